From an optimization exercise on the open Yosys and OpenROAD flow, aimed at small area; shortcuts taken in it are not production practice.
At most, simulation tests tie the RTL to the original design; equivalence was not proved.
Runs are listed by start time; runs that overlapped did not see each other's results, and the first one shown may already differ from the original design.
Not every run is shown, and edits may drop behaviour that the tests do not exercise.
No functional check of the RTL was part of runs 9, 10 and 15.
Power and IR drop assume default switching activity. No driver is modelled on the clock port, so clocking that relies on it looks cheaper here than on a real chip.

===== flow/run.sh =====
#!/bin/bash
# synth_recipe.tcl (not shown) runs the flow's synth.tcl, then flattens the netlist and writes it again
# the make line also repeats each setting of config.mk as NAME=value (left out here)
make -C /OpenROAD-flow-scripts/flow DESIGN_CONFIG=/design/flow/config.mk WORK_HOME=/design/flow/orfs CLKGATE_MAP_FILE= SYNTH_SCRIPT=/design/flow/synth_recipe.tcl finish

===== flow/config.mk =====
export PLATFORM = sky130hd
export DESIGN_NAME = kfs
export DESIGN_NICKNAME = kfs
export VERILOG_FILES = /design/flow/design.v
export SDC_FILE = /design/flow/constraint.sdc
export NUM_CORES = 4
export LEC_CHECK = 0
export CAP_MARGIN = 20
export CORE_MARGIN = 2
export CORE_UTILIZATION = 30
export PLACE_DENSITY = 0.5
export SLEW_MARGIN = 20

===== flow/constraint.sdc =====
create_clock -name core_clock -period 20.0 [get_ports {clk}]
set_input_delay 4.0000 -clock core_clock [delete_from_list [all_inputs] [get_ports {clk}]]
set_output_delay 4.0000 -clock core_clock [all_outputs]
set_load 0.01 [all_outputs]

===== flow/design.v =====
module kfs_fs (
    input  wire         clk,
    input  wire         rst,
    input  wire         op_start,      
    input  wire         op_push,       
    input  wire [7:0]   b,
    output wire         ev_frame,      
    output wire         ev_bad,        
    output wire [3:0]   fs_idx_o,
    output wire         frame_done,
    output wire         dpt_ok,
    output wire [4:0]   rd_d1,
    output wire [4:0]   rd_d2,
    output wire [4:0]   rd_d3,
    output wire         rd_dp,
    output wire         rd_ind,
    output reg  [4:0]   dpt_len,
    output reg  [159:0] dpt_out
);
    function [7:0] lut2_row;
        input [3:0] d;
        case (d)
            4'd0: lut2_row = 8'hFC;  4'd1: lut2_row = 8'h60;
            4'd2: lut2_row = 8'hDA;  4'd3: lut2_row = 8'hF2;
            4'd4: lut2_row = 8'h66;  4'd5: lut2_row = 8'hB6;
            4'd6: lut2_row = 8'hBE;  4'd7: lut2_row = 8'hE0;
            4'd8: lut2_row = 8'hFE;  default: lut2_row = 8'hF6;
        endcase
    endfunction
    function [7:0] lut3_row;
        input [3:0] d;
        case (d)
            4'd0: lut3_row = 8'hBE;  4'd1: lut3_row = 8'h30;
            4'd2: lut3_row = 8'hAD;  4'd3: lut3_row = 8'hB9;
            4'd4: lut3_row = 8'h33;  4'd5: lut3_row = 8'h9B;
            4'd6: lut3_row = 8'h9F;  4'd7: lut3_row = 8'hB0;
            4'd8: lut3_row = 8'hBF;  default: lut3_row = 8'hBB;
        endcase
    endfunction
    function [15:0] lut1_row;    
        input [3:0] d;
        case (d)
            4'd0: lut1_row = 16'h2F80;  4'd1: lut1_row = 16'h0C00;
            4'd2: lut1_row = 16'h2B40;  4'd3: lut1_row = 16'h2E40;
            4'd4: lut1_row = 16'h0CC0;  4'd5: lut1_row = 16'h26C0;
            4'd6: lut1_row = 16'h27C0;  4'd7: lut1_row = 16'h2C00;
            4'd8: lut1_row = 16'h2FC0;  default: lut1_row = 16'h2EC0;
        endcase
    endfunction
    function [4:0] dig2_of;
        input [7:0] p0;
        integer d;
        begin
            dig2_of = 5'd0;
            for (d = 9; d >= 0; d = d - 1)
                if ((p0 & 8'hFE) == lut2_row(d))
                    dig2_of = {1'b1, d[3:0]};
        end
    endfunction
    function [4:0] dig3_of;
        input [7:0] p1;
        integer d;
        begin
            dig3_of = 5'd0;
            for (d = 9; d >= 0; d = d - 1)
                if ((p1 & 8'hBF) == lut3_row(d))
                    dig3_of = {1'b1, d[3:0]};
        end
    endfunction
    function [4:0] dig1_of;
        input [7:0] p4;
        input [7:0] p5;
        integer d;
        begin
            dig1_of = 5'd0;
            for (d = 9; d >= 0; d = d - 1)
                if ({p4 & 8'h2F, p5 & 8'hC0} == lut1_row(d))
                    dig1_of = {1'b1, d[3:0]};
        end
    endfunction
    function [7:0] hex_char;
        input [3:0] v;
        hex_char = (v < 4'd10) ? (8'h30 + {4'd0, v}) : (8'h37 + {4'd0, v});
    endfunction
    reg [3:0] fs_idx;
    reg [7:0] payload [0:5];
    wire [7:0] pre_byte = (fs_idx == 4'd0) ? 8'hCE :
                          (fs_idx == 4'd1) ? 8'h80 :
                          (fs_idx == 4'd2) ? 8'hE0 :
                          (fs_idx == 4'd3) ? 8'hF8 : 8'h70;
    wire [4:0] nx_d1 = dig1_of(payload[4], b);
    wire [4:0] nx_d2 = dig2_of(payload[0]);
    wire [4:0] nx_d3 = dig3_of(payload[1]);
    wire       nx_emit = payload[0][0] & (nx_d1[4] | nx_d2[4] | nx_d3[4]);
    wire completing = op_push && (fs_idx == 4'd10);
    assign ev_frame = completing && nx_emit;
    assign ev_bad   = completing && !nx_emit;
    always @(posedge clk) begin
        if (rst) begin
            fs_idx <= 4'd0;
        end else if (op_start) begin
            fs_idx <= 4'd0;
        end else if (op_push) begin
            if (fs_idx <= 4'd4) begin
                if (b == pre_byte)
                    fs_idx <= fs_idx + 4'd1;
                else
                    fs_idx <= 4'd0;
            end else if (fs_idx <= 4'd10) begin
                payload[fs_idx - 4'd5] <= b;
                fs_idx <= fs_idx + 4'd1;
            end
        end
    end
    assign fs_idx_o   = fs_idx;
    assign frame_done = (fs_idx == 4'd11);
    assign rd_d1  = dig1_of(payload[4], payload[5]);
    assign rd_d2  = dig2_of(payload[0]);
    assign rd_d3  = dig3_of(payload[1]);
    assign rd_dp  = payload[3][7];
    assign rd_ind = payload[0][0];
    assign dpt_ok = frame_done && rd_ind && (rd_d1[4] || rd_d2[4] || rd_d3[4]);
    reg [7:0] s [0:19];
    reg [7:0] cs;
    integer   p;
    integer   i;
    always @* begin
        for (i = 0; i < 20; i = i + 1)
            s[i] = 8'h00;
        s[0] = "$"; s[1] = "S"; s[2] = "D"; s[3] = "D";
        s[4] = "P"; s[5] = "T"; s[6] = ",";
        p = 7;
        if (rd_d1[4]) begin s[p] = 8'h30 + {4'd0, rd_d1[3:0]}; p = p + 1; end
        if (rd_d2[4]) begin s[p] = 8'h30 + {4'd0, rd_d2[3:0]}; p = p + 1; end
        if (rd_dp)    begin s[p] = ".";                        p = p + 1; end
        if (rd_d3[4]) begin s[p] = 8'h30 + {4'd0, rd_d3[3:0]}; p = p + 1; end
        s[p] = ","; s[p+1] = "0"; s[p+2] = "."; s[p+3] = "0";
        cs = 8'h00;
        for (i = 1; i < 20; i = i + 1)
            if (i < p + 4)
                cs = cs ^ s[i];
        s[p+4] = "*";
        s[p+5] = hex_char(cs[7:4]);
        s[p+6] = hex_char(cs[3:0]);
        s[p+7] = 8'h0D;
        s[p+8] = 8'h0A;
        for (i = 0; i < 20; i = i + 1)
            dpt_out[8*i +: 8] = s[i];
        dpt_len = dpt_ok ? p[4:0] + 5'd9 : 5'd0;
    end
endmodule
module kfs_cv #(
    parameter BLOCK_CAP = 64,
    parameter LW        = 7           
) (
    input  wire          clk,
    input  wire          rst,
    input  wire          op_start,     
    input  wire          op_push,      
    input  wire [7:0]    b,
    input  wire [LW-2:0] buf_addr,
    output wire          ev_ok,        
    output wire          ev_discard,   
    output wire [1:0]    cv_st_o,
    output wire [LW-1:0] cv_len_o,
    output wire [7:0]    cv_sum_o,
    output wire          cv_hold,
    output wire          cv_trunc_o,
    output wire [7:0]    buf_rd
);
    localparam ST_ACC  = 2'd0;
    localparam ST_CKB  = 2'd1;
    localparam ST_HOLD = 2'd2;
    localparam [63:0] MARK8 = 64'h43_68_65_63_6B_73_75_6D;    
    localparam [7:0]  MARK_LAST = 8'h09;
    localparam        MK_LEN = 9;
    reg [1:0]    cv_st;
    reg [LW-1:0] cv_len;
    reg [7:0]    cv_sum;
    reg          cv_trunc;
    reg [7:0]    buf_mem [0:BLOCK_CAP-1];
    reg [63:0]   hist;                   
    wire [LW-1:0] n = cv_len + 1'b1;
    wire [7:0]    s = cv_sum + b;
    wire          at_cap = (n == BLOCK_CAP);
    wire          ended  = (cv_st == ST_CKB) || at_cap;
    wire          marker = (n >= MK_LEN) && (hist == MARK8) && (b == MARK_LAST);
    wire          active = op_push && (cv_st != ST_HOLD);
    assign ev_ok      = active && ended && (s == 8'd0);
    assign ev_discard = active && ended && (s != 8'd0);
    always @(posedge clk) begin
        if (active)
            buf_mem[cv_len[LW-2:0]] <= b;
    end
    always @(posedge clk) begin
        if (active)
            hist <= {hist[55:0], b};
    end
    always @(posedge clk) begin
        if (rst || op_start) begin
            cv_st    <= ST_ACC;
            cv_len   <= {LW{1'b0}};
            cv_sum   <= 8'd0;
            cv_trunc <= 1'b0;
        end else if (active) begin
            if (!ended) begin
                cv_len <= n;
                cv_sum <= s;
                if (marker)
                    cv_st <= ST_CKB;
            end else if (s == 8'd0) begin
                cv_len   <= n;
                cv_sum   <= 8'd0;
                cv_st    <= ST_HOLD;
                cv_trunc <= (cv_st == ST_ACC);
            end else begin
                cv_len   <= {LW{1'b0}};
                cv_sum   <= 8'd0;
                cv_st    <= ST_ACC;
                cv_trunc <= 1'b0;
            end
        end
    end
    assign cv_st_o    = cv_st;
    assign cv_len_o   = cv_len;
    assign cv_sum_o   = cv_sum;
    assign cv_hold    = (cv_st == ST_HOLD);
    assign cv_trunc_o = cv_trunc;
    assign buf_rd     = buf_mem[buf_addr];
endmodule
module kfs_sc (
    input  wire        clk,
    input  wire        rst,
    input  wire        op_clr,       
    input  wire        op_push,      
    input  wire        op_fmt,       
    input  wire [7:0]  c,
    input  wire [1:0]  kind,         
    input  wire        prec,         
    output wire        ev_done,
    output wire        ev_missing,
    output wire        ev_badtok,
    output wire [1:0]  sc_stat_o,
    output wire [3:0]  sc_olen_o,
    output wire [95:0] sc_out_o
);
    localparam TOK_MAX = 10;
    localparam OUT_MAX = 12;
    localparam K_V = 2'd0;
    localparam K_I = 2'd1;
    localparam K_P = 2'd2;
    localparam K_E = 2'd3;
    localparam STAT_NONE    = 2'd0;
    localparam STAT_OK      = 2'd1;
    localparam STAT_MISSING = 2'd2;
    localparam STAT_BADTOK  = 2'd3;
    reg        sc_neg;
    reg [3:0]  sc_n;
    reg [3:0]  sc_dig [0:TOK_MAX-1];
    reg        sc_bad;
    reg [1:0]  sc_stat;
    reg [3:0]  sc_olen;
    reg [7:0]  sc_out [0:OUT_MAX-1];
    wire is_minus = (c == 8'h2D);
    wire is_digit = (c >= 8'h30) && (c <= 8'h39);
    reg [3:0]  pd [0:TOK_MAX-1];      
    reg [3:0]  m;                     
    reg [3:0]  shift;                 
    reg [7:0]  o [0:OUT_MAX-1];
    reg [3:0]  olen;
    integer    p;
    integer    i;
    always @* begin
        shift = (sc_n < 4'd4) ? (4'd4 - sc_n) : 4'd0;
        m     = sc_n + shift;
        for (i = 0; i < TOK_MAX; i = i + 1)
            pd[i] = (i < shift) ? 4'd0 : sc_dig[i - shift];
        for (i = 0; i < OUT_MAX; i = i + 1)
            o[i] = 8'h00;
        p = 0;
        case (kind)
            K_V: begin
                for (i = 0; i < TOK_MAX; i = i + 1) begin
                    if (i < m) begin
                        if (i == m - 3) begin
                            o[p] = "."; p = p + 1;
                        end
                        if (!(prec && i == m - 1)) begin
                            o[p] = {4'h3, pd[i]}; p = p + 1;
                        end
                    end
                end
            end
            K_I: begin
                if (sc_neg) begin
                    o[p] = "-"; p = p + 1;
                end
                if (!prec) begin
                    for (i = 0; i < TOK_MAX; i = i + 1)
                        if (i < sc_n) begin
                            o[p] = {4'h3, sc_dig[i]}; p = p + 1;
                        end
                end else begin
                    for (i = 0; i < TOK_MAX; i = i + 1) begin
                        if (i < m - 2) begin
                            if (i == m - 3) begin
                                o[p] = "."; p = p + 1;
                            end
                            o[p] = {4'h3, pd[i]}; p = p + 1;
                        end
                    end
                end
            end
            K_P: begin
                for (i = 0; i < TOK_MAX; i = i + 1)
                    if (i < sc_n) begin
                        o[p] = {4'h3, sc_dig[i]}; p = p + 1;
                    end
                o[p] = "."; o[p+1] = "0"; p = p + 2;
            end
            default: begin    
                for (i = 0; i < TOK_MAX; i = i + 1)
                    if (i < sc_n) begin
                        o[p] = {4'h3, sc_dig[i]}; p = p + 1;
                    end
                o[p] = "0"; p = p + 1;
            end
        endcase
        olen = p[3:0];
    end
    wire fmt_bad     = sc_bad || (sc_neg && kind != K_I);
    wire fmt_missing = !fmt_bad && (sc_n == 4'd0);
    wire fmt_ok      = !fmt_bad && !fmt_missing;
    assign ev_done    = op_fmt && fmt_ok;
    assign ev_missing = op_fmt && fmt_missing;
    assign ev_badtok  = op_fmt && fmt_bad;
    always @(posedge clk) begin
        if (rst || op_clr) begin
            sc_neg  <= 1'b0;
            sc_n    <= 4'd0;
            sc_bad  <= 1'b0;
            sc_stat <= STAT_NONE;
            sc_olen <= 4'd0;
        end else if (op_push) begin
            sc_stat <= STAT_NONE;
            sc_olen <= 4'd0;
            if (is_minus) begin
                if (sc_n == 4'd0 && !sc_neg)
                    sc_neg <= 1'b1;
                else
                    sc_bad <= 1'b1;
            end else if (is_digit) begin
                if (sc_n < TOK_MAX) begin
                    sc_dig[sc_n] <= c[3:0];
                    sc_n <= sc_n + 4'd1;
                end else begin
                    sc_bad <= 1'b1;
                end
            end else begin
                sc_bad <= 1'b1;
            end
        end else if (op_fmt) begin
            if (fmt_bad) begin
                sc_stat <= STAT_BADTOK;
                sc_olen <= 4'd0;
            end else if (fmt_missing) begin
                sc_stat <= STAT_MISSING;
                sc_olen <= 4'd0;
            end else begin
                sc_stat <= STAT_OK;
                sc_olen <= olen;
                for (i = 0; i < OUT_MAX; i = i + 1)
                    sc_out[i] <= o[i];
            end
        end
    end
    assign sc_stat_o = sc_stat;
    assign sc_olen_o = sc_olen;
    genvar g;
    generate
        for (g = 0; g < OUT_MAX; g = g + 1) begin : g_out
            assign sc_out_o[8*g +: 8] = sc_out[g];
        end
    endgenerate
endmodule
module kfs (
    input  wire         clk,
    input  wire         rst,           
    input  wire         in_valid,
    input  wire [15:0]  in_word,
    input  wire [5:0]   buf_addr,
    output reg  [3:0]   ev,
    output reg          st_ill,
    output wire [3:0]   fs_idx,
    output wire         frame_done,
    output wire         dpt_ok,
    output wire [4:0]   rd_d1,
    output wire [4:0]   rd_d2,
    output wire [4:0]   rd_d3,
    output wire         rd_dp,
    output wire         rd_ind,
    output wire [4:0]   dpt_len,
    output wire [159:0] dpt_out,
    output wire [1:0]   cv_st,
    output wire [6:0]   cv_len,
    output wire [7:0]   cv_sum,
    output wire         cv_hold,
    output wire         cv_trunc,
    output wire [7:0]   buf_rd,
    output wire [1:0]   sc_stat,
    output wire [3:0]   sc_olen,
    output wire [95:0]  sc_out
);
    localparam EV_NONE          = 4'd0;
    localparam EV_FRAME         = 4'd1;
    localparam EV_BAD_DATA      = 4'd2;
    localparam EV_BLOCK_OK      = 4'd3;
    localparam EV_BLOCK_DISCARD = 4'd4;
    localparam EV_SC_DONE       = 4'd5;
    localparam EV_SC_MISSING    = 4'd6;
    localparam EV_SC_BADTOK     = 4'd7;
    localparam EV_ILLEGAL       = 4'd8;
    wire [3:0] op  = in_word[15:12];
    wire       mbz = (in_word[11:8] == 4'd0);
    wire       lo0 = (in_word[7:0] == 8'd0);
    wire w_fs_start = mbz && op == 4'h1 && lo0;
    wire w_fs_push  = mbz && op == 4'h2;
    wire w_cv_start = mbz && op == 4'h3 && lo0;
    wire w_cv_push  = mbz && op == 4'h4;
    wire w_sc_clr   = mbz && op == 4'h5 && lo0;
    wire w_sc_push  = mbz && op == 4'h6;
    wire w_sc_fmt   = mbz && op == 4'h7 && in_word[7:4] == 4'd0 && in_word[2] == 1'b0;
    wire w_legal    = w_fs_start | w_fs_push | w_cv_start | w_cv_push |
                      w_sc_clr | w_sc_push | w_sc_fmt;
    wire do_fs_start = in_valid && w_fs_start;
    wire do_fs_push  = in_valid && w_fs_push;
    wire do_cv_start = in_valid && w_cv_start;
    wire do_cv_push  = in_valid && w_cv_push;
    wire do_sc_clr   = in_valid && w_sc_clr;
    wire do_sc_push  = in_valid && w_sc_push;
    wire do_sc_fmt   = in_valid && w_sc_fmt;
    wire fs_ev_frame, fs_ev_bad;
    wire cv_ev_ok, cv_ev_discard;
    wire sc_ev_done, sc_ev_missing, sc_ev_badtok;
    kfs_fs u_fs (
        .clk        (clk),
        .rst        (rst),
        .op_start   (do_fs_start),
        .op_push    (do_fs_push),
        .b          (in_word[7:0]),
        .ev_frame   (fs_ev_frame),
        .ev_bad     (fs_ev_bad),
        .fs_idx_o   (fs_idx),
        .frame_done (frame_done),
        .dpt_ok     (dpt_ok),
        .rd_d1      (rd_d1),
        .rd_d2      (rd_d2),
        .rd_d3      (rd_d3),
        .rd_dp      (rd_dp),
        .rd_ind     (rd_ind),
        .dpt_len    (dpt_len),
        .dpt_out    (dpt_out)
    );
    kfs_cv #(.BLOCK_CAP(64), .LW(7)) u_cv (
        .clk        (clk),
        .rst        (rst),
        .op_start   (do_cv_start),
        .op_push    (do_cv_push),
        .b          (in_word[7:0]),
        .buf_addr   (buf_addr),
        .ev_ok      (cv_ev_ok),
        .ev_discard (cv_ev_discard),
        .cv_st_o    (cv_st),
        .cv_len_o   (cv_len),
        .cv_sum_o   (cv_sum),
        .cv_hold    (cv_hold),
        .cv_trunc_o (cv_trunc),
        .buf_rd     (buf_rd)
    );
    kfs_sc u_sc (
        .clk        (clk),
        .rst        (rst),
        .op_clr     (do_sc_clr),
        .op_push    (do_sc_push),
        .op_fmt     (do_sc_fmt),
        .c          (in_word[7:0]),
        .kind       (in_word[1:0]),
        .prec       (in_word[3]),
        .ev_done    (sc_ev_done),
        .ev_missing (sc_ev_missing),
        .ev_badtok  (sc_ev_badtok),
        .sc_stat_o  (sc_stat),
        .sc_olen_o  (sc_olen),
        .sc_out_o   (sc_out)
    );
    always @(posedge clk) begin
        if (rst) begin
            ev     <= EV_NONE;
            st_ill <= 1'b0;
        end else if (in_valid) begin
            if (!w_legal) begin
                ev     <= EV_ILLEGAL;
                st_ill <= 1'b1;
            end else if (fs_ev_frame)   ev <= EV_FRAME;
            else if (fs_ev_bad)         ev <= EV_BAD_DATA;
            else if (cv_ev_ok)          ev <= EV_BLOCK_OK;
            else if (cv_ev_discard)     ev <= EV_BLOCK_DISCARD;
            else if (sc_ev_done)        ev <= EV_SC_DONE;
            else if (sc_ev_missing)     ev <= EV_SC_MISSING;
            else if (sc_ev_badtok)      ev <= EV_SC_BADTOK;
            else                        ev <= EV_NONE;
        end
    end
endmodule

==> results by group, run 1 <==
Status
  – Result of the run: finished clean

Flow run
  – Max Cap Violations: 0

Synthesis
  – Top post-synthesis cells by count: 1044 x nand2_1, 994 x nor2_1, 735 x edfxtp_1, 626 x a21oi_1, 472 x o21ai_0
  – Number of synthesized flops with an enable pin: 735
  – Distinct cells, synth: 135
  – Fraction of synthesized cell area taken by the top area cell type: 0.296
  – Portion of the post-synthesis area used by sequential elements: 0.306
  – Largest area contributor in the synthesized netlist: edfxtp_1
  – Average instance area after synthesis: roughly 8.5 um2
  – Total of warnings raised by yosys: 8
  – Synthesized netlist cell count: 8773
  – Most common flop cell mapped by yosys: edfxtp_1
  – Synthesis-stage register bit count: just under 800
  – Most numerous cell in the Yosys netlist: nand2_1
  – Async set or reset register ratio after synthesis: 0
  – Cell types with the largest area share after synthesis: edfxtp_1 30%, mux4_2 6.9%, nand2_1 5.3%
  – Post-Syn Area: 74600 um2

Layout
  – Filler Cells Inserted: 25823
  – Combined area of the multi-input logic cells: approximately 49000 um2
  – Post-synthesis to final-layout area growth: 14.3%
  – Fin area: ~85000 um2
  – Total number of nets in the final design: 9265
  – Layout cell share with drive strength beyond 1: 0.105
  – Sequential Area: between 20000 and 25000 um2

STA
  – Actual transition at the worst max-transition pin: 1.33 ns
  – Top achievable clock speed: 0.0531 GHz
  – Final number of hold-violating endpoints: 0
  – Final WS setup: 1.17 ns
  – Period utilisation layout: 0.941
  – Unrepaired setup endpoints after global routing: no
  – Finish-stage setup viols: 0
  – Total negative slack for setup checks: 0 ns
  – Final slew viol count: 0
  – Final critical-path required period: 18.83 ns
  – Slew headroom: 0.105
  – Worst Skew: 0.0577 ns

Global route
  – Aggregate global routing overflow: 0
  – Largest net degree at the start of global routing: 78
  – Initial antenna violation count: 57
  – Total Routing Usage GR: 0.357
  – First-pass GRT wire length: 634 mm
  – Via count of the first global-routing pass: between 70000 and 80000

Power
  – Leakage component of the power: 0.0296 uW
  – Worst voltage drop across the vdd grid: 61.4 uV
  – Cell Pwr Density: 43.6 nW/um2

Die
  – Die boundary height: 503 um
  – Number of core rows: 183
  – Floorplan die area: 253000 um2
  – Count of boundary I/O pins: 347
  – Floorplan core area: 248000 um2
  – Effective utilization at floorplan: 0.301
  – Die width: 503 um

Critical path
  – Number of cell instances on the worst register-to-register path: 57
  – Critical Path Start: in_word[3]
  – End of the critical path: u_sc.sc_out[5][3]
  – Cell at the slowest stage of the critical path: nor4b_1
  – Worst Path Arrival: 19.28 ns
  – Required time worst endpoint: 20.45 ns
  – Highest fanout seen on the critical path: 7
  – Total number of cells along the worst setup path: 65
  – Most Frequent Cell on Critical Path: ha_1
  – Origin of the critical flop-to-flop path: u_sc.sc_n[0]
  – Type of the setup path with the least slack: input pin to register
  – Family of cells with the greatest summed delay on the critical path: adder cells
  – Endpoint of the lowest-slack register-to-register path: u_sc.sc_out[10][3]
  – Crit path launch type: input pin
  – Worst Path Buf+Inv: 8
  – Setup slack of the worst register-to-register path: 1.63 ns
  – Largest stage delay, worst path: around 0.67 ns
  – Critical Path Sink Type: register

CTS
  – Number of setup buffers added after CTS: 0
  – Clock-pin slew of the registers on the worst-case setup and hold paths: roughly 0.1 ns
  – Number of gates resized after cts: 0
  – Maximum level of the CTS H-tree: 3
  – CTS sink count: around 770
  – Clock Latency Late Sink: 0.74 ns
  – Root buffer cell: clkbuf_16
  – Clock tree buffer depth: 3
  – Post-CTS Hold Fix Bufs: 0
  – TritonCTS clock tree: built
  – Num CTS Buffers: 85

Route
  – Routed length per instance: 38.0 um
  – Final wirelength: 469 mm
  – Via count: 80828
  – Count of TritonRoute iterations in the first routing pass: 9
  – Residual DRC count: 0
  – Ratio of routed vias to standard cells: 6.54
  – Number of DRC violations after detailed-routing iteration 0: 12250
  – Number of nets with antenna violations after detailed routing: 0

Place
  – Post-detail-place hpwl: 372 mm
  – Placed cell area: 82300 um2
  – Final GP Congestion: 1.05
  – Total of buffers placed on input and output ports: 302
  – Worst slack at placement: 0.760 ns

Hold path
  – Type of the worst min-delay path: register to register
## metrics by stage
step	cells	hold slack, ns	utilization	power, uW
finish	12363	0.421	0.344	3720
global route	12354	0.444	0.344	3810
CTS	12352	0.434	0.343	3740
detailed placement	12192	0.426	0.332	2080
global placement	12190	0.425	0.331	2080
floorplan	8835	0.417	-	1950
## cell type report
type                            count  share of cell area
Clock buffer                       99              0.0256
Multi-Input combinational cell   7247               0.575
Clock inverter                     61             0.00846
Sequential cell                   774               0.268
Tap cell                         3330              0.0489
Antenna cell                        9            0.000264
Inverter                          223             0.00982
Timing Repair Buffer              620              0.0634
## kinds of logic (layout without fill, tap and decap cells)
family / Yosys count / in the layout / share of synthesized area
compound gates: 2640 / 2640 / 0.239
xor+xnor: 262 / 262 / 0.0392
fa+ha+maj: 290 / 290 / 0.0489
buf+inv: 814 / 1003 / 0.0449
flops: 774 / 774 / 0.306
mux: 433 / 433 / 0.0972
other cells: 2 / 73 / 0.000101
simple gates: 3558 / 3558 / 0.224
## worst min-delay path by stage
stage                  startpoint             to  depth (start not counted)
CTS                 u_cv.hist[48]  u_cv.hist[56]                          0
detailed placement  u_cv.hist[38]  u_cv.hist[46]                          0
floorplan            u_cv.hist[4]  u_cv.hist[12]                          0
global route        u_cv.hist[48]  u_cv.hist[56]                          0
finish              u_cv.hist[48]  u_cv.hist[56]                          0
global placement    u_cv.hist[38]  u_cv.hist[46]                          0
## placed cells by master, fill, tap and decap left out, types with 284 or more instances in the layout
master,count
nor3_1,324
buf_4,316
edfxtp_1,735
nor2_1,984
nand3_1,369
ha_1,284
o21ai_0,466
clkdlybuf4s50_1,290
nand2_1,1044
a21oi_1,625
## where the power goes
part | internal (uW) | switching (uW)
clock network | 916 | 751
logic | 85.3 | 190
registers | 1770 | 1.88
total | 2770 | 943
## worst register-to-register path: cells and delay by family (launching register included)
kind	cells	cell delay (ns)
buffers and inverters	3	0.86
flip-flops	1	0.36
adder cells (fa/ha/maj)	14	4.70
multiplexers	3	1.17
AND/OR/NAND/NOR	17	3.38
AO/OA/AOI/OAI	17	6.11
XOR/XNOR	3	1.64
## flip-flops by register name, summed over array words and instances, names as in the netlist, 7 cells and up
signal	flops
u_cv.hist	64
u_sc.sc_out	72
u_cv.buf_mem	512
u_cv.cv_len	7
u_cv.cv_sum	8
u_sc.sc_dig	64
u_fs.payload	23
## metal layers
metal,up-vias,share of wire,wire length [um],GRT usage
li1,33981,-,-,-
met1,40705,0.43,201000,0.501
met2,5206,0.42,196000,0.524
met3,882,0.11,50600,0.0895
met4,54,0.044,20800,0.131
met5,-,0.00075,354,0
==> run 2, diff against run 1 <==
==> flow/design.v (replaced) <==
module kfs_fs (
    input  wire         clk,
    input  wire         rst,
    input  wire         op_start,      
    input  wire         op_push,       
    input  wire [7:0]   b,
    output wire         ev_frame,      
    output wire         ev_bad,        
    output wire [3:0]   fs_idx_o,
    output wire         frame_done,
    output wire         dpt_ok,
    output wire [4:0]   rd_d1,
    output wire [4:0]   rd_d2,
    output wire [4:0]   rd_d3,
    output wire         rd_dp,
    output wire         rd_ind,
    output wire [4:0]   dpt_len,
    output reg  [159:0] dpt_out
);
    function [4:0] dig2_of;
        input [6:0] v;               
        case (v)
            7'h7E: dig2_of = 5'h10;  7'h30: dig2_of = 5'h11;
            7'h6D: dig2_of = 5'h12;  7'h79: dig2_of = 5'h13;
            7'h33: dig2_of = 5'h14;  7'h5B: dig2_of = 5'h15;
            7'h5F: dig2_of = 5'h16;  7'h70: dig2_of = 5'h17;
            7'h7F: dig2_of = 5'h18;  7'h7B: dig2_of = 5'h19;
            default: dig2_of = 5'h00;
        endcase
    endfunction
    function [4:0] dig3_of;
        input [6:0] v;               
        case (v)
            7'h7E: dig3_of = 5'h10;  7'h30: dig3_of = 5'h11;
            7'h6D: dig3_of = 5'h12;  7'h79: dig3_of = 5'h13;
            7'h33: dig3_of = 5'h14;  7'h5B: dig3_of = 5'h15;
            7'h5F: dig3_of = 5'h16;  7'h70: dig3_of = 5'h17;
            7'h7F: dig3_of = 5'h18;  7'h7B: dig3_of = 5'h19;
            default: dig3_of = 5'h00;
        endcase
    endfunction
    function [2:0] cls_of;
        input [4:0] v;               
        case (v)
            5'h1F: cls_of = 3'd1;    
            5'h0C: cls_of = 3'd2;    
            5'h1B: cls_of = 3'd3;    
            5'h1E: cls_of = 3'd4;    
            5'h16: cls_of = 3'd5;    
            5'h17: cls_of = 3'd6;    
            5'h1C: cls_of = 3'd7;    
            default: cls_of = 3'd0;
        endcase
    endfunction
    function [4:0] dig1_of;
        input [2:0] c;
        input [1:0] t;
        case ({c, t})
            5'b001_10: dig1_of = 5'h10;
            5'b001_11: dig1_of = 5'h18;
            5'b010_00: dig1_of = 5'h11;
            5'b010_11: dig1_of = 5'h14;
            5'b011_01: dig1_of = 5'h12;
            5'b100_01: dig1_of = 5'h13;
            5'b100_11: dig1_of = 5'h19;
            5'b101_11: dig1_of = 5'h15;
            5'b110_11: dig1_of = 5'h16;
            5'b111_00: dig1_of = 5'h17;
            default:   dig1_of = 5'h00;
        endcase
    endfunction
    function [7:0] hex_char;
        input [3:0] v;
        hex_char = (v < 4'd10) ? {4'h3, v} : (8'h37 + {4'd0, v});
    endfunction
    reg [3:0] fs_idx;
    reg [4:0] d1, d2, d3;            
    reg       dp, ind;
    wire [7:0] pre_byte = (fs_idx == 4'd0) ? 8'hCE :
                          (fs_idx == 4'd1) ? 8'h80 :
                          (fs_idx == 4'd2) ? 8'hE0 :
                          (fs_idx == 4'd3) ? 8'hF8 : 8'h70;
    wire [4:0] nx_d1   = dig1_of(d1[2:0], b[7:6]);
    wire       nx_emit = ind & (nx_d1[4] | d2[4] | d3[4]);
    wire completing = op_push && (fs_idx == 4'd10);
    assign ev_frame = completing && nx_emit;
    assign ev_bad   = completing && !nx_emit;
    always @(posedge clk) begin
        if (rst || op_start) begin
            fs_idx <= 4'd0;
        end else if (op_push) begin
            if (fs_idx <= 4'd4) begin
                if (b == pre_byte)
                    fs_idx <= fs_idx + 4'd1;
                else
                    fs_idx <= 4'd0;
            end else if (fs_idx <= 4'd10) begin
                fs_idx <= fs_idx + 4'd1;
            end
        end
    end
    always @(posedge clk) begin
        if (op_push) begin
            case (fs_idx)
                4'd5:  begin d2 <= dig2_of(b[7:1]); ind <= b[0]; end
                4'd6:  d3 <= dig3_of({b[7], b[5:0]});
                4'd8:  dp <= b[7];
                4'd9:  d1 <= {2'b00, cls_of({b[5], b[3:0]})};
                4'd10: d1 <= nx_d1;
                default: ;
            endcase
        end
    end
    assign fs_idx_o   = fs_idx;
    assign frame_done = (fs_idx == 4'd11);
    assign rd_d1  = d1;
    assign rd_d2  = d2;
    assign rd_d3  = d3;
    assign rd_dp  = dp;
    assign rd_ind = ind;
    assign dpt_ok = frame_done && ind && (d1[4] || d2[4] || d3[4]);
    wire a = d1[4], bq = d2[4], c = dp, e = d3[4];
    wire [7:0] ch1 = {4'h3, d1[3:0]};
    wire [7:0] ch2 = {4'h3, d2[3:0]};
    wire [7:0] ch3 = {4'h3, d3[3:0]};
    wire [2:0] k = {2'b00, a} + {2'b00, bq} + {2'b00, c} + {2'b00, e};
    wire [7:0] it1 = a ? ch1 : bq ? ch2 : c ? "." : ch3;
    wire [7:0] it2 = a ? (bq ? ch2 : c ? "." : ch3) : bq ? (c ? "." : ch3) : ch3;
    wire [7:0] it3 = (a && bq && c) ? "." : ch3;
    wire       par = a ^ bq ^ e;
    wire [7:0] csh = {6'b001101, ~(par ^ c), ~par};
    wire [7:0] csl = hex_char(4'h9 ^ d1[3:0] ^ d2[3:0] ^ d3[3:0] ^ {c, c, c, 1'b0});
    reg [7:0] t [0:8];
    reg [7:0] s [0:19];
    integer   i;
    always @* begin
        t[0] = ","; t[1] = "0"; t[2] = "."; t[3] = "0"; t[4] = "*";
        t[5] = csh; t[6] = csl; t[7] = 8'h0D; t[8] = 8'h0A;
        s[0] = "$"; s[1] = "S"; s[2] = "D"; s[3] = "D";
        s[4] = "P"; s[5] = "T"; s[6] = ",";
        s[7] = it1;
        case (k)
            3'd1: begin
                s[8] = t[0]; s[9] = t[1]; s[10] = t[2]; s[11] = t[3]; s[12] = t[4];
                s[13] = t[5]; s[14] = t[6]; s[15] = t[7]; s[16] = t[8];
                s[17] = t[8]; s[18] = t[8];
            end
            3'd2: begin
                s[8] = it2; s[9] = t[0]; s[10] = t[1]; s[11] = t[2]; s[12] = t[3];
                s[13] = t[4]; s[14] = t[5]; s[15] = t[6]; s[16] = t[7];
                s[17] = t[8]; s[18] = t[8];
            end
            3'd3: begin
                s[8] = it2; s[9] = it3; s[10] = t[0]; s[11] = t[1]; s[12] = t[2];
                s[13] = t[3]; s[14] = t[4]; s[15] = t[5]; s[16] = t[6];
                s[17] = t[7]; s[18] = t[8];
            end
            default: begin
                s[8] = it2; s[9] = it3; s[10] = ch3; s[11] = t[0]; s[12] = t[1];
                s[13] = t[2]; s[14] = t[3]; s[15] = t[4]; s[16] = t[5];
                s[17] = t[6]; s[18] = t[7];
            end
        endcase
        s[19] = t[8];
        for (i = 0; i < 20; i = i + 1)
            dpt_out[8*i +: 8] = s[i];
    end
    assign dpt_len = dpt_ok ? {2'b10, k} + 5'd0 : 5'd0;
endmodule
module kfs_cv (
    input  wire          clk,
    input  wire          rst,
    input  wire          op_start,     
    input  wire          op_push,      
    input  wire [7:0]    b,
    input  wire [5:0]    buf_addr,
    output wire          ev_ok,        
    output wire          ev_discard,   
    output wire [1:0]    cv_st_o,
    output wire [6:0]    cv_len_o,
    output wire [7:0]    cv_sum_o,
    output wire          cv_hold,
    output wire          cv_trunc_o,
    output wire [7:0]    buf_rd
);
    localparam ST_ACC  = 2'd0;
    localparam ST_CKB  = 2'd1;
    localparam ST_HOLD = 2'd2;
    localparam [63:0] MARK8 = 64'h43_68_65_63_6B_73_75_6D;    
    localparam [7:0]  MARK_LAST = 8'h09;
    reg [1:0]   cv_st;
    reg [6:0]   cv_len;
    reg [7:0]   cv_sum;
    reg         cv_trunc;
    reg [511:0] sr;                      
    wire [6:0] n = cv_len + 1'b1;
    wire [7:0] s = cv_sum + b;
    wire       at_cap = (cv_len[5:0] == 6'd63);
    wire       ended  = (cv_st == ST_CKB) || at_cap;
    wire       marker = (cv_len[5:3] != 3'd0) && (sr[63:0] == MARK8) && (b == MARK_LAST);
    wire       active = op_push && (cv_st != ST_HOLD);
    assign ev_ok      = active && ended && (s == 8'd0);
    assign ev_discard = active && ended && (s != 8'd0);
    always @(posedge clk) begin
        if (active)
            sr <= {sr[503:0], b};
    end
    always @(posedge clk) begin
        if (rst || op_start) begin
            cv_st    <= ST_ACC;
            cv_len   <= 7'd0;
            cv_sum   <= 8'd0;
            cv_trunc <= 1'b0;
        end else if (active) begin
            if (!ended) begin
                cv_len <= n;
                cv_sum <= s;
                if (marker)
                    cv_st <= ST_CKB;
            end else if (s == 8'd0) begin
                cv_len   <= n;
                cv_sum   <= 8'd0;
                cv_st    <= ST_HOLD;
                cv_trunc <= (cv_st == ST_ACC);
            end else begin
                cv_len   <= 7'd0;
                cv_sum   <= 8'd0;
                cv_st    <= ST_ACC;
                cv_trunc <= 1'b0;
            end
        end
    end
    wire [5:0] depth = cv_len[5:0] + ~buf_addr;
    assign cv_st_o    = cv_st;
    assign cv_len_o   = cv_len;
    assign cv_sum_o   = cv_sum;
    assign cv_hold    = (cv_st == ST_HOLD);
    assign cv_trunc_o = cv_trunc;
    assign buf_rd     = sr[8*depth +: 8];
endmodule
module kfs_sc (
    input  wire        clk,
    input  wire        rst,
    input  wire        op_clr,       
    input  wire        op_push,      
    input  wire        op_fmt,       
    input  wire [7:0]  c,
    input  wire [1:0]  kind,         
    input  wire        prec,         
    output wire        ev_done,
    output wire        ev_missing,
    output wire        ev_badtok,
    output wire [1:0]  sc_stat_o,
    output wire [3:0]  sc_olen_o,
    output wire [95:0] sc_out_o
);
    localparam K_V = 2'd0;
    localparam K_I = 2'd1;
    localparam K_P = 2'd2;
    localparam K_E = 2'd3;
    localparam STAT_NONE    = 2'd0;
    localparam STAT_OK      = 2'd1;
    localparam STAT_MISSING = 2'd2;
    localparam STAT_BADTOK  = 2'd3;
    reg [3:0]  slot [0:10];
    reg [3:0]  p;                    
    reg        sg;                   
    reg        bad;
    reg [1:0]  sc_stat;
    reg [1:0]  fk;                   
    reg        fp;
    wire [3:0] n = p - {3'd0, sg};   
    wire is_minus = (c == 8'h2D);
    wire is_digit = (c[7:4] == 4'h3) && (c[3:0] <= 4'd9);
    wire fmt_bad     = bad || (sg && kind != K_I);
    wire fmt_missing = !fmt_bad && (n == 4'd0);
    wire fmt_ok      = !fmt_bad && !fmt_missing;
    assign ev_done    = op_fmt && fmt_ok;
    assign ev_missing = op_fmt && fmt_missing;
    assign ev_badtok  = op_fmt && fmt_bad;
    wire take = op_push && ((is_minus && p == 4'd0) || (is_digit && n != 4'd10));
    integer i;
    always @(posedge clk) begin
        if (take)
            slot[p] <= c[3:0];
    end
    always @(posedge clk) begin
        if (rst || op_clr) begin
            p       <= 4'd0;
            sg      <= 1'b0;
            bad     <= 1'b0;
            sc_stat <= STAT_NONE;
        end else if (op_push) begin
            sc_stat <= STAT_NONE;
            if (take) begin
                p <= p + 4'd1;
                if (is_minus)
                    sg <= 1'b1;
            end else begin
                bad <= 1'b1;
            end
        end else if (op_fmt) begin
            sc_stat <= fmt_bad ? STAT_BADTOK : fmt_missing ? STAT_MISSING : STAT_OK;
        end
    end
    always @(posedge clk) begin
        if (op_fmt) begin
            fk <= kind;
            fp <= prec;
        end
    end
    wire [7:0] ch [0:10];
    genvar g;
    generate
        for (g = 0; g <= 10; g = g + 1) begin : g_ch
            assign ch[g] = {3'b001, !(g == 0 && sg), slot[g]};
        end
    endgenerate
    wire point = (fk == K_V) || (fk == K_I && fp);    
    wire few = (n < 4'd4);
    reg [7:0] o [0:11];
    reg [3:0] olen;
    integer   j;
    always @* begin
        for (j = 0; j < 12; j = j + 1)
            o[j] = "0";
        if (!point) begin
            for (j = 0; j < 11; j = j + 1)
                if (j < p) o[j] = ch[j];
                else if (j == p) o[j] = (fk == K_P) ? "." : "0";
            olen = p + ((fk == K_P) ? 4'd2 : (fk == K_E) ? 4'd1 : 4'd0);
        end else if (!few) begin
            for (j = 0; j < 11; j = j + 1)
                if (j + 3 < p) o[j] = ch[j];
                else if (j + 3 == p) o[j] = ".";
                else o[j] = ch[j-1];
            olen = p + ((fk == K_V) ? (fp ? 4'd0 : 4'd1) : 4'hF);
        end else if (fk == K_V) begin
            o[0] = "0";
            o[1] = ".";
            o[2] = (n == 4'd3) ? ch[0] : "0";
            o[3] = (n == 4'd3) ? ch[1] : (n == 4'd2) ? ch[0] : "0";
            o[4] = (n == 4'd3) ? ch[2] : (n == 4'd2) ? ch[1] : ch[0];
            olen = fp ? 4'd4 : 4'd5;
        end else begin
            if (sg) begin
                o[0] = ch[0];
                o[1] = "0";
                o[2] = ".";
                o[3] = (n == 4'd3) ? ch[1] : "0";
                olen = 4'd4;
            end else begin
                o[0] = "0";
                o[1] = ".";
                o[2] = (n == 4'd3) ? ch[0] : "0";
                olen = 4'd3;
            end
        end
    end
    assign sc_stat_o = sc_stat;
    assign sc_olen_o = (sc_stat == STAT_OK) ? olen : 4'd0;
    generate
        for (g = 0; g < 12; g = g + 1) begin : g_out
            assign sc_out_o[8*g +: 8] = o[g];
        end
    endgenerate
endmodule
module kfs (
    input  wire         clk,
    input  wire         rst,           
    input  wire         in_valid,
    input  wire [15:0]  in_word,
    input  wire [5:0]   buf_addr,
    output reg  [3:0]   ev,
    output reg          st_ill,
    output wire [3:0]   fs_idx,
    output wire         frame_done,
    output wire         dpt_ok,
    output wire [4:0]   rd_d1,
    output wire [4:0]   rd_d2,
    output wire [4:0]   rd_d3,
    output wire         rd_dp,
    output wire         rd_ind,
    output wire [4:0]   dpt_len,
    output wire [159:0] dpt_out,
    output wire [1:0]   cv_st,
    output wire [6:0]   cv_len,
    output wire [7:0]   cv_sum,
    output wire         cv_hold,
    output wire         cv_trunc,
    output wire [7:0]   buf_rd,
    output wire [1:0]   sc_stat,
    output wire [3:0]   sc_olen,
    output wire [95:0]  sc_out
);
    localparam EV_NONE          = 4'd0;
    localparam EV_FRAME         = 4'd1;
    localparam EV_BAD_DATA      = 4'd2;
    localparam EV_BLOCK_OK      = 4'd3;
    localparam EV_BLOCK_DISCARD = 4'd4;
    localparam EV_SC_DONE       = 4'd5;
    localparam EV_SC_MISSING    = 4'd6;
    localparam EV_SC_BADTOK     = 4'd7;
    localparam EV_ILLEGAL       = 4'd8;
    wire [3:0] op  = in_word[15:12];
    wire       mbz = (in_word[11:8] == 4'd0);
    wire       lo0 = (in_word[7:0] == 8'd0);
    wire w_fs_start = mbz && op == 4'h1 && lo0;
    wire w_fs_push  = mbz && op == 4'h2;
    wire w_cv_start = mbz && op == 4'h3 && lo0;
    wire w_cv_push  = mbz && op == 4'h4;
    wire w_sc_clr   = mbz && op == 4'h5 && lo0;
    wire w_sc_push  = mbz && op == 4'h6;
    wire w_sc_fmt   = mbz && op == 4'h7 && in_word[7:4] == 4'd0 && in_word[2] == 1'b0;
    wire w_legal    = w_fs_start | w_fs_push | w_cv_start | w_cv_push |
                      w_sc_clr | w_sc_push | w_sc_fmt;
    wire do_fs_start = in_valid && w_fs_start;
    wire do_fs_push  = in_valid && w_fs_push;
    wire do_cv_start = in_valid && w_cv_start;
    wire do_cv_push  = in_valid && w_cv_push;
    wire do_sc_clr   = in_valid && w_sc_clr;
    wire do_sc_push  = in_valid && w_sc_push;
    wire do_sc_fmt   = in_valid && w_sc_fmt;
    wire fs_ev_frame, fs_ev_bad;
    wire cv_ev_ok, cv_ev_discard;
    wire sc_ev_done, sc_ev_missing, sc_ev_badtok;
    kfs_fs u_fs (
        .clk        (clk),
        .rst        (rst),
        .op_start   (do_fs_start),
        .op_push    (do_fs_push),
        .b          (in_word[7:0]),
        .ev_frame   (fs_ev_frame),
        .ev_bad     (fs_ev_bad),
        .fs_idx_o   (fs_idx),
        .frame_done (frame_done),
        .dpt_ok     (dpt_ok),
        .rd_d1      (rd_d1),
        .rd_d2      (rd_d2),
        .rd_d3      (rd_d3),
        .rd_dp      (rd_dp),
        .rd_ind     (rd_ind),
        .dpt_len    (dpt_len),
        .dpt_out    (dpt_out)
    );
    kfs_cv u_cv (
        .clk        (clk),
        .rst        (rst),
        .op_start   (do_cv_start),
        .op_push    (do_cv_push),
        .b          (in_word[7:0]),
        .buf_addr   (buf_addr),
        .ev_ok      (cv_ev_ok),
        .ev_discard (cv_ev_discard),
        .cv_st_o    (cv_st),
        .cv_len_o   (cv_len),
        .cv_sum_o   (cv_sum),
        .cv_hold    (cv_hold),
        .cv_trunc_o (cv_trunc),
        .buf_rd     (buf_rd)
    );
    kfs_sc u_sc (
        .clk        (clk),
        .rst        (rst),
        .op_clr     (do_sc_clr),
        .op_push    (do_sc_push),
        .op_fmt     (do_sc_fmt),
        .c          (in_word[7:0]),
        .kind       (in_word[1:0]),
        .prec       (in_word[3]),
        .ev_done    (sc_ev_done),
        .ev_missing (sc_ev_missing),
        .ev_badtok  (sc_ev_badtok),
        .sc_stat_o  (sc_stat),
        .sc_olen_o  (sc_olen),
        .sc_out_o   (sc_out)
    );
    always @(posedge clk) begin
        if (rst) begin
            ev     <= EV_NONE;
            st_ill <= 1'b0;
        end else if (in_valid) begin
            if (!w_legal) begin
                ev     <= EV_ILLEGAL;
                st_ill <= 1'b1;
            end else if (fs_ev_frame)   ev <= EV_FRAME;
            else if (fs_ev_bad)         ev <= EV_BAD_DATA;
            else if (cv_ev_ok)          ev <= EV_BLOCK_OK;
            else if (cv_ev_discard)     ev <= EV_BLOCK_DISCARD;
            else if (sc_ev_done)        ev <= EV_SC_DONE;
            else if (sc_ev_missing)     ev <= EV_SC_MISSING;
            else if (sc_ev_badtok)      ev <= EV_SC_BADTOK;
            else                        ev <= EV_NONE;
        end
    end
endmodule
==> run 2 against run 1 <==
Still clean on timing, DRC and antenna; non-clock buffer count shrank 382; sequential power shrank 22%; combinational power shrank 55%; global-route usage shrank 21 points; die area shrank 60%; critical endpoint is now buf_rd[6]; largest cell class is now sequential cells.
==> results by group, run 2 <==
Die
  – Die boundary height: 316 um (-37%)
  – Number of core rows: 114 (-38%)
  – Floorplan core area: 96600 um2 (-61%)
  – Die width: 316 um (-37%)
  – Effective utilization at floorplan: 0.303 (+0.00175)
  – Count of boundary I/O pins: 347 (unchanged)
  – Floorplan die area: 99900 um2 (-60%)

Route
  – Number of DRC violations after detailed-routing iteration 0: 2085 (-83%)
  – Number of nets with antenna violations after detailed routing: 0 (unchanged)
  – Residual DRC count: 0 (unchanged)
  – Count of TritonRoute iterations in the first routing pass: 6 (-3)
  – Routed length per instance: 21.8 um (-43%)
  – Final wirelength: 78.0 mm (-83%)
  – Via count: 18418 (-77%)
  – Ratio of routed vias to standard cells: 5.14 (-21%)

Layout
  – Max FFs per register: 512 (unchanged)
  – Filler Cells Inserted: 9215 (-64%)
  – Layout cell share with drive strength beyond 1: 0.129 (+0.0240)
  – Total number of nets in the final design: 2319 (-75%)
  – Count of inserted antenna diode cells: 0 (-9)
  – Fin area: 34400 um2 (-60%)
  – Most frequent cells in the layout: 576 x edfxtp_1, 208 x clkdlybuf4s50_1, 138 x conb_1
  – Most common library cell in the layout ignoring fill and taps: edfxtp_1
  – Post-synthesis to final-layout area growth: 17.6%

Critical path
  – Ordered cell list for the critical path: clkdlybuf4s50_1, inv_1, ha_4, inv_1, fa_4, buf_4, mux4_2, mux2_1, o211ai_1, o221ai_1, clkdlybuf4s50_1
  – Required time worst endpoint: 16.00 ns (-4.45 ns)
  – Type of the setup path with the least slack: input pin to output port
  – Setup slack of the worst register-to-register path: 15.84 ns (+14.21 ns)
  – Largest stage delay, worst path: 1.27 ns (+0.60 ns)
  – Worst Path Arrival: 8.64 ns (-10.64 ns)
  – Origin of the critical flop-to-flop path: u_cv.cv_st[1]
  – Family of cells with the greatest summed delay on the critical path: buffers and inverters
  – Cell at the slowest stage of the critical path: fa_4
  – Critical Path Start: buf_addr[0]
  – Critical Path Sink Type: output port
  – Worst Path Buf+Inv: 5 (-3)
  – Highest fanout seen on the critical path: 48 (+41)
  – Crit path launch type: input pin

Synthesis
  – Synthesized netlist cell count: 2072 (-76%)
  – Most numerous cell in the Yosys netlist: edfxtp_1
  – Synthesis-stage register bit count: 611 (-21%)
  – Portion of the post-synthesis area used by sequential elements: 0.616 (+0.310)
  – Cell types with the largest area share after synthesis: edfxtp_1 59%, mux4_2 9.9%, buf_4 3.8%
  – Fraction of synthesized cell area taken by the top area cell type: 0.592 (+0.296)
  – Total of warnings raised by yosys: 7 (-1)
  – Post-Syn Area: 29200 um2 (-61%)
  – Distinct cells, synth: 88 (-35%)
  – Async set or reset register ratio after synthesis: 0 (unchanged)
  – Top post-synthesis cells by count: 576 x edfxtp_1, 146 x buf_4, 128 x mux4_2, 104 x nand3_1, 104 x o21ai_0
  – Number of synthesized flops with an enable pin: 576 (-22%)
  – Average instance area after synthesis: 14.1 um2 (+66%)
  – Largest area contributor in the synthesized netlist: edfxtp_1
  – Most common flop cell mapped by yosys: edfxtp_1

Hold path
  – Hold path startpoint: u_cv.sr[388]
  – Type of the worst min-delay path: register to register

Power
  – Cell Pwr Density: 79.5 nW/um2 (+82%)
  – Leakage component of the power: 0.0109 uW (-63%)
  – Worst voltage drop across the vdd grid: 51.8 uV (-16%)

Place
  – Total of buffers placed on input and output ports: 208 (-31%)
  – Post-detail-place hpwl: 51.1 mm (-86%)
  – Final GP Congestion: 0.877 (-16%)
  – Placed cell area: 32100 um2 (-61%)

STA
  – Unrepaired setup endpoints after global routing: no
  – Top achievable clock speed: 0.0791 GHz (+49%)
  – Slew headroom: 0.252 (+0.147)
  – Worst hold margin: 0.431 ns (+0.00995 ns)
  – Actual transition at the worst max-transition pin: 1.12 ns (-0.206 ns)
  – Finish-stage setup viols: 0 (unchanged)
  – Final slew viol count: 0 (unchanged)
  – Final number of hold-violating endpoints: 0 (unchanged)
  – Total negative slack for setup checks: 0 ns (unchanged)
  – Period utilisation layout: 0.632 (-0.310)
  – Final critical-path required period: 12.64 ns (-6.19 ns)
  – Worst Skew: 0.0243 ns (-0.0334 ns)

Global route
  – Via count of the first global-routing pass: 18330 (-76%)
  – Total Routing Usage GR: 0.152 (-0.205)
  – Largest net degree at the start of global routing: 133 (+71%)
  – Initial antenna violation count: 3 (-95%)
  – Aggregate global routing overflow: 0 (unchanged)
  – First-pass GRT wire length: 116 mm (-82%)

CTS
  – Root buffer cell: clkbuf_16
  – Number of setup buffers added after CTS: 0 (unchanged)
  – Clock-pin slew of the registers on the worst-case setup and hold paths: 0.06 ns (-0.04 ns)
  – CTS sink count: 611 (-21%)
  – TritonCTS clock tree: built
  – Number of gates resized after cts: 0 (unchanged)
  – Post-CTS Hold Fix Bufs: 0 (unchanged)
  – Clock Latency Late Sink: 0.63 ns (-0.11 ns)
  – Clock tree buffer depth: 3 (unchanged)
  – Maximum level of the CTS H-tree: 3 (unchanged)
  – Num CTS Buffers: 69 (-19%)

Status
  – Result of the run: finished clean

Flow run
  – Max Cap Violations: 0 (unchanged)
==> run 2: cell type report <==
cell class                      count  area, um2  area share
Clock buffer                       85       1790      0.0520
Clock inverter                     38        412      0.0120
Tap cell                         1276       1600      0.0465
Timing Repair Buffer              238       2320      0.0676
Multi-Input combinational cell   1286      10100       0.293
Inverter                           47        184     0.00535
Sequential cell                   611      18000       0.524
==> run 2: through the flow <==
stage	setup slack, ns	std cells	util	power (uW)
2_1_floorplan	8.18	2208	-	1510
3_3_place_gp	7.27	3458	0.333	1530
3_5_place_dp	7.33	3458	0.333	1530
4_1_cts	7.32	3581	0.356	2770
5_1_grt	7.17	3581	0.356	2830
6_report	7.36	3581	0.356	2730
==> run 2: where the power goes <==
group	switching (uW)	leakage, uW	internal [uW]	total [uW]
clock	529	0.00105	699	1230
combinational	76.3	0.00476	47.5	124
sequential	0.222	0.00508	1380	1380
total	606	0.0109	2130	2730
==> run 2: logic make-up (layout without fill, tap and decap cells) <==
logic type / count (synthesis) / after routing / share of synthesized area
other cells: 2 / 138 / 0.000257
buf+inv: 311 / 408 / 0.0602
xor+xnor: 45 / 45 / 0.0137
flops: 611 / 611 / 0.616
fa+ha+maj: 42 / 42 / 0.0192
simple gates: 493 / 493 / 0.0887
mux: 174 / 174 / 0.115
compound gates: 394 / 394 / 0.0866
==> run 2: worst paths after layout <==
path / depth (start not counted) / end
worst min register to register: 0 / u_cv.sr[396]
worst min-delay path: 0 / u_cv.sr[396]
worst max-delay path: 11 / buf_rd[6]
worst max register to register: 5 / u_cv.sr[168]
==> run 2: layer usage <==
layer | share of wire | track usage | vias up | routed length, um
met4 | 0.025 | 0.0516 | 0 | 1990
met5 | 0 | 0 | - | 0
met3 | 0.063 | 0.0284 | 121 | 4930
met2 | 0.46 | 0.229 | 677 | 35600
met1 | 0.45 | 0.219 | 9413 | 35400
li1 | - | - | 8207 | -
==> run 3, diff against run 2 <==
==> flow/design.v (replaced) <==
module kfs_dpt (
    input  wire [4:0]  d1,           
    input  wire [4:0]  d2,
    input  wire [4:0]  d3,
    input  wire        dp,
    input  wire [2:0]  k,
    output reg  [83:0] dv
);
    function [7:0] hex_char;
        input [3:0] v;
        hex_char = (v < 4'd10) ? {4'h3, v} : (8'h37 + {4'd0, v});
    endfunction
    wire a = d1[4], bq = d2[4], c = dp, e = d3[4];
    wire [7:0] ch1 = {4'h3, d1[3:0]};
    wire [7:0] ch2 = {4'h3, d2[3:0]};
    wire [7:0] ch3 = {4'h3, d3[3:0]};
    wire [7:0] it1 = a ? ch1 : bq ? ch2 : c ? "." : ch3;
    wire [7:0] it2 = a ? (bq ? ch2 : c ? "." : ch3) : bq ? (c ? "." : ch3) : ch3;
    wire [7:0] it3 = (a && bq && c) ? "." : ch3;
    wire       par = a ^ bq ^ e;
    wire [7:0] csh = {6'b001101, ~(par ^ c), ~par};
    wire [7:0] csl = hex_char(4'h9 ^ d1[3:0] ^ d2[3:0] ^ d3[3:0] ^ {c, c, c, 1'b0});
    reg [7:0] t [0:8];
    reg [7:0] s [7:18];
    integer   i;
    always @* begin
        t[0] = ","; t[1] = "0"; t[2] = "."; t[3] = "0"; t[4] = "*";
        t[5] = csh; t[6] = csl; t[7] = 8'h0D; t[8] = 8'h0A;
        s[7] = it1;
        case (k)
            3'd1: begin
                s[8] = t[0]; s[9] = t[1]; s[10] = t[2]; s[11] = t[3]; s[12] = t[4];
                s[13] = t[5]; s[14] = t[6]; s[15] = t[7]; s[16] = t[8];
                s[17] = t[8]; s[18] = t[8];
            end
            3'd2: begin
                s[8] = it2; s[9] = t[0]; s[10] = t[1]; s[11] = t[2]; s[12] = t[3];
                s[13] = t[4]; s[14] = t[5]; s[15] = t[6]; s[16] = t[7];
                s[17] = t[8]; s[18] = t[8];
            end
            3'd3: begin
                s[8] = it2; s[9] = it3; s[10] = t[0]; s[11] = t[1]; s[12] = t[2];
                s[13] = t[3]; s[14] = t[4]; s[15] = t[5]; s[16] = t[6];
                s[17] = t[7]; s[18] = t[8];
            end
            default: begin
                s[8] = it2; s[9] = it3; s[10] = ch3; s[11] = t[0]; s[12] = t[1];
                s[13] = t[2]; s[14] = t[3]; s[15] = t[4]; s[16] = t[5];
                s[17] = t[6]; s[18] = t[7];
            end
        endcase
        for (i = 7; i <= 18; i = i + 1)
            dv[7*(i-7) +: 7] = s[i][6:0];
    end
endmodule
module kfs_rdmux (
    input  wire [511:0] sr,          
    input  wire [5:0]   depth,
    output wire [7:0]   rd
);
    wire [63:0] sel;
    genvar gi, gk;
    generate
        for (gi = 0; gi < 64; gi = gi + 1) begin : g_sel
            assign sel[gi] = (depth == gi);
        end
        for (gk = 0; gk < 8; gk = gk + 1) begin : g_bit
            wire [21:0] t;
            for (gi = 0; gi < 21; gi = gi + 1) begin : g_ao
                kfs_ao3 u_ao (.a(sr[8*(3*gi)+gk]),   .b(sel[3*gi]),
                              .c(sr[8*(3*gi+1)+gk]), .d(sel[3*gi+1]),
                              .e(sr[8*(3*gi+2)+gk]), .f(sel[3*gi+2]), .y(t[gi]));
            end
            assign t[21] = ~(sr[8*63+gk] & sel[63]);
            assign rd[gk] = ~&t;
        end
    endgenerate
endmodule
module kfs_ao3 (
    input  wire a, b, c, d, e, f,
    output wire y
);
    assign y = ~((a & b) | (c & d) | (e & f));
endmodule
module kfs_txt (
    input  wire [43:0] slot,
    input  wire [3:0]  sp,
    input  wire        sg,
    input  wire [1:0]  fk,           
    input  wire        fp,           
    output reg  [54:0] tv,
    output reg  [3:0]  tlen
);
    localparam K_V = 2'd0;
    localparam K_I = 2'd1;
    localparam K_P = 2'd2;
    localparam K_E = 2'd3;
    localparam [4:0] C_DOT  = 5'h0E;     
    localparam [4:0] C_ZERO = 5'h10;     
    wire [4:0] ch [0:10];
    genvar g;
    generate
        for (g = 0; g <= 10; g = g + 1) begin : g_ch
            assign ch[g] = {!(g == 0 && sg), slot[4*g +: 4]};
        end
    endgenerate
    wire [3:0] n     = sp - {3'd0, sg};
    wire       point = (fk == K_V) || (fk == K_I && fp);    
    wire       few   = (n < 4'd4);
    reg [4:0] o [0:10];
    integer   j;
    always @* begin
        for (j = 0; j <= 10; j = j + 1)
            o[j] = C_ZERO;
        if (!point) begin
            for (j = 0; j <= 10; j = j + 1)
                if (j < sp) o[j] = ch[j];
                else if (j == sp) o[j] = (fk == K_P) ? C_DOT : C_ZERO;
            tlen = sp + ((fk == K_P) ? 4'd2 : (fk == K_E) ? 4'd1 : 4'd0);
        end else if (!few) begin
            for (j = 0; j <= 10; j = j + 1)
                if (j + 3 < sp) o[j] = ch[j];
                else if (j + 3 == sp) o[j] = C_DOT;
                else o[j] = ch[j-1];
            tlen = sp + ((fk == K_V) ? (fp ? 4'd0 : 4'd1) : 4'hF);
        end else if (fk == K_V) begin
            o[0] = C_ZERO;
            o[1] = C_DOT;
            o[2] = (n == 4'd3) ? ch[0] : C_ZERO;
            o[3] = (n == 4'd3) ? ch[1] : (n == 4'd2) ? ch[0] : C_ZERO;
            o[4] = (n == 4'd3) ? ch[2] : (n == 4'd2) ? ch[1] : ch[0];
            tlen = fp ? 4'd4 : 4'd5;
        end else begin
            if (sg) begin
                o[0] = ch[0];
                o[1] = C_ZERO;
                o[2] = C_DOT;
                o[3] = (n == 4'd3) ? ch[1] : C_ZERO;
                tlen = 4'd4;
            end else begin
                o[0] = C_ZERO;
                o[1] = C_DOT;
                o[2] = (n == 4'd3) ? ch[0] : C_ZERO;
                tlen = 4'd3;
            end
        end
        for (j = 0; j <= 10; j = j + 1)
            tv[5*j +: 5] = o[j];
    end
endmodule
module kfs (
    input  wire         clk,
    input  wire         rst,           
    input  wire         in_valid,
    input  wire [15:0]  in_word,
    input  wire [5:0]   buf_addr,
    output reg  [3:0]   ev,
    output reg          st_ill,
    output wire [3:0]   fs_idx,
    output wire         frame_done,
    output wire         dpt_ok,
    output wire [4:0]   rd_d1,
    output wire [4:0]   rd_d2,
    output wire [4:0]   rd_d3,
    output wire         rd_dp,
    output wire         rd_ind,
    output wire [4:0]   dpt_len,
    output wire [159:0] dpt_out,
    output wire [1:0]   cv_st,
    output wire [6:0]   cv_len,
    output wire [7:0]   cv_sum,
    output wire         cv_hold,
    output wire         cv_trunc,
    output wire [7:0]   buf_rd,
    output wire [1:0]   sc_stat,
    output wire [3:0]   sc_olen,
    output wire [95:0]  sc_out
);
    localparam EV_NONE          = 4'd0;
    localparam EV_FRAME         = 4'd1;
    localparam EV_BAD_DATA      = 4'd2;
    localparam EV_BLOCK_OK      = 4'd3;
    localparam EV_BLOCK_DISCARD = 4'd4;
    localparam EV_SC_DONE       = 4'd5;
    localparam EV_SC_MISSING    = 4'd6;
    localparam EV_SC_BADTOK     = 4'd7;
    localparam EV_ILLEGAL       = 4'd8;
    wire [3:0] op  = in_word[15:12];
    wire       mbz = (in_word[11:8] == 4'd0);
    wire       lo0 = (in_word[7:0] == 8'd0);
    wire [7:0] b   = in_word[7:0];
    wire w_fs_start = mbz && op == 4'h1 && lo0;
    wire w_fs_push  = mbz && op == 4'h2;
    wire w_cv_start = mbz && op == 4'h3 && lo0;
    wire w_cv_push  = mbz && op == 4'h4;
    wire w_sc_clr   = mbz && op == 4'h5 && lo0;
    wire w_sc_push  = mbz && op == 4'h6;
    wire w_sc_fmt   = mbz && op == 4'h7 && in_word[7:4] == 4'd0 && in_word[2] == 1'b0;
    wire w_legal    = w_fs_start | w_fs_push | w_cv_start | w_cv_push |
                      w_sc_clr | w_sc_push | w_sc_fmt;
    wire do_fs_start = in_valid && w_fs_start;
    wire do_fs_push  = in_valid && w_fs_push;
    wire do_cv_start = in_valid && w_cv_start;
    wire do_cv_push  = in_valid && w_cv_push;
    wire do_sc_clr   = in_valid && w_sc_clr;
    wire do_sc_push  = in_valid && w_sc_push;
    wire do_sc_fmt   = in_valid && w_sc_fmt;
    function [4:0] dig2_of;
        input [6:0] v;               
        case (v)
            7'h7E: dig2_of = 5'h10;  7'h30: dig2_of = 5'h11;
            7'h6D: dig2_of = 5'h12;  7'h79: dig2_of = 5'h13;
            7'h33: dig2_of = 5'h14;  7'h5B: dig2_of = 5'h15;
            7'h5F: dig2_of = 5'h16;  7'h70: dig2_of = 5'h17;
            7'h7F: dig2_of = 5'h18;  7'h7B: dig2_of = 5'h19;
            default: dig2_of = 5'h00;
        endcase
    endfunction
    function [4:0] dig3_of;
        input [6:0] v;               
        case (v)
            7'h7E: dig3_of = 5'h10;  7'h30: dig3_of = 5'h11;
            7'h6D: dig3_of = 5'h12;  7'h79: dig3_of = 5'h13;
            7'h33: dig3_of = 5'h14;  7'h5B: dig3_of = 5'h15;
            7'h5F: dig3_of = 5'h16;  7'h70: dig3_of = 5'h17;
            7'h7F: dig3_of = 5'h18;  7'h7B: dig3_of = 5'h19;
            default: dig3_of = 5'h00;
        endcase
    endfunction
    function [2:0] cls_of;
        input [4:0] v;               
        case (v)
            5'h1F: cls_of = 3'd1;    
            5'h0C: cls_of = 3'd2;    
            5'h1B: cls_of = 3'd3;    
            5'h1E: cls_of = 3'd4;    
            5'h16: cls_of = 3'd5;    
            5'h17: cls_of = 3'd6;    
            5'h1C: cls_of = 3'd7;    
            default: cls_of = 3'd0;
        endcase
    endfunction
    function [4:0] dig1_of;
        input [2:0] c;
        input [1:0] t;
        case ({c, t})
            5'b001_10: dig1_of = 5'h10;
            5'b001_11: dig1_of = 5'h18;
            5'b010_00: dig1_of = 5'h11;
            5'b010_11: dig1_of = 5'h14;
            5'b011_01: dig1_of = 5'h12;
            5'b100_01: dig1_of = 5'h13;
            5'b100_11: dig1_of = 5'h19;
            5'b101_11: dig1_of = 5'h15;
            5'b110_11: dig1_of = 5'h16;
            5'b111_00: dig1_of = 5'h17;
            default:   dig1_of = 5'h00;
        endcase
    endfunction
    reg [3:0] fs_i;
    reg [4:0] d1, d2, d3;            
    reg       dp, ind;
    wire [7:0] pre_byte = (fs_i == 4'd0) ? 8'hCE :
                          (fs_i == 4'd1) ? 8'h80 :
                          (fs_i == 4'd2) ? 8'hE0 :
                          (fs_i == 4'd3) ? 8'hF8 : 8'h70;
    wire [4:0] nx_d1   = dig1_of(d1[2:0], b[7:6]);
    wire       nx_emit = ind & (nx_d1[4] | d2[4] | d3[4]);
    wire completing  = do_fs_push && (fs_i == 4'd10);
    wire fs_ev_frame = completing && nx_emit;
    wire fs_ev_bad   = completing && !nx_emit;
    always @(posedge clk) begin
        if (rst || do_fs_start) begin
            fs_i <= 4'd0;
        end else if (do_fs_push) begin
            if (fs_i <= 4'd4) begin
                if (b == pre_byte)
                    fs_i <= fs_i + 4'd1;
                else
                    fs_i <= 4'd0;
            end else if (fs_i <= 4'd10) begin
                fs_i <= fs_i + 4'd1;
            end
        end
    end
    always @(posedge clk) begin
        if (do_fs_push) begin
            case (fs_i)
                4'd5:  begin d2 <= dig2_of(b[7:1]); ind <= b[0]; end
                4'd6:  d3 <= dig3_of({b[7], b[5:0]});
                4'd8:  dp <= b[7];
                4'd9:  d1 <= {2'b00, cls_of({b[5], b[3:0]})};
                4'd10: d1 <= nx_d1;
                default: ;
            endcase
        end
    end
    assign fs_idx     = fs_i;
    assign frame_done = (fs_i == 4'd11);
    assign rd_d1  = d1;
    assign rd_d2  = d2;
    assign rd_d3  = d3;
    assign rd_dp  = dp;
    assign rd_ind = ind;
    assign dpt_ok = frame_done && ind && (d1[4] || d2[4] || d3[4]);
    wire [2:0]  k = {2'b00, d1[4]} + {2'b00, d2[4]} + {2'b00, dp} + {2'b00, d3[4]};
    wire [83:0] dv;                  
    kfs_dpt u_dpt (.d1(d1), .d2(d2), .d3(d3), .dp(dp), .k(k), .dv(dv));
    genvar g;
    assign dpt_out[55:0] = "\054TPDDS$";
    generate
        for (g = 0; g < 12; g = g + 1) begin : g_dpt
            assign dpt_out[8*(g+7) +: 8] = {1'b0, dv[7*g +: 7]};
        end
    endgenerate
    assign dpt_out[159:152] = 8'h0A;
    assign dpt_len = dpt_ok ? {2'b10, k} : 5'd0;
    localparam ST_ACC  = 2'd0;
    localparam ST_CKB  = 2'd1;
    localparam ST_HOLD = 2'd2;
    localparam [63:0] MARK8 = 64'h43_68_65_63_6B_73_75_6D;    
    localparam [7:0]  MARK_LAST = 8'h09;
    reg [1:0]   cst;
    reg [5:0]   clen;                
    reg [7:0]   csum;
    reg         ctrunc;
    reg [511:0] sr;                  
    wire [5:0] cn     = clen + 6'd1;
    wire [7:0] cs     = csum + b;
    wire       at_cap = (clen == 6'd63);
    wire       ended  = (cst == ST_CKB) || at_cap;
    wire       marker = (clen[5:3] != 3'd0) && (sr[63:0] == MARK8) && (b == MARK_LAST);
    wire       active = do_cv_push && (cst != ST_HOLD);
    wire cv_ev_ok      = active && ended && (cs == 8'd0);
    wire cv_ev_discard = active && ended && (cs != 8'd0);
    always @(posedge clk) begin
        if (active)
            sr <= {sr[503:0], b};
    end
    always @(posedge clk) begin
        if (rst || do_cv_start) begin
            cst    <= ST_ACC;
            clen   <= 6'd0;
            csum   <= 8'd0;
            ctrunc <= 1'b0;
        end else if (active) begin
            if (!ended) begin
                clen <= cn;
                csum <= cs;
                if (marker)
                    cst <= ST_CKB;
            end else if (cs == 8'd0) begin
                clen   <= cn;
                csum   <= 8'd0;
                cst    <= ST_HOLD;
                ctrunc <= (cst == ST_ACC);
            end else begin
                clen   <= 6'd0;
                csum   <= 8'd0;
                cst    <= ST_ACC;
                ctrunc <= 1'b0;
            end
        end
    end
    assign cv_st    = cst;
    assign cv_hold  = (cst == ST_HOLD);
    assign cv_len   = {cv_hold && (clen == 6'd0), clen};
    assign cv_sum   = csum;
    assign cv_trunc = ctrunc;
    wire [5:0] depth = clen + ~buf_addr;
    kfs_rdmux u_rd (.sr(sr), .depth(depth), .rd(buf_rd));
    localparam K_I = 2'd1;
    localparam STAT_NONE    = 2'd0;
    localparam STAT_OK      = 2'd1;
    localparam STAT_MISSING = 2'd2;
    localparam STAT_BADTOK  = 2'd3;
    reg [43:0] slot;                 
    reg [3:0]  sp;                   
    reg        sg;                   
    reg        bad;
    reg [1:0]  sst;
    reg [1:0]  fk;                   
    reg        fp;
    wire [3:0] sn       = sp - {3'd0, sg};       
    wire       is_minus = (b == 8'h2D);
    wire       is_digit = (b[7:4] == 4'h3) && (b[3:0] <= 4'd9);
    wire fmt_bad     = bad || (sg && in_word[1:0] != K_I);
    wire fmt_missing = !fmt_bad && (sn == 4'd0);
    wire fmt_ok      = !fmt_bad && !fmt_missing;
    wire sc_ev_done    = do_sc_fmt && fmt_ok;
    wire sc_ev_missing = do_sc_fmt && fmt_missing;
    wire sc_ev_badtok  = do_sc_fmt && fmt_bad;
    wire take = do_sc_push && ((is_minus && sp == 4'd0) || (is_digit && sn != 4'd10));
    integer j;
    always @(posedge clk) begin
        for (j = 0; j < 11; j = j + 1)
            if (take && sp == j)
                slot[4*j +: 4] <= b[3:0];
    end
    always @(posedge clk) begin
        if (rst || do_sc_clr) begin
            sp  <= 4'd0;
            sg  <= 1'b0;
            bad <= 1'b0;
            sst <= STAT_NONE;
        end else if (do_sc_push) begin
            sst <= STAT_NONE;
            if (take) begin
                sp <= sp + 4'd1;
                if (is_minus)
                    sg <= 1'b1;
            end else begin
                bad <= 1'b1;
            end
        end else if (do_sc_fmt) begin
            sst <= fmt_bad ? STAT_BADTOK : fmt_missing ? STAT_MISSING : STAT_OK;
        end
    end
    always @(posedge clk) begin
        if (do_sc_fmt) begin
            fk <= in_word[1:0];
            fp <= in_word[3];
        end
    end
    wire [54:0] tv;                  
    wire [3:0]  tlen;
    kfs_txt u_txt (.slot(slot), .sp(sp), .sg(sg), .fk(fk), .fp(fp), .tv(tv), .tlen(tlen));
    generate
        for (g = 0; g < 11; g = g + 1) begin : g_txt
            assign sc_out[8*g +: 8] = {3'b001, tv[5*g +: 5]};
        end
    endgenerate
    assign sc_out[95:88] = "0";
    assign sc_stat = sst;
    assign sc_olen = (sst == STAT_OK) ? tlen : 4'd0;
    always @(posedge clk) begin
        if (rst) begin
            ev     <= EV_NONE;
            st_ill <= 1'b0;
        end else if (in_valid) begin
            if (!w_legal) begin
                ev     <= EV_ILLEGAL;
                st_ill <= 1'b1;
            end else if (fs_ev_frame)   ev <= EV_FRAME;
            else if (fs_ev_bad)         ev <= EV_BAD_DATA;
            else if (cv_ev_ok)          ev <= EV_BLOCK_OK;
            else if (cv_ev_discard)     ev <= EV_BLOCK_DISCARD;
            else if (sc_ev_done)        ev <= EV_SC_DONE;
            else if (sc_ev_missing)     ev <= EV_SC_MISSING;
            else if (sc_ev_badtok)      ev <= EV_SC_BADTOK;
            else                        ev <= EV_NONE;
        end
    end
endmodule
--- a/flow/config.mk
+++ b/flow/config.mk
@@ -10,3 +10,4 @@
 export CORE_UTILIZATION = 30
 export PLACE_DENSITY = 0.5
 export SLEW_MARGIN = 20
+export SYNTH_HIERARCHICAL = 1
==> run 3 against run 2 <==
Global-route usage up 1.8 points; highest routed layer unchanged; count of clock-buffer cells in the layout up 5; first-iteration DRC count up 59%; total power down 1.6%; largest power group unchanged; clock power about the same.
==> results by group, run 3 <==
Status
  – Result of the run: finished clean

Place
  – Total of buffers placed on input and output ports: 208 (unchanged)
  – Post-detail-place hpwl: 58.0 mm (+13%)
  – Number of cells after detailed placement: 3361 (-2.8%)
  – Worst slack at placement: 6.80 ns (-0.531 ns)
  – Final GP Congestion: 0.904 (+3.2%)

Synthesis
  – Top post-synthesis cells by count: 576 x edfxtp_1, 168 x a222oi_1, 163 x nor2_1, 146 x buf_4, 123 x nand2_1
  – Total of warnings raised by yosys: 12 (+5)
  – Average instance area after synthesis: 13.6 um2 (-3.7%)
  – Portion of the post-synthesis area used by sequential elements: 0.654 (+0.0382)
  – Number of synthesized flops with an enable pin: 576 (unchanged)
  – Post-Syn Area: 27500 um2 (-5.9%)
  – Cell types with the largest area share after synthesis: edfxtp_1 63%, a222oi_1 6.1%, buf_4 4.0%
  – Synthesized netlist cell count: 2023 (-2.4%)
  – Most numerous cell in the Yosys netlist: edfxtp_1
  – Synthesis-stage register bit count: 610 (-0.16%)
  – Largest area contributor in the synthesized netlist: edfxtp_1
  – Fraction of synthesized cell area taken by the top area cell type: 0.629 (+0.0374)
  – Distinct cells, synth: 98 (+11%)
  – Most common flop cell mapped by yosys: edfxtp_1
  – Async set or reset register ratio after synthesis: 0 (unchanged)

CTS
  – Clock Latency Late Sink: 0.62 ns (about the same)
  – TritonCTS clock tree: built
  – Maximum level of the CTS H-tree: 3 (unchanged)
  – Number of gates resized after cts: 0 (unchanged)
  – Clock-pin slew of the registers on the worst-case setup and hold paths: 0.06 ns (about the same)
  – Root buffer cell: clkbuf_16
  – Clock tree buffer depth: 3 (unchanged)
  – Number of setup buffers added after CTS: 0 (unchanged)
  – CTS sink count: 610 (-0.16%)
  – Num CTS Buffers: 67 (-2.9%)
  – Post-CTS Hold Fix Bufs: 0 (unchanged)

Route
  – Routed length per instance: 23.8 um (+9.3%)
  – Via count: 19163 (+4.0%)
  – Residual DRC count: 0 (unchanged)
  – Count of TritonRoute iterations in the first routing pass: 15 (+9)
  – Number of nets with antenna violations after detailed routing: 0 (unchanged)
  – Number of DRC violations after detailed-routing iteration 0: 3319 (+59%)
  – Ratio of routed vias to standard cells: 5.50 (+6.9%)
  – Final wirelength: 82.9 mm (+6.3%)

STA
  – Top achievable clock speed: 0.0760 GHz (-3.9%)
  – Slew headroom: 0.271 (+0.0184)
  – Period utilisation layout: 0.658 (+0.0257)
  – Final slew viol count: 0 (unchanged)
  – Actual transition at the worst max-transition pin: 1.09 ns (-0.0296 ns)
  – Final number of hold-violating endpoints: 0 (unchanged)
  – Total negative slack for setup checks: 0 ns (unchanged)
  – Finish-stage setup viols: 0 (unchanged)
  – Final WS setup: 6.85 ns (-0.515 ns)
  – Worst Skew: 0.0267 ns (+0.00240 ns)
  – Unrepaired setup endpoints after global routing: no
  – Final critical-path required period: 13.15 ns (+0.515 ns)

Die
  – Effective utilization at floorplan: 0.301 (-0.00140)
  – Die width: 307 um (-3.0%)
  – Die boundary height: 307 um (-3.0%)
  – Floorplan core area: 91200 um2 (-5.5%)
  – Count of boundary I/O pins: 347 (unchanged)
  – Number of core rows: 111 (-2.6%)
  – Floorplan die area: 94000 um2 (-5.9%)

Critical path
  – Ordered cell list for the critical path: clkdlybuf4s50_1, inv_1, ha_1, a21o_1, a21oi_1, o21bai_1, a21oi_1, xnor2_1, nand2b_1, nor2_1, a222oi_1, nand4_1, or4_1, a2111o_1, clkdlybuf4s50_1
  – Worst Path Arrival: 9.15 ns (+0.51 ns)
  – Type of the setup path with the least slack: input pin to output port
  – Worst Path Buf+Inv: 3 (-2)
  – Highest fanout seen on the critical path: 16 (-67%)
  – Critical Path Start: buf_addr[1]
  – Family of cells with the greatest summed delay on the critical path: simple AND/OR/NAND/NOR gates
  – Cell at the slowest stage of the critical path: nand2b_1
  – Crit path launch type: input pin
  – Origin of the critical flop-to-flop path: cst[1]
  – Required time worst endpoint: 16.00 ns (about the same)
  – Critical Path Sink Type: output port
  – Largest stage delay, worst path: 0.67 ns (-0.60 ns)

Layout
  – Total number of nets in the final design: 2312 (-0.30%)
  – Non-filler cells, final: 3484 (-2.7%)
  – Max FFs per register: 512 (unchanged)
  – Fin util: 0.356 (+0.000455)
  – Most frequent cells in the layout: 576 x edfxtp_1, 208 x clkdlybuf4s50_1, 168 x a222oi_1
  – Most common library cell in the layout ignoring fill and taps: edfxtp_1
  – Count of inserted antenna diode cells: 0 (unchanged)
  – Post-synthesis to final-layout area growth: 18.3%
  – Layout cell share with drive strength beyond 1: 0.0731 (-0.0562)

Global route
  – Largest net degree at the start of global routing: 126 (-5.3%)
  – First-pass GRT wire length: 122 mm (+4.4%)
  – Initial antenna violation count: 0 (-3)
  – Via count of the first global-routing pass: 18482 (+0.83%)
  – Aggregate global routing overflow: 0 (unchanged)
  – Total Routing Usage GR: 0.170 (+0.0185)

Hold path
  – Hold path startpoint: sr[284]
  – Type of the worst min-delay path: register to register

Power
  – Worst voltage drop across the vdd grid: 71.6 uV (+38%)
  – Leakage component of the power: 0.0104 uW (-4.1%)
  – Cell Pwr Density: 82.7 nW/um2 (+4.0%)
  – Overall power consumption: 2690 uW (-1.6%)

Flow run
  – Max Cap Violations: 0 (unchanged)
[run 3: logic make-up (layout without fill, tap and decap cells)]
group,Yosys count,after routing,share of synthesized area
other,4,138,0.000546
flip-flops,610,610,0.654
XOR/XNOR,44,44,0.0154
AND/OR/NAND/NOR,556,556,0.105
adder cells (fa/ha/maj),43,43,0.0209
AO/OA/AOI/OAI,493,493,0.143
buffers and inverters,264,405,0.0571
multiplexers,9,9,0.00342
[run 3: per-stage QoR]
| step | area, um2 | hold WS (ns) |
|---|---|---|
| 2_1_floorplan | 28000 | 0.426 |
| 3_3_place_gp | 30300 | 0.433 |
| 3_5_place_dp | 30300 | 0.434 |
| 4_1_cts | 32500 | 0.427 |
| 5_1_grt | 32500 | 0.434 |
| 6_report | 32500 | 0.426 |
[run 3: final timing paths]
path / cells past startpoint / to / slack [ns]
max: 15 / buf_rd[1] / 6.85
min: 0 / sr[292] / 0.43
max reg2reg: 5 / sr[156] / 15.91
min reg2reg: 0 / sr[292] / 0.43
[run 3: per-module statistics from Yosys, one instance, submodules excluded]
module     cell area (um2)  times used
kfs                  21800           1
kfs_rdmux              900           1
kfs_ao3               10.0         168
kfs_dpt                966           1
kfs_txt               2130           1
[run 3: worst register-to-register path: cells and delay by family, from the launching register on]
family	cells	cell delay (ns)
DFF	1	0.35
buffers and inverters	3	2.28
and+or+nand+nor	2	0.97
[run 3: cell type report]
| class | instances | area, um2 |
|---|---|---|
| clock inverters | 33 | 287 |
| fillers | 8783 | 58700 |
| multi-input cells | 1283 | 8440 |
| clock buffers | 90 | 1870 |
| repair buffers | 226 | 2230 |
| well taps | 1186 | 1480 |
| inverters | 56 | 218 |
| flip-flops and latches | 610 | 18000 |
[run 3: metal layers]
metal  share of wire  global-route usage  up-vias
li1                -                   -     8367
met1            0.42               0.228     9629
met2            0.47               0.274     1012
met3           0.081              0.0359      155
met4           0.030              0.0562        0
met5               0                   0        -
[run 3: power breakdown]
part | internal, uW | switching (uW)
registers | 1380 | 0.238
logic | 29.2 | 61.3
clock network | 711 | 508
total | 2120 | 570
==> run 4, diff against run 3 <==
--- a/flow/config.mk
+++ b/flow/config.mk
@@ -7,7 +7,8 @@
 export LEC_CHECK = 0
 export CAP_MARGIN = 20
 export CORE_MARGIN = 2
-export CORE_UTILIZATION = 30
-export PLACE_DENSITY = 0.5
+export CORE_UTILIZATION = 60
+export CTS_BUF_LIST = sky130_fd_sc_hd__clkbuf_4 sky130_fd_sc_hd__clkbuf_8
+export PLACE_DENSITY = 0.7
 export SLEW_MARGIN = 20
 export SYNTH_HIERARCHICAL = 1
==> run 4 against run 3 <==
Still clean; count of clock-buffer cells in the layout increased by 51; via count rose by 1.8%; critical path depth did not move; die area down 49%; combinational power decreased by 3.1%; clock power decreased by 12%; synthesized cell count did not move; utilization up 34 points; sequential share of layout area increased by 1.7 points; critical endpoint is now buf_rd[3].
==> results by group, run 4 <==
Critical path
  – Worst Path Buf+Inv: 3 (unchanged)
  – Required time worst endpoint: 16.00 ns (about the same)
  – Type of the setup path with the least slack: input pin to output port
  – Crit path launch type: input pin
  – Largest stage delay, worst path: 0.71 ns (+0.04 ns)
  – Cell at the slowest stage of the critical path: nand2b_1
  – Family of cells with the greatest summed delay on the critical path: simple AND/OR/NAND/NOR gates
  – Ordered cell list for the critical path: clkdlybuf4s50_1, inv_1, ha_1, a21o_1, a21oi_1, o21bai_1, a21oi_1, xnor2_1, nand2b_1, nor2_1, a222oi_1, nand4_1, or4_1, a2111o_1, clkdlybuf4s50_1
  – Worst Path Arrival: 9.09 ns (-0.06 ns)
  – Critical Path Sink Type: output port
  – Highest fanout seen on the critical path: 16 (unchanged)

Global route
  – Initial antenna violation count: 3 (+3)
  – Total Routing Usage GR: 0.310 (+0.140)
  – GRT met3 Usage: 0.0653 (+0.0294)
  – Aggregate global routing overflow: 0 (unchanged)
  – GR met1 Demand/Resource: 0.426 (+0.197)
  – Top Usage Layer GRT: met2
  – Via count of the first global-routing pass: 18125 (-1.9%)
  – Largest net degree at the start of global routing: 210 (+67%)
  – First-pass GRT wire length: 111 mm (-8.6%)
  – Met2 Use GR: 0.495 (+0.221)

Route
  – Ratio of routed vias to standard cells: 6.62 (+20%)
  – Count of TritonRoute iterations in the first routing pass: 13 (-2)
  – Via count: 19506 (+1.8%)
  – Number of nets with antenna violations after detailed routing: 0 (unchanged)
  – Final wirelength: 75.0 mm (-9.5%)
  – Routed length per instance: 25.4 um (+7.0%)
  – Number of DRC violations after detailed-routing iteration 0: 3637 (+9.6%)
  – Residual DRC count: 0 (unchanged)

STA
  – Final slew viol count: 0 (unchanged)
  – Unrepaired setup endpoints after global routing: no
  – Period utilisation layout: 0.654 (-0.00323)
  – Finish-stage setup viols: 0 (unchanged)
  – Slew headroom: 0.245 (-0.0254)
  – Worst Skew: 0.0326 ns (+0.00590 ns)
  – Final WS setup: 6.91 ns (+0.0646 ns)
  – Final critical-path required period: 13.09 ns (-0.0647 ns)
  – Total negative slack for setup checks: 0 ns (unchanged)
  – Actual transition at the worst max-transition pin: 1.13 ns (+0.0421 ns)
  – Top achievable clock speed: 0.0764 GHz (+0.49%)
  – Final number of hold-violating endpoints: 0 (unchanged)
  – Worst hold margin: 0.423 ns (-0.00236 ns)

Layout
  – Most frequent cells in the layout: 576 x edfxtp_1, 208 x clkdlybuf4s50_1, 168 x a222oi_1
  – Filler Cells Inserted: 3198 (-64%)
  – Max FFs per register: 512 (unchanged)
  – Most common library cell in the layout ignoring fill and taps: edfxtp_1
  – Fin util: 0.697 (+0.341)
  – Layout cell share with drive strength beyond 1: 0.0967 (+0.0236)
  – Post-synthesis to final-layout area growth: 14.8%
  – Total number of nets in the final design: 2337 (+1.1%)

Synthesis
  – Async set or reset register ratio after synthesis: 0 (unchanged)
  – Portion of the post-synthesis area used by sequential elements: 0.654 (unchanged)
  – Post-Syn Area: 27500 um2 (unchanged)
  – Synthesized netlist cell count: 2023 (unchanged)
  – Fraction of synthesized cell area taken by the top area cell type: 0.629 (unchanged)
  – Top post-synthesis cells by count: 576 x edfxtp_1, 168 x a222oi_1, 163 x nor2_1, 146 x buf_4, 123 x nand2_1
  – Most numerous cell in the Yosys netlist: edfxtp_1
  – Distinct cells, synth: 98 (unchanged)
  – Most common flop cell mapped by yosys: edfxtp_1
  – Average instance area after synthesis: 13.6 um2 (unchanged)
  – Largest area contributor in the synthesized netlist: edfxtp_1
  – Total of warnings raised by yosys: 12 (unchanged)
  – Cell types with the largest area share after synthesis: edfxtp_1 63%, a222oi_1 6.1%, buf_4 4.0%
  – Synthesis-stage register bit count: 610 (unchanged)
  – Number of synthesized flops with an enable pin: 576 (unchanged)

Power
  – Overall power consumption: 2540 uW (-5.5%)
  – Leakage component of the power: 0.0104 uW (-0.28%)
  – Cell Pwr Density: 80.5 nW/um2 (-2.7%)
  – Worst voltage drop across the vdd grid: 72.0 uV (+0.48%)

Flow run
  – Max Cap Violations: 0 (unchanged)

Die
  – Die boundary height: 218 um (-29%)
  – Floorplan core area: 45300 um2 (-50%)
  – Count of boundary I/O pins: 347 (unchanged)
  – Effective utilization at floorplan: 0.607 (+0.306)
  – Floorplan die area: 47500 um2 (-49%)
  – Die width: 218 um (-29%)
  – Number of core rows: 78 (-30%)

CTS
  – Clock-pin slew of the registers on the worst-case setup and hold paths: 0.08 ns (+0.02 ns)
  – Number of gates resized after cts: 0 (unchanged)
  – Maximum level of the CTS H-tree: 3 (unchanged)
  – Number of setup buffers added after CTS: 0 (unchanged)
  – Num CTS Buffers: 95 (+42%)
  – TritonCTS clock tree: built
  – Root buffer cell: clkbuf_8
  – CTS sink count: 610 (unchanged)
  – Clock Latency Late Sink: 0.69 ns (+0.07 ns)
  – Clock tree buffer depth: 3 (unchanged)
  – Post-CTS Hold Fix Bufs: 0 (unchanged)

Place
  – Total of buffers placed on input and output ports: 208 (unchanged)
  – Post-detail-place hpwl: 52.0 mm (-10%)
  – Worst slack at placement: 6.93 ns (+0.125 ns)
  – Final GP Congestion: 0.953 (+5.3%)

Hold path
  – Type of the worst min-delay path: register to register

Status
  – Result of the run: finished clean
==> run 4: where the power goes <==
group          switching [uW]  internal, uW
Sequential              0.241          1380
Combinational            58.9          28.8
Clock                     488           587
Total                     547          1990
==> run 4: cells by family (layout without fill, tap and decap cells) <==
kind of cell / Yosys count / count (layout) / synth area share
flops: 610 / 610 / 0.654
simple gates: 556 / 556 / 0.105
compound gates: 493 / 493 / 0.143
buf+inv: 264 / 454 / 0.0571
xor+xnor: 44 / 44 / 0.0154
fa+ha+maj: 43 / 43 / 0.0209
mux: 9 / 9 / 0.00342
other cells: 4 / 139 / 0.000546
==> run 4: final timing paths <==
kind          startpoint        end  slack [ns]  cells past startpoint
max          buf_addr[1]  buf_rd[3]        6.91                     15
min              sr[299]    sr[307]        0.42                      0
max reg2reg       cst[1]    sr[208]       15.72                      5
min reg2reg      sr[299]    sr[307]        0.42                      0
==> run 4: modules after synthesis, one instance, submodules excluded <==
| module | copies in the design | area [um2] |
|---|---|---|
| kfs_rdmux | 1 | 900 |
| kfs_ao3 | 168 | 10.0 |
| kfs | 1 | 21800 |
| kfs_txt | 1 | 2130 |
| kfs_dpt | 1 | 966 |
==> run 4: through the flow <==
stage | instance area (um2) | std cells
floorplan | 28000 | 2157
global placement | 29600 | 2772
detailed placement | 29600 | 2772
CTS | 31600 | 2947
global route | 31600 | 2947
finish | 31600 | 2948
==> run 4: final cells by class <==
cell class                 instances  area, um2  share of cell area
inverter                          56        218             0.00690
timing repair buffer             223       2210              0.0699
clock buffer                     141       1700              0.0538
sequential                       610      18000               0.570
antenna                            1       2.50           0.0000793
multi-input combinational       1283       8430               0.267
tap                              600        751              0.0238
clock inverter                    34        269             0.00853
==> run 4: per-layer routing <==
metal  share of wire  routed length [um]  up-vias
met1            0.39               29000     9535
met3            0.10                7660      191
met4           0.032                2430        4
met5         0.00036                  27        -
met2            0.48               35900     1330
li1                -                   -     8446
==> run 5, diff against run 4 <==
--- a/flow/design.v
+++ b/flow/design.v
@@ -95,57 +95,73 @@
     localparam K_I = 2'd1;
     localparam K_P = 2'd2;
     localparam K_E = 2'd3;
-    localparam [4:0] C_DOT  = 5'h0E;     
-    localparam [4:0] C_ZERO = 5'h10;     
-    wire [4:0] ch [0:10];
+    wire [14:0] th;
     genvar g;
+    assign th[0] = 1'b1;
     generate
-        for (g = 0; g <= 10; g = g + 1) begin : g_ch
-            assign ch[g] = {!(g == 0 && sg), slot[4*g +: 4]};
+        for (g = 0; g < 14; g = g + 1) begin : g_th
+            assign th[g+1] = (sp > g);
         end
     endgenerate
     wire [3:0] n     = sp - {3'd0, sg};
     wire       point = (fk == K_V) || (fk == K_I && fp);    
     wire       few   = (n < 4'd4);
-    reg [4:0] o [0:10];
-    integer   j;
+    wire       mA    = !point;                   
+    wire       mB    = point && !few;            
+    wire       mV    = point && few && (fk == K_V);    
+    wire       mI    = point && few && (fk == K_I);    
+    wire       isP   = (fk == K_P);
+    wire       n3    = (n == 4'd3);
+    wire       n2    = (n == 4'd2);
+    reg [10:0] s0, s1, s2, s3, s4, sdot;
+    integer j;
     always @* begin
-        for (j = 0; j <= 10; j = j + 1)
-            o[j] = C_ZERO;
-        if (!point) begin
-            for (j = 0; j <= 10; j = j + 1)
-                if (j < sp) o[j] = ch[j];
-                else if (j == sp) o[j] = (fk == K_P) ? C_DOT : C_ZERO;
-            tlen = sp + ((fk == K_P) ? 4'd2 : (fk == K_E) ? 4'd1 : 4'd0);
-        end else if (!few) begin
-            for (j = 0; j <= 10; j = j + 1)
-                if (j + 3 < sp) o[j] = ch[j];
-                else if (j + 3 == sp) o[j] = C_DOT;
-                else o[j] = ch[j-1];
-            tlen = sp + ((fk == K_V) ? (fp ? 4'd0 : 4'd1) : 4'hF);
-        end else if (fk == K_V) begin
-            o[0] = C_ZERO;
-            o[1] = C_DOT;
-            o[2] = (n == 4'd3) ? ch[0] : C_ZERO;
-            o[3] = (n == 4'd3) ? ch[1] : (n == 4'd2) ? ch[0] : C_ZERO;
-            o[4] = (n == 4'd3) ? ch[2] : (n == 4'd2) ? ch[1] : ch[0];
-            tlen = fp ? 4'd4 : 4'd5;
-        end else begin
-            if (sg) begin
-                o[0] = ch[0];
-                o[1] = C_ZERO;
-                o[2] = C_DOT;
-                o[3] = (n == 4'd3) ? ch[1] : C_ZERO;
-                tlen = 4'd4;
-            end else begin
-                o[0] = C_ZERO;
-                o[1] = C_DOT;
-                o[2] = (n == 4'd3) ? ch[0] : C_ZERO;
-                tlen = 4'd3;
-            end
+        for (j = 0; j <= 10; j = j + 1) begin
+            s0[j]   = (mA && th[j+1]) || (mB && th[j+4]);
+            s1[j]   = mB && !th[j+3];
+            sdot[j] = (mA && isP && !th[j+1] && th[j]) ||
+                      (mB && !th[j+4] && th[j+3]);
+            s2[j] = 1'b0;
+            s3[j] = 1'b0;
+            s4[j] = 1'b0;
+        end
+        s0[0]   = s0[0] || (mI && sg);
+        sdot[1] = sdot[1] || ((mV || mI) && !sg);
+        sdot[2] = sdot[2] || (mI && sg);
+        s2[2]   = (mV || (mI && !sg)) && n3;
+        s2[3]   = (mV && n3) || (mI && sg && n3);
+        s3[3]   = mV && n2;
+        s2[4]   = mV && n3;
+        s3[4]   = mV && n2;
+        s4[4]   = mV && !n3 && !n2;
+    end
+    wire [3:0] sl [0:10];
+    generate
+        for (g = 0; g <= 10; g = g + 1) begin : g_sl
+            assign sl[g] = slot[4*g +: 4];
+        end
+    endgenerate
+    reg [3:0] nib;
+    always @* begin
+        for (j = 0; j <= 10; j = j + 1) begin
+            nib = ({4{s0[j]}} & sl[j]) |
+                  ((j >= 1) ? ({4{s1[j]}} & sl[j >= 1 ? j-1 : 0]) : 4'd0) |
+                  ((j >= 2) ? ({4{s2[j]}} & sl[j >= 2 ? j-2 : 0]) : 4'd0) |
+                  ((j >= 3) ? ({4{s3[j]}} & sl[j >= 3 ? j-3 : 0]) : 4'd0) |
+                  ((j >= 4) ? ({4{s4[j]}} & sl[j >= 4 ? j-4 : 0]) : 4'd0) |
+                  ({4{sdot[j]}} & 4'hE);
+            tv[5*j +: 5] = {(j == 0) ? !(sg && s0[0]) : !sdot[j], nib};
         end
-        for (j = 0; j <= 10; j = j + 1)
-            tv[5*j +: 5] = o[j];
+    end
+    always @* begin
+        if (mA)
+            tlen = sp + (isP ? 4'd2 : (fk == K_E) ? 4'd1 : 4'd0);
+        else if (mB)
+            tlen = sp + ((fk == K_V) ? {3'd0, !fp} : 4'hF);
+        else if (mV)
+            tlen = fp ? 4'd4 : 4'd5;
+        else
+            tlen = sg ? 4'd4 : 4'd3;
     end
 endmodule
 module kfs (
==> flow/config.mk (replaced) <==
export PLATFORM = sky130hd
export DESIGN_NAME = kfs
export DESIGN_NICKNAME = kfs
export VERILOG_FILES = /design/flow/design.v
export SDC_FILE = /design/flow/constraint.sdc
export NUM_CORES = 4
export LEC_CHECK = 0
export CAP_MARGIN = 20
export CORE_MARGIN = 2
export CORE_UTILIZATION = 30
export CTS_BUF_LIST = sky130_fd_sc_hd__clkbuf_8 sky130_fd_sc_hd__clkbuf_16
export CTS_CLUSTER_DIAMETER = 100
export CTS_CLUSTER_SIZE = 30
export PLACE_DENSITY = 0.5
export SLEW_MARGIN = 20
export SYNTH_HIERARCHICAL = 1
==> run 5 against run 4 <==
Still clean on timing, DRC and antenna; register-to-register slack improved by 0.12 ns; fmax fell by 1.1%; flip-flop and latch count did not move; via count fell by 6.4%.
==> results by group, run 5 <==
Synthesis
  – Number of synthesized flops with an enable pin: 576 (unchanged)
  – Most numerous cell in the Yosys netlist: edfxtp_1
  – Total of warnings raised by yosys: 11 (-1)
  – Main combinational cell family by area after synthesis: compound AO/OA/AOI/OAI gates
  – Portion of the post-synthesis area used by sequential elements: 0.660 (+0.00541)
  – Adder-cell area share of the yosys netlist: 0.0211 (+0.000173)
  – Distinct cells, synth: 93 (-5.1%)
  – Area share of and/or/nand/nor cells after synthesis: 0.106 (+0.00137)
  – Top post-synthesis cells by count: 576 x edfxtp_1, 168 x a222oi_1, 159 x nor2_1, 144 x buf_4, 103 x nand2_1
  – Xor and xnor fraction of the mapped netlist area: 0.0146 (-0.000791)
  – Async set or reset register ratio after synthesis: 0 (unchanged)
  – Fraction of synthesized cell area taken by the top area cell type: 0.635 (+0.00520)
  – Cell types with the largest area share after synthesis: edfxtp_1 63%, a222oi_1 6.2%, buf_4 4.0%
  – Post-synthesis compound-gate area fraction: 0.134 (-0.00924)
  – Largest area contributor in the synthesized netlist: edfxtp_1
  – Synthesized netlist cell count: 1972 (-2.5%)
  – Most common flop cell mapped by yosys: edfxtp_1
  – Average instance area after synthesis: 13.8 um2 (+1.7%)
  – Synthesis-stage register bit count: 610 (unchanged)
  – Post-Syn Area: 27300 um2 (-0.82%)
  – Mux contribution to synthesized area: 0.00560 (+0.00219)

Power
  – Cell Pwr Density: 70.2 nW/um2 (-13%)
  – Leakage component of the power: 0.00988 uW (-5.1%)
  – Worst voltage drop across the vdd grid: 71.3 uV (-0.97%)
  – Overall power consumption: 2180 uW (-14%)

CTS
  – Num CTS Buffers: 28 (-71%)
  – Clock tree buffer depth: 3 (unchanged)
  – Number of setup buffers added after CTS: 0 (unchanged)
  – Post-CTS Hold Fix Bufs: 0 (unchanged)
  – TritonCTS clock tree: built
  – Maximum level of the CTS H-tree: 1 (-2)
  – Clock Latency Late Sink: 0.63 ns (-0.06 ns)
  – Root buffer cell: clkbuf_16
  – Clock-pin slew of the registers on the worst-case setup and hold paths: 0.10 ns (+0.02 ns)
  – Number of gates resized after cts: 0 (unchanged)
  – CTS sink count: 610 (unchanged)

STA
  – Slew headroom: 0.332 (+0.0871)
  – Final number of hold-violating endpoints: 0 (unchanged)
  – Final critical-path required period: 13.24 ns (+0.148 ns)
  – Final slew viol count: 0 (unchanged)
  – Worst hold margin: 0.453 ns (+0.0297 ns)
  – Worst Skew: 0.0240 ns (-0.00857 ns)
  – Final WS setup: 6.76 ns (-0.148 ns)
  – Actual transition at the worst max-transition pin: 0.998 ns (-0.134 ns)
  – Total negative slack for setup checks: 0 ns (unchanged)
  – Unrepaired setup endpoints after global routing: no
  – Finish-stage setup viols: 0 (unchanged)
  – Top achievable clock speed: 0.0756 GHz (-1.1%)
  – Period utilisation layout: 0.662 (+0.00741)

Die
  – Effective utilization at floorplan: 0.303 (-0.304)
  – Die boundary height: 305 um (+40%)
  – Floorplan core area: 90000 um2 (+99%)
  – Die width: 305 um (+40%)
  – Count of boundary I/O pins: 347 (unchanged)
  – Floorplan die area: 93300 um2 (+96%)
  – Number of core rows: 110 (+41%)

Hold path
  – Type of the worst min-delay path: register to register
  – Hold Path Cell Cnt: 0 (unchanged)
  – Hold path startpoint: sr[391]

Global route
  – GRT met3 Usage: 0.0220 (-0.0433)
  – Via count of the first global-routing pass: 17524 (-3.3%)
  – Total Routing Usage GR: 0.161 (-0.148)
  – Met2 Use GR: 0.271 (-0.224)
  – First-pass GRT wire length: 116 mm (+4.7%)
  – Initial antenna violation count: 0 (-3)
  – GR met1 Demand/Resource: 0.223 (-0.203)
  – Aggregate global routing overflow: 0 (unchanged)
  – Top Usage Layer GRT: met2
  – Largest net degree at the start of global routing: 213 (+1.4%)

Place
  – Final GP Congestion: 0.906 (-4.9%)
  – Worst slack at placement: 6.85 ns (-0.0743 ns)
  – Post-detail-place hpwl: 56.7 mm (+9.2%)
  – Total of buffers placed on input and output ports: 208 (unchanged)

Critical path
  – Required time worst endpoint: 16.00 ns (about the same)
  – Family of cells with the greatest summed delay on the critical path: simple AND/OR/NAND/NOR gates
  – Cell at the slowest stage of the critical path: nand2b_1
  – Crit path launch type: input pin
  – Type of the setup path with the least slack: input pin to output port
  – Total number of cells along the worst setup path: 15 (unchanged)
  – Critical Path Sink Type: output port
  – Critical Path Start: buf_addr[1]
  – Worst Path Buf+Inv: 3 (unchanged)
  – Ordered cell list for the critical path: clkdlybuf4s50_1, inv_1, ha_1, a21o_1, a21oi_1, o21bai_1, a21oi_1, xnor2_1, nand2b_1, nor2_1, a222oi_1, nand4_1, or4_1, a2111o_1, clkdlybuf4s50_1
  – Highest fanout seen on the critical path: 16 (unchanged)
  – Origin of the critical flop-to-flop path: cst[1]
  – Largest stage delay, worst path: 0.71 ns (about the same)
  – Number of cell instances on the worst register-to-register path: 6 (+1)
  – Worst Path Arrival: 9.24 ns (+0.15 ns)

Route
  – Number of DRC violations after detailed-routing iteration 0: 2704 (-26%)
  – Count of TritonRoute iterations in the first routing pass: 11 (-2)
  – Routed length per instance: 23.7 um (-6.9%)
  – Final wirelength: 79.2 mm (+5.6%)
  – Number of nets with antenna violations after detailed routing: 0 (unchanged)
  – Ratio of routed vias to standard cells: 5.47 (-17%)
  – Via count: 18259 (-6.4%)
  – Residual DRC count: 0 (unchanged)

Flow run
  – Max Cap Violations: 0 (unchanged)

Layout
  – Count of inserted antenna diode cells: 0 (-1)
  – Max FFs per register: 512 (unchanged)
  – Most common library cell in the layout ignoring fill and taps: edfxtp_1
  – Most frequent cells in the layout: 576 x edfxtp_1, 208 x clkdlybuf4s50_1, 168 x a222oi_1
  – Post-synthesis to final-layout area growth: 14.0%
  – Fin util: 0.345 (-0.352)
  – Total number of nets in the final design: 2221 (-5.0%)
  – Layout cell share with drive strength beyond 1: 0.0453 (-0.0515)

Status
  – Result of the run: finished clean
==> run 5: power by group <==
part           internal [uW]  switching [uW]  leakage (uW)  total (uW)
Combinational           29.3            60.8       0.00436        90.1
Sequential              1380           0.230       0.00507        1380
Clock                    288             427      0.000457         714
Total                   1690             488       0.00988        2180
==> run 5: worst paths after layout <==
| path | end | slack [ns] |
|---|---|---|
| worst max register to register | sr[444] | 15.84 |
| worst min register to register | sr[399] | 0.45 |
| worst min-delay path | sr[399] | 0.45 |
| worst max-delay path | buf_rd[5] | 6.76 |
==> run 5: kinds of logic after synthesis <==
family,Yosys count
mux,15
buf+inv,268
compound gates,443
fa+ha+maj,43
flops,610
xor+xnor,42
simple gates,547
other cells,4
==> run 5: layout make-up <==
cell class,count,area (um2)
clock buffer,28,701
clock inverter,14,224
fill,8814,59000
inverter,62,240
multi-input combinational,1228,8200
sequential,610,18000
tap,1176,1470
timing repair buffer,223,2240
==> run 5: worst register-to-register path, delay by kind of cell (launching register included) <==
kind | cells | cell delay [ns]
flip-flops | 1 | 0.40
AND/OR/NAND/NOR | 2 | 0.97
buffers and inverters | 4 | 2.30
==> run 5: per-module statistics from Yosys (local to each module, per instance) <==
module	copies in the design	flops+latches
kfs	1	610
kfs_txt	1	0
kfs_rdmux	1	0
kfs_dpt	1	0
kfs_ao3	168	0
==> run 5: per-stage QoR <==
stage,area (um2),instances
final,31100,3341
after global routing,31100,3341
after CTS,31000,3340
after detailed placement,30100,3298
after global placement,30100,3298
after floorplan,27800,2106
==> run 5: layer usage <==
layer  share of wire  up-vias
met5               0        -
met4           0.021        0
met3           0.073       88
met2            0.49      853
met1            0.42     9297
li1                -     8021
==> run 6, diff against run 5 <==
==> flow/flow/run.sh (new file) <==
#!/bin/bash
# Standard layout, with the smallest buffer on each input and output port
# in place of the default port buffer.
set -euo pipefail
export BUFFER_PORTS_ARGS="-buffer_cell sky130_fd_sc_hd__buf_1"
bash standard.sh > standard.log 2>&1
==> flow/standard.sh (new file) <==
#!/bin/bash
# synth_recipe.tcl (not shown) runs the flow's synth.tcl, then flattens the netlist and writes it again
# the make line also repeats each setting of config.mk as NAME=value (left out here)
make -C /OpenROAD-flow-scripts/flow DESIGN_CONFIG=/design/flow/config.mk WORK_HOME=/design/flow/orfs CLKGATE_MAP_FILE= SYNTH_SCRIPT=/design/flow/synth_recipe.tcl "${@:-finish}"
--- a/flow/config.mk
+++ b/flow/config.mk
@@ -8,9 +8,6 @@
 export CAP_MARGIN = 20
 export CORE_MARGIN = 2
 export CORE_UTILIZATION = 30
-export CTS_BUF_LIST = sky130_fd_sc_hd__clkbuf_8 sky130_fd_sc_hd__clkbuf_16
-export CTS_CLUSTER_DIAMETER = 100
-export CTS_CLUSTER_SIZE = 30
 export PLACE_DENSITY = 0.5
 export SLEW_MARGIN = 20
 export SYNTH_HIERARCHICAL = 1
removed: flow/run.sh
==> run 6 against run 5 <==
Die area unchanged; routed wire length up 1.9%; critical endpoint is now buf_rd[0]; hold slack worse by 0.017 ns; sequential share of layout area down 0.40 points; critical path depth unchanged; still clean; largest cell class unchanged; total power up 29%; cell count up 2.7%; synthesized area unchanged; fmax up 7.6%.
==> results by group, run 6 <==
Status
  – Result of the run: finished clean

Global route
  – First-pass GRT wire length: 118 mm (+1.0%)
  – Aggregate global routing overflow: 0 (unchanged)
  – GR met1 Demand/Resource: 0.220 (-0.00300)
  – Top Usage Layer GRT: met2
  – Met2 Use GR: 0.276 (+0.00481)
  – Initial antenna violation count: 0 (unchanged)
  – GRT met3 Usage: 0.0320 (+0.00998)
  – Total Routing Usage GR: 0.165 (+0.00336)
  – Via count of the first global-routing pass: 17889 (+2.1%)
  – Largest net degree at the start of global routing: 207 (-2.8%)

Synthesis
  – Largest area contributor in the synthesized netlist: edfxtp_1
  – Most common flop cell mapped by yosys: edfxtp_1
  – Post-Syn Area: 27300 um2 (unchanged)
  – Top post-synthesis cells by count: 576 x edfxtp_1, 168 x a222oi_1, 159 x nor2_1, 144 x buf_4, 103 x nand2_1
  – Synthesis-stage register bit count: 610 (unchanged)
  – Async set or reset register ratio after synthesis: 0 (unchanged)
  – Most numerous cell in the Yosys netlist: edfxtp_1
  – Average instance area after synthesis: 13.8 um2 (unchanged)
  – Distinct cells, synth: 93 (unchanged)
  – Synthesized netlist cell count: 1972 (unchanged)
  – Fraction of synthesized cell area taken by the top area cell type: 0.635 (unchanged)
  – Portion of the post-synthesis area used by sequential elements: 0.660 (unchanged)
  – Number of synthesized flops with an enable pin: 576 (unchanged)
  – Cell types with the largest area share after synthesis: edfxtp_1 63%, a222oi_1 6.2%, buf_4 4.0%
  – Total of warnings raised by yosys: 11 (unchanged)

Die
  – Floorplan die area: 93300 um2 (unchanged)
  – Count of boundary I/O pins: 347 (unchanged)
  – Die boundary height: 305 um (unchanged)
  – Effective utilization at floorplan: 0.303 (unchanged)
  – Number of core rows: 110 (unchanged)
  – Floorplan core area: 90000 um2 (unchanged)
  – Die width: 305 um (unchanged)

Critical path
  – Critical Path Start: buf_addr[1]
  – Setup slack of the worst register-to-register path: 16.45 ns (+0.61 ns)
  – Crit path launch type: input pin
  – Origin of the critical flop-to-flop path: cst[1]
  – Worst Path Arrival: 8.30 ns (-0.94 ns)
  – Critical Path Sink Type: output port
  – Endpoint of the lowest-slack register-to-register path: sr[236]
  – Type of the setup path with the least slack: input pin to output port
  – Number of cell instances on the worst register-to-register path: 5 (-1)
  – Highest fanout seen on the critical path: 16 (unchanged)
  – End of the critical path: buf_rd[0]
  – Required time worst endpoint: 16.00 ns (about the same)

Layout
  – Post-synthesis to final-layout area growth: 14.7%
  – Count of inserted antenna diode cells: 0 (unchanged)
  – Most common library cell in the layout ignoring fill and taps: edfxtp_1
  – Most frequent cells in the layout: 576 x edfxtp_1, 205 x buf_1, 168 x a222oi_1
  – Total number of nets in the final design: 2264 (+1.9%)
  – Max FFs per register: 512 (unchanged)
  – Layout cell share with drive strength beyond 1: 0.0732 (+0.0279)

Route
  – Via count: 18734 (+2.6%)
  – Number of DRC violations after detailed-routing iteration 0: 3188 (+18%)
  – Number of nets with antenna violations after detailed routing: 0 (unchanged)
  – Count of TritonRoute iterations in the first routing pass: 14 (+3)
  – Final wirelength: 80.7 mm (+1.9%)
  – Routed length per instance: 23.5 um (-0.79%)
  – Residual DRC count: 0 (unchanged)
  – Ratio of routed vias to standard cells: 5.46 (about the same)

Power
  – Cell Pwr Density: 89.9 nW/um2 (+28%)
  – Leakage component of the power: 0.0101 uW (+1.9%)
  – Worst voltage drop across the vdd grid: 65.5 uV (-8.1%)

STA
  – Final number of hold-violating endpoints: 0 (unchanged)
  – Finish-stage setup viols: 0 (unchanged)
  – Actual transition at the worst max-transition pin: 1.10 ns (+0.107 ns)
  – Period utilisation layout: 0.615 (-0.0469)
  – Final slew viol count: 0 (unchanged)
  – Final WS setup: 7.70 ns (+0.939 ns)
  – Total negative slack for setup checks: 0 ns (unchanged)
  – Worst Skew: 0.0312 ns (+0.00723 ns)
  – Unrepaired setup endpoints after global routing: no
  – Top achievable clock speed: 0.0813 GHz (+7.6%)
  – Slew headroom: 0.262 (-0.0704)
  – Worst hold margin: 0.436 ns (-0.0168 ns)
  – Final critical-path required period: 12.30 ns (-0.939 ns)

CTS
  – Num CTS Buffers: 72 (+160%)
  – Clock tree buffer depth: 3 (unchanged)
  – Number of gates resized after cts: 0 (unchanged)
  – Post-CTS Hold Fix Bufs: 0 (unchanged)
  – Number of setup buffers added after CTS: 0 (unchanged)
  – CTS sink count: 610 (unchanged)
  – Root buffer cell: clkbuf_16
  – Clock-pin slew of the registers on the worst-case setup and hold paths: 0.06 ns (-0.04 ns)
  – Clock Latency Late Sink: 0.62 ns (about the same)
  – TritonCTS clock tree: built
  – Maximum level of the CTS H-tree: 3 (+2)

Hold path
  – Type of the worst min-delay path: register to register

Place
  – Worst slack at placement: 7.60 ns (+0.745 ns)
  – Final GP Congestion: 0.904 (-0.19%)
  – Post-detail-place hpwl: 56.9 mm (+0.34%)
  – Total of buffers placed on input and output ports: 208 (unchanged)

Flow run
  – Max Cap Violations: 0 (unchanged)
[run 6: how the worst min path moves through the flow]
| stage | start | endpoint | slack [ns] | cells past startpoint |
|---|---|---|---|---|
| after floorplan | sr[96] | sr[104] | 0.43 | 0 |
| after global placement | sr[434] | sr[442] | 0.43 | 0 |
| after CTS | sr[104] | sr[112] | 0.43 | 0 |
| after detailed placement | sr[195] | sr[203] | 0.43 | 0 |
| after global routing | sr[180] | sr[188] | 0.45 | 0 |
| final | sr[104] | sr[112] | 0.44 | 0 |
[run 6: routing by layer]
metal,wire (um),vias to the layer above
met2,39400,1015
met4,1530,0
met5,0,-
li1,-,8158
met3,7100,101
met1,32600,9460
[run 6: metrics by stage]
| step | utilization | std cells | instance area, um2 | total power (uW) |
|---|---|---|---|---|
| after detailed placement | 0.320 | 3297 | 28800 | 1490 |
| after global routing | 0.347 | 3430 | 31300 | 2900 |
| final | 0.347 | 3430 | 31300 | 2810 |
| after CTS | 0.347 | 3429 | 31200 | 2840 |
| after floorplan | - | 2106 | 27800 | 1480 |
| after global placement | 0.320 | 3297 | 28800 | 1490 |
[run 6: critical path, stage by stage]
cell and delay [ns]:
buf_1 0.07, inv_1 0.07, ha_1 0.29, a21o_1 0.15, a21oi_1 0.21, o21bai_1 0.09
a21oi_1 0.17, xnor2_1 0.20, nand2b_1 0.68, nor2_1 0.31, a222oi_1 0.57, nand4_1 0.32
or4_1 0.61, a2111o_1 0.37, buf_1 0.16
[run 6: cell families after synthesis]
| kind of cell | Yosys count | share of synthesized area |
|---|---|---|
| AO/OA/AOI/OAI | 443 | 0.134 |
| XOR/XNOR | 42 | 0.0146 |
| adder cells (fa/ha/maj) | 43 | 0.0211 |
| buffers and inverters | 268 | 0.0580 |
| flip-flops | 610 | 0.660 |
| multiplexers | 15 | 0.00560 |
| other | 4 | 0.000551 |
| AND/OR/NAND/NOR | 547 | 0.106 |
[run 6: report_power, final]
part,internal (uW),switching (uW)
logic,21.3,61.7
registers,1380,0.264
clock network,816,533
[run 6: layout make-up]
type                    instances  area (um2)
well taps                    1176        1470
fillers                      8875       58700
inverters                      62         240
flip-flops and latches        610       18000
repair buffers                222         935
clock inverters                41         492
clock buffers                  91        1960
multi-input cells            1228        8200
[run 6: per-module statistics from Yosys, one instance, submodules excluded]
module / flip-flops and latches / cell area (um2) / cells inside / times used
kfs: 610 / 21800 / 1192 / 1
kfs_ao3: 0 / 10.0 / 1 / 168
kfs_dpt: 0 / 966 / 167 / 1
kfs_rdmux: 0 / 900 / 161 / 1
kfs_txt: 0 / 1910 / 284 / 1
==> run 7, diff against run 6 <==
--- a/flow/config.mk
+++ b/flow/config.mk
@@ -8,6 +8,9 @@
 export CAP_MARGIN = 20
 export CORE_MARGIN = 2
 export CORE_UTILIZATION = 30
+export CTS_BUF_LIST = sky130_fd_sc_hd__clkbuf_8 sky130_fd_sc_hd__clkbuf_16
+export CTS_CLUSTER_DIAMETER = 100
+export CTS_CLUSTER_SIZE = 30
 export PLACE_DENSITY = 0.5
 export SLEW_MARGIN = 20
 export SYNTH_HIERARCHICAL = 1
==> run 7 against run 6 <==
Fmax down 0.48%; largest cell class unchanged; synthesized area unchanged; sequential power hardly changed; critical endpoint is now buf_rd[2]; clock skew fell by 0.0025 ns; still clean on timing, DRC and antenna.
==> results by group, run 7 <==
Layout
  – Combined area of the multi-input logic cells: 8200 um2 (unchanged)
  – Sequential Area: 18000 um2 (unchanged)
  – Fin util: 0.330 (-0.0178)
  – Total number of nets in the final design: 2219 (-2.0%)
  – Most common library cell in the layout ignoring fill and taps: edfxtp_1
  – Most frequent cells in the layout: 576 x edfxtp_1, 205 x buf_1, 168 x a222oi_1
  – Layout cell share with drive strength beyond 1: 0.0453 (-0.0279)
  – Max FFs per register: 512 (unchanged)
  – Post-synthesis to final-layout area growth: 8.87%
  – Filler Cells Inserted: 8988 (+1.3%)

STA
  – Slew headroom: 0.273 (+0.0108)
  – Unrepaired setup endpoints after global routing: no
  – Worst hold margin: 0.452 ns (+0.0155 ns)
  – Final critical-path required period: 12.36 ns (+0.0589 ns)
  – Period utilisation layout: 0.618 (+0.00294)
  – Total negative slack for setup checks: 0 ns (unchanged)
  – Worst Skew: 0.0287 ns (-0.00248 ns)
  – Actual transition at the worst max-transition pin: 1.09 ns (-0.0162 ns)
  – Final number of hold-violating endpoints: 0 (unchanged)
  – Final slew viol count: 0 (unchanged)
  – Finish-stage setup viols: 0 (unchanged)
  – Top achievable clock speed: 0.0809 GHz (-0.48%)

CTS
  – TritonCTS clock tree: built
  – Maximum level of the CTS H-tree: 1 (-2)
  – Num CTS Buffers: 27 (-63%)
  – Post-CTS Hold Fix Bufs: 0 (unchanged)
  – Clock Latency Late Sink: 0.63 ns (about the same)
  – Number of setup buffers added after CTS: 0 (unchanged)
  – Clock-pin slew of the registers on the worst-case setup and hold paths: 0.11 ns (+0.05 ns)
  – Root buffer cell: clkbuf_16
  – Clock tree buffer depth: 3 (unchanged)
  – Number of gates resized after cts: 0 (unchanged)
  – CTS sink count: 610 (unchanged)

Flow run
  – Max Cap Violations: 0 (unchanged)

Critical path
  – Worst Path Arrival: 8.36 ns (+0.06 ns)
  – Type of the setup path with the least slack: input pin to output port
  – Critical Path Sink Type: output port
  – Crit path launch type: input pin
  – Required time worst endpoint: 16.00 ns (about the same)
  – Highest fanout seen on the critical path: 16 (unchanged)

Synthesis
  – Largest area contributor in the synthesized netlist: edfxtp_1
  – Top post-synthesis cells by count: 576 x edfxtp_1, 168 x a222oi_1, 159 x nor2_1, 144 x buf_4, 103 x nand2_1
  – Portion of the post-synthesis area used by sequential elements: 0.660 (unchanged)
  – Xor and xnor fraction of the mapped netlist area: 0.0146 (unchanged)
  – Area share of and/or/nand/nor cells after synthesis: 0.106 (unchanged)
  – Most common flop cell mapped by yosys: edfxtp_1
  – Fraction of synthesized cell area taken by the top area cell type: 0.635 (unchanged)
  – Distinct cells, synth: 93 (unchanged)
  – Post-Syn Area: 27300 um2 (unchanged)
  – Synthesized netlist cell count: 1972 (unchanged)
  – Post-synthesis compound-gate area fraction: 0.134 (unchanged)
  – Mux contribution to synthesized area: 0.00560 (unchanged)
  – Synthesis-stage register bit count: 610 (unchanged)
  – Main combinational cell family by area after synthesis: compound AO/OA/AOI/OAI gates
  – Number of synthesized flops with an enable pin: 576 (unchanged)
  – Adder-cell area share of the yosys netlist: 0.0211 (unchanged)
  – Async set or reset register ratio after synthesis: 0 (unchanged)
  – Cell types with the largest area share after synthesis: edfxtp_1 63%, a222oi_1 6.2%, buf_4 4.0%
  – Most numerous cell in the Yosys netlist: edfxtp_1
  – Average instance area after synthesis: 13.8 um2 (unchanged)
  – Total of warnings raised by yosys: 11 (unchanged)

Die
  – Die boundary height: 305 um (unchanged)
  – Floorplan die area: 93300 um2 (unchanged)
  – Count of boundary I/O pins: 347 (unchanged)
  – Effective utilization at floorplan: 0.303 (unchanged)
  – Die width: 305 um (unchanged)
  – Number of core rows: 110 (unchanged)
  – Floorplan core area: 90000 um2 (unchanged)

Power
  – Cell Pwr Density: 72.2 nW/um2 (-20%)
  – Worst voltage drop across the vdd grid: 66.1 uV (+0.90%)
  – Leakage component of the power: 0.00932 uW (-7.5%)

Place
  – Post-detail-place hpwl: 56.9 mm (unchanged)
  – Total of buffers placed on input and output ports: 208 (unchanged)
  – Final GP Congestion: 0.904 (unchanged)

Global route
  – First-pass GRT wire length: 116 mm (-1.7%)
  – GR met1 Demand/Resource: 0.219 (-0.000449)
  – Top Usage Layer GRT: met2
  – Total Routing Usage GR: 0.161 (-0.00418)
  – Aggregate global routing overflow: 0 (unchanged)
  – Met2 Use GR: 0.274 (-0.00196)
  – GRT met3 Usage: 0.0212 (-0.0107)
  – Largest net degree at the start of global routing: 207 (unchanged)
  – Initial antenna violation count: 0 (unchanged)
  – Via count of the first global-routing pass: 17422 (-2.6%)

Hold path
  – Type of the worst min-delay path: register to register

Route
  – Final wirelength: 79.5 mm (-1.4%)
  – Via count: 18325 (-2.2%)
  – Count of TritonRoute iterations in the first routing pass: 13 (-1)
  – Routed length per instance: 23.8 um (+1.2%)
  – Number of nets with antenna violations after detailed routing: 0 (unchanged)
  – Residual DRC count: 0 (unchanged)
  – Ratio of routed vias to standard cells: 5.49 (+0.45%)
  – Number of DRC violations after detailed-routing iteration 0: 3365 (+5.6%)

Status
  – Result of the run: finished clean
## run 7: changes by cell type in the layout (fill, tap and decap cells not counted)
cell	change
bufinv_16	-9
clkbuf_1	-15
clkbuf_16	-49
inv_16	+1
clkinv_1	-12
diode_2	+1
clkinv_2	-8
clkinvlp_4	-6
clkinv_8	+1
inv_1	+3
inv_6	+1
inv_8	+2
## run 7: cell families (layout without fill, tap and decap cells)
kind of cell | Yosys count | count (layout)
buf+inv | 268 | 325
xor+xnor | 42 | 42
simple gates | 547 | 547
fa+ha+maj | 43 | 43
other cells | 4 | 139
compound gates | 443 | 443
mux | 15 | 15
flops | 610 | 610
## run 7: cell type report
cell class,count,share of cell area
repair buffers,222,0.0315
multi-input cells,1228,0.276
clock buffers,27,0.0228
inverters,62,0.00810
flip-flops and latches,610,0.606
diodes,1,0.0000843
well taps,1176,0.0496
clock inverters,14,0.00574
## run 7: power by group
group | internal, uW | total (uW) | leakage, uW | switching (uW)
clock | 262 | 682 | 0.000421 | 419
combinational | 21.3 | 83.3 | 0.00383 | 61.9
sequential | 1380 | 1380 | 0.00507 | 0.264
total | 1660 | 2140 | 0.00932 | 482
## run 7: per-module statistics from Yosys, one instance, submodules excluded
| module | cells | flops+latches | cell area (um2) | copies in the design |
|---|---|---|---|---|
| kfs_dpt | 167 | 0 | 966 | 1 |
| kfs_ao3 | 1 | 0 | 10.0 | 168 |
| kfs_txt | 284 | 0 | 1910 | 1 |
| kfs_rdmux | 161 | 0 | 900 | 1 |
| kfs | 1192 | 610 | 21800 | 1 |
## run 7: worst max-delay path, cell delays in order
cell	delay [ns]
buf_1	0.07
inv_1	0.07
ha_1	0.29
a21o_1	0.15
a21oi_1	0.21
o21bai_1	0.09
a21oi_1	0.17
xnor2_1	0.21
nand2b_1	0.69
nor2_1	0.41
a222oi_1	0.58
nand4_1	0.18
or4_1	0.55
a2111o_1	0.48
buf_1	0.17
## run 7: worst paths after layout
check | slack [ns] | cells past startpoint | to | start
max | 7.64 | 15 | buf_rd[2] | buf_addr[1]
min | 0.45 | 0 | sr[123] | sr[115]
max reg2reg | 16.43 | 5 | sr[452] | cst[1]
min reg2reg | 0.45 | 0 | sr[123] | sr[115]
## run 7: metal layers
metal / share of wire / up-vias
li1: - / 8017
met1: 0.42 / 9335
met2: 0.49 / 905
met3: 0.071 / 68
met4: 0.019 / 0
met5: 0 / -
## run 7: through the flow
step / instance area, um2 / instances / worst slack [ns] / total power, uW
after CTS: 29600 / 3338 / 7.60 / 2170
after floorplan: 27800 / 2106 / 6.99 / 1480
final: 29700 / 3340 / 7.64 / 2140
after global routing: 29700 / 3339 / 7.39 / 2210
after global placement: 28800 / 3297 / 7.61 / 1490
after detailed placement: 28800 / 3297 / 7.60 / 1490
==> run 8, diff against run 7 <==
--- a/flow/design.v
+++ b/flow/design.v
@@ -88,21 +88,37 @@
     input  wire        sg,
     input  wire [1:0]  fk,           
     input  wire        fp,           
-    output reg  [54:0] tv,
+    output wire [54:0] tv,
+    output wire [3:0]  tlen
+);
+    wire [10:0] s0, s1, sdot;
+    wire [4:2]  s2;
+    wire [4:3]  s3;
+    wire        s4;
+    kfs_txtsel u_sel (.sp(sp), .sg(sg), .fk(fk), .fp(fp),
+                      .s0(s0), .s1(s1), .s2(s2), .s3(s3), .s4(s4), .sdot(sdot),
+                      .tlen(tlen));
+    kfs_txtnib u_nib (.slot(slot), .sg(sg),
+                      .s0(s0), .s1(s1), .s2(s2), .s3(s3), .s4(s4), .sdot(sdot),
+                      .tv(tv));
+endmodule
+module kfs_txtsel (
+    input  wire [3:0]  sp,
+    input  wire        sg,
+    input  wire [1:0]  fk,
+    input  wire        fp,
+    output reg  [10:0] s0,
+    output reg  [10:0] s1,
+    output reg  [4:2]  s2,
+    output reg  [4:3]  s3,
+    output reg         s4,
+    output reg  [10:0] sdot,
     output reg  [3:0]  tlen
 );
     localparam K_V = 2'd0;
     localparam K_I = 2'd1;
     localparam K_P = 2'd2;
     localparam K_E = 2'd3;
-    wire [14:0] th;
-    genvar g;
-    assign th[0] = 1'b1;
-    generate
-        for (g = 0; g < 14; g = g + 1) begin : g_th
-            assign th[g+1] = (sp > g);
-        end
-    endgenerate
     wire [3:0] n     = sp - {3'd0, sg};
     wire       point = (fk == K_V) || (fk == K_I && fp);    
     wire       few   = (n < 4'd4);
@@ -113,7 +129,14 @@
     wire       isP   = (fk == K_P);
     wire       n3    = (n == 4'd3);
     wire       n2    = (n == 4'd2);
-    reg [10:0] s0, s1, s2, s3, s4, sdot;
+    wire [14:0] th;
+    genvar g;
+    assign th[0] = 1'b1;
+    generate
+        for (g = 0; g < 14; g = g + 1) begin : g_th
+            assign th[g+1] = (sp > g);
+        end
+    endgenerate
     integer j;
     always @* begin
         for (j = 0; j <= 10; j = j + 1) begin
@@ -121,9 +144,6 @@
             s1[j]   = mB && !th[j+3];
             sdot[j] = (mA && isP && !th[j+1] && th[j]) ||
                       (mB && !th[j+4] && th[j+3]);
-            s2[j] = 1'b0;
-            s3[j] = 1'b0;
-            s4[j] = 1'b0;
         end
         s0[0]   = s0[0] || (mI && sg);
         sdot[1] = sdot[1] || ((mV || mI) && !sg);
@@ -133,36 +153,46 @@
         s3[3]   = mV && n2;
         s2[4]   = mV && n3;
         s3[4]   = mV && n2;
-        s4[4]   = mV && !n3 && !n2;
+        s4      = mV && !n3 && !n2;
     end
+    wire [3:0] base  = (point && few) ? {3'b010, sg} : sp;
+    wire [3:0] delta = (fk == K_P) ? 4'd2 :
+                       (fk == K_E) ? 4'd1 :
+                       (fk == K_V) ? {3'd0, !fp} :
+                                     {4{fp}};
+    always @* tlen = base + delta;
+endmodule
+module kfs_txtnib (
+    input  wire [43:0] slot,
+    input  wire        sg,
+    input  wire [10:0] s0,
+    input  wire [10:0] s1,
+    input  wire [4:2]  s2,
+    input  wire [4:3]  s3,
+    input  wire        s4,
+    input  wire [10:0] sdot,
+    output reg  [54:0] tv
+);
     wire [3:0] sl [0:10];
+    genvar g;
     generate
         for (g = 0; g <= 10; g = g + 1) begin : g_sl
             assign sl[g] = slot[4*g +: 4];
         end
     endgenerate
     reg [3:0] nib;
+    integer   j;
     always @* begin
         for (j = 0; j <= 10; j = j + 1) begin
             nib = ({4{s0[j]}} & sl[j]) |
                   ((j >= 1) ? ({4{s1[j]}} & sl[j >= 1 ? j-1 : 0]) : 4'd0) |
-                  ((j >= 2) ? ({4{s2[j]}} & sl[j >= 2 ? j-2 : 0]) : 4'd0) |
-                  ((j >= 3) ? ({4{s3[j]}} & sl[j >= 3 ? j-3 : 0]) : 4'd0) |
-                  ((j >= 4) ? ({4{s4[j]}} & sl[j >= 4 ? j-4 : 0]) : 4'd0) |
+                  ((j >= 2 && j <= 4) ? ({4{s2[j >= 2 && j <= 4 ? j : 2]}} & sl[j >= 2 ? j-2 : 0]) : 4'd0) |
+                  ((j >= 3 && j <= 4) ? ({4{s3[j >= 3 && j <= 4 ? j : 3]}} & sl[j >= 3 ? j-3 : 0]) : 4'd0) |
+                  ((j == 4) ? ({4{s4}} & sl[0]) : 4'd0) |
                   ({4{sdot[j]}} & 4'hE);
-            tv[5*j +: 5] = {(j == 0) ? !(sg && s0[0]) : !sdot[j], nib};
+            tv[5*j +: 5] = {(j == 0) ? !sg : !sdot[j], nib};
         end
     end
-    always @* begin
-        if (mA)
-            tlen = sp + (isP ? 4'd2 : (fk == K_E) ? 4'd1 : 4'd0);
-        else if (mB)
-            tlen = sp + ((fk == K_V) ? {3'd0, !fp} : 4'hF);
-        else if (mV)
-            tlen = fp ? 4'd4 : 4'd5;
-        else
-            tlen = sg ? 4'd4 : 4'd3;
-    end
 endmodule
 module kfs (
     input  wire         clk,
==> run 8 against run 7 <==
Still clean on timing, DRC and antenna; hold slack improved by 0.0067 ns; via count decreased by 3.0%; count of clock-buffer cells in the layout decreased by 1; total power decreased by 1.4%; clock skew increased by 0.0028 ns; fmax decreased by 2.2%; design area decreased by 1.7%; flip-flop and latch count unchanged; critical endpoint is now buf_rd[4].
==> results by group, run 8 <==
Status
  – Result of the run: finished clean

Route
  – Number of nets with antenna violations after detailed routing: 0 (unchanged)
  – Via count: 17772 (-3.0%)
  – Count of TritonRoute iterations in the first routing pass: 13 (unchanged)
  – Routed length per instance: 22.9 um (-3.8%)
  – Number of DRC violations after detailed-routing iteration 0: 2832 (-16%)
  – Residual DRC count: 0 (unchanged)
  – Final wirelength: 74.5 mm (-6.2%)
  – Ratio of routed vias to standard cells: 5.46 (-0.49%)

Power
  – Internal cell power: 1650 uW (-0.45%)
  – Switching Fraction: 0.217 (-0.00749)
  – Share of total power in sequential cells: 0.652 (+0.009)
  – Relative contribution of combinational cells to total power: 0.038 (about the same)
  – Proportion of power drawn by the clock network: 0.310 (-0.008)
  – Net switching power: 459 uW (-4.7%)
  – Worst voltage drop across the vdd grid: 64.3 uV (-2.7%)
  – Cell Pwr Density: 72.4 nW/um2 (+0.34%)
  – Leakage component of the power: 0.00913 uW (-2.0%)

Critical path
  – Setup slack of the worst register-to-register path: 15.36 ns (-1.07 ns)
  – Highest fanout seen on the critical path: 16 (unchanged)
  – Origin of the critical flop-to-flop path: cst[1]
  – Number of cell instances on the worst register-to-register path: 6 (+1)
  – Critical Path Sink Type: output port
  – Required time worst endpoint: 16.00 ns (about the same)
  – Type of the setup path with the least slack: input pin to output port
  – Crit path launch type: input pin
  – Worst Path Arrival: 8.63 ns (+0.27 ns)
  – Endpoint of the lowest-slack register-to-register path: sr[267]

Layout
  – Max FFs per register: 512 (unchanged)
  – Most common library cell in the layout ignoring fill and taps: edfxtp_1
  – Most frequent cells in the layout: 576 x edfxtp_1, 208 x buf_1, 173 x a222oi_1
  – Post-synthesis to final-layout area growth: 8.97% (about the same)
  – Layout cell share with drive strength beyond 1: 0.0483 (+0.00302)
  – Fin util: 0.330 (about the same)
  – Total number of nets in the final design: 2137 (-3.7%)
  – Count of inserted antenna diode cells: 0 (-1)

Global route
  – Via count of the first global-routing pass: 16558 (-5.0%)
  – Met2 Use GR: 0.239 (-0.0352)
  – Initial antenna violation count: 1 (+1)
  – Top Usage Layer GRT: met2
  – GR met1 Demand/Resource: 0.226 (+0.00735)
  – GRT met3 Usage: 0.0224 (+0.00120)
  – Aggregate global routing overflow: 0 (unchanged)
  – Largest net degree at the start of global routing: 200 (-3.4%)
  – First-pass GRT wire length: 108 mm (-6.2%)
  – Total Routing Usage GR: 0.154 (-0.00689)

STA
  – Final critical-path required period: 12.63 ns (+0.277 ns)
  – Total negative slack for setup checks: 0 ns (unchanged)
  – Worst Skew: 0.0316 ns (+0.00284 ns)
  – Top achievable clock speed: 0.0792 GHz (-2.2%)
  – Finish-stage setup viols: 0 (unchanged)
  – Period utilisation layout: 0.632 (+0.0138)
  – Final slew viol count: 0 (unchanged)
  – Slew headroom: 0.292 (+0.0188)
  – Actual transition at the worst max-transition pin: 1.06 ns (-0.0259 ns)
  – Unrepaired setup endpoints after global routing: no
  – Final number of hold-violating endpoints: 0 (unchanged)

Synthesis
  – Average instance area after synthesis: 14.2 um2 (+3.0%)
  – Synthesized netlist cell count: 1879 (-4.7%)
  – Post-Syn Area: 26800 um2 (-1.8%)
  – Total of warnings raised by yosys: 12 (+1)

Die
  – Number of core rows: 109 (-0.91%)
  – Floorplan die area: 91600 um2 (-1.8%)
  – Effective utilization at floorplan: 0.303 (about the same)
  – Count of boundary I/O pins: 347 (unchanged)
  – Die boundary height: 303 um (-0.91%)
  – Die width: 303 um (-0.91%)
  – Floorplan core area: 88400 um2 (-1.8%)

Place
  – Total of buffers placed on input and output ports: 208 (unchanged)
  – Post-detail-place hpwl: 53.0 mm (-6.8%)
  – Final GP Congestion: 0.908 (+0.36%)

CTS
  – TritonCTS clock tree: built
  – Clock tree buffer depth: 3 (unchanged)
  – Root buffer cell: clkbuf_16
  – Num CTS Buffers: 25 (-7.4%)
  – Post-CTS Hold Fix Bufs: 0 (unchanged)
  – Maximum level of the CTS H-tree: 1 (unchanged)
  – Clock Latency Late Sink: 0.61 ns (-0.02 ns)
  – Clock-pin slew of the registers on the worst-case setup and hold paths: 0.12 ns (about the same)
  – Number of setup buffers added after CTS: 0 (unchanged)
  – Number of gates resized after cts: 0 (unchanged)
  – CTS sink count: 610 (unchanged)

Hold path
  – Hold Path Cell Cnt: 0 (unchanged)
  – Type of the worst min-delay path: register to register
  – Hold path startpoint: sr[446]
  – Hold Crit Endpoint: sr[454]

Flow run
  – Max Cap Violations: 0 (unchanged)
## run 8: cell type report
type                    count  area, um2
clock buffers              26        639
clock inverters            20        158
fillers                  8730      59200
inverters                  61        255
multi-input cells        1149       7760
flip-flops and latches    610      18000
well taps                1165       1460
repair buffers            224        905
## run 8: worst max-delay path: stages
cell	delay, ns
buf_1	0.11
inv_1	0.09
ha_1	0.30
a21o_1	0.16
a21oi_1	0.24
o21bai_1	0.09
a21oi_1	0.18
xnor2_1	0.20
nand2b_1	0.66
nor2_1	0.45
a222oi_1	0.62
nand4_1	0.26
or4_1	0.64
a2111o_1	0.46
buf_1	0.15
## run 8: power groups by stage
stage	registers (uW)	logic, uW	clock network, uW
finish	1380	80.2	655
global route	1380	87.0	720
CTS	1380	79.6	676
detailed placement	1410	79.3	0
global placement	1410	78.9	0
floorplan	1410	68.4	0
## run 8: how the worst max path moves through the flow
| stage | to | cells past startpoint | slack (ns) | from |
|---|---|---|---|---|
| after floorplan | buf_rd[1] | 14 | 8.75 | buf_addr[0] |
| after global placement | buf_rd[6] | 15 | 7.38 | buf_addr[1] |
| after detailed placement | buf_rd[6] | 15 | 7.44 | buf_addr[1] |
| after CTS | buf_rd[6] | 15 | 7.43 | buf_addr[1] |
| after global routing | buf_rd[6] | 15 | 7.11 | buf_addr[1] |
| final | buf_rd[4] | 15 | 7.37 | buf_addr[1] |
## run 8: routing by layer
layer  routed length (um)  up-vias
li1                     -     7736
met1                32300     8965
met2                34600      992
met3                 6200       79
met4                 1520        0
met5                    0        -
## run 8: through the flow
stage               instances  hold WS (ns)  setup slack, ns  area (um2)  power, uW
detailed placement       3209         0.435             7.44       28300       1480
CTS                      3255         0.454             7.43       29100       2130
floorplan                2013         0.426             8.75       27300       1470
global placement         3209         0.430             7.38       28300       1480
finish                   3255         0.458             7.37       29200       2110
global route             3255         0.463             7.11       29200       2180
==> run 9, diff against run 8 <==
--- a/flow/design.v
+++ b/flow/design.v
@@ -370,7 +370,7 @@
     reg [5:0]   clen;                
     reg [7:0]   csum;
     reg         ctrunc;
-    reg [511:0] sr;                  
+    reg [503:0] sr;                  
     wire [5:0] cn     = clen + 6'd1;
     wire [7:0] cs     = csum + b;
     wire       at_cap = (clen == 6'd63);
@@ -380,8 +380,8 @@
     wire cv_ev_ok      = active && ended && (cs == 8'd0);
     wire cv_ev_discard = active && ended && (cs != 8'd0);
     always @(posedge clk) begin
-        if (active)
-            sr <= {sr[503:0], b};
+        if (active && !ended)
+            sr <= {sr[495:0], b};
     end
     always @(posedge clk) begin
         if (rst || do_cv_start) begin
@@ -397,7 +397,6 @@
                     cst <= ST_CKB;
             end else if (cs == 8'd0) begin
                 clen   <= cn;
-                csum   <= 8'd0;
                 cst    <= ST_HOLD;
                 ctrunc <= (cst == ST_ACC);
             end else begin
@@ -411,10 +410,20 @@
     assign cv_st    = cst;
     assign cv_hold  = (cst == ST_HOLD);
     assign cv_len   = {cv_hold && (clen == 6'd0), clen};
-    assign cv_sum   = csum;
+    assign cv_sum   = cv_hold ? 8'd0 : csum;
     assign cv_trunc = ctrunc;
     wire [5:0] depth = clen + ~buf_addr;
-    kfs_rdmux u_rd (.sr(sr), .depth(depth), .rd(buf_rd));
+    reg  [7:0] last;
+    reg        lo_set;
+    integer    ni;
+    always @* begin
+        lo_set = 1'b0;
+        for (ni = 0; ni < 8; ni = ni + 1) begin
+            last[ni] = csum[ni] ^ lo_set;
+            lo_set   = lo_set | csum[ni];
+        end
+    end
+    kfs_rdmux u_rd (.sr({sr, last}), .depth(depth), .rd(buf_rd));
     localparam K_I = 2'd1;
     localparam STAT_NONE    = 2'd0;
     localparam STAT_OK      = 2'd1;
==> run 9 against run 8 <==
Synthesized area about the same; clock power fell by 0.6%; highest routed layer unchanged; register-to-register slack gained 0.43 ns; largest power group unchanged; critical path type unchanged; utilization rose by 0.066 points; sequential power hardly changed; synthesized cell count is 2.7% higher; fmax about the same; flip-flop and latch count shrank 8; critical path depth fell by 1; setup slack better by 0.011 ns; die area about the same; cell count increased by 1.4%.
==> results by group, run 9 <==
Die
  – Floorplan core area: 88400 um2 (unchanged)
  – Count of boundary I/O pins: 347 (unchanged)
  – Number of core rows: 109 (unchanged)
  – Die boundary height: 303 um (about the same)
  – Effective utilization at floorplan: 0.303 (about the same)
  – Die width: 303 um (about the same)
  – Floorplan die area: 91700 um2 (about the same)

Route
  – Residual DRC count: 0 (unchanged)
  – Number of nets with antenna violations after detailed routing: 0 (unchanged)
  – Count of TritonRoute iterations in the first routing pass: 12 (-1)
  – Ratio of routed vias to standard cells: 5.48 (+0.40%)
  – Final wirelength: 79.2 mm (+6.3%)
  – Number of DRC violations after detailed-routing iteration 0: 3111 (+9.9%)
  – Routed length per instance: 24.0 um (+4.8%)
  – Via count: 18089 (+1.8%)

CTS
  – Clock tree buffer depth: 3 (unchanged)
  – CTS sink count: 602 (-1.3%)
  – Number of gates resized after cts: 0 (unchanged)
  – TritonCTS clock tree: built
  – Num CTS Buffers: 26 (+4.0%)
  – Post-CTS Hold Fix Bufs: 0 (unchanged)
  – Clock-pin slew of the registers on the worst-case setup and hold paths: 0.11 ns (about the same)
  – Clock Latency Late Sink: 0.60 ns (about the same)
  – Maximum level of the CTS H-tree: 1 (unchanged)
  – Number of setup buffers added after CTS: 0 (unchanged)
  – Root buffer cell: clkbuf_16

Layout
  – Total number of nets in the final design: 2193 (+2.6%)
  – Post-synthesis to final-layout area growth: 9.08%
  – Max FFs per register: 504 (-1.6%)
  – Filler Cells Inserted: 8688 (-0.48%)
  – Most common library cell in the layout ignoring fill and taps: edfxtp_1
  – Non-filler cells, final: 3300 (+1.4%)
  – Most frequent cells in the layout: 568 x edfxtp_1, 208 x buf_1, 173 x a222oi_1
  – Layout cell share with drive strength beyond 1: 0.0493 (+0.000947)

Flow run
  – Max Cap Violations: 0 (unchanged)

Place
  – Total of buffers placed on input and output ports: 208 (unchanged)
  – Number of cells after detailed placement: 3257 (+1.5%)
  – Post-detail-place hpwl: 57.2 mm (+7.8%)
  – Worst slack at placement: 7.44 ns (-0.00256 ns)
  – Final GP Congestion: 0.951 (+4.7%)

Status
  – Result of the run: finished clean

STA
  – Final number of hold-violating endpoints: 0 (unchanged)
  – Unrepaired setup endpoints after global routing: no
  – Top achievable clock speed: 0.0792 GHz (about the same)
  – Total negative slack for setup checks: 0 ns (unchanged)
  – Final WS setup: 7.38 ns (+0.0111 ns)
  – Slew headroom: 0.280 (-0.0120)
  – Final critical-path required period: 12.62 ns (-0.0111 ns)
  – Period utilisation layout: 0.631 (about the same)
  – Worst Skew: 0.0191 ns (-0.0124 ns)
  – Final slew viol count: 0 (unchanged)
  – Finish-stage setup viols: 0 (unchanged)
  – Actual transition at the worst max-transition pin: 1.08 ns (+0.0179 ns)

Power
  – Cell Pwr Density: 71.6 nW/um2 (-1.1%)
  – Worst voltage drop across the vdd grid: 71.5 uV (+11%)
  – Leakage component of the power: 0.00911 uW (-0.21%)

Synthesis
  – Total of warnings raised by yosys: 12 (unchanged)
  – Post-Syn Area: 26800 um2 (about the same)
  – Synthesized netlist cell count: 1929 (+2.7%)
  – Average instance area after synthesis: 13.9 um2 (-2.5%)

Global route
  – Aggregate global routing overflow: 0 (unchanged)
  – First-pass GRT wire length: 113 mm (+4.3%)
  – Initial antenna violation count: 4 (+3)
  – Via count of the first global-routing pass: 16577 (+0.11%)
  – Total Routing Usage GR: 0.164 (+0.00984)
  – Largest net degree at the start of global routing: 193 (-3.5%)

Critical path
  – Required time worst endpoint: 16.00 ns (about the same)
  – Critical Path Sink Type: output port
  – Type of the setup path with the least slack: input pin to output port
  – Crit path launch type: input pin
  – Worst Path Arrival: 8.62 ns (about the same)
  – Highest fanout seen on the critical path: 16 (unchanged)
  – Number of cell instances on the worst register-to-register path: 8 (+2)

Hold path
  – Hold Path Cell Cnt: 0 (unchanged)
  – Type of the worst min-delay path: register to register
-- run 9: worst paths after layout --
| path | from | endpoint | slack, ns |
|---|---|---|---|
| worst max-delay path | buf_addr[0] | buf_rd[4] | 7.38 |
| worst min register to register | sr[97] | sr[105] | 0.45 |
| worst min-delay path | sr[97] | sr[105] | 0.45 |
| worst max register to register | clen[1] | sr[442] | 15.79 |
-- run 9: routing by layer --
layer | vias up | global-route usage | part of all wire
li1 | 7879 | - | -
met2 | 980 | 0.258 | 0.47
met1 | 9139 | 0.244 | 0.44
met4 | 0 | 0.0350 | 0.018
met3 | 91 | 0.0165 | 0.075
met5 | - | 0 | 0
-- run 9: per-stage QoR --
| step | cell area, um2 | util | hold slack, ns | power (uW) |
|---|---|---|---|---|
| 2_1_floorplan | 27300 | - | 0.426 | 1460 |
| 3_3_place_gp | 28400 | 0.321 | 0.431 | 1470 |
| 3_5_place_dp | 28400 | 0.321 | 0.435 | 1470 |
| 4_1_cts | 29200 | 0.330 | 0.451 | 2120 |
| 5_1_grt | 29200 | 0.330 | 0.465 | 2160 |
| 6_report | 29200 | 0.331 | 0.450 | 2090 |
-- run 9: report_power, final --
group          switching, uW  internal (uW)  total [uW]
logic                   60.3           21.2        81.6
clock network            397            255         651
registers              0.760           1360        1360
total                    458           1630        2090
-- run 9: worst max-delay path, stage by stage --
cell	delay (ns)
buf_1	0.07
inv_1	0.10
ha_1	0.25
fa_1	0.42
a21o_1	0.18
a21oi_1	0.18
xnor2_1	0.21
nand2b_1	0.58
nor2_1	0.33
a222oi_1	0.65
nand4_1	0.37
or4_1	0.63
a2111o_1	0.46
buf_1	0.17
-- run 9: area by class of cell --
cell class              instances  area [um2]  area share
diodes                          4        10.0    0.000343
flip-flops and latches        602       17700       0.607
clock inverters                11         116     0.00398
clock buffers                  27         676      0.0231
multi-input cells            1201        8020       0.275
well taps                    1165        1460      0.0499
inverters                      65         251     0.00861
repair buffers                225         941      0.0322
==> run 10, diff against run 9 <==
--- a/flow/design.v
+++ b/flow/design.v
@@ -119,16 +119,15 @@
     localparam K_I = 2'd1;
     localparam K_P = 2'd2;
     localparam K_E = 2'd3;
-    wire [3:0] n     = sp - {3'd0, sg};
     wire       point = (fk == K_V) || (fk == K_I && fp);    
-    wire       few   = (n < 4'd4);
+    wire       few   = sg ? (sp < 4'd5) : (sp < 4'd4);
     wire       mA    = !point;                   
     wire       mB    = point && !few;            
     wire       mV    = point && few && (fk == K_V);    
     wire       mI    = point && few && (fk == K_I);    
     wire       isP   = (fk == K_P);
-    wire       n3    = (n == 4'd3);
-    wire       n2    = (n == 4'd2);
+    wire       n3    = sg ? (sp == 4'd4) : (sp == 4'd3);
+    wire       n2    = sg ? (sp == 4'd3) : (sp == 4'd2);
     wire [14:0] th;
     genvar g;
     assign th[0] = 1'b1;
@@ -436,16 +435,17 @@
     reg [1:0]  sst;
     reg [1:0]  fk;                   
     reg        fp;
-    wire [3:0] sn       = sp - {3'd0, sg};       
+    wire       n_zero   = (sp == {3'd0, sg});
+    wire       n_full   = sg ? (sp == 4'd11) : (sp == 4'd10);
     wire       is_minus = (b == 8'h2D);
     wire       is_digit = (b[7:4] == 4'h3) && (b[3:0] <= 4'd9);
     wire fmt_bad     = bad || (sg && in_word[1:0] != K_I);
-    wire fmt_missing = !fmt_bad && (sn == 4'd0);
+    wire fmt_missing = !fmt_bad && n_zero;
     wire fmt_ok      = !fmt_bad && !fmt_missing;
     wire sc_ev_done    = do_sc_fmt && fmt_ok;
     wire sc_ev_missing = do_sc_fmt && fmt_missing;
     wire sc_ev_badtok  = do_sc_fmt && fmt_bad;
-    wire take = do_sc_push && ((is_minus && sp == 4'd0) || (is_digit && sn != 4'd10));
+    wire take = do_sc_push && ((is_minus && sp == 4'd0) || (is_digit && !n_full));
     integer j;
     always @(posedge clk) begin
         for (j = 0; j < 11; j = j + 1)
==> run 10 against run 9 <==
Still clean on timing, DRC and antenna; setup slack better by 0.11 ns; design area fell by 0.19%; non-clock buffer count fell by 5; register-to-register slack improved by 0.10 ns; synthesized area increased by 0.23%; utilization shrank 0.11 points; cell count shrank 0.36%; clock skew rose by 0.021 ns; die area up 0.23%; sequential power about the same; fmax up 0.87%; critical path type unchanged; largest power group unchanged.
==> results by group, run 10 <==
Layout
  – Most frequent cells in the layout: 568 x edfxtp_1, 207 x buf_1, 173 x a222oi_1
  – Layout cell share with drive strength beyond 1: 0.0467 (-0.00262)
  – Max FFs per register: 504 (unchanged)
  – Post-synthesis to final-layout area growth: 8.62%
  – Most common library cell in the layout ignoring fill and taps: edfxtp_1
  – Total number of nets in the final design: 2180 (-0.59%)
  – Combined area of the multi-input logic cells: 8050 um2 (+0.36%)
  – Sequential Area: 17700 um2 (unchanged)
  – Filler Cells Inserted: 8699 (+0.13%)

Critical path
  – Worst Path Arrival: 8.51 ns (-0.11 ns)
  – Crit path launch type: input pin
  – Highest fanout seen on the critical path: 16 (unchanged)
  – Endpoint of the lowest-slack register-to-register path: sr[108]
  – Critical Path Start: buf_addr[1]
  – Critical Path Sink Type: output port
  – Type of the setup path with the least slack: input pin to output port
  – Setup slack of the worst register-to-register path: 15.89 ns (+0.10 ns)
  – Number of cell instances on the worst register-to-register path: 6 (-2)
  – Required time worst endpoint: 16.00 ns (about the same)
  – Origin of the critical flop-to-flop path: cst[1]

Global route
  – Largest net degree at the start of global routing: 253 (+31%)
  – First-pass GRT wire length: 112 mm (-0.79%)
  – Aggregate global routing overflow: 0 (unchanged)
  – Via count of the first global-routing pass: 16664 (+0.52%)
  – Total Routing Usage GR: 0.162 (-0.00177)
  – Initial antenna violation count: 1 (-3)

Power
  – Worst voltage drop across the vdd grid: 61.9 uV (-14%)
  – Leakage component of the power: 0.00931 uW (+2.2%)
  – Cell Pwr Density: 71.0 nW/um2 (-0.93%)

STA
  – Worst hold margin: 0.446 ns (-0.00408 ns)
  – Actual transition at the worst max-transition pin: 1.08 ns (+0.00317 ns)
  – Slew headroom: 0.275 (-0.00478)
  – Total negative slack for setup checks: 0 ns (unchanged)
  – Worst Skew: 0.0400 ns (+0.0209 ns)
  – Final slew viol count: 0 (unchanged)
  – Finish-stage setup viols: 0 (unchanged)
  – Top achievable clock speed: 0.0799 GHz (+0.87%)
  – Final critical-path required period: 12.51 ns (-0.108 ns)
  – Period utilisation layout: 0.626 (-0.00541)
  – Unrepaired setup endpoints after global routing: no
  – Final number of hold-violating endpoints: 0 (unchanged)

CTS
  – CTS sink count: 602 (unchanged)
  – Number of gates resized after cts: 0 (unchanged)
  – Num CTS Buffers: 25 (-3.8%)
  – Clock tree buffer depth: 3 (unchanged)
  – Clock Latency Late Sink: 0.62 ns (+0.02 ns)
  – Root buffer cell: clkbuf_16
  – TritonCTS clock tree: built
  – Post-CTS Hold Fix Bufs: 0 (unchanged)
  – Clock-pin slew of the registers on the worst-case setup and hold paths: 0.12 ns (about the same)
  – Maximum level of the CTS H-tree: 1 (unchanged)
  – Number of setup buffers added after CTS: 0 (unchanged)

Route
  – Number of DRC violations after detailed-routing iteration 0: 2862 (-8.0%)
  – Routed length per instance: 23.9 um (-0.34%)
  – Via count: 18167 (+0.43%)
  – Count of TritonRoute iterations in the first routing pass: 14 (+2)
  – Number of nets with antenna violations after detailed routing: 0 (unchanged)
  – Residual DRC count: 0 (unchanged)
  – Final wirelength: 78.7 mm (-0.70%)
  – Ratio of routed vias to standard cells: 5.53 (+0.80%)

Hold path
  – Type of the worst min-delay path: register to register
  – Hold Crit Endpoint: sr[207]
  – Hold Path Cell Cnt: 0 (unchanged)
  – Hold path startpoint: sr[199]

Flow run
  – Max Cap Violations: 0 (unchanged)

Synthesis
  – Average instance area after synthesis: 13.9 um2 (+0.28%)
  – Synthesized netlist cell count: 1928 (-0.052%)
  – Total of warnings raised by yosys: 12 (unchanged)
  – Post-Syn Area: 26800 um2 (+0.23%)

Die
  – Number of core rows: 109 (unchanged)
  – Die boundary height: 303 um (+0.11%)
  – Floorplan die area: 91900 um2 (+0.23%)
  – Die width: 303 um (+0.11%)
  – Effective utilization at floorplan: 0.303 (about the same)
  – Count of boundary I/O pins: 347 (unchanged)
  – Floorplan core area: 88500 um2 (+0.15%)

Status
  – Result of the run: finished clean

Place
  – Total of buffers placed on input and output ports: 208 (unchanged)
  – Post-detail-place hpwl: 57.2 mm (about the same)
  – Final GP Congestion: 0.910 (-4.2%)
run 10: changes by cell type in the layout (fill, tap and decap cells not counted), sizes merged, moves of 6 or more:
cell    before  now
nor2       165  145
a31oi       11   17
buf        225  219
a21boi       1    7
nand3       36   44
or4         12   19
or2          6   13
or3         10    2
inv         66   75
run 10: layout make-up:
type,instances,area share
repair buffers,220,0.0310
multi-input cells,1195,0.276
clock inverters,12,0.00330
flip-flops and latches,602,0.608
diodes,1,0.0000858
inverters,67,0.00918
clock buffers,26,0.0219
well taps,1165,0.0500
run 10: critical path, stage by stage:
cell	delay (ns)
buf_1	0.08
inv_1	0.08
ha_1	0.29
a21o_1	0.15
a21oi_1	0.22
o21bai_1	0.09
a21oi_1	0.17
xnor2_1	0.28
nand2b_1	0.53
nor2_1	0.29
a222oi_1	0.54
nand4_1	0.42
or4_1	0.73
a2111o_1	0.48
buf_1	0.15
run 10: worst max-delay path by stage:
stage	to	slack [ns]
2_1_floorplan	buf_rd[1]	8.76
3_3_place_gp	buf_rd[5]	7.53
3_5_place_dp	buf_rd[5]	7.52
4_1_cts	buf_rd[5]	7.50
5_1_grt	buf_rd[5]	7.18
6_report	buf_rd[5]	7.49
run 10: stage by stage:
| step | utilization | setup slack [ns] | area, um2 | total power (uW) | std cells |
|---|---|---|---|---|---|
| after CTS | 0.329 | 7.50 | 29100 | 2090 | 3286 |
| after floorplan | - | 8.76 | 27300 | 1460 | 2062 |
| after detailed placement | 0.321 | 7.52 | 28400 | 1470 | 3248 |
| final | 0.329 | 7.49 | 29200 | 2070 | 3288 |
| after global routing | 0.329 | 7.18 | 29200 | 2140 | 3287 |
| after global placement | 0.321 | 7.53 | 28400 | 1470 | 3248 |
run 10: where the power goes:
part,internal [uW],switching (uW)
registers,1360,0.932
logic,20.0,60.7
clock network,241,388
total,1620,449
run 10: metal layers:
| metal | up-vias | track usage | share of wire |
|---|---|---|---|
| met5 | - | 0 | 0 |
| met4 | 0 | 0.0393 | 0.022 |
| met3 | 86 | 0.0339 | 0.097 |
| met2 | 985 | 0.244 | 0.45 |
| met1 | 9189 | 0.237 | 0.43 |
| li1 | 7907 | - | - |
==> run 11, diff against run 10 <==
==> flow/design.v: back to that of run 8 <==
==> flow/flow/run.sh (replaced) <==
#!/bin/bash
# Standard layout, with the smallest buffer on each input and output port
# in place of the default port buffer, and gates off the critical paths
# downsized after global routing (power recovery on all paths).
set -euo pipefail
export BUFFER_PORTS_ARGS="-buffer_cell sky130_fd_sc_hd__buf_1"
export RECOVER_POWER=100
bash standard.sh > standard.log 2>&1
==> run 11 against run 10 <==
The layout now fails its checks (capacitance limit, slew limit); via count shrank 2.6%; register-to-register slack lost 7.7 ns; count of clock-buffer cells in the layout is the same; total power grew 2.0%; critical path type is now input pin to register.
==> results by group, run 11 <==
Status
  – Result of the run: complete, but fails checks
  – Failed layout checks: capacitance limit, slew limit

Critical path
  – Type of the setup path with the least slack: input pin to register
  – Cell at the slowest stage of the critical path: clkinvlp_2
  – Worst Path Buf+Inv: 5 (+2)
  – Highest fanout seen on the critical path: 199 (+183)
  – Worst Path Arrival: 15.14 ns (+6.63 ns)
  – Crit path launch type: input pin
  – Largest stage delay, worst path: 6.31 ns (+5.58 ns)
  – Ordered cell list for the critical path: buf_1, or4_1, or3b_1, or4_1, clkinvlp_2, buf_4, buf_4, buf_6
  – Critical Path Sink Type: register
  – Family of cells with the greatest summed delay on the critical path: buffers and inverters
  – Required time worst endpoint: 20.28 ns (+4.28 ns)

Route
  – Residual DRC count: 0 (unchanged)
  – Number of DRC violations after detailed-routing iteration 0: 2806 (-2.0%)
  – Ratio of routed vias to standard cells: 5.44 (-1.6%)
  – Via count: 17691 (-2.6%)
  – Routed length per instance: 22.9 um (-4.4%)
  – Count of TritonRoute iterations in the first routing pass: 14 (unchanged)
  – Number of nets with antenna violations after detailed routing: 0 (unchanged)
  – Final wirelength: 74.5 mm (-5.3%)

Layout
  – Most common library cell in the layout ignoring fill and taps: edfxtp_1
  – Fin util: 0.328 (-0.000908)
  – Count of inserted antenna diode cells: 0 (-1)
  – Total number of nets in the final design: 2137 (-2.0%)
  – Layout cell share with drive strength beyond 1: 0.0388 (-0.00790)
  – Filler Cells Inserted: 8753 (+0.62%)
  – Sequential Area: 18000 um2 (+1.4%)
  – Post-synthesis to final-layout area growth: 8.51%
  – Max FFs per register: 512 (+1.6%)
  – Combined area of the multi-input logic cells: 7700 um2 (-4.3%)
  – Most frequent cells in the layout: 576 x edfxtp_1, 207 x buf_1, 173 x a222oi_1

Synthesis
  – Synthesized netlist cell count: 1879 (-2.5%)
  – Total of warnings raised by yosys: 12 (unchanged)
  – Post-Syn Area: 26800 um2 (-0.33%)
  – Average instance area after synthesis: 14.2 um2 (+2.3%)

STA
  – Final slew viol count: 386 (+386)
  – Total negative slack for setup checks: 0 ns (unchanged)
  – Period utilisation layout: 0.743 (+0.118)
  – Unrepaired setup endpoints after global routing: no
  – Worst Skew: 0.0315 ns (-0.00849 ns)
  – Top achievable clock speed: 0.0673 GHz (-16%)
  – Final critical-path required period: 14.87 ns (+2.35 ns)
  – Final number of hold-violating endpoints: 0 (unchanged)
  – Actual transition at the worst max-transition pin: 8.52 ns (+7.44 ns)
  – Slew headroom: -4.68 (-4.96)
  – Finish-stage setup viols: 0 (unchanged)

Flow run
  – Max Cap Violations: 6 (+6)

Power
  – Worst voltage drop across the vdd grid: 64.6 uV (+4.4%)
  – Proportion of power drawn by the clock network: 0.310 (+0.006)
  – Switching Fraction: 0.217 (+0.000227)
  – Relative contribution of combinational cells to total power: 0.038 (about the same)
  – Cell Pwr Density: 72.7 nW/um2 (+2.5%)
  – Net switching power: 459 uW (+2.1%)
  – Share of total power in sequential cells: 0.652 (-0.005)
  – Internal cell power: 1650 uW (+2.0%)
  – Leakage component of the power: 0.00905 uW (-2.8%)

Die
  – Floorplan die area: 91600 um2 (-0.32%)
  – Die width: 303 um (-0.16%)
  – Effective utilization at floorplan: 0.303 (-0.000523)
  – Number of core rows: 109 (unchanged)
  – Count of boundary I/O pins: 347 (unchanged)
  – Floorplan core area: 88400 um2 (-0.15%)
  – Die boundary height: 303 um (-0.16%)

CTS
  – Clock-pin slew of the registers on the worst-case setup and hold paths: 0.11 ns (about the same)
  – Number of setup buffers added after CTS: 0 (unchanged)
  – Root buffer cell: clkbuf_16
  – Post-CTS Hold Fix Bufs: 0 (unchanged)
  – Num CTS Buffers: 25 (unchanged)
  – Maximum level of the CTS H-tree: 1 (unchanged)
  – TritonCTS clock tree: built
  – CTS sink count: 610 (+1.3%)
  – Clock Latency Late Sink: 0.61 ns (about the same)
  – Number of gates resized after cts: 0 (unchanged)
  – Clock tree buffer depth: 3 (unchanged)

Global route
  – Aggregate global routing overflow: 0 (unchanged)
  – Total Routing Usage GR: 0.154 (-0.00807)
  – First-pass GRT wire length: 108 mm (-3.3%)
  – Largest net degree at the start of global routing: 200 (-21%)
  – Via count of the first global-routing pass: 16558 (-0.64%)
  – Initial antenna violation count: 1 (unchanged)

Place
  – Final GP Congestion: 0.908 (-0.27%)
  – Total of buffers placed on input and output ports: 208 (unchanged)
  – Post-detail-place hpwl: 53.0 mm (-7.3%)

Hold path
  – Type of the worst min-delay path: register to register
run 11: path summary, 6_finish.rpt:
check,startpoint,endpoint,slack [ns],cells past startpoint
max,in_word[9],sr[267],5.13,8
min,sr[129],sr[137],0.46,0
max reg2reg,cst[1],sr[267],8.24,6
min reg2reg,sr[129],sr[137],0.46,0
run 11: area by class of cell:
cell class | instances | area share
clock buffer | 26 | 0.0220
clock inverter | 20 | 0.00543
inverter | 61 | 0.00793
tap | 1165 | 0.0502
multi-input combinational | 1149 | 0.265
sequential | 610 | 0.619
timing repair buffer | 224 | 0.0299
run 11: worst register-to-register path: stages (launching register included):
cell	delay, ns
dfxtp_1	0.45
nor2b_1	0.31
or4_1	0.43
clkinvlp_2	6.31
buf_4	2.72
buf_4	0.59
buf_6	0.55
run 11: per-layer routing:
layer  global-route usage  wire length (um)  vias to the layer above
met3               0.0224              6370                       88
li1                     -                 -                     7744
met5                    0                 0                        -
met4               0.0367              1530                        0
met2                0.239             34500                      950
met1                0.226             32100                     8909
run 11: power by group through the flow:
stage	sequential (uW)	clock (uW)	combinational, uW
6_report	1380	654	79.4
2_1_floorplan	1410	0	68.4
3_5_place_dp	1410	0	79.3
4_1_cts	1380	676	79.6
5_1_grt	1380	720	86.3
3_3_place_gp	1410	0	78.9
run 11: through the flow:
stage | std cells | setup slack [ns] | instance area (um2) | hold slack, ns | total power (uW)
global route | 3255 | 3.82 | 29000 | 0.463 | 2180
CTS | 3255 | 7.43 | 29100 | 0.454 | 2130
global placement | 3209 | 7.38 | 28300 | 0.430 | 1480
floorplan | 2013 | 8.75 | 27300 | 0.426 | 1470
detailed placement | 3209 | 7.44 | 28300 | 0.435 | 1480
finish | 3255 | 5.13 | 29000 | 0.457 | 2110
==> run 12, diff against run 11 <==
==> flow/flow/run.sh (replaced) <==
#!/bin/bash
# Standard layout, with the smallest buffer on each input and output port
# in place of the default port buffer, gates off the critical paths
# downsized after global routing (power recovery on all paths), and a
# clock tree without dummy loads.
set -euo pipefail
export BUFFER_PORTS_ARGS="-buffer_cell sky130_fd_sc_hd__buf_1"
export RECOVER_POWER=100
export CTS_ARGS="-sink_clustering_enable -repair_clock_nets -sink_clustering_size 30 -sink_clustering_max_diameter 100 -buf_list {sky130_fd_sc_hd__clkbuf_8 sky130_fd_sc_hd__clkbuf_16} -dont_use_dummy_load"
bash standard.sh > standard.log 2>&1
==> run 12 against run 11 <==
Fmax is 0.15% lower; the layout still fails its checks (capacitance limit, slew limit); largest power group unchanged; sequential power about the same; critical endpoint is now sr[282]; hold slack worse by 0.047 ns; flip-flop and latch count unchanged; register-to-register slack better by 0.05 ns; highest routed layer unchanged; largest cell class unchanged; clock skew is 0.049 ns higher; count of clock-buffer cells in the layout down 1.
==> results by group, run 12 <==
Die
  – Die boundary height: 303 um (unchanged)
  – Count of boundary I/O pins: 347 (unchanged)
  – Number of core rows: 109 (unchanged)
  – Effective utilization at floorplan: 0.303 (unchanged)
  – Floorplan die area: 91600 um2 (unchanged)
  – Die width: 303 um (unchanged)
  – Floorplan core area: 88400 um2 (unchanged)

CTS
  – Post-CTS Hold Fix Bufs: 0 (unchanged)
  – TritonCTS clock tree: built
  – Clock tree buffer depth: 3 (unchanged)
  – Num CTS Buffers: 25 (unchanged)
  – Number of setup buffers added after CTS: 0 (unchanged)
  – Clock-pin slew of the registers on the worst-case setup and hold paths: 0.12 ns (about the same)
  – CTS sink count: 610 (unchanged)
  – Root buffer cell: clkbuf_16
  – Clock Latency Late Sink: 0.63 ns (+0.02 ns)
  – Number of gates resized after cts: 0 (unchanged)
  – Maximum level of the CTS H-tree: 1 (unchanged)

Layout
  – Post-synthesis to final-layout area growth: 7.87%
  – Fin area: 28900 um2 (-0.59%)
  – Total number of nets in the final design: 2137 (unchanged)
  – Fin util: 0.327 (-0.00194)
  – Most common library cell in the layout ignoring fill and taps: edfxtp_1
  – Max FFs per register: 512 (unchanged)
  – Count of inserted antenna diode cells: 0 (unchanged)
  – Most frequent cells in the layout: 576 x edfxtp_1, 207 x buf_1, 173 x a222oi_1
  – Layout cell share with drive strength beyond 1: 0.0358 (-0.00299)

Synthesis
  – Post-Syn Area: 26800 um2 (unchanged)
  – Average instance area after synthesis: 14.2 um2 (unchanged)
  – Total of warnings raised by yosys: 12 (unchanged)
  – Synthesized netlist cell count: 1879 (unchanged)

Critical path
  – Worst Path Arrival: 15.12 ns (-0.02 ns)
  – Endpoint of the lowest-slack register-to-register path: sr[282]
  – Setup slack of the worst register-to-register path: 8.29 ns (+0.05 ns)
  – Crit path launch type: input pin
  – Largest stage delay, worst path: 6.26 ns (-0.05 ns)
  – Required time worst endpoint: 20.23 ns (-0.05 ns)
  – Critical Path Sink Type: register
  – Cell at the slowest stage of the critical path: clkinvlp_2
  – Origin of the critical flop-to-flop path: cst[1]
  – Number of cell instances on the worst register-to-register path: 6 (unchanged)
  – Type of the setup path with the least slack: input pin to register
  – Highest fanout seen on the critical path: 199 (unchanged)
  – Ordered cell list for the critical path: buf_1, or4_1, or3b_1, or4_1, clkinvlp_2, buf_4, buf_4, buf_6

Hold path
  – Hold Path Cell Cnt: 0 (unchanged)
  – Type of the worst min-delay path: register to register
  – Hold Crit Endpoint: sr[275]
  – Hold path startpoint: sr[267]

STA
  – Final number of hold-violating endpoints: 0 (unchanged)
  – Actual transition at the worst max-transition pin: 8.47 ns (-0.0556 ns)
  – Top achievable clock speed: 0.0672 GHz (-0.15%)
  – Final critical-path required period: 14.89 ns (+0.0226 ns)
  – Period utilisation layout: 0.744 (+0.00113)
  – Worst hold margin: 0.409 ns (-0.0475 ns)
  – Finish-stage setup viols: 0 (unchanged)
  – Total negative slack for setup checks: 0 ns (unchanged)
  – Unrepaired setup endpoints after global routing: no
  – Final slew viol count: 386 (unchanged)
  – Slew headroom: -4.65 (+0.0371)
  – Final WS setup: 5.11 ns (-0.0226 ns)
  – Worst Skew: 0.0808 ns (+0.0493 ns)

Place
  – Worst slack at placement: 7.44 ns (unchanged)
  – Total of buffers placed on input and output ports: 208 (unchanged)
  – Placed cell area: 28300 um2 (unchanged)
  – Final GP Congestion: 0.908 (unchanged)
  – Post-detail-place hpwl: 53.0 mm (unchanged)

Route
  – Count of TritonRoute iterations in the first routing pass: 12 (-2)
  – Ratio of routed vias to standard cells: 5.49 (+1.0%)
  – Final wirelength: 74.4 mm (-0.13%)
  – Residual DRC count: 0 (unchanged)
  – Number of nets with antenna violations after detailed routing: 0 (unchanged)
  – Number of DRC violations after detailed-routing iteration 0: 2896 (+3.2%)
  – Via count: 17755 (+0.36%)
  – Routed length per instance: 23.0 um (+0.52%)

Global route
  – First-pass GRT wire length: 108 mm (-0.26%)
  – Initial antenna violation count: 1 (unchanged)
  – Total Routing Usage GR: 0.153 (-0.000548)
  – Largest net degree at the start of global routing: 200 (unchanged)
  – Via count of the first global-routing pass: 16561 (+0.018%)
  – Aggregate global routing overflow: 0 (unchanged)

Status
  – Result of the run: complete, but fails checks
  – Failed layout checks: capacitance limit, slew limit

Power
  – Cell Pwr Density: 71.1 nW/um2 (-2.2%)
  – Leakage component of the power: 0.00892 uW (-1.4%)
  – Worst voltage drop across the vdd grid: 62.4 uV (-3.4%)

Flow run
  – Max Cap Violations: 6 (unchanged)
## run 12: layout make-up
class,count,area [um2]
inverters,61,230
fillers,8764,59500
clock buffers,25,626
well taps,1165,1460
repair buffers,224,867
multi-input cells,1149,7700
flip-flops and latches,610,18000
## run 12: report_power, final
part	internal [uW]	switching (uW)	leakage, uW
logic	20.2	59.0	0.00354
registers	1380	0.412	0.00507
clock network	225	370	0.000308
## run 12: worst max-delay path: cells and delay by family
| kind | cells | cell delay [ns] |
|---|---|---|
| buffers and inverters | 5 | 10.09 |
| AND/OR/NAND/NOR | 3 | 0.88 |
## run 12: stage by stage
step,cells,power (uW)
finish,3234,2050
global route,3234,2120
CTS,3234,2080
detailed placement,3209,1480
global placement,3209,1480
floorplan,2013,1470
## run 12: worst max-delay path by stage
stage | slack [ns] | cells past startpoint | start | end
floorplan | 8.75 | 14 | buf_addr[0] | buf_rd[1]
global placement | 7.38 | 15 | buf_addr[1] | buf_rd[6]
detailed placement | 7.44 | 15 | buf_addr[1] | buf_rd[6]
CTS | 7.43 | 15 | buf_addr[1] | buf_rd[6]
global route | 3.74 | 8 | in_word[8] | sr[282]
finish | 5.11 | 8 | in_word[9] | sr[282]
## run 12: per-layer routing
layer | routed length, um | vias up | GRT usage
li1 | - | 7716 | -
met1 | 32100 | 9004 | 0.225
met2 | 34500 | 942 | 0.238
met3 | 6220 | 93 | 0.0231
met4 | 1600 | 0 | 0.0358
met5 | 0 | - | 0
==> run 13, diff against run 12 <==
==> flow/flow/run.sh (replaced) <==
#!/bin/bash
# Standard layout, with the smallest buffer on each input and output port
# in place of the default port buffer, and a clock tree without dummy
# loads.
set -euo pipefail
export BUFFER_PORTS_ARGS="-buffer_cell sky130_fd_sc_hd__buf_1"
export CTS_ARGS="-sink_clustering_enable -repair_clock_nets -sink_clustering_size 30 -sink_clustering_max_diameter 100 -buf_list {sky130_fd_sc_hd__clkbuf_8 sky130_fd_sc_hd__clkbuf_16} -dont_use_dummy_load"
bash standard.sh > standard.log 2>&1
==> run 13 against run 12 <==
Now clean on timing, DRC and antenna; clock power is essentially flat; clock skew about the same; non-clock buffer count unchanged; sequential share of layout area shrank 0.26 points; flip-flop and latch count is the same; global-route usage unchanged; sequential power barely moved.
==> results by group, run 13 <==
Status
  – Result of the run: finished clean

Global route
  – Via count of the first global-routing pass: 16561 (unchanged)
  – Total Routing Usage GR: 0.153 (unchanged)
  – First-pass GRT wire length: 108 mm (unchanged)
  – Initial antenna violation count: 1 (unchanged)
  – Largest net degree at the start of global routing: 200 (unchanged)
  – Aggregate global routing overflow: 0 (unchanged)

Place
  – Total of buffers placed on input and output ports: 208 (unchanged)
  – Final GP Congestion: 0.908 (unchanged)
  – Worst slack at placement: 7.44 ns (unchanged)
  – Post-detail-place hpwl: 53.0 mm (unchanged)
  – Number of cells after detailed placement: 3209 (unchanged)

Die
  – Floorplan die area: 91600 um2 (unchanged)
  – Die width: 303 um (unchanged)
  – Number of core rows: 109 (unchanged)
  – Floorplan core area: 88400 um2 (unchanged)
  – Effective utilization at floorplan: 0.303 (unchanged)
  – Count of boundary I/O pins: 347 (unchanged)
  – Die boundary height: 303 um (unchanged)

Route
  – Residual DRC count: 0 (unchanged)
  – Final wirelength: 74.5 mm (+0.12%)
  – Number of DRC violations after detailed-routing iteration 0: 2856 (-1.4%)
  – Number of nets with antenna violations after detailed routing: 0 (unchanged)
  – Routed length per instance: 23.0 um (+0.12%)
  – Via count: 17695 (-0.34%)
  – Ratio of routed vias to standard cells: 5.47 (-0.34%)
  – Count of TritonRoute iterations in the first routing pass: 12 (unchanged)

Power
  – Switching Fraction: 0.210 (+0.000799)
  – Leakage component of the power: 0.00900 uW (+0.91%)
  – Proportion of power drawn by the clock network: 0.291 (about the same)
  – Cell Pwr Density: 70.9 nW/um2 (-0.30%)
  – Share of total power in sequential cells: 0.670 (about the same)
  – Internal cell power: 1620 uW (about the same)
  – Relative contribution of combinational cells to total power: 0.039 (about the same)
  – Net switching power: 432 uW (+0.51%)
  – Worst voltage drop across the vdd grid: 63.0 uV (+0.99%)

Critical path
  – Crit path launch type: input pin
  – Highest fanout seen on the critical path: 16 (-92%)
  – Required time worst endpoint: 16.00 ns (-4.23 ns)
  – Type of the setup path with the least slack: input pin to output port
  – Worst Path Arrival: 8.69 ns (-6.43 ns)
  – Critical Path Sink Type: output port

Layout
  – Most common library cell in the layout ignoring fill and taps: edfxtp_1
  – Most frequent cells in the layout: 576 x edfxtp_1, 208 x buf_1, 173 x a222oi_1
  – Total number of nets in the final design: 2137 (unchanged)
  – Count of inserted antenna diode cells: 0 (unchanged)
  – Filler Cells Inserted: 8741 (-0.26%)
  – Layout cell share with drive strength beyond 1: 0.0454 (+0.00967)
  – Max FFs per register: 512 (unchanged)
  – Non-filler cells, final: 3234 (unchanged)
  – Post-synthesis to final-layout area growth: 8.32%

CTS
  – Number of gates resized after cts: 0 (unchanged)
  – Clock tree buffer depth: 3 (unchanged)
  – Root buffer cell: clkbuf_16
  – Number of setup buffers added after CTS: 0 (unchanged)
  – Num CTS Buffers: 25 (unchanged)
  – Maximum level of the CTS H-tree: 1 (unchanged)
  – Post-CTS Hold Fix Bufs: 0 (unchanged)
  – CTS sink count: 610 (unchanged)
  – Clock-pin slew of the registers on the worst-case setup and hold paths: 0.12 ns (about the same)
  – TritonCTS clock tree: built
  – Clock Latency Late Sink: 0.63 ns (about the same)

STA
  – Total negative slack for setup checks: 0 ns (unchanged)
  – Actual transition at the worst max-transition pin: 1.07 ns (-7.40 ns)
  – Final number of hold-violating endpoints: 0 (unchanged)
  – Final critical-path required period: 12.69 ns (-2.20 ns)
  – Worst hold margin: 0.412 ns (+0.00268 ns)
  – Finish-stage setup viols: 0 (unchanged)
  – Slew headroom: 0.289 (+4.93)
  – Period utilisation layout: 0.635 (-0.110)
  – Worst Skew: 0.0809 ns (+0.000122 ns)
  – Top achievable clock speed: 0.0788 GHz (+17%)
  – Final WS setup: 7.31 ns (+2.20 ns)
  – Unrepaired setup endpoints after global routing: no
  – Final slew viol count: 0 (-100%)

Synthesis
  – Post-Syn Area: 26800 um2 (unchanged)
  – Synthesized netlist cell count: 1879 (unchanged)
  – Average instance area after synthesis: 14.2 um2 (unchanged)
  – Total of warnings raised by yosys: 12 (unchanged)

Flow run
  – Max Cap Violations: 0 (-6)

Hold path
  – Type of the worst min-delay path: register to register
run 13: worst paths after layout:
path | slack [ns] | from | cells past startpoint | endpoint
setup / recovery | 7.31 | buf_addr[1] | 15 | buf_rd[6]
hold reg to reg | 0.41 | sr[325] | 0 | sr[333]
hold / removal | 0.41 | sr[325] | 0 | sr[333]
setup reg to reg | 15.33 | cst[1] | 6 | sr[267]
run 13: critical path: stages:
cell	delay, ns
buf_1	0.11
inv_1	0.09
ha_1	0.30
a21o_1	0.16
a21oi_1	0.24
o21bai_1	0.09
a21oi_1	0.18
xnor2_1	0.20
nand2b_1	0.66
nor2_1	0.46
a222oi_1	0.68
nand4_1	0.26
or4_1	0.64
a2111o_1	0.46
buf_1	0.15
run 13: final cells by class:
| class | count | area [um2] | area share |
|---|---|---|---|
| Sequential cell | 610 | 18000 | 0.620 |
| Multi-Input combinational cell | 1149 | 7760 | 0.268 |
| Tap cell | 1165 | 1460 | 0.0503 |
| Timing Repair Buffer | 224 | 905 | 0.0312 |
| Clock buffer | 25 | 626 | 0.0216 |
| Inverter | 61 | 255 | 0.00881 |
run 13: metrics by stage:
step / cell area (um2) / power, uW / util
4_1_cts: 29000 / 2080 / 0.328
5_1_grt: 29000 / 2120 / 0.328
2_1_floorplan: 27300 / 1470 / -
6_report: 29000 / 2050 / 0.328
3_3_place_gp: 28300 / 1480 / 0.321
3_5_place_dp: 28300 / 1480 / 0.321
run 13: power groups by stage:
stage          sequential (uW)  clock, uW  combinational, uW
5_1_grt                   1380        659               87.1
3_3_place_gp              1410          0               78.9
3_5_place_dp              1410          0               79.3
2_1_floorplan             1410          0               68.4
4_1_cts                   1380        619               79.6
6_report                  1380        597               80.2
run 13: per-layer routing:
metal | track usage | vias up | routed length (um)
met5 | 0 | - | 0
met4 | 0.0358 | 0 | 1650
met3 | 0.0231 | 92 | 6020
met2 | 0.238 | 930 | 34400
met1 | 0.225 | 8954 | 32400
li1 | - | 7719 | -
==> run 14, diff against run 13 <==
==> flow/config.mk (replaced) <==
export PLATFORM = sky130hd
export DESIGN_NAME = kfs
export DESIGN_NICKNAME = kfs
export VERILOG_FILES = /design/flow/design.v
export SDC_FILE = /design/flow/constraint.sdc
export NUM_CORES = 4
export LEC_CHECK = 0
export CAP_MARGIN = 20
export CORE_MARGIN = 2
export CORE_UTILIZATION = 50
export PLACE_DENSITY = 0.65
export SLEW_MARGIN = 20
export SYNTH_HIERARCHICAL = 1
==> run 14 against run 13 <==
Clock skew shrank 0.022 ns; hold slack gained 0.031 ns; count of clock-buffer cells in the layout is the same; non-clock buffer count shrank 2; clock power shrank 2%; register-to-register slack gained 0.75 ns; setup slack gained 0.37 ns; routed wire length shrank 7.0%; utilization grew 21 points; global-route usage grew 8.6 points.
==> results by group, run 14 <==
CTS
  – Post-CTS Hold Fix Bufs: 0 (unchanged)
  – Number of gates resized after cts: 0 (unchanged)
  – CTS sink count: 610 (unchanged)
  – Num CTS Buffers: 25 (unchanged)
  – Root buffer cell: clkbuf_16
  – TritonCTS clock tree: built
  – Clock-pin slew of the registers on the worst-case setup and hold paths: 0.11 ns (about the same)
  – Clock tree buffer depth: 3 (unchanged)
  – Number of setup buffers added after CTS: 0 (unchanged)
  – Maximum level of the CTS H-tree: 1 (unchanged)
  – Clock Latency Late Sink: 0.61 ns (-0.02 ns)

Status
  – Result of the run: finished clean

Global route
  – Total Routing Usage GR: 0.239 (+0.0858)
  – Via count of the first global-routing pass: 16055 (-3.1%)
  – Met2 Use GR: 0.366 (+0.127)
  – Initial antenna violation count: 2 (+1)
  – Largest net degree at the start of global routing: 185 (-7.5%)
  – GRT met3 Usage: 0.0365 (+0.0134)
  – GR met1 Demand/Resource: 0.361 (+0.136)
  – First-pass GRT wire length: 103 mm (-5.1%)
  – Top Usage Layer GRT: met2
  – Aggregate global routing overflow: 0 (unchanged)

STA
  – Final number of hold-violating endpoints: 0 (unchanged)
  – Total negative slack for setup checks: 0 ns (unchanged)
  – Finish-stage setup viols: 0 (unchanged)
  – Final critical-path required period: 12.32 ns (-0.370 ns)
  – Final WS setup: 7.68 ns (+0.370 ns)
  – Worst hold margin: 0.443 ns (+0.0310 ns)
  – Slew headroom: 0.299 (+0.0101)
  – Final slew viol count: 0 (unchanged)
  – Unrepaired setup endpoints after global routing: no
  – Worst Skew: 0.0585 ns (-0.0224 ns)
  – Period utilisation layout: 0.616 (-0.0185)
  – Top achievable clock speed: 0.0812 GHz (+3.0%)
  – Actual transition at the worst max-transition pin: 1.05 ns (-0.0151 ns)

Critical path
  – Crit path launch type: input pin
  – Critical Path Sink Type: output port
  – Highest fanout seen on the critical path: 16 (unchanged)
  – Number of cell instances on the worst register-to-register path: 6 (unchanged)
  – Worst Path Arrival: 8.32 ns (-0.37 ns)
  – Required time worst endpoint: 16.00 ns (about the same)
  – Type of the setup path with the least slack: input pin to output port

Route
  – Ratio of routed vias to standard cells: 6.41 (+17%)
  – Number of DRC violations after detailed-routing iteration 0: 3296 (+15%)
  – Final wirelength: 69.3 mm (-7.0%)
  – Routed length per instance: 25.1 um (+9.2%)
  – Number of nets with antenna violations after detailed routing: 0 (unchanged)
  – Count of TritonRoute iterations in the first routing pass: 11 (-1)
  – Residual DRC count: 0 (unchanged)
  – Via count: 17676 (-0.11%)

Layout
  – Max FFs per register: 512 (unchanged)
  – Post-synthesis to final-layout area growth: 6.07%
  – Layout cell share with drive strength beyond 1: 0.0440 (-0.00141)
  – Most frequent cells in the layout: 576 x edfxtp_1, 208 x buf_1, 173 x a222oi_1
  – Total number of nets in the final design: 2135 (-0.094%)
  – Most common library cell in the layout ignoring fill and taps: edfxtp_1
  – Filler Cells Inserted: 4382 (-50%)

Die
  – Number of core rows: 84 (-23%)
  – Floorplan die area: 55400 um2 (-40%)
  – Floorplan core area: 52800 um2 (-40%)
  – Die width: 235 um (-22%)
  – Count of boundary I/O pins: 347 (unchanged)
  – Die boundary height: 235 um (-22%)
  – Effective utilization at floorplan: 0.507 (+0.204)

Power
  – Worst voltage drop across the vdd grid: 58.8 uV (-6.8%)
  – Cell Pwr Density: 71.8 nW/um2 (+1.3%)
  – Leakage component of the power: 0.00899 uW (-0.10%)

Synthesis
  – Total of warnings raised by yosys: 12 (unchanged)
  – Post-Syn Area: 26800 um2 (unchanged)
  – Average instance area after synthesis: 14.2 um2 (unchanged)
  – Synthesized netlist cell count: 1879 (unchanged)

Place
  – Final GP Congestion: 0.969 (+6.8%)
  – Post-detail-place hpwl: 49.4 mm (-6.7%)
  – Worst slack at placement: 7.83 ns (+0.388 ns)
  – Total of buffers placed on input and output ports: 208 (unchanged)

Hold path
  – Hold Path Cell Cnt: 0 (unchanged)
  – Type of the worst min-delay path: register to register

Flow run
  – Max Cap Violations: 0 (unchanged)
[run 14: layout make-up]
type,instances,area (um2),share of cell area
multi-input combinational,1149,7750,0.273
tap,688,861,0.0303
antenna,1,2.50,0.0000882
inverter,61,255,0.00899
clock buffer,25,626,0.0220
sequential,610,18000,0.634
timing repair buffer,222,902,0.0318
[run 14: critical path, stage by stage]
cell and delay, ns:
buf_1 0.09, inv_1 0.08, ha_1 0.30, a21o_1 0.16
a21oi_1 0.22, o21bai_1 0.10, a21oi_1 0.18, xnor2_1 0.23
nand2b_1 0.67, nor2_1 0.32, a222oi_1 0.51, nand4_1 0.27
or4_1 0.58, a2111o_1 0.45, buf_1 0.15
[run 14: report_power, final]
part	switching, uW	internal (uW)	leakage, uW
Sequential	0.257	1380	0.00507
Combinational	55.6	20.5	0.00361
Clock	361	225	0.000308
Total	416	1620	0.00899
[run 14: stage by stage]
step	cells	power, uW	util	area [um2]
after detailed placement	2729	1480	0.525	27700
after global routing	2755	2100	0.538	28400
after floorplan	2013	1470	-	27300
after global placement	2729	1480	0.525	27700
after CTS	2754	2050	0.537	28400
final	2756	2040	0.538	28400
[run 14: final timing paths]
kind,to,from,slack (ns)
max,buf_rd[2],buf_addr[1],7.68
min,sr[311],sr[303],0.44
max reg2reg,sr[223],cst[1],16.08
min reg2reg,sr[311],sr[303],0.44
[run 14: layer usage]
layer  vias to the layer above  share of wire
met5                         -              0
li1                       7718              -
met2                      1071           0.45
met4                         0          0.024
met1                      8806           0.43
met3                        81          0.089
==> run 15, diff against run 14 <==
==> flow/design.v: back to that of run 10 <==
==> run 15 against run 14 <==
Still clean on timing, DRC and antenna; utilization barely moved; global-route usage fell by 0.066 points; register-to-register slack got worse by 0.69 ns; fmax decreased by 0.28%; routed wire length increased by 0.56%; hold slack worse by 0.048 ns; synthesized area rose by 0.33%; non-clock buffer count fell by 1; setup slack got worse by 0.034 ns; combinational power grew 2.9%; sequential power about the same; clock skew grew 0.0023 ns; critical endpoint is now buf_rd[6].
==> results by group, run 15 <==
Status
  – Result of the run: finished clean

Critical path
  – Number of cell instances on the worst register-to-register path: 7 (+1)
  – Setup slack of the worst register-to-register path: 15.39 ns (-0.69 ns)
  – Family of cells with the greatest summed delay on the critical path: compound AO/OA/AOI/OAI gates
  – Origin of the critical flop-to-flop path: cst[1]
  – Highest fanout seen on the critical path: 16 (unchanged)
  – Largest stage delay, worst path: 0.65 ns (-0.02 ns)
  – Worst Path Arrival: 8.36 ns (+0.04 ns)
  – Worst Path Buf+Inv: 3 (unchanged)
  – Ordered cell list for the critical path: buf_1, inv_1, ha_1, a21o_1, a21oi_1, o21bai_1, a21oi_1, xnor2_1, nand2b_1, nor2_1, a222oi_1, nand4_1, or4_1, a2111o_1, buf_1
  – Endpoint of the lowest-slack register-to-register path: sr[455]
  – Critical Path Sink Type: output port
  – Cell at the slowest stage of the critical path: a222oi_1
  – Crit path launch type: input pin
  – Required time worst endpoint: 16.00 ns (about the same)
  – Type of the setup path with the least slack: input pin to output port

Layout
  – Layout cell share with drive strength beyond 1: 0.0422 (-0.00183)
  – Post-synthesis to final-layout area growth: 5.89%
  – Max FFs per register: 504 (-1.6%)
  – Fin util: 0.538 (about the same)
  – Total number of nets in the final design: 2180 (+2.1%)
  – Most common library cell in the layout ignoring fill and taps: edfxtp_1
  – Most frequent cells in the layout: 568 x edfxtp_1, 208 x buf_1, 173 x a222oi_1

CTS
  – Number of setup buffers added after CTS: 0 (unchanged)
  – TritonCTS clock tree: built
  – Post-CTS Hold Fix Bufs: 0 (unchanged)
  – Clock-pin slew of the registers on the worst-case setup and hold paths: 0.11 ns (about the same)
  – CTS sink count: 602 (-1.3%)
  – Num CTS Buffers: 24 (-4.0%)
  – Maximum level of the CTS H-tree: 1 (unchanged)
  – Clock Latency Late Sink: 0.59 ns (-0.02 ns)
  – Root buffer cell: clkbuf_16
  – Number of gates resized after cts: 0 (unchanged)
  – Clock tree buffer depth: 3 (unchanged)

STA
  – Finish-stage setup viols: 0 (unchanged)
  – Total negative slack for setup checks: 0 ns (unchanged)
  – Top achievable clock speed: 0.0809 GHz (-0.28%)
  – Final WS setup: 7.64 ns (-0.0342 ns)
  – Slew headroom: 0.314 (+0.0149)
  – Final slew viol count: 0 (unchanged)
  – Period utilisation layout: 0.618 (+0.00171)
  – Worst Skew: 0.0608 ns (+0.00229 ns)
  – Actual transition at the worst max-transition pin: 1.03 ns (-0.0224 ns)
  – Final number of hold-violating endpoints: 0 (unchanged)
  – Final critical-path required period: 12.36 ns (+0.0342 ns)
  – Unrepaired setup endpoints after global routing: no

Place
  – Total of buffers placed on input and output ports: 208 (unchanged)
  – Final GP Congestion: 0.930 (-4.1%)
  – Worst slack at placement: 7.75 ns (-0.0838 ns)
  – Post-detail-place hpwl: 49.6 mm (+0.24%)

Global route
  – Aggregate global routing overflow: 0 (unchanged)
  – First-pass GRT wire length: 103 mm (+0.17%)
  – Initial antenna violation count: 0 (-2)
  – Via count of the first global-routing pass: 16464 (+2.5%)
  – Total Routing Usage GR: 0.238 (-0.000661)
  – Largest net degree at the start of global routing: 223 (+21%)

Hold path
  – Hold Path Cell Cnt: 0 (unchanged)
  – Hold Crit Endpoint: sr[302]
  – Type of the worst min-delay path: register to register
  – Hold path startpoint: sr[294]

Route
  – Final wirelength: 69.7 mm (+0.56%)
  – Via count: 18169 (+2.8%)
  – Routed length per instance: 24.9 um (-0.95%)
  – Number of nets with antenna violations after detailed routing: 0 (unchanged)
  – Ratio of routed vias to standard cells: 6.49 (+1.2%)
  – Count of TritonRoute iterations in the first routing pass: 13 (+2)
  – Residual DRC count: 0 (unchanged)
  – Number of DRC violations after detailed-routing iteration 0: 3504 (+6.3%)

Die
  – Number of core rows: 84 (unchanged)
  – Floorplan die area: 55500 um2 (+0.32%)
  – Floorplan core area: 52900 um2 (+0.20%)
  – Effective utilization at floorplan: 0.508 (+0.000649)
  – Die width: 236 um (+0.16%)
  – Die boundary height: 236 um (+0.16%)
  – Count of boundary I/O pins: 347 (unchanged)

Power
  – Net switching power: 408 uW (-2.1%)
  – Worst voltage drop across the vdd grid: 56.5 uV (-3.8%)
  – Proportion of power drawn by the clock network: 0.282 (-0.005)
  – Relative contribution of combinational cells to total power: 0.039 (+0.002)
  – Switching Fraction: 0.203 (-0.000872)
  – Cell Pwr Density: 70.5 nW/um2 (-1.9%)
  – Share of total power in sequential cells: 0.679 (+0.004)
  – Leakage component of the power: 0.00923 uW (+2.6%)
  – Internal cell power: 1600 uW (-1.6%)

Synthesis
  – Total of warnings raised by yosys: 12 (unchanged)
  – Post-Syn Area: 26800 um2 (+0.33%)
  – Average instance area after synthesis: 13.9 um2 (-2.2%)
  – Synthesized netlist cell count: 1928 (+2.6%)

Flow run
  – Max Cap Violations: 0 (unchanged)
-- run 15: cell count changes in the layout (fill, tap and decap cells not counted), moves of 9 or more --
| cell | delta |
|---|---|
| nor2_1 | -16 |
| a21oi_1 | +12 |
| nand3_1 | +11 |
| nor4_1 | +9 |
-- run 15: area by class of cell --
type                    instances  area (um2)
diodes                          1        2.50
clock buffers                  24         601
fillers                      4346       24400
inverters                      67         268
multi-input cells            1195        8040
flip-flops and latches        602       17700
well taps                     688         861
repair buffers                221         911
-- run 15: worst reg2reg max path, delay by kind of cell, from the launching register on --
kind	cells	cell delay [ns]
buffers and inverters	4	2.41
DFF	1	0.40
and+or+nand+nor	3	1.39
-- run 15: worst max path at each step --
stage	start	endpoint	slack, ns	cells past startpoint
floorplan	buf_addr[1]	buf_rd[1]	8.76	15
global placement	buf_addr[1]	buf_rd[3]	7.79	15
detailed placement	buf_addr[1]	buf_rd[1]	7.75	15
CTS	buf_addr[1]	buf_rd[1]	7.74	15
global route	buf_addr[1]	buf_rd[1]	7.47	15
finish	buf_addr[1]	buf_rd[6]	7.64	15
-- run 15: power by group through the flow --
| stage | combinational, uW | clock (uW) | sequential, uW |
|---|---|---|---|
| 2_1_floorplan | 69.0 | 0 | 1390 |
| 3_3_place_gp | 75.3 | 0 | 1390 |
| 3_5_place_dp | 76.2 | 0 | 1390 |
| 4_1_cts | 76.5 | 579 | 1360 |
| 5_1_grt | 83.7 | 619 | 1360 |
| 6_report | 78.3 | 565 | 1360 |
-- run 15: metrics by stage --
stage | power [uW] | hold slack (ns) | instances | instance area [um2]
CTS | 2020 | 0.396 | 2796 | 28400
detailed placement | 1460 | 0.433 | 2772 | 27800
floorplan | 1460 | 0.426 | 2062 | 27300
global placement | 1460 | 0.429 | 2772 | 27800
global route | 2060 | 0.391 | 2797 | 28400
finish | 2000 | 0.395 | 2798 | 28400
-- run 15: layer usage --
layer  part of all wire  track usage
met2               0.46        0.378
met3               0.10       0.0310
met1               0.42        0.354
met4              0.020       0.0500
met5                  0            0

==> afterwards: timing with drivers on the ports <==
The flow's constraints put no driver on any port. The routed layouts listed below were extracted and timed again, unchanged, in two steps. Step 1 sets driving cells, clkbuf_16 on the clock port and buf_2 on the other inputs (assumed; they add their load-dependent delay and slew). Step 2 times the ports against the registers' clock, not the clock port: input delays grow and output delays shrink by t, the midpoint of the rising clock arrivals with the driver on. a / b / c = no drivers / after step 1 / after step 2; a / b = the first two.
run | t, ns | setup WS [ns] | hold slack, ns
run 1 | 0.796 | 1.173 / 1.219 / 0.423 | 0.421 / 0.421 / 0.421
run 2 | 0.675 | 7.363 / 7.338 / 7.338 | 0.431 / 0.431 / 0.431
run 3 | 0.673 | 6.848 / 6.819 / 6.819 | 0.426 / 0.426 / 0.426
run 4 | 0.735 | 6.913 / 6.881 / 6.881 | 0.423 / 0.423 / 0.423
run 5 | 0.684 | 6.765 / 6.735 / 6.735 | 0.453 / 0.453 / 0.453
run 6 | 0.667 | 7.703 / 7.665 / 7.665 | 0.436 / 0.436 / 0.436
run 7 | 0.693 | 7.645 / 7.606 / 7.606 | 0.452 / 0.452 / 0.452
run 8 | 0.673 | 7.368 / 7.342 / 7.342 | 0.458 / 0.458 / 0.458
run 9 | 0.659 | 7.379 / 7.346 / 7.346 | 0.450 / 0.450 / 0.450
run 10 | 0.666 | 7.487 / 7.455 / 7.455 | 0.446 / 0.446 / 0.446
run 11 | 0.676 | 5.135 / 5.182 / 4.506 | 0.457 / 0.457 / 0.457
run 12 | 0.640 | 5.112 / 5.159 / 4.519 | 0.409 / 0.409 / 0.409
run 13 | 0.639 | 7.307 / 7.282 / 7.282 | 0.412 / 0.412 / 0.412
run 14 | 0.643 | 7.678 / 7.652 / 7.652 | 0.443 / 0.443 / 0.443
run 15 | 0.627 | 7.644 / 7.617 / 7.617 | 0.395 / 0.395 / 0.395
The setup slack of run 1, which loses most, moves by +0.046 ns with the drivers and by -0.750 ns with both steps.
